From an optimization exercise on the open Yosys and OpenROAD flow, aimed at a short achievable clock period and few clock cycles; shortcuts taken in it are not production practice. At most, simulation tests tie the RTL to the original design; equivalence was not proved. Runs are listed by start time; runs that overlapped did not see each other's results, and the first one shown may already differ from the original design. The series may have gaps, and a smaller design here may also do less where the tests do not look. For run 4, only the layout was checked, not whether the RTL still works.

$ cat flow/design.v
module rafb_top (
    input  wire        clk,
    input  wire        rst,
    input  wire        cmd_valid,
    output wire        cmd_ready,
    input  wire [31:0] cmd_data,
    output wire        rsp_valid,
    input  wire        rsp_ready,
    output wire [7:0]  rsp_data,
    output wire        frm_valid,
    input  wire        frm_ready,
    output wire [7:0]  frm_data,
    output wire        frm_first,
    output wire [7:0]  frm_pages,
    output wire [7:0]  frm_width,
    output wire [7:0]  pos_x,
    output wire [7:0]  pos_y,
    output wire        dir,
    output wire [3:0]  step,
    output wire        mode,
    output wire        ind_manual,
    output wire        ind_auto,
    output wire        pos_changed,
    output reg         mem_en,
    output reg         mem_we,
    output reg  [9:0]  mem_addr,
    output reg  [7:0]  mem_wdata,
    input  wire [7:0]  mem_rdata
);
    localparam [7:0] OP_SETPX   = 8'h01, OP_GETPX  = 8'h02, OP_FILL    = 8'h03,
                     OP_DRAWSQ  = 8'h04, OP_ERASESQ = 8'h05, OP_DRAWX  = 8'h06,
                     OP_DRAWCH  = 8'h07, OP_DRAWSTR = 8'h08, OP_PRESENT = 8'h09,
                     OP_MVUP    = 8'h10, OP_MVDOWN = 8'h11, OP_MVLEFT  = 8'h12,
                     OP_MVRIGHT = 8'h13, OP_SETMODE = 8'h14, OP_TICK   = 8'h15,
                     OP_RENDER  = 8'h16, OP_CMD    = 8'h20, OP_RDREG   = 8'h30;
    localparam [3:0] S_IDLE     = 4'd0,
                     S_PIX      = 4'd1,    
                     S_PIX_WR   = 4'd2,    
                     S_FILL     = 4'd3,
                     S_GET_RD   = 4'd4,
                     S_GET_LAT  = 4'd5,
                     S_RSP      = 4'd6,
                     S_FRM_RD   = 4'd7,
                     S_FRM_LAT  = 4'd8,
                     S_FRM_SEND = 4'd9,
                     S_STR_WORD = 4'd10,   
                     S_STR_CHAR = 4'd11,   
                     S_STR_NEXT = 4'd12;
    localparam [1:0] R_IDLE = 2'd0, R_STR = 2'd1, R_RDRAW = 2'd2, R_RFRAME = 2'd3;
    localparam [1:0] K_SQ = 2'd0, K_CROSS = 2'd1, K_CHAR = 2'd2;
    function [24:0] glyph_rom;
        input [5:0] row;
        begin
            case (row)
            6'd0: glyph_rom = 25'h1f8c63f;
            6'd1: glyph_rom = 25'h0e9d72e;
            6'd2: glyph_rom = 25'h0087e40;
            6'd3: glyph_rom = 25'h12ad6b9;
            6'd4: glyph_rom = 25'h0aad6b1;
            6'd5: glyph_rom = 25'h04f9087;
            6'd6: glyph_rom = 25'h09ad6b7;
            6'd7: glyph_rom = 25'h08ad6ae;
            6'd8: glyph_rom = 25'h0119721;
            6'd9: glyph_rom = 25'h0aad6aa;
            6'd10: glyph_rom = 25'h0ead6a2;
            6'd11: glyph_rom = 25'h1e294be;
            6'd12: glyph_rom = 25'h0aad6bf;
            6'd13: glyph_rom = 25'h118c62e;
            6'd14: glyph_rom = 25'h0e8c63f;
            6'd15: glyph_rom = 25'h11ad6bf;
            6'd16: glyph_rom = 25'h01294bf;
            6'd17: glyph_rom = 25'h0dac62e;
            6'd18: glyph_rom = 25'h1f2109f;
            6'd19: glyph_rom = 25'h118fe31;
            6'd20: glyph_rom = 25'h017c608;
            6'd21: glyph_rom = 25'h008a89f;
            6'd22: glyph_rom = 25'h108421f;
            6'd23: glyph_rom = 25'h1f1105f;
            6'd24: glyph_rom = 25'h1f4105f;
            6'd25: glyph_rom = 25'h0e8c62e;
            6'd26: glyph_rom = 25'h02294bf;
            6'd27: glyph_rom = 25'h164d62e;
            6'd28: glyph_rom = 25'h12694bf;
            6'd29: glyph_rom = 25'h09ad6b2;
            6'd30: glyph_rom = 25'h010fc21;
            6'd31: glyph_rom = 25'h0f8420f;
            6'd32: glyph_rom = 25'h0744107;
            6'd33: glyph_rom = 25'h1f4111f;
            6'd34: glyph_rom = 25'h1151151;
            6'd35: glyph_rom = 25'h0117041;
            6'd36: glyph_rom = 25'h119d731;
            default: glyph_rom = 25'h0;
            endcase
        end
    endfunction
    function [4:0] glyph_col;
        input [7:0] ch;
        input [2:0] col;
        reg   [24:0] g;
        begin
            if (ch >= 8'h41 && ch <= 8'h5A)
                g = glyph_rom(ch[5:0] - 6'h01 + 6'd11);
            else if (ch >= 8'h30 && ch <= 8'h39)
                g = glyph_rom(ch[5:0] - 6'h30 + 6'd1);
            else
                g = 25'h0;
            glyph_col = g[col*5 +: 5];
        end
    endfunction
    reg [3:0]  state;
    reg [1:0]  ret;           
    reg [1:0]  kind;          
    reg [8:0]  bx, by;        
    reg [7:0]  sz;            
    reg [7:0]  ii, jj;        
    reg        pval;          
    reg [7:0]  ch_r;          
    reg [9:0]  cnt;           
    reg [7:0]  rsp_r;
    reg [7:0]  frm_r;
    reg [2:0]  getbit;
    reg [7:0]  fa_r, fb_r;    
    reg [8:0]  cx, cy;
    reg [7:0]  left;          
    reg [31:0] word_r;
    reg [1:0]  bi;            
    reg        stop;          
    reg [7:0]  px_r, py_r, prevx_r, prevy_r;
    reg        dir_r, mode_r;
    reg [3:0]  step_r;
    wire [7:0] op = cmd_data[31:24];
    wire [7:0] fa = cmd_data[23:16];
    wire [7:0] fb = cmd_data[15:8];
    wire [7:0] fc = cmd_data[7:0];
    assign cmd_ready   = (state == S_IDLE) || (state == S_STR_WORD);
    assign rsp_valid   = (state == S_RSP);
    assign rsp_data    = rsp_r;
    assign frm_valid   = (state == S_FRM_SEND);
    assign frm_data    = frm_r;
    assign frm_first   = (cnt == 10'd0);
    assign frm_pages   = 8'd8;
    assign frm_width   = 8'd128;
    assign pos_x       = px_r;
    assign pos_y       = py_r;
    assign dir         = dir_r;
    assign step        = step_r;
    assign mode        = mode_r;
    assign ind_manual  = ~mode_r;
    assign ind_auto    = mode_r;
    assign pos_changed = (px_r != prevx_r) || (py_r != prevy_r);
    wire [9:0] pix_x   = {1'b0, bx} + {2'b0, ii};
    wire [9:0] pix_y   = {1'b0, by} + {2'b0, jj};
    wire       pix_in  = (pix_x < 10'd128) && (pix_y < 10'd64);
    wire [9:0] pix_idx = {pix_x[6:0], pix_y[5:3]};
    wire [2:0] pix_bit = pix_y[2:0];
    wire [4:0] gcol    = glyph_col(ch_r, ii[2:0]);
    wire       on_diag = (ii == jj) || (ii == 8'd7 - jj);
    reg        pix_val;
    reg        pix_skip;
    always @(*) begin
        pix_val  = pval;
        pix_skip = 1'b0;
        case (kind)
            K_CROSS: begin pix_val = 1'b1; pix_skip = !on_diag; end
            K_CHAR:  pix_val = gcol[jj[2:0]];
            default: ;
        endcase
    end
    wire       pix_last_row = (jj + 8'd1 == sz);
    wire       pix_last     = pix_last_row && (ii + 8'd1 == sz);
    wire [7:0] str_ch = word_r[bi*8 +: 8];
    wire       str_wrap = (cx + 9'd5 > 9'd128);
    wire [8:0] str_x  = str_wrap ? 9'd0 : cx;
    wire [8:0] str_y  = str_wrap ? cy + 9'd5 : cy;
    wire       str_full = (str_y + 9'd5 > 9'd64);
    reg [7:0] reg_val;
    always @(*) begin
        case (fc)
            8'd0:  reg_val = px_r;
            8'd1:  reg_val = py_r;
            8'd2:  reg_val = prevx_r;
            8'd3:  reg_val = prevy_r;
            8'd4:  reg_val = {7'd0, dir_r};
            8'd5:  reg_val = {4'd0, step_r};
            8'd6:  reg_val = {7'd0, mode_r};
            8'd7:  reg_val = {5'd0, pos_changed, mode_r, ~mode_r};
            8'd8:  reg_val = 8'h80;
            8'd9:  reg_val = 8'h40;
            8'd10: reg_val = 8'h08;
            default: reg_val = 8'h00;
        endcase
    end
    always @(*) begin
        mem_en    = 1'b0;
        mem_we    = 1'b0;
        mem_addr  = 10'd0;
        mem_wdata = 8'd0;
        case (state)
            S_PIX: if (pix_in && !pix_skip) begin
                mem_en   = 1'b1;
                mem_addr = pix_idx;
            end
            S_PIX_WR: begin
                mem_en    = 1'b1;
                mem_we    = 1'b1;
                mem_addr  = pix_idx;
                mem_wdata = mem_rdata;
                mem_wdata[pix_bit] = pix_val;
            end
            S_FILL: begin
                mem_en    = 1'b1;
                mem_we    = 1'b1;
                mem_addr  = cnt;
                mem_wdata = {8{pval}};
            end
            S_GET_RD: begin
                mem_en   = 1'b1;
                mem_addr = {fa_r[6:0], fb_r[5:3]};
            end
            S_FRM_RD: begin
                mem_en   = 1'b1;
                mem_addr = cnt;
            end
            S_FRM_SEND: if (frm_ready && cnt != 10'd1023) begin
                mem_en   = 1'b1;
                mem_addr = cnt + 10'd1;
            end
            default: ;
        endcase
    end
    task start_loop;
        input [1:0] k;
        input [8:0] x0;
        input [8:0] y0;
        input [7:0] side;
        input       v;
        input [1:0] r;
        begin
            kind <= k;
            bx   <= x0;
            by   <= y0;
            sz   <= side;
            pval <= v;
            ret  <= r;
            ii   <= 8'd0;
            jj   <= 8'd0;
            state <= (side == 8'd0) ? S_IDLE : S_PIX;
        end
    endtask
    task loop_done;
        begin
            case (ret)
                R_STR:   state <= S_STR_NEXT;
                R_RDRAW: start_loop(K_SQ, {1'b0, px_r}, {1'b0, py_r}, 8'd8, 1'b1, R_RFRAME);
                R_RFRAME: begin
                    prevx_r <= px_r;
                    prevy_r <= py_r;
                    cnt     <= 10'd0;
                    state   <= S_FRM_RD;
                end
                default: state <= S_IDLE;
            endcase
        end
    endtask
    task loop_next;
        begin
            if (pix_last) begin
                loop_done;
            end else begin
                state <= S_PIX;
                if (pix_last_row) begin
                    jj <= 8'd0;
                    ii <= ii + 8'd1;
                end else begin
                    jj <= jj + 8'd1;
                end
            end
        end
    endtask
    always @(posedge clk) begin
        if (rst) begin
            state   <= S_IDLE;
            px_r    <= 8'd8;
            py_r    <= 8'd8;
            prevx_r <= 8'd8;
            prevy_r <= 8'd8;
            dir_r   <= 1'b0;
            step_r  <= 4'd0;
            mode_r  <= 1'b0;
        end else begin
            case (state)
            S_IDLE: if (cmd_valid) begin
                case (op)
                OP_SETPX:   start_loop(K_SQ, {1'b0, fa}, {1'b0, fb}, 8'd1, fc[0], R_IDLE);
                OP_GETPX: begin
                    fa_r   <= fa;
                    fb_r   <= fb;
                    getbit <= fb[2:0];
                    if (fa < 8'd128 && fb < 8'd64) begin
                        state <= S_GET_RD;
                    end else begin
                        rsp_r <= 8'd0;
                        state <= S_RSP;
                    end
                end
                OP_FILL: begin
                    pval  <= fc[0];
                    cnt   <= 10'd0;
                    state <= S_FILL;
                end
                OP_DRAWSQ:  start_loop(K_SQ, {1'b0, fa}, {1'b0, fb}, fc, 1'b1, R_IDLE);
                OP_ERASESQ: start_loop(K_SQ, {1'b0, fa}, {1'b0, fb}, fc, 1'b0, R_IDLE);
                OP_DRAWX:   start_loop(K_CROSS, {1'b0, fa}, {1'b0, fb}, 8'd8, 1'b1, R_IDLE);
                OP_DRAWCH: begin
                    ch_r <= fc;
                    start_loop(K_CHAR, {1'b0, fa}, {1'b0, fb}, 8'd5, 1'b1, R_IDLE);
                end
                OP_DRAWSTR: begin
                    cx    <= {1'b0, fa};
                    cy    <= {1'b0, fb};
                    left  <= fc;
                    stop  <= 1'b0;
                    state <= (fc == 8'd0) ? S_IDLE : S_STR_WORD;
                end
                OP_PRESENT: begin
                    cnt   <= 10'd0;
                    state <= S_FRM_RD;
                end
                OP_MVUP:    if (!(py_r < 8'd16))  py_r <= py_r - 8'd8;
                OP_MVDOWN:  if (!(py_r > 8'd48))  py_r <= py_r + 8'd8;
                OP_MVLEFT:  if (!(px_r < 8'd16))  px_r <= px_r - 8'd8;
                OP_MVRIGHT: if (!(px_r > 8'd104)) px_r <= px_r + 8'd8;
                OP_SETMODE: mode_r <= fc[0];
                OP_TICK: if (mode_r) begin
                    if (step_r < 4'd14) begin
                        if (!dir_r) begin
                            if (!(px_r > 8'd104)) px_r <= px_r + 8'd8;
                        end else begin
                            if (!(px_r < 8'd16))  px_r <= px_r - 8'd8;
                        end
                        step_r <= step_r + 4'd1;
                    end else begin
                        dir_r  <= ~dir_r;
                        step_r <= 4'd0;
                        if (!(py_r > 8'd48)) py_r <= py_r + 8'd8;
                    end
                end
                OP_RENDER: if (pos_changed)
                    start_loop(K_SQ, {1'b0, prevx_r}, {1'b0, prevy_r}, 8'd8, 1'b0, R_RDRAW);
                OP_CMD: begin
                    case (fc)
                    8'd0: begin mode_r <= 1'b0; if (!(py_r < 8'd16))  py_r <= py_r - 8'd8; end
                    8'd1: begin mode_r <= 1'b0; if (!(px_r < 8'd16))  px_r <= px_r - 8'd8; end
                    8'd2: begin mode_r <= 1'b0; if (!(px_r > 8'd104)) px_r <= px_r + 8'd8; end
                    8'd3: begin mode_r <= 1'b0; if (!(py_r > 8'd48))  py_r <= py_r + 8'd8; end
                    8'd4: mode_r <= 1'b1;
                    default: ;
                    endcase
                end
                OP_RDREG: begin
                    rsp_r <= reg_val;
                    state <= S_RSP;
                end
                default: ;
                endcase
            end
            S_PIX: begin
                if (pix_in && !pix_skip)
                    state <= S_PIX_WR;
                else
                    loop_next;
            end
            S_PIX_WR: loop_next;
            S_FILL: begin
                cnt <= cnt + 10'd1;
                if (cnt == 10'd1023)
                    state <= S_IDLE;
            end
            S_GET_RD:  state <= S_GET_LAT;
            S_GET_LAT: begin
                rsp_r <= {7'd0, mem_rdata[getbit]};
                state <= S_RSP;
            end
            S_RSP: if (rsp_ready) state <= S_IDLE;
            S_FRM_RD:  state <= S_FRM_LAT;
            S_FRM_LAT: begin
                frm_r <= mem_rdata;
                state <= S_FRM_SEND;
            end
            S_FRM_SEND: if (frm_ready) begin
                if (cnt == 10'd1023) begin
                    state <= S_IDLE;
                end else begin
                    cnt   <= cnt + 10'd1;
                    state <= S_FRM_LAT;
                end
            end
            S_STR_WORD: if (cmd_valid) begin
                word_r <= cmd_data;
                bi     <= 2'd0;
                state  <= S_STR_CHAR;
            end
            S_STR_CHAR: begin
                left <= left - 8'd1;
                bi   <= bi + 2'd1;
                if (stop || str_full) begin
                    stop  <= 1'b1;
                    state <= S_STR_NEXT;
                end else begin
                    cx   <= str_x + 9'd5;
                    cy   <= str_y;
                    ch_r <= str_ch;
                    start_loop(K_CHAR, str_x, str_y, 8'd5, 1'b1, R_STR);
                end
            end
            S_STR_NEXT: begin
                if (left == 8'd0)
                    state <= S_IDLE;
                else if (bi == 2'd0)
                    state <= S_STR_WORD;
                else
                    state <= S_STR_CHAR;
            end
            default: state <= S_IDLE;
            endcase
        end
    end
endmodule
$ cat flow/run.sh
#!/bin/bash
# synth_recipe.tcl (not shown) runs the flow's synth.tcl, then flattens the netlist and writes it again
# the make line also repeats each setting of config.mk as NAME=value (left out here)
make -C /OpenROAD-flow-scripts/flow DESIGN_CONFIG=/design/flow/config.mk WORK_HOME=/design/flow/orfs CLKGATE_MAP_FILE= SYNTH_SCRIPT=/design/flow/synth_recipe.tcl finish
$ cat flow/config.mk
export PLATFORM = sky130hd
export DESIGN_NAME = rafb_top
export DESIGN_NICKNAME = rafb_top
export VERILOG_FILES = /design/flow/design.v
export SDC_FILE = /design/flow/constraint.sdc
export NUM_CORES = 4
export LEC_CHECK = 0
export CAP_MARGIN = 20
export CORE_MARGIN = 2
export CORE_UTILIZATION = 40
export SLEW_MARGIN = 20
$ cat flow/constraint.sdc
create_clock -name core_clock -period 9.0 [get_ports {clk}]
set_input_delay 1.8000 -clock core_clock [delete_from_list [all_inputs] [get_ports {clk}]]
set_output_delay 1.8000 -clock core_clock [all_outputs]
set_load 0.01 [all_outputs]
==> reports/results.txt, run 1 <==
The number of enable flip-flop cells after synthesis was 155; the count of final setup violators was 0. Setup repair after global routing left no endpoint under its margin. From synthesis to final layout, the design area changed by 12.4%. The summed instance area of the synthesized netlist is 0.0154 mm2, and the post-synthesis sequential area ratio is 34.0%. The run finished with no timing, DRC or antenna violations. The largest net degree at the start of global routing came out at 60.

The most utilized layer in the global route result is met2. For the final-layout setup total negative slack, the log shows 0 ns. Initial antenna violation count: 0. The wire length per cell after detailed routing is 23.4 um, and the width of the chip is 200 um. The actual transition at the worst max-transition pin was 1.07 ns; the routing usage on met2 was 40.8%. After detailed routing, the number of vias per cell comes to 6.35.

The run gives 0 as the post-cts resize count. Counting flops and latches in the post-synthesis netlist gives 185. In the routed design, unresolved DRC markers number 0. The clock tree skew after final layout is 0.0103 ns, and the detailed-placement wirelength estimate is 41.1 mm. Data on the critical path is required at its endpoint by 7.20 ns. Synthesis produced a netlist whose cell count is 1822.

The initial utilization of the core area, before any placement, comes to 40.8%. Measured against its own limit, the worst slew margin works out to 28.8%. A synthesized cell averages 8.48 um2. The depth of the worst hold-timing path was 2. The final hold violation count was 0. The worst-path cell with the longest stage delay was sky130_fd_sc_hd__edfxtp_1. After clock tree synthesis, the clock-pin slew on the worst setup and hold paths is 0.07 ns. The share of synthesized registers carrying an async set or reset was 0%. The number of levels the H-tree was split into is 4, and the share of the clock period used by the worst path is 90.6%.

Counting distinct cell types in the post-synthesis netlist gives 92. The run gives 55.4 mm as the overall routed net length. Data on the critical path arrives at its endpoint at 6.35 ns. For this run, the post-layout net count is 1938. The number of slew-limit violations in the final report came out at 0. The congestion estimate from routability-driven global placement came to 0.964.

TritonCTS built the clock tree. The clock latency at the later pin of the worst-skew pair is 0.45 ns, and the number of global-route vias before repair is 13900. Sort of element at the start of the critical path: a register.

The cell type contributing the most total cell area after synthesis is sky130_fd_sc_hd__edfxtp_1. The die height is 200 um. The final critical delay including setup and external delays was 8.15 ns; the upper clock frequency limit was 0.123 GHz. The most frequently used flop master after synthesis is sky130_fd_sc_hd__edfxtp_1. The tools report the number of warnings reported in the yosys synthesis log as 1. The clock net in this run drives a total of 185 sinks.

The first global-routing pass estimated 84.5 mm of wire. The signal on the critical path passes through ha_1 -> ha_1 -> buf_4 -> and2_1 -> nor2_1 -> o21ai_0 -> a31oi_1 -> o311ai_0 -> nand4_1 -> nor4_1 -> a31oi_1 -> o211ai_2 -> o21ai_1 -> clkdlybuf4s50_1. The worst hold margin came out at 0.556 ns.

By area the synthesized netlist is led by sky130_fd_sc_hd__edfxtp_1 30%, sky130_fd_sc_hd__nand2_1 4.5%, sky130_fd_sc_hd__ha_1 4.2%, sky130_fd_sc_hd__o21ai_0 4.1%, sky130_fd_sc_hd__dfxtp_1 3.9%. The finished layout holds 2365 standard cells, fillers aside. The cell at the root of the clock tree is sky130_fd_sc_hd__clkbuf_16. In the post-synthesis netlist, the cell with the most instances is sky130_fd_sc_hd__nand2_1. The largest fanout of any net on the critical path works out to 30. The tightest min-delay check is of the register to register type. The via count is 15000, and the count of cells along the worst register-to-register path is 11. Once detail routing completed, the nets flagged for antenna violations numbered 0.

Row generation in the floorplan step produced 71 rows. The fraction of post-synthesis cell area in the top cell type by area is 30.1%, and the iteration-0 DRC count of the detailed router is 2014. Post-CTS timing repair inserted 0 buffers for setup. Global routing used 26.8% of the available tracks. Total I/O pin count: 126.

Max-cap violations in this run came to 0. For the routing usage on met3, the log shows 3.69%. TritonCTS created 17 clock buffers.

The met1 global-route usage is 39.4%. The floorplan step defined a die boundary enclosing 0.0402 mm2. For the flop-to-flop setup slack, the log shows 4.48 ns.

In the synthesized netlist, the cells that appear most often are 185 x sky130_fd_sc_hd__nand2_1, 158 x sky130_fd_sc_hd__nor2_1, 155 x sky130_fd_sc_hd__edfxtp_1, 125 x sky130_fd_sc_hd__o21ai_0, 116 x sky130_fd_sc_hd__a21oi_1. Buffers inserted to repair hold after CTS numbered 0. The number of placed instances, taps included, is 2330. Of the cells placed in the final design, the portion with a size suffix greater than 1 is 6.54%. The worst stage delay on the critical path was 1.00 ns; the total iterations of the first detailed-routing run was 6.

In this run the standard cell core region covers 0.0378 mm2. The type of the worst setup path was register to output port. The total overflow left after global routing is 0. Port buffering added 103 buffers. The worst setup path is captured at an output port. In this run the deepest clock path goes through 2 buffers.
[final timing paths]
check,from,to
min,step_r[2],step_r[2]
max reg2reg,cx[2],by[3]
max,ch_r[1],mem_wdata[5]
min reg2reg,step_r[2],step_r[2]
[kinds of logic after synthesis]
| logic type | after synthesis | synth area share (%) |
|---|---|---|
| compound gates | 543 | 23.5 |
| xor+xnor | 100 | 5.87 |
| fa+ha+maj | 55 | 4.60 |
| buf+inv | 209 | 5.81 |
| flops | 185 | 34.0 |
| mux | 51 | 4.42 |
| other cells | 2 | 0.0486 |
| simple gates | 677 | 21.7 |
[registers in the layout (all words and copies together) (netlist names), 9 cells and up]
signal	count
bx	9
by	9
cnt	10
cx	9
cy	9
word_r	32
[per-layer routing]
layer / wire length (um) / share of wire, %
met4: 1320 / 2.4
met5: 0 / 0
met1: 24400 / 44
met3: 4900 / 8.8
met2: 24800 / 45
[cells in the final DEF, fill, tap and decap left out, types with 34 or more instances in the layout]
cell,instances
sky130_fd_sc_hd__a21oi_1,116
sky130_fd_sc_hd__buf_4,35
sky130_fd_sc_hd__clkdlybuf4s50_1,103
sky130_fd_sc_hd__edfxtp_1,155
sky130_fd_sc_hd__ha_1,52
sky130_fd_sc_hd__inv_1,45
sky130_fd_sc_hd__nand2_1,185
sky130_fd_sc_hd__nand3_1,63
sky130_fd_sc_hd__nor2_1,158
sky130_fd_sc_hd__nor3_1,46
sky130_fd_sc_hd__o21ai_0,125
sky130_fd_sc_hd__xnor2_1,62
sky130_fd_sc_hd__xor2_1,34
[area by class of cell]
type / count / area, um2
sequential: 185 / 5260
clock inverter: 12 / 116
clock buffer: 20 / 437
antenna: 3 / 7.51
timing repair buffer: 138 / 1290
inverter: 48 / 180
fill: 3726 / 20500
multi-input combinational: 1448 / 9430
tap: 511 / 639
[worst max-delay path: cells and delay by family (launching register included)]
| family | cells | cell delay [ns] |
|---|---|---|
| flip-flops | 1 | 1.00 |
| buffers and inverters | 2 | 0.90 |
| adder cells (fa/ha/maj) | 2 | 1.58 |
| AO/OA/AOI/OAI | 6 | 1.59 |
| AND/OR/NAND/NOR | 4 | 0.83 |
[per-stage QoR]
step                      util (%)  cell area [um2]  worst slack, ns
after floorplan                  -            15500             3.26
after global placement        44.3            16800             1.73
after detailed placement      44.3            16800             1.58
after CTS                     45.8            17300             1.10
after global routing          45.8            17400            0.594
final                         45.9            17400            0.846
Testbench counts, summed over its fixed seeds: cycles 749,065.
Power of run 1 is not shown: the default activity estimate is doubtful for this run.
==> run 2, diff against run 1 <==
==> flow/design.v (replaced) <==
module rafb_top (
    input  wire        clk,
    input  wire        rst,
    input  wire        cmd_valid,
    output wire        cmd_ready,
    input  wire [31:0] cmd_data,
    output wire        rsp_valid,
    input  wire        rsp_ready,
    output wire [7:0]  rsp_data,
    output wire        frm_valid,
    input  wire        frm_ready,
    output wire [7:0]  frm_data,
    output wire        frm_first,
    output wire [7:0]  frm_pages,
    output wire [7:0]  frm_width,
    output wire [7:0]  pos_x,
    output wire [7:0]  pos_y,
    output wire        dir,
    output wire [3:0]  step,
    output wire        mode,
    output wire        ind_manual,
    output wire        ind_auto,
    output wire        pos_changed,
    output reg         mem_en,
    output reg         mem_we,
    output reg  [9:0]  mem_addr,
    output reg  [7:0]  mem_wdata,
    input  wire [7:0]  mem_rdata
);
    localparam [7:0] OP_SETPX   = 8'h01, OP_GETPX  = 8'h02, OP_FILL    = 8'h03,
                     OP_DRAWSQ  = 8'h04, OP_ERASESQ = 8'h05, OP_DRAWX  = 8'h06,
                     OP_DRAWCH  = 8'h07, OP_DRAWSTR = 8'h08, OP_PRESENT = 8'h09,
                     OP_MVUP    = 8'h10, OP_MVDOWN = 8'h11, OP_MVLEFT  = 8'h12,
                     OP_MVRIGHT = 8'h13, OP_SETMODE = 8'h14, OP_TICK   = 8'h15,
                     OP_RENDER  = 8'h16, OP_CMD    = 8'h20, OP_RDREG   = 8'h30;
    localparam [2:0] S_IDLE = 3'd0,    
                     S_DEC  = 3'd1,    
                     S_DRAW = 3'd2,    
                     S_REND = 3'd3,    
                     S_FRM  = 3'd4,    
                     S_GET  = 3'd5,    
                     S_RSP  = 3'd6,    
                     S_STR  = 3'd7;    
    localparam [1:0] K_SQ = 2'd0, K_CH = 2'd1, K_CX = 2'd2, K_SP = 2'd3;
    function [24:0] glyph_rom;
        input [5:0] row;
        begin
            case (row)
            6'd0: glyph_rom = 25'h1f8c63f;
            6'd1: glyph_rom = 25'h0e9d72e;
            6'd2: glyph_rom = 25'h0087e40;
            6'd3: glyph_rom = 25'h12ad6b9;
            6'd4: glyph_rom = 25'h0aad6b1;
            6'd5: glyph_rom = 25'h04f9087;
            6'd6: glyph_rom = 25'h09ad6b7;
            6'd7: glyph_rom = 25'h08ad6ae;
            6'd8: glyph_rom = 25'h0119721;
            6'd9: glyph_rom = 25'h0aad6aa;
            6'd10: glyph_rom = 25'h0ead6a2;
            6'd11: glyph_rom = 25'h1e294be;
            6'd12: glyph_rom = 25'h0aad6bf;
            6'd13: glyph_rom = 25'h118c62e;
            6'd14: glyph_rom = 25'h0e8c63f;
            6'd15: glyph_rom = 25'h11ad6bf;
            6'd16: glyph_rom = 25'h01294bf;
            6'd17: glyph_rom = 25'h0dac62e;
            6'd18: glyph_rom = 25'h1f2109f;
            6'd19: glyph_rom = 25'h118fe31;
            6'd20: glyph_rom = 25'h017c608;
            6'd21: glyph_rom = 25'h008a89f;
            6'd22: glyph_rom = 25'h108421f;
            6'd23: glyph_rom = 25'h1f1105f;
            6'd24: glyph_rom = 25'h1f4105f;
            6'd25: glyph_rom = 25'h0e8c62e;
            6'd26: glyph_rom = 25'h02294bf;
            6'd27: glyph_rom = 25'h164d62e;
            6'd28: glyph_rom = 25'h12694bf;
            6'd29: glyph_rom = 25'h09ad6b2;
            6'd30: glyph_rom = 25'h010fc21;
            6'd31: glyph_rom = 25'h0f8420f;
            6'd32: glyph_rom = 25'h0744107;
            6'd33: glyph_rom = 25'h1f4111f;
            6'd34: glyph_rom = 25'h1151151;
            6'd35: glyph_rom = 25'h0117041;
            6'd36: glyph_rom = 25'h119d731;
            default: glyph_rom = 25'h0;
            endcase
        end
    endfunction
    function [24:0] glyph_of;
        input [7:0] ch;
        begin
            if (ch >= 8'h41 && ch <= 8'h5A)
                glyph_of = glyph_rom(ch[5:0] - 6'h01 + 6'd11);
            else if (ch >= 8'h30 && ch <= 8'h39)
                glyph_of = glyph_rom(ch[5:0] - 6'h30 + 6'd1);
            else
                glyph_of = 25'h0;
        end
    endfunction
    reg [2:0]  state;
    reg        rdy_r;
    reg [31:0] cmd_r;
    reg        rsp_v_r;
    reg [7:0]  rsp_r;
    reg [2:0]  get_bit;
    reg        rend_2nd;       
    reg [7:0]  px_r, py_r, prevx_r, prevy_r;
    reg        dir_r, mode_r, nmode_r, pc_r;
    reg [3:0]  step_r;
    wire [7:0] op = cmd_r[31:24];
    wire [7:0] fa = cmd_r[23:16];
    wire [7:0] fb = cmd_r[15:8];
    wire [7:0] fc = cmd_r[7:0];
    assign cmd_ready   = rdy_r;
    assign rsp_valid   = rsp_v_r;
    assign rsp_data    = rsp_r;
    assign frm_pages   = 8'd8;
    assign frm_width   = 8'd128;
    assign pos_x       = px_r;
    assign pos_y       = py_r;
    assign dir         = dir_r;
    assign step        = step_r;
    assign mode        = mode_r;
    assign ind_manual  = nmode_r;
    assign ind_auto    = mode_r;
    assign pos_changed = pc_r;
    reg        g_act;
    reg [1:0]  g_kind;
    reg [7:0]  g_x, g_y;
    reg [7:0]  g_i;            
    reg [2:0]  g_p;            
    reg        g_h;            
    reg        g_v;            
    reg [24:0] g_glyph;
    reg [2:0]  g_p0, g_p1;     
    reg [7:0]  g_mf, g_ml;     
    reg [7:0]  g_ilast;        
    reg        g_twoh;         
    reg        gv;
    reg [9:0]  ga;
    reg [7:0]  gm, gd;
    reg        lv;
    reg [9:0]  la;
    reg [7:0]  lm, ld;
    reg        lhit;
    reg [7:0]  lcd;
    reg [1:0]  lph;
    reg [7:0]  c_dat [0:127];
    reg [2:0]  c_tag [0:127];
    reg [127:0] c_val;
    reg [7:0]  rq;
    reg        fr_act, fr_all;
    reg [9:0]  fr_a;
    reg [2:0]  fr_out;         
    reg        p1_fr, p1_first, p1_last, p1_get;
    reg        p2_fr, p2_first, p2_last, p2_get;
    reg        p3_fr, p3_first, p3_last, p3_get;
    reg        ov, of, ol;
    reg [7:0]  od;
    reg [7:0]  f_d [0:3];
    reg        f_f [0:3];
    reg        f_l [0:3];
    reg [1:0]  f_wp, f_rp;
    reg [2:0]  f_n;
    assign frm_valid = ov;
    assign frm_data  = od;
    assign frm_first = of;
    reg [31:0] w_q [0:3];      
    reg [1:0]  w_wp, w_rp;
    reg [2:0]  w_n;
    reg [6:0]  w_left;         
    reg [7:0]  s_left;         
    reg [1:0]  s_bi;           
    reg [8:0]  s_cx, s_cy;
    reg        s_stop;
    reg        a_v;            
    reg [7:0]  a_ch;
    reg [7:0]  a_x, a_y;
    reg        n_v;            
    reg [24:0] n_glyph;
    reg [7:0]  n_x, n_y;
    wire [8:0] g_col = {1'b0, g_x} + {1'b0, g_i};
    reg  [4:0] g_gcol;
    always @(*) begin
        case (g_i[2:0])
            3'd0: g_gcol = g_glyph[4:0];
            3'd1: g_gcol = g_glyph[9:5];
            3'd2: g_gcol = g_glyph[14:10];
            3'd3: g_gcol = g_glyph[19:15];
            default: g_gcol = g_glyph[24:20];
        endcase
    end
    wire [7:0] g_cross = (8'd1 << g_i[2:0]) | (8'd1 << (3'd7 - g_i[2:0]));
    reg  [7:0] g_pd, g_pm;
    always @(*) begin
        case (g_kind)
            K_CH:    begin g_pd = {3'd0, g_gcol}; g_pm = 8'h1F; end
            K_CX:    begin g_pd = g_cross;        g_pm = g_cross; end
            default: begin g_pd = {7'd0, g_v};    g_pm = 8'h01; end
        endcase
    end
    wire [15:0] g_sd = {8'd0, g_pd} << g_y[2:0];
    wire [15:0] g_sm = {8'd0, g_pm} << g_y[2:0];
    wire [5:0]  g_pp = {1'b0, g_y[7:3]} + {5'd0, g_h};
    wire        g_sq = (g_kind == K_SQ);
    wire [7:0]  g_sqm = ((g_p == g_p0) ? g_mf : 8'hFF) & ((g_p == g_p1) ? g_ml : 8'hFF);
    wire [7:0]  g_opm = g_sq ? g_sqm : (g_h ? g_sm[15:8] : g_sm[7:0]);
    wire [7:0]  g_opd = g_sq ? {8{g_v}} : (g_h ? g_sd[15:8] : g_sd[7:0]);
    wire [2:0]  g_opp = g_sq ? g_p : g_pp[2:0];
    wire        g_ok  = g_sq || (!g_col[8] && !g_col[7] && g_pp < 6'd8 && g_opm != 8'd0);
    wire        g_last = g_sq ? ((g_p == g_p1) && (g_i == g_ilast))
                              : ((g_i == g_ilast) && (!g_twoh || g_h));
    wire [7:0] l_src   = (lph == 2'd3) ? rq : lcd;
    wire [7:0] l_merge = (l_src & ~lm) | (ld & lm);
    wire       l_full  = (lm == 8'hFF);
    reg        l_done, l_wr, l_rd, l_cwe;
    always @(*) begin
        l_done = 1'b0; l_wr = 1'b0; l_rd = 1'b0; l_cwe = 1'b0;
        if (lv) begin
            if (lph == 2'd3) begin
                l_done = 1'b1; l_wr = 1'b1; l_cwe = 1'b1;
            end else if (lph != 2'd0) begin
                l_done = 1'b0;
            end else if (lhit) begin
                l_done = 1'b1;
                l_wr   = (l_merge != lcd);
                l_cwe  = 1'b1;
            end else if (l_full) begin
                l_done = 1'b1; l_wr = 1'b1;
            end else begin
                l_rd = 1'b1;
            end
        end
    end
    wire stall = lv && !l_done;
    wire [6:0] g_idx   = ga[9:3];
    wire       byp     = l_cwe && (la[9:3] == g_idx);
    wire [7:0] cl_dat  = byp ? l_merge : c_dat[g_idx];
    wire [2:0] cl_tag  = byp ? la[2:0] : c_tag[g_idx];
    wire       cl_val  = byp ? 1'b1 : c_val[g_idx];
    wire       cl_hit  = cl_val && (cl_tag == ga[2:0]);
    wire g_free    = !g_act || (!stall && g_last);
    wire drained   = !g_act && !gv && !lv;
    reg [7:0] reg_val;
    always @(*) begin
        case (fc)
            8'd0:  reg_val = px_r;
            8'd1:  reg_val = py_r;
            8'd2:  reg_val = prevx_r;
            8'd3:  reg_val = prevy_r;
            8'd4:  reg_val = {7'd0, dir_r};
            8'd5:  reg_val = {4'd0, step_r};
            8'd6:  reg_val = {7'd0, mode_r};
            8'd7:  reg_val = {5'd0, pc_r, mode_r, ~mode_r};
            8'd8:  reg_val = 8'h80;
            8'd9:  reg_val = 8'h40;
            8'd10: reg_val = 8'h08;
            default: reg_val = 8'h00;
        endcase
    end
    wire       up_ok    = !(py_r < 8'd16);
    wire       down_ok  = !(py_r > 8'd48);
    wire       left_ok  = !(px_r < 8'd16);
    wire       right_ok = !(px_r > 8'd104);
    reg  [7:0] nx, ny;
    reg        ndir, nmode;
    reg  [3:0] nstep;
    always @(*) begin
        nx = px_r; ny = py_r; ndir = dir_r; nmode = mode_r; nstep = step_r;
        case (op)
            OP_MVUP:    if (up_ok)    ny = py_r - 8'd8;
            OP_MVDOWN:  if (down_ok)  ny = py_r + 8'd8;
            OP_MVLEFT:  if (left_ok)  nx = px_r - 8'd8;
            OP_MVRIGHT: if (right_ok) nx = px_r + 8'd8;
            OP_SETMODE: nmode = fc[0];
            OP_TICK: if (mode_r) begin
                if (step_r < 4'd14) begin
                    if (!dir_r) begin
                        if (right_ok) nx = px_r + 8'd8;
                    end else begin
                        if (left_ok)  nx = px_r - 8'd8;
                    end
                    nstep = step_r + 4'd1;
                end else begin
                    ndir  = ~dir_r;
                    nstep = 4'd0;
                    if (down_ok) ny = py_r + 8'd8;
                end
            end
            OP_CMD: begin
                case (fc)
                8'd0: begin nmode = 1'b0; if (up_ok)    ny = py_r - 8'd8; end
                8'd1: begin nmode = 1'b0; if (left_ok)  nx = px_r - 8'd8; end
                8'd2: begin nmode = 1'b0; if (right_ok) nx = px_r + 8'd8; end
                8'd3: begin nmode = 1'b0; if (down_ok)  ny = py_r + 8'd8; end
                8'd4: nmode = 1'b1;
                default: ;
                endcase
            end
            default: ;
        endcase
    end
    task load_sq;
        input [7:0] x0;
        input [7:0] y0;
        input [7:0] side;
        input       v;
        reg   [8:0] e;
        reg   [8:0] xr;
        begin
            e  = {1'b0, y0} + {1'b0, side} - 9'd1;
            xr = 9'd127 - {1'b0, x0};
            g_kind  <= K_SQ;
            g_x     <= x0;
            g_y     <= y0;
            g_v     <= v;
            g_i     <= 8'd0;
            g_p     <= y0[5:3];
            g_h     <= 1'b0;
            g_p0    <= y0[5:3];
            g_p1    <= (e >= 9'd64) ? 3'd7 : e[5:3];
            g_mf    <= 8'hFF << y0[2:0];
            g_ml    <= (e >= 9'd64) ? 8'hFF : (8'hFF >> (3'd7 - e[2:0]));
            g_ilast <= ({1'b0, side} - 9'd1 < xr) ? side - 8'd1 : xr[7:0];
            g_act   <= (side != 8'd0) && (x0 < 8'd128) && (y0 < 8'd64);
        end
    endtask
    task load_pat;
        input [1:0]  k;
        input [7:0]  x0;
        input [7:0]  y0;
        input [24:0] gl;
        input        v;
        begin
            g_kind  <= k;
            g_x     <= x0;
            g_y     <= y0;
            g_v     <= v;
            g_glyph <= gl;
            g_i     <= 8'd0;
            g_h     <= 1'b0;
            g_ilast <= (k == K_CH) ? 8'd4 : (k == K_CX) ? 8'd7 : 8'd0;
            g_twoh  <= (k == K_CH) ? (y0[2:0] > 3'd3) : (k == K_CX) ? (y0[2:0] != 3'd0) : 1'b0;
            g_act   <= (x0 < 8'd128) && (y0 < 8'd64);
        end
    endtask
    wire fr_issue = fr_act && !fr_all && (fr_out < 3'd5);
    wire fr_pop   = ov && frm_ready;
    wire get_issue = (state == S_DEC) && (op == OP_GETPX) && (fa < 8'd128) && (fb < 8'd64);
    wire [31:0] w_head  = w_q[w_rp];
    wire [7:0]  s_ch    = w_head[s_bi*8 +: 8];
    wire        s_wrap  = (s_cx + 9'd5 > 9'd128);
    wire [8:0]  s_x     = s_wrap ? 9'd0 : s_cx;
    wire [8:0]  s_y     = s_wrap ? s_cy + 9'd5 : s_cy;
    wire        s_full  = (s_y + 9'd5 > 9'd64);
    wire        n_take  = n_v && g_free && (state == S_STR);
    wire        a_take  = a_v && (!n_v || n_take);
    wire        s_go    = (w_n != 3'd0) && (s_left != 8'd0) && (!a_v || a_take);
    wire        s_pop   = s_go && (s_bi == 2'd3 || s_left == 8'd1);
    wire        w_take  = rdy_r && cmd_valid && (state == S_STR);
    integer k;
    always @(posedge clk) begin
        rq <= mem_rdata;
        if (rst) begin
            state    <= S_IDLE;
            rdy_r    <= 1'b1;
            rsp_v_r  <= 1'b0;
            rend_2nd <= 1'b0;
            px_r     <= 8'd8;
            py_r     <= 8'd8;
            prevx_r  <= 8'd8;
            prevy_r  <= 8'd8;
            dir_r    <= 1'b0;
            step_r   <= 4'd0;
            mode_r   <= 1'b0;
            nmode_r  <= 1'b1;
            pc_r     <= 1'b0;
            g_act    <= 1'b0;
            gv       <= 1'b0;
            lv       <= 1'b0;
            lph      <= 2'd0;
            c_val    <= 128'd0;
            mem_en   <= 1'b0;
            mem_we   <= 1'b0;
            fr_act   <= 1'b0;
            fr_all   <= 1'b0;
            fr_out   <= 3'd0;
            p1_fr    <= 1'b0;
            p1_get   <= 1'b0;
            p2_fr    <= 1'b0;
            p2_get   <= 1'b0;
            p3_fr    <= 1'b0;
            p3_get   <= 1'b0;
            ov       <= 1'b0;
            f_wp     <= 2'd0;
            f_rp     <= 2'd0;
            f_n      <= 3'd0;
            w_wp     <= 2'd0;
            w_rp     <= 2'd0;
            w_n      <= 3'd0;
            w_left   <= 7'd0;
            s_left   <= 8'd0;
            a_v      <= 1'b0;
            n_v      <= 1'b0;
        end else begin
            if (!stall) begin
                if (g_act) begin
                    gv <= g_ok;
                    ga <= {g_col[6:0], g_opp};
                    gm <= g_opm;
                    gd <= g_opd;
                    if (g_last) begin
                        g_act <= 1'b0;
                    end else if (g_sq) begin
                        if (g_p == g_p1) begin
                            g_p <= g_p0;
                            g_i <= g_i + 8'd1;
                        end else begin
                            g_p <= g_p + 3'd1;
                        end
                    end else begin
                        if (g_twoh && !g_h) begin
                            g_h <= 1'b1;
                        end else begin
                            g_h <= 1'b0;
                            g_i <= g_i + 8'd1;
                        end
                    end
                end else begin
                    gv <= 1'b0;
                end
                lv   <= gv;
                la   <= ga;
                lm   <= gm;
                ld   <= gd;
                lhit <= cl_hit;
                lcd  <= cl_dat;
                lph  <= 2'd0;
            end else begin
                if (lph != 2'd0 || l_rd) lph <= lph + 2'd1;
            end
            if (g_free && rend_2nd) begin
                rend_2nd <= 1'b0;
                load_sq(px_r, py_r, 8'd8, 1'b1);
            end
            if (n_take)
                load_pat(K_CH, n_x, n_y, n_glyph, 1'b1);
            if (l_cwe) begin
                c_dat[la[9:3]] <= l_merge;
                c_tag[la[9:3]] <= la[2:0];
                c_val[la[9:3]] <= 1'b1;
            end
            p1_fr    <= 1'b0;
            p1_get   <= 1'b0;
            p1_first <= (fr_a == 10'd0);
            p1_last  <= (fr_a == 10'd1023);
            if (l_wr) begin
                mem_en    <= 1'b1;
                mem_we    <= 1'b1;
                mem_addr  <= la;
                mem_wdata <= l_merge;
            end else if (l_rd) begin
                mem_en    <= 1'b1;
                mem_we    <= 1'b0;
                mem_addr  <= la;
            end else if (fr_issue) begin
                mem_en    <= 1'b1;
                mem_we    <= 1'b0;
                mem_addr  <= fr_a;
                p1_fr     <= 1'b1;
            end else if (get_issue) begin
                mem_en    <= 1'b1;
                mem_we    <= 1'b0;
                mem_addr  <= {fa[6:0], fb[5:3]};
                p1_get    <= 1'b1;
            end else begin
                mem_en    <= 1'b0;
                mem_we    <= 1'b0;
            end
            p2_fr    <= p1_fr;
            p2_first <= p1_first;
            p2_last  <= p1_last;
            p2_get   <= p1_get;
            p3_fr    <= p2_fr;
            p3_first <= p2_first;
            p3_last  <= p2_last;
            p3_get   <= p2_get;
            if (fr_issue) begin
                fr_a <= fr_a + 10'd1;
                if (fr_a == 10'd1023) fr_all <= 1'b1;
            end
            fr_out <= fr_out + {2'd0, fr_issue} - {2'd0, fr_pop};
            if (!ov || fr_pop) begin
                if (f_n != 3'd0) begin
                    ov <= 1'b1;
                    od <= f_d[f_rp];
                    of <= f_f[f_rp];
                    ol <= f_l[f_rp];
                end else if (p3_fr) begin
                    ov <= 1'b1;
                    od <= rq;
                    of <= p3_first;
                    ol <= p3_last;
                end else begin
                    ov <= 1'b0;
                end
            end
            if (p3_fr && !((!ov || fr_pop) && f_n == 3'd0)) begin
                f_d[f_wp] <= rq;
                f_f[f_wp] <= p3_first;
                f_l[f_wp] <= p3_last;
                f_wp <= f_wp + 2'd1;
            end
            if ((!ov || fr_pop) && f_n != 3'd0)
                f_rp <= f_rp + 2'd1;
            f_n <= f_n + {2'd0, p3_fr && !((!ov || fr_pop) && f_n == 3'd0)}
                       - {2'd0, (!ov || fr_pop) && f_n != 3'd0};
            if (w_take) begin
                w_q[w_wp] <= cmd_data;
                w_wp <= w_wp + 2'd1;
            end
            if (s_pop) w_rp <= w_rp + 2'd1;
            w_n <= w_n + {2'd0, w_take} - {2'd0, s_pop};
            if (s_go) begin
                s_left <= s_left - 8'd1;
                s_bi   <= s_bi + 2'd1;
                if (s_pop) s_bi <= 2'd0;
                if (s_stop || s_full) begin
                    s_stop <= 1'b1;
                    a_v    <= 1'b0;
                end else begin
                    a_v  <= 1'b1;
                    a_ch <= s_ch;
                    a_x  <= s_x[7:0];
                    a_y  <= s_y[7:0];
                    s_cx <= s_x + 9'd5;
                    s_cy <= s_y;
                end
            end else if (a_take) begin
                a_v <= 1'b0;
            end
            if (a_take) begin
                n_v     <= 1'b1;
                n_glyph <= glyph_of(a_ch);
                n_x     <= a_x;
                n_y     <= a_y;
            end else if (n_take) begin
                n_v <= 1'b0;
            end
            case (state)
            S_IDLE: if (cmd_valid) begin
                cmd_r <= cmd_data;
                rdy_r <= 1'b0;
                state <= S_DEC;
            end
            S_DEC: begin
                px_r    <= nx;
                py_r    <= ny;
                dir_r   <= ndir;
                step_r  <= nstep;
                mode_r  <= nmode;
                nmode_r <= ~nmode;
                pc_r    <= (nx != prevx_r) || (ny != prevy_r);
                state   <= S_IDLE;
                rdy_r   <= 1'b1;
                case (op)
                OP_SETPX: begin
                    load_pat(K_SP, fa, fb, 25'd0, fc[0]);
                    state <= S_DRAW; rdy_r <= 1'b0;
                end
                OP_GETPX: begin
                    get_bit <= fb[2:0];
                    rdy_r   <= 1'b0;
                    if (fa < 8'd128 && fb < 8'd64) begin
                        state <= S_GET;
                    end else begin
                        rsp_r   <= 8'd0;
                        rsp_v_r <= 1'b1;
                        state   <= S_RSP;
                    end
                end
                OP_FILL: begin
                    load_sq(8'd0, 8'd0, 8'd128, fc[0]);
                    state <= S_DRAW; rdy_r <= 1'b0;
                end
                OP_DRAWSQ: begin
                    load_sq(fa, fb, fc, 1'b1);
                    state <= S_DRAW; rdy_r <= 1'b0;
                end
                OP_ERASESQ: begin
                    load_sq(fa, fb, fc, 1'b0);
                    state <= S_DRAW; rdy_r <= 1'b0;
                end
                OP_DRAWX: begin
                    load_pat(K_CX, fa, fb, 25'd0, 1'b1);
                    state <= S_DRAW; rdy_r <= 1'b0;
                end
                OP_DRAWCH: begin
                    load_pat(K_CH, fa, fb, glyph_of(fc), 1'b1);
                    state <= S_DRAW; rdy_r <= 1'b0;
                end
                OP_DRAWSTR: if (fc != 8'd0) begin
                    w_left <= fc[7:2] + {5'd0, fc[1:0] != 2'd0};
                    s_left <= fc;
                    s_bi   <= 2'd0;
                    s_cx   <= {1'b0, fa};
                    s_cy   <= {1'b0, fb};
                    s_stop <= 1'b0;
                    state  <= S_STR;
                end
                OP_PRESENT: begin
                    fr_act <= 1'b1;
                    fr_all <= 1'b0;
                    fr_a   <= 10'd0;
                    state  <= S_FRM; rdy_r <= 1'b0;
                end
                OP_RENDER: if (pc_r) begin
                    load_sq(prevx_r, prevy_r, 8'd8, 1'b0);
                    rend_2nd <= 1'b1;
                    prevx_r  <= px_r;
                    prevy_r  <= py_r;
                    pc_r     <= 1'b0;
                    state    <= S_REND; rdy_r <= 1'b0;
                end
                OP_RDREG: begin
                    rsp_r   <= reg_val;
                    rsp_v_r <= 1'b1;
                    state   <= S_RSP; rdy_r <= 1'b0;
                end
                default: ;
                endcase
            end
            S_DRAW: if (drained) begin
                rdy_r <= 1'b1;
                state <= S_IDLE;
            end
            S_REND: if (drained && !rend_2nd) begin
                fr_act <= 1'b1;
                fr_all <= 1'b0;
                fr_a   <= 10'd0;
                state  <= S_FRM;
            end
            S_FRM: if (fr_pop && ol) begin
                fr_act <= 1'b0;
                rdy_r  <= 1'b1;
                state  <= S_IDLE;
            end
            S_GET: if (p3_get) begin
                rsp_r   <= {7'd0, rq[get_bit]};
                rsp_v_r <= 1'b1;
                state   <= S_RSP;
            end
            S_RSP: if (rsp_ready) begin
                rsp_v_r <= 1'b0;
                rdy_r   <= 1'b1;
                state   <= S_IDLE;
            end
            S_STR: begin
                if (w_take) w_left <= w_left - 7'd1;
                rdy_r <= (w_left - {6'd0, w_take} != 7'd0) &&
                         (w_n + {2'd0, w_take} - {2'd0, s_pop} < 3'd4);
                if (s_left == 8'd0 && !a_v && !n_v && drained) begin
                    rdy_r <= 1'b1;
                    state <= S_IDLE;
                end
            end
            default: state <= S_IDLE;
            endcase
        end
    end
endmodule
==> reports/results.txt, run 2 <==
Share of the core filled with cells: 45.3% (-0.54 points). For the count of final setup violators, the log shows 0 (unchanged). Flip-flop count of the largest register after layout: 1024 (+3100%).

The tools report the post-synthesis sequential area ratio as 65.8% (+32 points). The tools report the post-cts resize count as 0 (unchanged). The placement-stage cell area came out at 0.0979 mm2 (+480%).

The run gives 14.5% (-14 points) as the worst slew margin relative to its limit. The number of nets in the final layout is 6427 (+230%). The largest fanout of any net on the critical path came out at 20 (-33%). The number of slew-limit violations in the final report was 0 (unchanged). The run gives 5 (+5) as the initial antenna violation count. The origin of the critical flop-to-flop path was cmd_r[1].

For the total CTS buffers, the log shows 214 (+197). The capture point of the critical path was g_ilast[5]. The summed instance area of the synthesized netlist was 0.0936 mm2 (+510%); the CTS clock-pin slew for the worst setup and hold paths was 0.06 ns (about the same). The final-layout setup total negative slack was 0 ns (unchanged).

The most used standard cell by instance count after synthesis was sky130_fd_sc_hd__edfxtp_1. Total of buffers placed on input and output ports: 103 (unchanged). The library cells used most frequently in the layout, excluding fill and tap cells, are 1897 x sky130_fd_sc_hd__edfxtp_1, 550 x sky130_fd_sc_hd__nor2_1, 525 x sky130_fd_sc_hd__mux4_2, 414 x sky130_fd_sc_hd__nand2_1, 395 x sky130_fd_sc_hd__a21oi_1.

The tools report the leftover overflow at the end of global routing as 0 (unchanged). The upper clock frequency limit is 0.209 GHz (+70%), and the number of vias per cell is 6.01 (-5.5%). The count of cells along the worst register-to-register path was 12 (+1); the sink count of the clock tree was 2128 (+1100%).

The final weighted congestion in routability-driven placement was 0.934 (-3.1%); the xor and xnor fraction of the mapped netlist area was 1.31% (-4.6 points). The effective utilization at floorplan is 40.2% (-0.56 points), and the buffer depth of the longest clock path is 3 (+1). The fraction of layout cells with a size suffix above 1 was 17.0% (+11 points). For the clock latency at the later pin of the worst-skew pair, the log shows 0.90 ns (+0.45 ns).

Summed over all instances, the cell type with the most area after synthesis is sky130_fd_sc_hd__edfxtp_1. Compared with the post-synthesis result, the final layout area differs by 12.6%. The number of buffers added to fix hold violations after cts was 0 (unchanged). The cell at the root of the clock tree is sky130_fd_sc_hd__clkbuf_16. The via count was 57100 (+280%).

The width of the chip works out to 488 um (+140%). TritonCTS built the clock tree. The detailed-placement wirelength estimate is 169 mm (+310%), and the die height is 488 um (+140%).

The number of setup buffers added after CTS is 0 (unchanged). The floorplan die area is 0.238 mm2 (+490%). The run gives 0 (unchanged) as the final hold violation count. The tools report the startpoint of the worst setup timing path as cmd_r[1]. The total I/O pin count is 126 (unchanged), and the share of the clock period used by the worst path is 53.2% (-37 points). The remaining number of nets flagged by the antenna check after routing is 0 (unchanged), and the overall routed net length is 265 mm (+380%). For the synthesized netlist cell count, the log shows 6217 (+240%). Reg-to-reg endpoint: g_ilast[5]. The compound-cell area share of the yosys netlist works out to 7.85% (-16 points). The finished layout cell area is 0.105 mm2 (+510%), and the core region area is 0.233 mm2 (+510%). The run gives 386 mm (+360%) as the global-route wire length before repair. The flow ran to the end and the layout has no timing, DRC or antenna violations. In the synthesized netlist, the cells that appear most often are 1897 x sky130_fd_sc_hd__edfxtp_1, 564 x sky130_fd_sc_hd__nor2_1, 525 x sky130_fd_sc_hd__mux4_2, 420 x sky130_fd_sc_hd__nand2_1, 396 x sky130_fd_sc_hd__a21oi_1. Sorting the synthesized cells by area gives the leading types as sky130_fd_sc_hd__edfxtp_1 61%, sky130_fd_sc_hd__mux4_2 13%, sky130_fd_sc_hd__dfxtp_1 4.9%, sky130_fd_sc_hd__nor2_1 2.3%, sky130_fd_sc_hd__a21oi_1 2.1%. In the synthesized netlist the dominant register cell turns out to be sky130_fd_sc_hd__edfxtp_1. The average footprint of a synthesized cell works out to 15.1 um2 (+78%).

The number of remaining DRC errors is 0 (unchanged). The number of inserted filler cells in the final layout was 20100 (+440%). The most frequent standard cell in the layout excluding fill and tap cells is sky130_fd_sc_hd__edfxtp_1. For the site row count, the log shows 177 (+150%). The actual transition at the worst max-transition pin works out to 1.27 ns (+0.204 ns).

Final critical delay including setup and external delays: 4.79 ns (-3.36 ns). The flop-to-flop setup slack was 4.21 ns (-0.27 ns). The class of the tightest hold or removal check was register to register. The tools report the iteration-0 DRC count of the detailed router as 7115 (+250%). The run gives 9.61 ns (+2.41 ns) as the required time of the worst setup path. The kind of capture point of the worst setup path was a register.

The run gives 1 (unchanged) as the number of warnings reported in the yosys synthesis log. The clock tree skew after final layout is 0.0956 ns (+0.0853 ns), and the fraction of the mapped netlist area in simple logic gates is 6.96% (-15 points). Setup repair after global routing left no endpoint under its margin. Post-synthesis adder-cell area fraction: 1.61% (-3.0 points). The fraction of post-synthesis cell area in the top cell type by area was 60.9% (+31 points); the combined global-route utilization of all metal layers was 21.9% (-4.9 points).

The wire length per cell after detailed routing was 27.9 um (+19%). Share of synthesized registers carrying an async set or reset: 0% (unchanged). The number of levels the H-tree was split into was 4 (unchanged); the post-synthesis mux area share was 14.0% (+9.6 points). The type of the worst setup path is register to register. The sort of element at the start of the critical path is a register.

After synthesis, the largest family of logic cells by area is multiplexers. Register bit total from synthesis: 2128 (+1100%). The number of enable flip-flop cells after synthesis works out to 1897 (+1100%). The max capacitance violation total is 0 (unchanged), and the largest net degree at the start of global routing is 133 (+120%). The number of global-route vias before repair was 55000 (+300%). The signal arrival time at the worst endpoint is 5.40 ns (-0.95 ns), and the total iterations of the first detailed-routing run is 6 (unchanged). The tools report the post-synthesis cell type count as 92 (unchanged).
-- run 2: metal layers --
layer | GRT usage (%) | routed length [um]
met5 | 0 | 0
met4 | 5.73 | 6630
met3 | 3.53 | 22000
met2 | 34.5 | 124000
met1 | 31.7 | 112000
-- run 2: kinds of logic after synthesis --
| family | count (synthesis) |
|---|---|
| flip-flops | 2128 |
| AND/OR/NAND/NOR | 1452 |
| buffers and inverters | 550 |
| adder cells (fa/ha/maj) | 116 |
| other | 2 |
| XOR/XNOR | 140 |
| AO/OA/AOI/OAI | 1182 |
| multiplexers | 647 |
-- run 2: critical path: stages, from the launching register on --
cell	delay, ns
sky130_fd_sc_hd__edfxtp_1	0.88
sky130_fd_sc_hd__inv_1	0.45
sky130_fd_sc_hd__ha_1	0.42
sky130_fd_sc_hd__buf_4	0.26
sky130_fd_sc_hd__nand3_1	0.21
sky130_fd_sc_hd__clkinv_1	0.36
sky130_fd_sc_hd__ha_1	0.41
sky130_fd_sc_hd__o21a_1	0.13
sky130_fd_sc_hd__nand2_1	0.06
sky130_fd_sc_hd__o21ai_0	0.65
sky130_fd_sc_hd__buf_4	0.29
sky130_fd_sc_hd__a21oi_1	0.07
sky130_fd_sc_hd__a221o_1	0.35
-- run 2: how the worst min path moves through the flow --
stage / startpoint / endpoint / slack [ns] / cells after the start
floorplan: gd[0] / ld[0] / 0.40 / 0
global placement: p1_first / p2_first / 0.40 / 0
detailed placement: gd[2] / ld[2] / 0.40 / 0
CTS: a_x[7] / n_x[7] / 0.40 / 0
global route: gd[7] / ld[7] / 0.42 / 0
finish: a_x[7] / n_x[7] / 0.41 / 0
-- run 2: stage by stage --
stage / hold WS [ns] / setup WS [ns] / instances
6_report: 0.409 / 4.21 / 9500
2_1_floorplan: 0.400 / 0.595 / 6237
3_5_place_dp: 0.405 / 4.08 / 9091
5_1_grt: 0.421 / 3.92 / 9499
3_3_place_gp: 0.403 / 4.20 / 9090
4_1_cts: 0.399 / 4.34 / 9495
-- run 2: final cells by class --
cell class / count / area, um2 / share of cell area (%)
antenna: 3 / 7.51 / 0.00712
clock buffer: 254 / 5670 / 5.38
clock inverter: 150 / 1750 / 1.66
inverter: 126 / 485 / 0.461
multi-input combinational: 3559 / 30000 / 28.4
sequential: 2128 / 61600 / 58.4
tap: 3043 / 3810 / 3.61
timing repair buffer: 237 / 2100 / 1.99
Testbench counts for the RTL of run 2, summed over its fixed seeds: cycles 269,083.
Power of run 2 is not shown: the default activity estimate is doubtful for this run.
==> run 3, diff against run 2 <==
--- a/flow/design.v
+++ b/flow/design.v
@@ -37,5 +37,5 @@
                      S_DEC  = 3'd1,    
                      S_DRAW = 3'd2,    
-                     S_REND = 3'd3,    
+                     S_LD   = 3'd3,    
                      S_FRM  = 3'd4,    
                      S_GET  = 3'd5,    
@@ -128,4 +128,5 @@
     reg        g_act;
     reg [1:0]  g_kind;
+    reg        g_co;           
     reg [7:0]  g_x, g_y;
     reg [7:0]  g_i;            
@@ -138,23 +139,39 @@
     reg [7:0]  g_ilast;        
     reg        g_twoh;         
-    reg        gv;
-    reg [9:0]  ga;
-    reg [7:0]  gm, gd;
+    reg        pl_act;
+    reg [1:0]  pl_kind;
+    reg [7:0]  pl_x, pl_y;
+    reg        pl_v;
+    reg [24:0] pl_glyph;
+    reg [2:0]  pl_p0, pl_p1;
+    reg [7:0]  pl_mf, pl_ml;
+    reg [7:0]  pl_ilast;
+    reg        pl_twoh;
+    reg [1:0]  q_n;
+    reg [9:0]  q0_a, q1_a;
+    reg [7:0]  q0_m, q1_m, q0_d, q1_d;
+    reg        q0_co, q1_co;
     reg        lv;
     reg [9:0]  la;
     reg [7:0]  lm, ld;
+    reg        lco;
     reg        lhit;
     reg [7:0]  lcd;
-    reg [1:0]  lph;
-    reg [7:0]  c_dat [0:127];
-    reg [2:0]  c_tag [0:127];
-    reg [127:0] c_val;
+    reg [7:0]  c_dat [0:255];
+    reg [1:0]  c_tag [0:255];
+    reg [255:0] c_val;
     reg [7:0]  rq;
+    reg        p1_fr, p1_first, p1_last, p1_get, p1_k, p1_kv, p1_miss;
+    reg        p2_fr, p2_first, p2_last, p2_get, p2_k, p2_kv, p2_miss;
+    reg        p3_fr, p3_first, p3_last, p3_get, p3_k, p3_kv, p3_miss;
+    reg [9:0]  p1_ma, p2_ma, p3_ma;       
+    reg [7:0]  p1_mm, p2_mm, p3_mm;
+    reg [7:0]  p1_md, p2_md, p3_md;
     reg        fr_act, fr_all;
     reg [9:0]  fr_a;
     reg [2:0]  fr_out;         
-    reg        p1_fr, p1_first, p1_last, p1_get;
-    reg        p2_fr, p2_first, p2_last, p2_get;
-    reg        p3_fr, p3_first, p3_last, p3_get;
+    reg        fz;             
+    reg [3:0]  fo_blk, fn_blk;
+    reg [2:0]  fo_pg, fn_pg;
     reg        ov, of, ol;
     reg [7:0]  od;
@@ -175,10 +192,8 @@
     reg [8:0]  s_cx, s_cy;
     reg        s_stop;
-    reg        a_v;            
-    reg [7:0]  a_ch;
-    reg [7:0]  a_x, a_y;
-    reg        n_v;            
-    reg [24:0] n_glyph;
-    reg [7:0]  n_x, n_y;
+    reg [1:0]  c_n;            
+    reg [7:0]  c0_ch, c1_ch;
+    reg [6:0]  c0_x, c1_x;
+    reg [5:0]  c0_y, c1_y;
     wire [8:0] g_col = {1'b0, g_x} + {1'b0, g_i};
     reg  [4:0] g_gcol;
@@ -209,38 +224,41 @@
     wire [7:0]  g_opd = g_sq ? {8{g_v}} : (g_h ? g_sd[15:8] : g_sd[7:0]);
     wire [2:0]  g_opp = g_sq ? g_p : g_pp[2:0];
+    wire [9:0]  g_opa = {g_col[6:0], g_opp};
     wire        g_ok  = g_sq || (!g_col[8] && !g_col[7] && g_pp < 6'd8 && g_opm != 8'd0);
     wire        g_last = g_sq ? ((g_p == g_p1) && (g_i == g_ilast))
                               : ((g_i == g_ilast) && (!g_twoh || g_h));
-    wire [7:0] l_src   = (lph == 2'd3) ? rq : lcd;
-    wire [7:0] l_merge = (l_src & ~lm) | (ld & lm);
+    wire        g_step = g_act && (q_n != 2'd2);
+    wire        g_free = !g_act || (g_step && g_last);
+    wire        q_push = g_step && g_ok;
+    wire       ret     = p3_miss;         
+    wire [7:0] r_merge = (rq & ~p3_mm) | (p3_md & p3_mm);
+    wire [7:0] l_merge = (lcd & ~lm) | (ld & lm);
     wire       l_full  = (lm == 8'hFF);
-    reg        l_done, l_wr, l_rd, l_cwe;
-    always @(*) begin
-        l_done = 1'b0; l_wr = 1'b0; l_rd = 1'b0; l_cwe = 1'b0;
-        if (lv) begin
-            if (lph == 2'd3) begin
-                l_done = 1'b1; l_wr = 1'b1; l_cwe = 1'b1;
-            end else if (lph != 2'd0) begin
-                l_done = 1'b0;
-            end else if (lhit) begin
-                l_done = 1'b1;
-                l_wr   = (l_merge != lcd);
-                l_cwe  = 1'b1;
-            end else if (l_full) begin
-                l_done = 1'b1; l_wr = 1'b1;
-            end else begin
-                l_rd = 1'b1;
-            end
-        end
-    end
-    wire stall = lv && !l_done;
-    wire [6:0] g_idx   = ga[9:3];
-    wire       byp     = l_cwe && (la[9:3] == g_idx);
-    wire [7:0] cl_dat  = byp ? l_merge : c_dat[g_idx];
-    wire [2:0] cl_tag  = byp ? la[2:0] : c_tag[g_idx];
-    wire       cl_val  = byp ? 1'b1 : c_val[g_idx];
-    wire       cl_hit  = cl_val && (cl_tag == ga[2:0]);
-    wire g_free    = !g_act || (!stall && g_last);
-    wire drained   = !g_act && !gv && !lv;
+    wire       l_go    = lv && !ret;
+    wire       l_wr    = l_go && !lco && (lhit ? (l_merge != lcd) : l_full);
+    wire       l_rd    = l_go && !lco && !lhit && !l_full;
+    wire       l_cwe   = l_go && lhit;
+    wire       cw_en   = ret || l_cwe;
+    wire [7:0] cw_idx  = ret ? {p3_ma[9:3], p3_ma[0]} : {la[9:3], la[0]};
+    wire [1:0] cw_tag  = ret ? p3_ma[2:1] : la[2:1];
+    wire [7:0] cw_dat  = ret ? r_merge : l_merge;
+    wire [7:0] h_idx   = {q0_a[9:3], q0_a[0]};
+    wire       byp     = cw_en && (cw_idx == h_idx);
+    wire [7:0] cl_dat  = byp ? cw_dat : c_dat[h_idx];
+    wire       cl_hit  = byp ? (cw_tag == q0_a[2:1])
+                             : (c_val[h_idx] && (c_tag[h_idx] == q0_a[2:1]));
+    wire       h_conf  = (l_rd && {la[9:3], la[0]} == h_idx) ||
+                         (p1_miss && {p1_ma[9:3], p1_ma[0]} == h_idx) ||
+                         (p2_miss && {p2_ma[9:3], p2_ma[0]} == h_idx);
+    wire       l_free  = !lv || l_go;
+    wire       q_pop   = (q_n != 2'd0) && l_free && !h_conf;
+    wire       drained = !g_act && (q_n == 2'd0) && !lv &&
+                         !p1_miss && !p2_miss && !p3_miss;
+    wire fr_issue = fr_act && !fr_all && (fr_out < 3'd5);
+    wire fr_pop   = ov && frm_ready;
+    wire fr_new   = fz && (fr_a[9:6] == fn_blk) && (fr_a[2:0] == fn_pg);
+    wire fr_old   = fz && (fr_a[9:6] == fo_blk) && (fr_a[2:0] == fo_pg);
+    wire fr_k     = fr_new || fr_old;
+    wire get_issue = (state == S_DEC) && (op == OP_GETPX) && (fa < 8'd128) && (fb < 8'd64);
     reg [7:0] reg_val;
     always @(*) begin
@@ -302,51 +320,33 @@
         endcase
     end
-    task load_sq;
+    wire        d_fill = (op == OP_FILL);
+    wire        d_sq   = d_fill || (op == OP_DRAWSQ) || (op == OP_ERASESQ);
+    wire [7:0]  d_x    = d_fill ? 8'd0 : fa;
+    wire [7:0]  d_y    = d_fill ? 8'd0 : fb;
+    wire [7:0]  d_s    = d_fill ? 8'd128 : fc;
+    wire [8:0]  d_e    = {1'b0, d_y} + {1'b0, d_s} - 9'd1;
+    wire [8:0]  d_xr   = 9'd127 - {1'b0, d_x};
+    wire [1:0]  d_kind = d_sq ? K_SQ : (op == OP_DRAWCH) ? K_CH : (op == OP_DRAWX) ? K_CX : K_SP;
+    task load_rsq;
         input [7:0] x0;
         input [7:0] y0;
-        input [7:0] side;
         input       v;
-        reg   [8:0] e;
-        reg   [8:0] xr;
         begin
-            e  = {1'b0, y0} + {1'b0, side} - 9'd1;
-            xr = 9'd127 - {1'b0, x0};
             g_kind  <= K_SQ;
+            g_co    <= 1'b1;
             g_x     <= x0;
             g_y     <= y0;
             g_v     <= v;
             g_i     <= 8'd0;
-            g_p     <= y0[5:3];
             g_h     <= 1'b0;
+            g_p     <= y0[5:3];
             g_p0    <= y0[5:3];
-            g_p1    <= (e >= 9'd64) ? 3'd7 : e[5:3];
-            g_mf    <= 8'hFF << y0[2:0];
-            g_ml    <= (e >= 9'd64) ? 8'hFF : (8'hFF >> (3'd7 - e[2:0]));
-            g_ilast <= ({1'b0, side} - 9'd1 < xr) ? side - 8'd1 : xr[7:0];
-            g_act   <= (side != 8'd0) && (x0 < 8'd128) && (y0 < 8'd64);
-        end
-    endtask
-    task load_pat;
-        input [1:0]  k;
-        input [7:0]  x0;
-        input [7:0]  y0;
-        input [24:0] gl;
-        input        v;
-        begin
-            g_kind  <= k;
-            g_x     <= x0;
-            g_y     <= y0;
-            g_v     <= v;
-            g_glyph <= gl;
-            g_i     <= 8'd0;
-            g_h     <= 1'b0;
-            g_ilast <= (k == K_CH) ? 8'd4 : (k == K_CX) ? 8'd7 : 8'd0;
-            g_twoh  <= (k == K_CH) ? (y0[2:0] > 3'd3) : (k == K_CX) ? (y0[2:0] != 3'd0) : 1'b0;
-            g_act   <= (x0 < 8'd128) && (y0 < 8'd64);
+            g_p1    <= y0[5:3];
+            g_mf    <= 8'hFF;
+            g_ml    <= 8'hFF;
+            g_ilast <= 8'd7;
+            g_act   <= 1'b1;
         end
     endtask
-    wire fr_issue = fr_act && !fr_all && (fr_out < 3'd5);
-    wire fr_pop   = ov && frm_ready;
-    wire get_issue = (state == S_DEC) && (op == OP_GETPX) && (fa < 8'd128) && (fb < 8'd64);
     wire [31:0] w_head  = w_q[w_rp];
     wire [7:0]  s_ch    = w_head[s_bi*8 +: 8];
@@ -355,12 +355,25 @@
     wire [8:0]  s_y     = s_wrap ? s_cy + 9'd5 : s_cy;
     wire        s_full  = (s_y + 9'd5 > 9'd64);
-    wire        n_take  = n_v && g_free && (state == S_STR);
-    wire        a_take  = a_v && (!n_v || n_take);
-    wire        s_go    = (w_n != 3'd0) && (s_left != 8'd0) && (!a_v || a_take);
+    wire        s_go    = (w_n != 3'd0) && (s_left != 8'd0) && (c_n != 2'd2);
     wire        s_pop   = s_go && (s_bi == 2'd3 || s_left == 8'd1);
+    wire        c_push  = s_go && !s_stop && !s_full;
+    wire        a_take  = (c_n != 2'd0) && g_free && (state == S_STR);
     wire        w_take  = rdy_r && cmd_valid && (state == S_STR);
-    integer k;
+    integer q;
     always @(posedge clk) begin
         rq <= mem_rdata;
+        pl_kind  <= d_kind;
+        pl_x     <= d_x;
+        pl_y     <= d_y;
+        pl_v     <= d_sq ? (op != OP_ERASESQ) && (!d_fill || fc[0]) : fc[0];
+        pl_glyph <= glyph_of(fc);
+        pl_p0    <= d_y[5:3];
+        pl_p1    <= (d_e >= 9'd64) ? 3'd7 : d_e[5:3];
+        pl_mf    <= 8'hFF << d_y[2:0];
+        pl_ml    <= (d_e >= 9'd64) ? 8'hFF : (8'hFF >> (3'd7 - d_e[2:0]));
+        pl_ilast <= !d_sq ? ((op == OP_DRAWCH) ? 8'd4 : (op == OP_DRAWX) ? 8'd7 : 8'd0)
+                  : ({1'b0, d_s} - 9'd1 < d_xr) ? d_s - 8'd1 : d_xr[7:0];
+        pl_twoh  <= (op == OP_DRAWCH) ? (d_y[2:0] > 3'd3) : (op == OP_DRAWX) ? (d_y[2:0] != 3'd0) : 1'b0;
+        pl_act   <= (!d_sq || d_s != 8'd0) && (d_x < 8'd128) && (d_y < 8'd64);
         if (rst) begin
             state    <= S_IDLE;
@@ -378,8 +391,7 @@
             pc_r     <= 1'b0;
             g_act    <= 1'b0;
-            gv       <= 1'b0;
+            q_n      <= 2'd0;
             lv       <= 1'b0;
-            lph      <= 2'd0;
-            c_val    <= 128'd0;
+            c_val    <= 256'd0;
             mem_en   <= 1'b0;
             mem_we   <= 1'b0;
@@ -387,10 +399,14 @@
             fr_all   <= 1'b0;
             fr_out   <= 3'd0;
+            fz       <= 1'b0;
             p1_fr    <= 1'b0;
             p1_get   <= 1'b0;
+            p1_miss  <= 1'b0;
             p2_fr    <= 1'b0;
             p2_get   <= 1'b0;
+            p2_miss  <= 1'b0;
             p3_fr    <= 1'b0;
             p3_get   <= 1'b0;
+            p3_miss  <= 1'b0;
             ov       <= 1'b0;
             f_wp     <= 2'd0;
@@ -402,59 +418,110 @@
             w_left   <= 7'd0;
             s_left   <= 8'd0;
-            a_v      <= 1'b0;
-            n_v      <= 1'b0;
+            c_n      <= 2'd0;
         end else begin
-            if (!stall) begin
-                if (g_act) begin
-                    gv <= g_ok;
-                    ga <= {g_col[6:0], g_opp};
-                    gm <= g_opm;
-                    gd <= g_opd;
-                    if (g_last) begin
-                        g_act <= 1'b0;
-                    end else if (g_sq) begin
-                        if (g_p == g_p1) begin
-                            g_p <= g_p0;
-                            g_i <= g_i + 8'd1;
-                        end else begin
-                            g_p <= g_p + 3'd1;
-                        end
+            if (g_step) begin
+                if (g_last) begin
+                    g_act <= 1'b0;
+                end else if (g_sq) begin
+                    if (g_p == g_p1) begin
+                        g_p <= g_p0;
+                        g_i <= g_i + 8'd1;
                     end else begin
-                        if (g_twoh && !g_h) begin
-                            g_h <= 1'b1;
-                        end else begin
-                            g_h <= 1'b0;
-                            g_i <= g_i + 8'd1;
-                        end
+                        g_p <= g_p + 3'd1;
                     end
                 end else begin
-                    gv <= 1'b0;
+                    if (g_twoh && !g_h) begin
+                        g_h <= 1'b1;
+                    end else begin
+                        g_h <= 1'b0;
+                        g_i <= g_i + 8'd1;
+                    end
                 end
-                lv   <= gv;
-                la   <= ga;
-                lm   <= gm;
-                ld   <= gd;
-                lhit <= cl_hit;
-                lcd  <= cl_dat;
-                lph  <= 2'd0;
-            end else begin
-                if (lph != 2'd0 || l_rd) lph <= lph + 2'd1;
+            end
+            if (state == S_LD) begin
+                g_kind  <= pl_kind;
+                g_co    <= 1'b0;
+                g_x     <= pl_x;
+                g_y     <= pl_y;
+                g_v     <= pl_v;
+                g_glyph <= pl_glyph;
+                g_i     <= 8'd0;
+                g_h     <= 1'b0;
+                g_p     <= pl_p0;
+                g_p0    <= pl_p0;
+                g_p1    <= pl_p1;
+                g_mf    <= pl_mf;
+                g_ml    <= pl_ml;
+                g_ilast <= pl_ilast;
+                g_twoh  <= pl_twoh;
+                g_act   <= pl_act;
             end
             if (g_free && rend_2nd) begin
                 rend_2nd <= 1'b0;
-                load_sq(px_r, py_r, 8'd8, 1'b1);
+                load_rsq(px_r, py_r, 1'b1);
+            end
+            if (a_take) begin
+                g_kind  <= K_CH;
+                g_co    <= 1'b0;
+                g_x     <= {1'b0, c0_x};
+                g_y     <= {2'b0, c0_y};
+                g_v     <= 1'b1;
+                g_glyph <= glyph_of(c0_ch);
+                g_i     <= 8'd0;
+                g_h     <= 1'b0;
+                g_ilast <= 8'd4;
+                g_twoh  <= (c0_y[2:0] > 3'd3);
+                g_act   <= 1'b1;
+            end
+            if (q_pop) begin
+                if (q_n == 2'd2) begin
+                    q0_a <= q1_a; q0_m <= q1_m; q0_d <= q1_d; q0_co <= q1_co;
+                end
+                if (q_push && q_n == 2'd1) begin
+                    q0_a <= g_opa; q0_m <= g_opm; q0_d <= g_opd; q0_co <= g_co;
+                end
+                if (q_push && q_n == 2'd2) begin
+                    q1_a <= g_opa; q1_m <= g_opm; q1_d <= g_opd; q1_co <= g_co;
+                end
+            end else if (q_push) begin
+                if (q_n == 2'd0) begin
+                    q0_a <= g_opa; q0_m <= g_opm; q0_d <= g_opd; q0_co <= g_co;
+                end else begin
+                    q1_a <= g_opa; q1_m <= g_opm; q1_d <= g_opd; q1_co <= g_co;
+                end
+            end
+            q_n <= q_n + {1'b0, q_push} - {1'b0, q_pop};
+            if (q_pop) begin
+                lv   <= 1'b1;
+                la   <= q0_a;
+                lm   <= q0_m;
+                ld   <= q0_d;
+                lco  <= q0_co;
+                lhit <= cl_hit;
+                lcd  <= cl_dat;
+            end else if (l_free) begin
+                lv   <= 1'b0;
             end
-            if (n_take)
-                load_pat(K_CH, n_x, n_y, n_glyph, 1'b1);
-            if (l_cwe) begin
-                c_dat[la[9:3]] <= l_merge;
-                c_tag[la[9:3]] <= la[2:0];
-                c_val[la[9:3]] <= 1'b1;
+            if (cw_en) begin
+                c_dat[cw_idx] <= cw_dat;
+                c_tag[cw_idx] <= cw_tag;
+                c_val[cw_idx] <= 1'b1;
             end
             p1_fr    <= 1'b0;
             p1_get   <= 1'b0;
+            p1_miss  <= 1'b0;
+            p1_k     <= fr_k;
+            p1_kv    <= fr_new;
             p1_first <= (fr_a == 10'd0);
             p1_last  <= (fr_a == 10'd1023);
-            if (l_wr) begin
+            p1_ma    <= la;
+            p1_mm    <= lm;
+            p1_md    <= ld;
+            if (ret) begin
+                mem_en    <= 1'b1;
+                mem_we    <= 1'b1;
+                mem_addr  <= p3_ma;
+                mem_wdata <= r_merge;
+            end else if (l_wr) begin
                 mem_en    <= 1'b1;
                 mem_we    <= 1'b1;
@@ -465,8 +532,10 @@
                 mem_we    <= 1'b0;
                 mem_addr  <= la;
+                p1_miss   <= 1'b1;
             end else if (fr_issue) begin
                 mem_en    <= 1'b1;
-                mem_we    <= 1'b0;
+                mem_we    <= fr_k;
                 mem_addr  <= fr_a;
+                mem_wdata <= {8{fr_new}};
                 p1_fr     <= 1'b1;
             end else if (get_issue) begin
@@ -483,8 +552,20 @@
             p2_last  <= p1_last;
             p2_get   <= p1_get;
+            p2_k     <= p1_k;
+            p2_kv    <= p1_kv;
+            p2_miss  <= p1_miss;
+            p2_ma    <= p1_ma;
+            p2_mm    <= p1_mm;
+            p2_md    <= p1_md;
             p3_fr    <= p2_fr;
             p3_first <= p2_first;
             p3_last  <= p2_last;
             p3_get   <= p2_get;
+            p3_k     <= p2_k;
+            p3_kv    <= p2_kv;
+            p3_miss  <= p2_miss;
+            p3_ma    <= p2_ma;
+            p3_mm    <= p2_mm;
+            p3_md    <= p2_md;
             if (fr_issue) begin
                 fr_a <= fr_a + 10'd1;
@@ -500,5 +581,5 @@
                 end else if (p3_fr) begin
                     ov <= 1'b1;
-                    od <= rq;
+                    od <= p3_k ? {8{p3_kv}} : rq;
                     of <= p3_first;
                     ol <= p3_last;
@@ -508,5 +589,5 @@
             end
             if (p3_fr && !((!ov || fr_pop) && f_n == 3'd0)) begin
-                f_d[f_wp] <= rq;
+                f_d[f_wp] <= p3_k ? {8{p3_kv}} : rq;
                 f_f[f_wp] <= p3_first;
                 f_l[f_wp] <= p3_last;
@@ -529,24 +610,27 @@
                 if (s_stop || s_full) begin
                     s_stop <= 1'b1;
-                    a_v    <= 1'b0;
                 end else begin
-                    a_v  <= 1'b1;
-                    a_ch <= s_ch;
-                    a_x  <= s_x[7:0];
-                    a_y  <= s_y[7:0];
                     s_cx <= s_x + 9'd5;
                     s_cy <= s_y;
                 end
-            end else if (a_take) begin
-                a_v <= 1'b0;
             end
             if (a_take) begin
-                n_v     <= 1'b1;
-                n_glyph <= glyph_of(a_ch);
-                n_x     <= a_x;
-                n_y     <= a_y;
-            end else if (n_take) begin
-                n_v <= 1'b0;
+                if (c_n == 2'd2) begin
+                    c0_ch <= c1_ch; c0_x <= c1_x; c0_y <= c1_y;
+                end
+                if (c_push && c_n == 2'd1) begin
+                    c0_ch <= s_ch; c0_x <= s_x[6:0]; c0_y <= s_y[5:0];
+                end
+                if (c_push && c_n == 2'd2) begin
+                    c1_ch <= s_ch; c1_x <= s_x[6:0]; c1_y <= s_y[5:0];
+                end
+            end else if (c_push) begin
+                if (c_n == 2'd0) begin
+                    c0_ch <= s_ch; c0_x <= s_x[6:0]; c0_y <= s_y[5:0];
+                end else begin
+                    c1_ch <= s_ch; c1_x <= s_x[6:0]; c1_y <= s_y[5:0];
+                end
             end
+            c_n <= c_n + {1'b0, c_push} - {1'b0, a_take};
             case (state)
             S_IDLE: if (cmd_valid) begin
@@ -566,7 +650,6 @@
                 rdy_r   <= 1'b1;
                 case (op)
-                OP_SETPX: begin
-                    load_pat(K_SP, fa, fb, 25'd0, fc[0]);
-                    state <= S_DRAW; rdy_r <= 1'b0;
+                OP_SETPX, OP_FILL, OP_DRAWSQ, OP_ERASESQ, OP_DRAWX, OP_DRAWCH: begin
+                    state <= S_LD; rdy_r <= 1'b0;
                 end
                 OP_GETPX: begin
@@ -581,24 +664,4 @@
                     end
                 end
-                OP_FILL: begin
-                    load_sq(8'd0, 8'd0, 8'd128, fc[0]);
-                    state <= S_DRAW; rdy_r <= 1'b0;
-                end
-                OP_DRAWSQ: begin
-                    load_sq(fa, fb, fc, 1'b1);
-                    state <= S_DRAW; rdy_r <= 1'b0;
-                end
-                OP_ERASESQ: begin
-                    load_sq(fa, fb, fc, 1'b0);
-                    state <= S_DRAW; rdy_r <= 1'b0;
-                end
-                OP_DRAWX: begin
-                    load_pat(K_CX, fa, fb, 25'd0, 1'b1);
-                    state <= S_DRAW; rdy_r <= 1'b0;
-                end
-                OP_DRAWCH: begin
-                    load_pat(K_CH, fa, fb, glyph_of(fc), 1'b1);
-                    state <= S_DRAW; rdy_r <= 1'b0;
-                end
                 OP_DRAWSTR: if (fc != 8'd0) begin
                     w_left <= fc[7:2] + {5'd0, fc[1:0] != 2'd0};
@@ -614,13 +677,22 @@
                     fr_all <= 1'b0;
                     fr_a   <= 10'd0;
+                    fz     <= 1'b0;
                     state  <= S_FRM; rdy_r <= 1'b0;
                 end
                 OP_RENDER: if (pc_r) begin
-                    load_sq(prevx_r, prevy_r, 8'd8, 1'b0);
+                    fr_act   <= 1'b1;
+                    fr_all   <= 1'b0;
+                    fr_a     <= 10'd0;
+                    fz       <= 1'b1;
+                    fo_blk   <= prevx_r[6:3];
+                    fo_pg    <= prevy_r[5:3];
+                    fn_blk   <= px_r[6:3];
+                    fn_pg    <= py_r[5:3];
+                    load_rsq(prevx_r, prevy_r, 1'b0);
                     rend_2nd <= 1'b1;
                     prevx_r  <= px_r;
                     prevy_r  <= py_r;
                     pc_r     <= 1'b0;
-                    state    <= S_REND; rdy_r <= 1'b0;
+                    state    <= S_FRM; rdy_r <= 1'b0;
                 end
                 OP_RDREG: begin
@@ -632,15 +704,10 @@
                 endcase
             end
+            S_LD: state <= S_DRAW;
             S_DRAW: if (drained) begin
                 rdy_r <= 1'b1;
                 state <= S_IDLE;
             end
-            S_REND: if (drained && !rend_2nd) begin
-                fr_act <= 1'b1;
-                fr_all <= 1'b0;
-                fr_a   <= 10'd0;
-                state  <= S_FRM;
-            end
-            S_FRM: if (fr_pop && ol) begin
+            S_FRM: if (fr_pop && ol && drained && !rend_2nd) begin
                 fr_act <= 1'b0;
                 rdy_r  <= 1'b1;
@@ -660,6 +727,6 @@
                 if (w_take) w_left <= w_left - 7'd1;
                 rdy_r <= (w_left - {6'd0, w_take} != 7'd0) &&
-                         (w_n + {2'd0, w_take} - {2'd0, s_pop} < 3'd4);
-                if (s_left == 8'd0 && !a_v && !n_v && drained) begin
+                         (w_n + {2'd0, w_take} < 3'd4);
+                if (s_left == 8'd0 && c_n == 2'd0 && drained) begin
                     rdy_r <= 1'b1;
                     state <= S_IDLE;
--- a/flow/config.mk
+++ b/flow/config.mk
@@ -9,3 +9,4 @@
 export CORE_MARGIN = 2
 export CORE_UTILIZATION = 40
+export SETUP_SLACK_MARGIN = 5
 export SLEW_MARGIN = 20
==> reports/results.txt, run 3 <==
The flow ran to the end, but the layout failed its checks. The checks that failed: slew limit. For the number of inserted filler cells in the final layout, the log shows 31400 (+56%). The post-synthesis to final-layout area growth came out at 15.2%. The largest fanout of any net on the critical path came out at 8 (-60%). Fraction of post-synthesis cell area in the top cell type by area: 63.3% (+2.4 points).

Most used standard cell by instance count after synthesis: sky130_fd_sc_hd__edfxtp_1. For the leftover overflow at the end of global routing, the log shows 0 (unchanged). Fraction of layout cells with a size suffix above 1: 24.2% (+7.1 points). Number of slew-limit violations in the final report: 116 (+116).

Class of the tightest hold or removal check: register to register. Average footprint of a synthesized cell: 16.5 um2 (+9.3%). The startpoint of the worst setup timing path is g_i[0].

Total CTS buffers: 367 (+71%). For the total area of sequential cells, the log shows 0.103 mm2 (+68%). Summed instance area of the synthesized netlist: 0.150 mm2 (+60%). The number of enable flip-flop cells after synthesis is 3154 (+66%), and the max capacitance violation total is 0 (unchanged). The run gives 426 mm (+61%) as the overall routed net length. TritonCTS built the clock tree. The flip-flop count of the largest register after layout was 2048 (+100%). The total iterations of the first detailed-routing run was 8 (+2); the clock latency at the later pin of the worst-skew pair was 0.96 ns (+0.06 ns).

For the iteration-0 DRC count of the detailed router, the log shows 11300 (+58%). By count the netlist is led by 3154 x sky130_fd_sc_hd__edfxtp_1, 905 x sky130_fd_sc_hd__mux4_2, 826 x sky130_fd_sc_hd__nor2_1, 525 x sky130_fd_sc_hd__nand2_1, 517 x sky130_fd_sc_hd__a21oi_1. The tools report the flop-to-flop setup slack as 4.90 ns (+0.69 ns). The post-synthesis cell type count is 98 (+6.5%), and the final critical delay including setup and external delays is 4.10 ns (-0.688 ns). For the clock tree skew after final layout, the log shows 0.124 ns (+0.0285 ns).

For the synthesized netlist cell count, the log shows 9098 (+46%). For the post-synthesis sequential area ratio, the log shows 69.1% (+3.3 points). For the number of levels the H-tree was split into, the log shows 5 (+1). Of all cell types, the one taking the most synthesized area is sky130_fd_sc_hd__edfxtp_1. The logs give 9507 (+48%) for the number of nets in the final layout and 9.68 ns (+0.07 ns) for the required time of the worst setup path. The upper clock frequency limit was 0.244 GHz (+17%). The type of the worst setup path was register to register. The die height came out at 616 um (+26%). The effective utilization at floorplan is 40.2% (-0.060 points). The via count is 87100 (+53%). Final weighted congestion in routability-driven placement: 0.870 (-6.9%). The top cell types in the final layout, fill and taps aside, are 3154 x sky130_fd_sc_hd__edfxtp_1, 905 x sky130_fd_sc_hd__mux4_2, 599 x sky130_fd_sc_hd__nor2_1, 506 x sky130_fd_sc_hd__a21oi_1, 501 x sky130_fd_sc_hd__nand2_1. The CTS clock-pin slew for the worst setup and hold paths came out at 0.06 ns (about the same).

STA classifies the critical path startpoint as a register. Following the worst setup path forward leads to its endpoint at q0_d[6]. Final hold violation count: 0 (unchanged). The final-layout setup total negative slack was 0 ns (unchanged); the signal arrival time at the worst endpoint was 4.79 ns (-0.61 ns). For the total I/O pin count, the log shows 126 (unchanged).

For the core region area, the log shows 0.372 mm2 (+60%). The logs give 84800 (+54%) for the number of global-route vias before repair and 0.0453 mm2 (+51%) for the combined area of the multi-input logic cells. The cell at the root of the clock tree was sky130_fd_sc_hd__clkbuf_16. The share of synthesized registers carrying an async set or reset is 0% (unchanged). In this run the critical register-to-register path is captured at q0_d[6]. Count of final setup violators: 0 (unchanged). The logs give 3588 (+69%) for the sink count of the clock tree and 0 (unchanged) for the remaining number of nets flagged by the antenna check after routing. For this run, the leading register cell type out of synthesis is sky130_fd_sc_hd__edfxtp_1. Leaving out fill and tap cells, the most frequent cell in the layout is sky130_fd_sc_hd__edfxtp_1. The register bit total from synthesis was 3588 (+69%). The share of the clock period used by the worst path works out to 45.6% (-7.6 points). Number of remaining DRC errors: 0 (unchanged). The global-route wire length before repair came out at 612 mm (+58%). The count of cells along the worst register-to-register path was 17 (+5); the wire length per cell after detailed routing was 29.1 um (+4.4%).

Setup repair after global routing could not meet its margin everywhere. The total of buffers placed on input and output ports was 103 (unchanged); the number of warnings reported in the yosys synthesis log was 1 (unchanged). For the combined global-route utilization of all metal layers, the log shows 21.8% (-0.078 points). The tools report the origin of the critical flop-to-flop path as g_i[0]. The worst setup path is captured at a register. The number of vias per cell was 5.95 (-0.89%). The buffer depth of the longest clock path is 4 (+1), and the floorplan die area is 0.379 mm2 (+59%). The largest net degree at the start of global routing came out at 261 (+96%). The initial antenna violation count is 19 (+14), and the actual transition at the worst max-transition pin is 1.74 ns (+0.470 ns). Site row count: 224 (+27%).

By area the synthesized netlist is led by sky130_fd_sc_hd__edfxtp_1 63%, sky130_fd_sc_hd__mux4_2 14%, sky130_fd_sc_hd__dfxtp_1 5.8%, sky130_fd_sc_hd__nor2_1 2.1%, sky130_fd_sc_hd__a21oi_1 1.7%. The width of the chip is 616 um (+26%), and the worst slew margin relative to its limit is -16.1% (-31 points). The detailed-placement wirelength estimate was 265 mm (+57%).
[run 3: worst min-delay path by stage]
stage / from / end / cells after the start
final: p1_mm[2] / p2_mm[2] / 0
after global routing: p1_md[3] / p2_md[3] / 0
after CTS: p1_mm[3] / p2_mm[3] / 0
after detailed placement: q0_m[7] / lm[7] / 0
after global placement: p2_md[5] / p3_md[5] / 0
after floorplan: q0_co / lco / 0
[run 3: through the flow]
step	setup WS [ns]	cells	hold WS, ns	utilization, %	area, um2
2_1_floorplan	3.49	9118	0.400	-	150000
3_3_place_gp	3.74	13800	0.400	42.1	157000
3_5_place_dp	3.70	13800	0.405	42.1	157000
4_1_cts	4.63	14600	0.397	45.9	171000
5_1_grt	4.76	14600	0.410	46.3	172000
6_report	4.90	14600	0.409	46.3	172000
[run 3: metal layers]
layer  share of wire (%)  global-route usage (%)  vias to the layer above
met4                 3.0                    5.77                        2
met5              0.0031                       0                        -
met2                  47                    34.4                     4306
met3                 8.9                    3.92                      629
met1                  42                    31.3                    45600
li1                    -                       -                    36500
[run 3: critical path, cell delays in order, from the launching register on]
cell and delay [ns]:
sky130_fd_sc_hd__edfxtp_1 0.51, sky130_fd_sc_hd__inv_2 0.12, sky130_fd_sc_hd__ha_4 0.19, sky130_fd_sc_hd__mux2_4 0.32
sky130_fd_sc_hd__a211oi_4 0.44, sky130_fd_sc_hd__a221oi_2 0.14, sky130_fd_sc_hd__o32a_4 0.33, sky130_fd_sc_hd__nand4b_4 0.18
sky130_fd_sc_hd__nor4_4 0.29, sky130_fd_sc_hd__nand2_2 0.10, sky130_fd_sc_hd__buf_4 0.13, sky130_fd_sc_hd__buf_4 0.12
sky130_fd_sc_hd__buf_6 0.12, sky130_fd_sc_hd__a31oi_4 0.25, sky130_fd_sc_hd__buf_12 0.16, sky130_fd_sc_hd__buf_12 0.13
sky130_fd_sc_hd__a21oi_4 0.11, sky130_fd_sc_hd__clkbuf_16 0.21
[run 3: timing repair]
item | CTS | global route
pin swaps | 18 | 24
setup endpoints to repair | 2695 | 1829
cloned | 11 | 8
hold buffers | 0 | 0
setup buffers | 70 | 55
resized for setup | 426 | 141
[run 3: cells by family (layout without fill, tap and decap cells)]
kind of cell | after synthesis | after routing | share of synthesized area (%)
compound gates | 1409 | 1409 | 5.94
xor+xnor | 183 | 183 | 1.07
fa+ha+maj | 126 | 126 | 1.08
buf+inv | 761 | 1289 | 2.08
flops | 3588 | 3588 | 69.1
mux | 1098 | 1098 | 15.0
other cells | 2 | 30 | 0.00502
simple gates | 1931 | 1932 | 5.69
[run 3: area by class of cell]
type                       count  share of cell area (%)
antenna                        8                  0.0116
clock buffer                 473                    5.74
tap                         4972                    3.61
clock inverter               207                    1.18
inverter                     128                   0.303
timing repair buffer         481                    2.87
multi-input combinational   4770                    26.3
sequential                  3588                    60.0
Testbench counts for the RTL of run 3, summed over its fixed seeds: cycles 259,485.
Power of run 3 is not shown: the default activity estimate is doubtful for this run.
==> run 4, diff against run 3 <==
--- a/flow/design.v
+++ b/flow/design.v
@@ -246,6 +246,5 @@
     wire       byp     = cw_en && (cw_idx == h_idx);
     wire [7:0] cl_dat  = byp ? cw_dat : c_dat[h_idx];
-    wire       cl_hit  = byp ? (cw_tag == q0_a[2:1])
-                             : (c_val[h_idx] && (c_tag[h_idx] == q0_a[2:1]));
+    wire       cl_hit  = 1'b0;
     wire       h_conf  = (l_rd && {la[9:3], la[0]} == h_idx) ||
                          (p1_miss && {p1_ma[9:3], p1_ma[0]} == h_idx) ||
@@ -527,5 +526,5 @@
                 mem_we    <= 1'b1;
                 mem_addr  <= la;
-                mem_wdata <= l_merge;
+                mem_wdata <= lhit ? l_merge : ld;
             end else if (l_rd) begin
                 mem_en    <= 1'b1;
==> reports/results.txt, run 4 <==
The flow ran to the end and the layout has no timing, DRC or antenna violations. Count of final setup violators: 0 (unchanged). In this run the critical register-to-register path is launched from cmd_r[0]. The summed instance area of the synthesized netlist is 0.0392 mm2 (-74%), and the combined global-route utilization of all metal layers is 22.0% (+0.18 points). The register bit total from synthesis was 755 (-79%). The total I/O pin count is 126 (unchanged), and the post-synthesis adder-cell area fraction is 3.88% (+2.8 points).

The final weighted congestion in routability-driven placement is 0.941 (+8.2%). For the clock tree skew after final layout, the log shows 0.0261 ns (-0.0980 ns). The die height came out at 317 um (-48%). The site row count was 114 (-49%). The fraction of layout cells with a size suffix above 1 works out to 11.8% (-12 points). The reg-to-reg endpoint was pl_glyph[19].

The worst stage delay on the critical path was 0.82 ns (+0.31 ns). The number of levels the H-tree was split into was 3 (-2). Leftover overflow at the end of global routing: 0 (unchanged). The share of the clock period used by the worst path came out at 43.8% (-1.7 points).

The worst setup path is launched from a register. The depth of the worst hold-timing path was 0 (unchanged). The buffers plus inverters on the worst setup path is 1 (-6). By area, the combinational part of the netlist is dominated by compound AO/OA/AOI/OAI gates. In the synthesized netlist the dominant register cell turns out to be sky130_fd_sc_hd__edfxtp_1. The run gives 0 (-100%) as the number of slew-limit violations in the final report.

The final hold violation count was 0 (unchanged); the number of enable flip-flop cells after synthesis was 585 (-81%). The upper clock frequency limit is 0.253 GHz (+4.0%). Count of cells along the worst register-to-register path: 10 (-7).

The worst slew margin relative to its limit is 18.9% (+35 points). Yosys attributes the largest share of cell area to sky130_fd_sc_hd__edfxtp_1 45%, sky130_fd_sc_hd__dfxtp_1 8.7%, sky130_fd_sc_hd__nand2_1 4.3%, sky130_fd_sc_hd__ha_1 3.6%, sky130_fd_sc_hd__a21oi_1 3.3%. The xor and xnor fraction of the mapped netlist area is 3.28% (+2.2 points). For the floorplan die area, the log shows 0.101 mm2 (-73%).

The number of vias per cell is 5.86 (-1.5%), and the post-synthesis cell type count is 85 (-13%). The number of global-route vias before repair is 27800 (-67%), and the required time of the worst setup path is 7.20 ns (-2.48 ns). The actual transition at the worst max-transition pin is 1.20 ns (-0.541 ns), and the number of buffers added to fix hold violations after cts is 0 (unchanged). Cell type contributing the most total cell area after synthesis: sky130_fd_sc_hd__edfxtp_1. The worst setup path is of the register to output port kind. The final critical delay including setup and external delays was 3.95 ns (-0.157 ns); the flip-flop count of the largest register after layout was 128 (-94%). The total of buffers placed on input and output ports came out at 103 (unchanged). The sink count of the clock tree is 755 (-79%), and the count of inserted antenna diode cells is 0 (-8). Leaving out fill and tap cells, the most frequent cells in the layout are 585 x sky130_fd_sc_hd__edfxtp_1, 450 x sky130_fd_sc_hd__nand2_1, 262 x sky130_fd_sc_hd__nor2_1, 259 x sky130_fd_sc_hd__o21ai_0, 255 x sky130_fd_sc_hd__a21oi_1.

The remaining number of nets flagged by the antenna check after routing came out at 0 (unchanged). TritonCTS built the clock tree. The tools report the iteration-0 DRC count of the detailed router as 3560 (-68%).

The width of the chip was 317 um (-48%); the post-synthesis to final-layout area growth was 14.1%. Fraction of the mapped netlist area in simple logic gates: 13.4% (+7.7 points). The logs give 29700 (-66%) for the via count and 2 (-17) for the initial antenna violation count. The max capacitance violation total was 0 (unchanged). After synthesis, the most frequently instantiated cells are 585 x sky130_fd_sc_hd__edfxtp_1, 453 x sky130_fd_sc_hd__nand2_1, 266 x sky130_fd_sc_hd__nor2_1, 260 x sky130_fd_sc_hd__a21oi_1, 260 x sky130_fd_sc_hd__o21ai_0.

STA classifies the critical path endpoint as an output port. On the critical path the largest part of the delay comes from flip-flops. The signal arrival time at the worst endpoint came out at 2.15 ns (-2.64 ns). The detailed-placement wirelength estimate is 77.8 mm (-71%), and the number of warnings reported in the yosys synthesis log is 1 (unchanged). The critical path goes through clkdlybuf4s50_1.

The logs give 3895 (-59%) for the number of nets in the final layout and 9016 (-71%) for the number of inserted filler cells in the final layout. The final-layout setup total negative slack is 0 ns (unchanged), and the number of remaining DRC errors is 0 (unchanged). The run gives 0.0970 mm2 (-74%) as the core region area. The effective utilization at floorplan is 40.4% (+0.26 points).

Setup repair after global routing could not meet its margin everywhere. The overall routed net length came out at 113 mm (-73%). The slowest stage of the critical path is the sky130_fd_sc_hd__dfxtp_1 cell. The class of the tightest hold or removal check was register to register. The average footprint of a synthesized cell is 10.6 um2 (-36%), and the total iterations of the first detailed-routing run is 6 (-2).

The flop-to-flop setup slack was 5.07 ns (+0.17 ns). The buffer depth of the longest clock path was 3 (-1). The path with the worst hold slack has its endpoint at p2_k.

The fraction of post-synthesis cell area in the top cell type by area is 44.8% (-18 points). For the clock latency at the later pin of the worst-skew pair, the log shows 0.65 ns (-0.31 ns). The tools report the cell at the root of the clock tree as sky130_fd_sc_hd__clkbuf_16.

Share of synthesized registers carrying an async set or reset: 0% (unchanged). The post-synthesis sequential area ratio is 53.5% (-16 points), and the synthesized netlist cell count is 3697 (-59%). The post-synthesis mux area share is 6.52% (-8.5 points). Among all cell types in the netlist, the one instantiated most often is sky130_fd_sc_hd__edfxtp_1.

The tools report the largest net degree at the start of global routing as 80 (-69%). For the global-route wire length before repair, the log shows 171 mm (-72%). The wire length per cell after detailed routing works out to 22.3 um (-24%). The CTS clock-pin slew for the worst setup and hold paths came out at 0.06 ns (about the same).

The largest fanout of any net on the critical path came out at 16 (+8). The startpoint identified for the worst hold timing path is p1_k. The compound-cell area share of the yosys netlist was 15.3% (+9.4 points). The library cell used most frequently in the layout, excluding fill and tap cells, is sky130_fd_sc_hd__edfxtp_1. The total CTS buffers is 78 (-79%).
run 4: cell types whose count changed after synthesis, moves of 58 or more:
| cell | delta |
|---|---|
| sky130_fd_sc_hd__edfxtp_1 | -2569 |
| sky130_fd_sc_hd__mux4_2 | -850 |
| sky130_fd_sc_hd__nor2_1 | -560 |
| sky130_fd_sc_hd__dfxtp_1 | -264 |
| sky130_fd_sc_hd__a21oi_1 | -257 |
| sky130_fd_sc_hd__clkbuf_1 | -214 |
| sky130_fd_sc_hd__nand2_1 | -72 |
| sky130_fd_sc_hd__buf_2 | -67 |
| sky130_fd_sc_hd__mux2i_1 | -67 |
| sky130_fd_sc_hd__a22oi_1 | -58 |
run 4: metal layers:
| layer | vias to the layer above | GRT usage [%] | share of wire [%] | routed length [um] |
|---|---|---|---|---|
| li1 | 13800 | - | - | - |
| met1 | 14500 | 30.6 | 43 | 48900 |
| met2 | 1238 | 35.4 | 46 | 52500 |
| met3 | 206 | 3.08 | 7.0 | 7940 |
| met4 | 0 | 7.62 | 3.3 | 3780 |
| met5 | - | 0 | 0 | 0 |
run 4: repair_timing:
| action | CTS | global route |
|---|---|---|
| setup buffers | 14 | 27 |
| gates resized for setup | 26 | 43 |
| cloned | 3 | 1 |
| setup endpoints to repair | 193 | 172 |
| pin swaps | 6 | 6 |
run 4: layout make-up:
cell class,count,area (um2),area share [%]
timing repair buffer,217,1960,4.37
multi-input combinational,2569,17100,38.3
clock buffer,105,2200,4.91
sequential,755,21000,46.9
inverter,111,435,0.973
clock inverter,40,469,1.05
tap,1276,1600,3.57
run 4: worst max path at each step:
stage	from	endpoint	cells after the start
2_1_floorplan	rst	la[0]	4
3_3_place_gp	g_y[0]	q0_d[0]	10
3_5_place_dp	g_y[0]	q0_d[1]	10
4_1_cts	g_i[0]	q0_d[1]	12
5_1_grt	g_i[0]	q0_a[6]	12
6_report	px_r[6]	pos_x[6]	1
run 4: stage by stage:
step	hold WS [ns]	std cells	instance area, um2	utilization, %	worst slack [ns]
finish	0.413	5073	44800	46.1	5.05
global route	0.423	5073	44800	46.1	4.97
CTS	0.403	5045	44400	45.7	5.00
detailed placement	0.405	4883	41400	42.7	4.31
global placement	0.400	4882	41400	42.7	4.38
floorplan	0.400	3717	39400	-	4.98
run 4: logic make-up (layout without fill, tap and decap cells):
family | after synthesis | after routing
other cells | 2 | 22
flops | 755 | 755
buf+inv | 396 | 473
xor+xnor | 147 | 147
compound gates | 957 | 958
mux | 170 | 170
fa+ha+maj | 118 | 118
simple gates | 1152 | 1154
Power of run 4 is not shown: the default activity estimate is doubtful for this run.
==> run 5, diff against run 4 <==
--- a/flow/design.v
+++ b/flow/design.v
@@ -43,46 +43,45 @@
                      S_STR  = 3'd7;    
     localparam [1:0] K_SQ = 2'd0, K_CH = 2'd1, K_CX = 2'd2, K_SP = 2'd3;
-    function [24:0] glyph_rom;
-        input [5:0] row;
+    function [24:0] glyph_code;
+        input [5:0] c;
         begin
-            case (row)
-            6'd0: glyph_rom = 25'h1f8c63f;
-            6'd1: glyph_rom = 25'h0e9d72e;
-            6'd2: glyph_rom = 25'h0087e40;
-            6'd3: glyph_rom = 25'h12ad6b9;
-            6'd4: glyph_rom = 25'h0aad6b1;
-            6'd5: glyph_rom = 25'h04f9087;
-            6'd6: glyph_rom = 25'h09ad6b7;
-            6'd7: glyph_rom = 25'h08ad6ae;
-            6'd8: glyph_rom = 25'h0119721;
-            6'd9: glyph_rom = 25'h0aad6aa;
-            6'd10: glyph_rom = 25'h0ead6a2;
-            6'd11: glyph_rom = 25'h1e294be;
-            6'd12: glyph_rom = 25'h0aad6bf;
-            6'd13: glyph_rom = 25'h118c62e;
-            6'd14: glyph_rom = 25'h0e8c63f;
-            6'd15: glyph_rom = 25'h11ad6bf;
-            6'd16: glyph_rom = 25'h01294bf;
-            6'd17: glyph_rom = 25'h0dac62e;
-            6'd18: glyph_rom = 25'h1f2109f;
-            6'd19: glyph_rom = 25'h118fe31;
-            6'd20: glyph_rom = 25'h017c608;
-            6'd21: glyph_rom = 25'h008a89f;
-            6'd22: glyph_rom = 25'h108421f;
-            6'd23: glyph_rom = 25'h1f1105f;
-            6'd24: glyph_rom = 25'h1f4105f;
-            6'd25: glyph_rom = 25'h0e8c62e;
-            6'd26: glyph_rom = 25'h02294bf;
-            6'd27: glyph_rom = 25'h164d62e;
-            6'd28: glyph_rom = 25'h12694bf;
-            6'd29: glyph_rom = 25'h09ad6b2;
-            6'd30: glyph_rom = 25'h010fc21;
-            6'd31: glyph_rom = 25'h0f8420f;
-            6'd32: glyph_rom = 25'h0744107;
-            6'd33: glyph_rom = 25'h1f4111f;
-            6'd34: glyph_rom = 25'h1151151;
-            6'd35: glyph_rom = 25'h0117041;
-            6'd36: glyph_rom = 25'h119d731;
-            default: glyph_rom = 25'h0;
+            case (c)
+            6'd1: glyph_code = 25'h1e294be;
+            6'd2: glyph_code = 25'h0aad6bf;
+            6'd3: glyph_code = 25'h118c62e;
+            6'd4: glyph_code = 25'h0e8c63f;
+            6'd5: glyph_code = 25'h11ad6bf;
+            6'd6: glyph_code = 25'h01294bf;
+            6'd7: glyph_code = 25'h0dac62e;
+            6'd8: glyph_code = 25'h1f2109f;
+            6'd9: glyph_code = 25'h118fe31;
+            6'd10: glyph_code = 25'h017c608;
+            6'd11: glyph_code = 25'h008a89f;
+            6'd12: glyph_code = 25'h108421f;
+            6'd13: glyph_code = 25'h1f1105f;
+            6'd14: glyph_code = 25'h1f4105f;
+            6'd15: glyph_code = 25'h0e8c62e;
+            6'd16: glyph_code = 25'h02294bf;
+            6'd17: glyph_code = 25'h164d62e;
+            6'd18: glyph_code = 25'h12694bf;
+            6'd19: glyph_code = 25'h09ad6b2;
+            6'd20: glyph_code = 25'h010fc21;
+            6'd21: glyph_code = 25'h0f8420f;
+            6'd22: glyph_code = 25'h0744107;
+            6'd23: glyph_code = 25'h1f4111f;
+            6'd24: glyph_code = 25'h1151151;
+            6'd25: glyph_code = 25'h0117041;
+            6'd26: glyph_code = 25'h119d731;
+            6'd48: glyph_code = 25'h0e9d72e;
+            6'd49: glyph_code = 25'h0087e40;
+            6'd50: glyph_code = 25'h12ad6b9;
+            6'd51: glyph_code = 25'h0aad6b1;
+            6'd52: glyph_code = 25'h04f9087;
+            6'd53: glyph_code = 25'h09ad6b7;
+            6'd54: glyph_code = 25'h08ad6ae;
+            6'd55: glyph_code = 25'h0119721;
+            6'd56: glyph_code = 25'h0aad6aa;
+            6'd57: glyph_code = 25'h0ead6a2;
+            default: glyph_code = 25'h0;
             endcase
         end
@@ -91,8 +90,6 @@
         input [7:0] ch;
         begin
-            if (ch >= 8'h41 && ch <= 8'h5A)
-                glyph_of = glyph_rom(ch[5:0] - 6'h01 + 6'd11);
-            else if (ch >= 8'h30 && ch <= 8'h39)
-                glyph_of = glyph_rom(ch[5:0] - 6'h30 + 6'd1);
+            if (ch[7:5] == 3'b010 || ch[7:5] == 3'b001)
+                glyph_of = glyph_code(ch[5:0]);
             else
                 glyph_of = 25'h0;
@@ -105,5 +102,4 @@
     reg [7:0]  rsp_r;
     reg [2:0]  get_bit;
-    reg        rend_2nd;       
     reg [7:0]  px_r, py_r, prevx_r, prevy_r;
     reg        dir_r, mode_r, nmode_r, pc_r;
@@ -127,38 +123,42 @@
     assign pos_changed = pc_r;
     reg        g_act;
-    reg [1:0]  g_kind;
-    reg        g_co;           
-    reg [7:0]  g_x, g_y;
-    reg [7:0]  g_i;            
-    reg [2:0]  g_p;            
-    reg        g_h;            
+    reg        g_sq;           
     reg        g_v;            
-    reg [24:0] g_glyph;
+    reg [8:0]  g_col;          
+    reg        g_cok;          
+    reg [7:0]  g_rem;          
+    reg        g_lc;           
+    reg [3:0]  g_pc;           
     reg [2:0]  g_p0, g_p1;     
+    reg        g_pf, g_pl;     
     reg [7:0]  g_mf, g_ml;     
-    reg [7:0]  g_ilast;        
+    reg        g_h;            
     reg        g_twoh;         
+    reg [3:0]  g_pb;           
+    reg [2:0]  g_ys;           
+    reg [1:0]  g_kind;
+    reg [24:0] g_gl;           
+    reg [7:0]  g_clo, g_chi;   
+    reg [15:0] g_sd, g_sm;     
     reg        pl_act;
-    reg [1:0]  pl_kind;
-    reg [7:0]  pl_x, pl_y;
+    reg        pl_sq;
     reg        pl_v;
-    reg [24:0] pl_glyph;
+    reg [1:0]  pl_kind;
+    reg [8:0]  pl_col;
+    reg [7:0]  pl_rem;
+    reg [3:0]  pl_pc;
     reg [2:0]  pl_p0, pl_p1;
     reg [7:0]  pl_mf, pl_ml;
-    reg [7:0]  pl_ilast;
     reg        pl_twoh;
+    reg [2:0]  pl_ys;
+    reg [24:0] pl_gl;
+    reg [7:0]  pl_pat, pl_msk;
     reg [1:0]  q_n;
     reg [9:0]  q0_a, q1_a;
     reg [7:0]  q0_m, q1_m, q0_d, q1_d;
-    reg        q0_co, q1_co;
+    reg        q0_ok, q1_ok;
     reg        lv;
     reg [9:0]  la;
     reg [7:0]  lm, ld;
-    reg        lco;
-    reg        lhit;
-    reg [7:0]  lcd;
-    reg [7:0]  c_dat [0:255];
-    reg [1:0]  c_tag [0:255];
-    reg [255:0] c_val;
     reg [7:0]  rq;
     reg        p1_fr, p1_first, p1_last, p1_get, p1_k, p1_kv, p1_miss;
@@ -184,7 +184,7 @@
     assign frm_data  = od;
     assign frm_first = of;
-    reg [31:0] w_q [0:3];      
-    reg [1:0]  w_wp, w_rp;
-    reg [2:0]  w_n;
+    reg [31:0] w_q0, w_q1;     
+    reg        w_wp, w_rp;
+    reg [1:0]  w_n;
     reg [6:0]  w_left;         
     reg [7:0]  s_left;         
@@ -193,61 +193,31 @@
     reg        s_stop;
     reg [1:0]  c_n;            
-    reg [7:0]  c0_ch, c1_ch;
+    reg [24:0] c0_gl, c1_gl;
     reg [6:0]  c0_x, c1_x;
     reg [5:0]  c0_y, c1_y;
-    wire [8:0] g_col = {1'b0, g_x} + {1'b0, g_i};
-    reg  [4:0] g_gcol;
-    always @(*) begin
-        case (g_i[2:0])
-            3'd0: g_gcol = g_glyph[4:0];
-            3'd1: g_gcol = g_glyph[9:5];
-            3'd2: g_gcol = g_glyph[14:10];
-            3'd3: g_gcol = g_glyph[19:15];
-            default: g_gcol = g_glyph[24:20];
-        endcase
-    end
-    wire [7:0] g_cross = (8'd1 << g_i[2:0]) | (8'd1 << (3'd7 - g_i[2:0]));
-    reg  [7:0] g_pd, g_pm;
-    always @(*) begin
-        case (g_kind)
-            K_CH:    begin g_pd = {3'd0, g_gcol}; g_pm = 8'h1F; end
-            K_CX:    begin g_pd = g_cross;        g_pm = g_cross; end
-            default: begin g_pd = {7'd0, g_v};    g_pm = 8'h01; end
-        endcase
-    end
-    wire [15:0] g_sd = {8'd0, g_pd} << g_y[2:0];
-    wire [15:0] g_sm = {8'd0, g_pm} << g_y[2:0];
-    wire [5:0]  g_pp = {1'b0, g_y[7:3]} + {5'd0, g_h};
-    wire        g_sq = (g_kind == K_SQ);
-    wire [7:0]  g_sqm = ((g_p == g_p0) ? g_mf : 8'hFF) & ((g_p == g_p1) ? g_ml : 8'hFF);
-    wire [7:0]  g_opm = g_sq ? g_sqm : (g_h ? g_sm[15:8] : g_sm[7:0]);
+    wire [7:0]  g_opm = g_sq ? ((g_pf ? g_mf : 8'hFF) & (g_pl ? g_ml : 8'hFF))
+                             : (g_h ? g_sm[15:8] : g_sm[7:0]);
     wire [7:0]  g_opd = g_sq ? {8{g_v}} : (g_h ? g_sd[15:8] : g_sd[7:0]);
-    wire [2:0]  g_opp = g_sq ? g_p : g_pp[2:0];
-    wire [9:0]  g_opa = {g_col[6:0], g_opp};
-    wire        g_ok  = g_sq || (!g_col[8] && !g_col[7] && g_pp < 6'd8 && g_opm != 8'd0);
-    wire        g_last = g_sq ? ((g_p == g_p1) && (g_i == g_ilast))
-                              : ((g_i == g_ilast) && (!g_twoh || g_h));
+    wire [9:0]  g_opa = {g_col[6:0], g_pc[2:0]};
+    wire        g_ok  = g_sq || (g_cok && !g_pc[3] && g_opm != 8'd0);
+    wire        g_last = g_lc && (g_sq ? g_pl : (!g_twoh || g_h));
     wire        g_step = g_act && (q_n != 2'd2);
     wire        g_free = !g_act || (g_step && g_last);
-    wire        q_push = g_step && g_ok;
+    wire        q_push = g_step;
+    wire [24:0] g_gl_n  = g_gl >> 5;
+    wire [7:0]  g_clo_n = g_clo << 1;
+    wire [7:0]  g_chi_n = g_chi >> 1;
+    wire [7:0]  g_pat_n = (g_kind == K_CH) ? {3'd0, g_gl_n[4:0]} : (g_clo_n | g_chi_n);
+    wire [7:0]  g_msk_n = (g_kind == K_CH) ? 8'h1F : (g_clo_n | g_chi_n);
+    wire [9:0]  g_col_n = g_col + 9'd1;
     wire       ret     = p3_miss;         
     wire [7:0] r_merge = (rq & ~p3_mm) | (p3_md & p3_mm);
-    wire [7:0] l_merge = (lcd & ~lm) | (ld & lm);
     wire       l_full  = (lm == 8'hFF);
     wire       l_go    = lv && !ret;
-    wire       l_wr    = l_go && !lco && (lhit ? (l_merge != lcd) : l_full);
-    wire       l_rd    = l_go && !lco && !lhit && !l_full;
-    wire       l_cwe   = l_go && lhit;
-    wire       cw_en   = ret || l_cwe;
-    wire [7:0] cw_idx  = ret ? {p3_ma[9:3], p3_ma[0]} : {la[9:3], la[0]};
-    wire [1:0] cw_tag  = ret ? p3_ma[2:1] : la[2:1];
-    wire [7:0] cw_dat  = ret ? r_merge : l_merge;
-    wire [7:0] h_idx   = {q0_a[9:3], q0_a[0]};
-    wire       byp     = cw_en && (cw_idx == h_idx);
-    wire [7:0] cl_dat  = byp ? cw_dat : c_dat[h_idx];
-    wire       cl_hit  = 1'b0;
-    wire       h_conf  = (l_rd && {la[9:3], la[0]} == h_idx) ||
-                         (p1_miss && {p1_ma[9:3], p1_ma[0]} == h_idx) ||
-                         (p2_miss && {p2_ma[9:3], p2_ma[0]} == h_idx);
+    wire       l_wr    = l_go && l_full;
+    wire       l_rd    = l_go && !l_full;
+    wire       h_conf  = (l_rd && la == q0_a) ||
+                         (p1_miss && p1_ma == q0_a) ||
+                         (p2_miss && p2_ma == q0_a);
     wire       l_free  = !lv || l_go;
     wire       q_pop   = (q_n != 2'd0) && l_free && !h_conf;
@@ -256,4 +226,6 @@
     wire fr_issue = fr_act && !fr_all && (fr_out < 3'd5);
     wire fr_pop   = ov && frm_ready;
+    wire fr_adv   = !ov || frm_ready;    
+    wire [7:0] fr_byte = p3_k ? {8{p3_kv}} : rq;
     wire fr_new   = fz && (fr_a[9:6] == fn_blk) && (fr_a[2:0] == fn_pg);
     wire fr_old   = fz && (fr_a[9:6] == fo_blk) && (fr_a[2:0] == fo_pg);
@@ -326,27 +298,10 @@
     wire [8:0]  d_e    = {1'b0, d_y} + {1'b0, d_s} - 9'd1;
     wire [8:0]  d_xr   = 9'd127 - {1'b0, d_x};
-    wire [1:0]  d_kind = d_sq ? K_SQ : (op == OP_DRAWCH) ? K_CH : (op == OP_DRAWX) ? K_CX : K_SP;
-    task load_rsq;
-        input [7:0] x0;
-        input [7:0] y0;
-        input       v;
-        begin
-            g_kind  <= K_SQ;
-            g_co    <= 1'b1;
-            g_x     <= x0;
-            g_y     <= y0;
-            g_v     <= v;
-            g_i     <= 8'd0;
-            g_h     <= 1'b0;
-            g_p     <= y0[5:3];
-            g_p0    <= y0[5:3];
-            g_p1    <= y0[5:3];
-            g_mf    <= 8'hFF;
-            g_ml    <= 8'hFF;
-            g_ilast <= 8'd7;
-            g_act   <= 1'b1;
-        end
-    endtask
-    wire [31:0] w_head  = w_q[w_rp];
+    wire [1:0]  d_kind = (op == OP_DRAWCH) ? K_CH : (op == OP_DRAWX) ? K_CX : K_SP;
+    wire [24:0] d_gl   = glyph_of(fc);
+    wire [7:0]  d_pat  = (op == OP_DRAWCH) ? {3'd0, d_gl[4:0]} : (op == OP_DRAWX) ? 8'h81 : {7'd0, fc[0]};
+    wire [7:0]  d_msk  = (op == OP_DRAWCH) ? 8'h1F : (op == OP_DRAWX) ? 8'h81 : 8'h01;
+    wire [2:0]  d_p1   = (d_e >= 9'd64) ? 3'd7 : d_e[5:3];
+    wire [31:0] w_head  = w_rp ? w_q1 : w_q0;
     wire [7:0]  s_ch    = w_head[s_bi*8 +: 8];
     wire        s_wrap  = (s_cx + 9'd5 > 9'd128);
@@ -354,7 +309,10 @@
     wire [8:0]  s_y     = s_wrap ? s_cy + 9'd5 : s_cy;
     wire        s_full  = (s_y + 9'd5 > 9'd64);
-    wire        s_go    = (w_n != 3'd0) && (s_left != 8'd0) && (c_n != 2'd2);
+    wire        s_go    = (w_n != 2'd0) && (s_left != 8'd0) && (c_n != 2'd2);
     wire        s_pop   = s_go && (s_bi == 2'd3 || s_left == 8'd1);
     wire        c_push  = s_go && !s_stop && !s_full;
+    wire [24:0] s_gl    = glyph_of(s_ch);
+    wire [15:0] c0_sd   = {11'd0, c0_gl[4:0]} << c0_y[2:0];
+    wire [15:0] c0_sm   = 16'h001F << c0_y[2:0];
     wire        a_take  = (c_n != 2'd0) && g_free && (state == S_STR);
     wire        w_take  = rdy_r && cmd_valid && (state == S_STR);
@@ -362,16 +320,20 @@
     always @(posedge clk) begin
         rq <= mem_rdata;
+        pl_sq    <= d_sq;
+        pl_v     <= (op != OP_ERASESQ) && (!d_fill || fc[0]);
         pl_kind  <= d_kind;
-        pl_x     <= d_x;
-        pl_y     <= d_y;
-        pl_v     <= d_sq ? (op != OP_ERASESQ) && (!d_fill || fc[0]) : fc[0];
-        pl_glyph <= glyph_of(fc);
+        pl_col   <= {1'b0, d_x};
+        pl_rem   <= !d_sq ? ((op == OP_DRAWCH) ? 8'd4 : (op == OP_DRAWX) ? 8'd7 : 8'd0)
+                  : ({1'b0, d_s} - 9'd1 < d_xr) ? d_s - 8'd1 : d_xr[7:0];
+        pl_pc    <= {1'b0, d_y[5:3]};
         pl_p0    <= d_y[5:3];
-        pl_p1    <= (d_e >= 9'd64) ? 3'd7 : d_e[5:3];
+        pl_p1    <= d_p1;
         pl_mf    <= 8'hFF << d_y[2:0];
         pl_ml    <= (d_e >= 9'd64) ? 8'hFF : (8'hFF >> (3'd7 - d_e[2:0]));
-        pl_ilast <= !d_sq ? ((op == OP_DRAWCH) ? 8'd4 : (op == OP_DRAWX) ? 8'd7 : 8'd0)
-                  : ({1'b0, d_s} - 9'd1 < d_xr) ? d_s - 8'd1 : d_xr[7:0];
         pl_twoh  <= (op == OP_DRAWCH) ? (d_y[2:0] > 3'd3) : (op == OP_DRAWX) ? (d_y[2:0] != 3'd0) : 1'b0;
+        pl_ys    <= d_y[2:0];
+        pl_gl    <= d_gl;
+        pl_pat   <= d_pat;
+        pl_msk   <= d_msk;
         pl_act   <= (!d_sq || d_s != 8'd0) && (d_x < 8'd128) && (d_y < 8'd64);
         if (rst) begin
@@ -379,5 +341,4 @@
             rdy_r    <= 1'b1;
             rsp_v_r  <= 1'b0;
-            rend_2nd <= 1'b0;
             px_r     <= 8'd8;
             py_r     <= 8'd8;
@@ -392,5 +353,4 @@
             q_n      <= 2'd0;
             lv       <= 1'b0;
-            c_val    <= 256'd0;
             mem_en   <= 1'b0;
             mem_we   <= 1'b0;
@@ -412,7 +372,7 @@
             f_rp     <= 2'd0;
             f_n      <= 3'd0;
-            w_wp     <= 2'd0;
-            w_rp     <= 2'd0;
-            w_n      <= 3'd0;
+            w_wp     <= 1'b0;
+            w_rp     <= 1'b0;
+            w_n      <= 2'd0;
             w_left   <= 7'd0;
             s_left   <= 8'd0;
@@ -423,88 +383,104 @@
                     g_act <= 1'b0;
                 end else if (g_sq) begin
-                    if (g_p == g_p1) begin
-                        g_p <= g_p0;
-                        g_i <= g_i + 8'd1;
+                    if (g_pl) begin
+                        g_col <= g_col_n[8:0];
+                        g_rem <= g_rem - 8'd1;
+                        g_lc  <= (g_rem == 8'd1);
+                        g_pc  <= {1'b0, g_p0};
+                        g_pf  <= 1'b1;
+                        g_pl  <= (g_p0 == g_p1);
                     end else begin
-                        g_p <= g_p + 3'd1;
+                        g_pc  <= g_pc + 4'd1;
+                        g_pf  <= 1'b0;
+                        g_pl  <= (g_pc[2:0] + 3'd1 == g_p1);
                     end
                 end else begin
                     if (g_twoh && !g_h) begin
-                        g_h <= 1'b1;
+                        g_h  <= 1'b1;
+                        g_pc <= g_pc + 4'd1;
                     end else begin
-                        g_h <= 1'b0;
-                        g_i <= g_i + 8'd1;
+                        g_h   <= 1'b0;
+                        g_pc  <= g_pb;
+                        g_col <= g_col_n[8:0];
+                        g_cok <= (g_col_n < 10'd128);
+                        g_rem <= g_rem - 8'd1;
+                        g_lc  <= (g_rem == 8'd1);
+                        g_gl  <= g_gl_n;
+                        g_clo <= g_clo_n;
+                        g_chi <= g_chi_n;
+                        g_sd  <= {8'd0, g_pat_n} << g_ys;
+                        g_sm  <= {8'd0, g_msk_n} << g_ys;
                     end
                 end
             end
             if (state == S_LD) begin
-                g_kind  <= pl_kind;
-                g_co    <= 1'b0;
-                g_x     <= pl_x;
-                g_y     <= pl_y;
+                g_sq    <= pl_sq;
                 g_v     <= pl_v;
-                g_glyph <= pl_glyph;
-                g_i     <= 8'd0;
-                g_h     <= 1'b0;
-                g_p     <= pl_p0;
+                g_kind  <= pl_kind;
+                g_col   <= pl_col;
+                g_cok   <= 1'b1;
+                g_rem   <= pl_rem;
+                g_lc    <= (pl_rem == 8'd0);
+                g_pc    <= pl_pc;
                 g_p0    <= pl_p0;
                 g_p1    <= pl_p1;
+                g_pf    <= 1'b1;
+                g_pl    <= (pl_p0 == pl_p1);
                 g_mf    <= pl_mf;
                 g_ml    <= pl_ml;
-                g_ilast <= pl_ilast;
+                g_h     <= 1'b0;
                 g_twoh  <= pl_twoh;
+                g_pb    <= pl_pc;
+                g_ys    <= pl_ys;
+                g_gl    <= pl_gl;
+                g_clo   <= 8'h01;
+                g_chi   <= 8'h80;
+                g_sd    <= {8'd0, pl_pat} << pl_ys;
+                g_sm    <= {8'd0, pl_msk} << pl_ys;
                 g_act   <= pl_act;
             end
-            if (g_free && rend_2nd) begin
-                rend_2nd <= 1'b0;
-                load_rsq(px_r, py_r, 1'b1);
-            end
             if (a_take) begin
+                g_sq    <= 1'b0;
                 g_kind  <= K_CH;
-                g_co    <= 1'b0;
-                g_x     <= {1'b0, c0_x};
-                g_y     <= {2'b0, c0_y};
-                g_v     <= 1'b1;
-                g_glyph <= glyph_of(c0_ch);
-                g_i     <= 8'd0;
+                g_col   <= {2'b0, c0_x};
+                g_cok   <= 1'b1;
+                g_rem   <= 8'd4;
+                g_lc    <= 1'b0;
+                g_pc    <= {1'b0, c0_y[5:3]};
                 g_h     <= 1'b0;
-                g_ilast <= 8'd4;
                 g_twoh  <= (c0_y[2:0] > 3'd3);
+                g_pb    <= {1'b0, c0_y[5:3]};
+                g_ys    <= c0_y[2:0];
+                g_gl    <= c0_gl;
+                g_sd    <= c0_sd;
+                g_sm    <= c0_sm;
                 g_act   <= 1'b1;
             end
             if (q_pop) begin
                 if (q_n == 2'd2) begin
-                    q0_a <= q1_a; q0_m <= q1_m; q0_d <= q1_d; q0_co <= q1_co;
+                    q0_a <= q1_a; q0_m <= q1_m; q0_d <= q1_d; q0_ok <= q1_ok;
                 end
                 if (q_push && q_n == 2'd1) begin
-                    q0_a <= g_opa; q0_m <= g_opm; q0_d <= g_opd; q0_co <= g_co;
+                    q0_a <= g_opa; q0_m <= g_opm; q0_d <= g_opd; q0_ok <= g_ok;
                 end
                 if (q_push && q_n == 2'd2) begin
-                    q1_a <= g_opa; q1_m <= g_opm; q1_d <= g_opd; q1_co <= g_co;
+                    q1_a <= g_opa; q1_m <= g_opm; q1_d <= g_opd; q1_ok <= g_ok;
                 end
             end else if (q_push) begin
                 if (q_n == 2'd0) begin
-                    q0_a <= g_opa; q0_m <= g_opm; q0_d <= g_opd; q0_co <= g_co;
+                    q0_a <= g_opa; q0_m <= g_opm; q0_d <= g_opd; q0_ok <= g_ok;
                 end else begin
-                    q1_a <= g_opa; q1_m <= g_opm; q1_d <= g_opd; q1_co <= g_co;
+                    q1_a <= g_opa; q1_m <= g_opm; q1_d <= g_opd; q1_ok <= g_ok;
                 end
             end
             q_n <= q_n + {1'b0, q_push} - {1'b0, q_pop};
             if (q_pop) begin
-                lv   <= 1'b1;
+                lv   <= q0_ok;
                 la   <= q0_a;
                 lm   <= q0_m;
                 ld   <= q0_d;
-                lco  <= q0_co;
-                lhit <= cl_hit;
-                lcd  <= cl_dat;
             end else if (l_free) begin
                 lv   <= 1'b0;
             end
-            if (cw_en) begin
-                c_dat[cw_idx] <= cw_dat;
-                c_tag[cw_idx] <= cw_tag;
-                c_val[cw_idx] <= 1'b1;
-            end
             p1_fr    <= 1'b0;
             p1_get   <= 1'b0;
@@ -526,5 +502,5 @@
                 mem_we    <= 1'b1;
                 mem_addr  <= la;
-                mem_wdata <= lhit ? l_merge : ld;
+                mem_wdata <= ld;
             end else if (l_rd) begin
                 mem_en    <= 1'b1;
@@ -571,6 +547,7 @@
                 if (fr_a == 10'd1023) fr_all <= 1'b1;
             end
-            fr_out <= fr_out + {2'd0, fr_issue} - {2'd0, fr_pop};
-            if (!ov || fr_pop) begin
+            fr_out <= (ov && frm_ready) ? fr_out + {2'd0, fr_issue} - 3'd1
+                                        : fr_out + {2'd0, fr_issue};
+            if (fr_adv) begin
                 if (f_n != 3'd0) begin
                     ov <= 1'b1;
@@ -580,5 +557,5 @@
                 end else if (p3_fr) begin
                     ov <= 1'b1;
-                    od <= p3_k ? {8{p3_kv}} : rq;
+                    od <= fr_byte;
                     of <= p3_first;
                     ol <= p3_last;
@@ -587,20 +564,22 @@
                 end
             end
-            if (p3_fr && !((!ov || fr_pop) && f_n == 3'd0)) begin
-                f_d[f_wp] <= p3_k ? {8{p3_kv}} : rq;
+            if (p3_fr) begin
+                f_d[f_wp] <= fr_byte;
                 f_f[f_wp] <= p3_first;
                 f_l[f_wp] <= p3_last;
-                f_wp <= f_wp + 2'd1;
             end
-            if ((!ov || fr_pop) && f_n != 3'd0)
+            if (p3_fr && (!fr_adv || f_n != 3'd0))
+                f_wp <= f_wp + 2'd1;
+            if (fr_adv && f_n != 3'd0)
                 f_rp <= f_rp + 2'd1;
-            f_n <= f_n + {2'd0, p3_fr && !((!ov || fr_pop) && f_n == 3'd0)}
-                       - {2'd0, (!ov || fr_pop) && f_n != 3'd0};
-            if (w_take) begin
-                w_q[w_wp] <= cmd_data;
-                w_wp <= w_wp + 2'd1;
-            end
-            if (s_pop) w_rp <= w_rp + 2'd1;
-            w_n <= w_n + {2'd0, w_take} - {2'd0, s_pop};
+            f_n <= fr_adv ? ((f_n != 3'd0) ? f_n - 3'd1 + {2'd0, p3_fr} : 3'd0)
+                          : f_n + {2'd0, p3_fr};
+            if (state == S_STR && rdy_r) begin
+                if (w_wp) w_q1 <= cmd_data;
+                else      w_q0 <= cmd_data;
+            end
+            if (w_take) w_wp <= !w_wp;
+            if (s_pop)  w_rp <= !w_rp;
+            w_n <= w_n + {1'b0, w_take} - {1'b0, s_pop};
             if (s_go) begin
                 s_left <= s_left - 8'd1;
@@ -616,25 +595,27 @@
             if (a_take) begin
                 if (c_n == 2'd2) begin
-                    c0_ch <= c1_ch; c0_x <= c1_x; c0_y <= c1_y;
+                    c0_gl <= c1_gl; c0_x <= c1_x; c0_y <= c1_y;
                 end
                 if (c_push && c_n == 2'd1) begin
-                    c0_ch <= s_ch; c0_x <= s_x[6:0]; c0_y <= s_y[5:0];
+                    c0_gl <= s_gl; c0_x <= s_x[6:0]; c0_y <= s_y[5:0];
                 end
                 if (c_push && c_n == 2'd2) begin
-                    c1_ch <= s_ch; c1_x <= s_x[6:0]; c1_y <= s_y[5:0];
+                    c1_gl <= s_gl; c1_x <= s_x[6:0]; c1_y <= s_y[5:0];
                 end
             end else if (c_push) begin
                 if (c_n == 2'd0) begin
-                    c0_ch <= s_ch; c0_x <= s_x[6:0]; c0_y <= s_y[5:0];
+                    c0_gl <= s_gl; c0_x <= s_x[6:0]; c0_y <= s_y[5:0];
                 end else begin
-                    c1_ch <= s_ch; c1_x <= s_x[6:0]; c1_y <= s_y[5:0];
+                    c1_gl <= s_gl; c1_x <= s_x[6:0]; c1_y <= s_y[5:0];
                 end
             end
             c_n <= c_n + {1'b0, c_push} - {1'b0, a_take};
             case (state)
-            S_IDLE: if (cmd_valid) begin
+            S_IDLE: begin
                 cmd_r <= cmd_data;
-                rdy_r <= 1'b0;
-                state <= S_DEC;
+                if (cmd_valid) begin
+                    rdy_r <= 1'b0;
+                    state <= S_DEC;
+                end
             end
             S_DEC: begin
@@ -688,6 +669,4 @@
                     fn_blk   <= px_r[6:3];
                     fn_pg    <= py_r[5:3];
-                    load_rsq(prevx_r, prevy_r, 1'b0);
-                    rend_2nd <= 1'b1;
                     prevx_r  <= px_r;
                     prevy_r  <= py_r;
@@ -708,5 +687,5 @@
                 state <= S_IDLE;
             end
-            S_FRM: if (fr_pop && ol && drained && !rend_2nd) begin
+            S_FRM: if (fr_pop && ol) begin
                 fr_act <= 1'b0;
                 rdy_r  <= 1'b1;
@@ -725,6 +704,6 @@
             S_STR: begin
                 if (w_take) w_left <= w_left - 7'd1;
-                rdy_r <= (w_left - {6'd0, w_take} != 7'd0) &&
-                         (w_n + {2'd0, w_take} < 3'd4);
+                rdy_r <= w_take ? (w_left != 7'd1) && (w_n == 2'd0)
+                                : (w_left != 7'd0) && (w_n != 2'd2);
                 if (s_left == 8'd0 && c_n == 2'd0 && drained) begin
                     rdy_r <= 1'b1;
==> flow/flow/run.sh (new file) <==
#!/bin/bash
set -euo pipefail
export SETUP_SLACK_MARGIN=6.3
bash standard.sh > standard.log 2>&1
==> flow/standard.sh (new file) <==
#!/bin/bash
# synth_recipe.tcl (not shown) runs the flow's synth.tcl, then flattens the netlist and writes it again
# the make line also repeats each setting of config.mk as NAME=value (left out here)
make -C /OpenROAD-flow-scripts/flow DESIGN_CONFIG=/design/flow/config.mk WORK_HOME=/design/flow/orfs CLKGATE_MAP_FILE= SYNTH_SCRIPT=/design/flow/synth_recipe.tcl "${@:-finish}"
--- a/flow/config.mk
+++ b/flow/config.mk
@@ -9,4 +9,4 @@
 export CORE_MARGIN = 2
 export CORE_UTILIZATION = 40
-export SETUP_SLACK_MARGIN = 5
 export SLEW_MARGIN = 20
+export TNS_END_PERCENT = 20
removed: flow/run.sh
==> reports/results.txt, run 5 <==
The run finished with no timing, DRC or antenna violations. For the sink count of the clock tree, the log shows 767 (+1.6%). The tools report the number of remaining DRC errors as 0 (unchanged). The max capacitance violation total came out at 0 (unchanged). TritonCTS built the clock tree. The count of final setup violators came out at 0 (unchanged). The tools report the flop-to-flop setup slack as 5.57 ns (+0.50 ns). The global-route wire length before repair is 164 mm (-4.1%). The type of the worst setup path is register to register. The logs give 27900 (-6.0%) for the via count and 0.0915 mm2 (-5.6%) for the core region area. Number of warnings reported in the yosys synthesis log: 1 (unchanged). The worst hold path begins at pl_ml[6].

The largest fanout of any net on the critical path was 7 (-9); the signal arrival time at the worst endpoint was 3.95 ns (+1.80 ns). The count of cells along the worst register-to-register path was 18 (+8). The commonest cells after synthesis are 577 x sky130_fd_sc_hd__edfxtp_1, 408 x sky130_fd_sc_hd__nand2_1, 300 x sky130_fd_sc_hd__nor2_1, 252 x sky130_fd_sc_hd__a21oi_1, 190 x sky130_fd_sc_hd__dfxtp_1. For the clock tree skew after final layout, the log shows 0.0362 ns (+0.0101 ns).

The fraction of post-synthesis cell area in the top cell type by area came out at 46.9% (+2.1 points). The share of the clock period used by the worst path came out at 38.1% (-5.7 points). The logs give 0 (unchanged) for the remaining number of nets flagged by the antenna check after routing and 2 (unchanged) for the initial antenna violation count. Traced cell by cell, the critical path runs through nor4bb_4 -> nand2_2 -> buf_12 -> nand2_4 -> ha_4 -> inv_2 -> ha_4 -> inv_2 -> fa_2 -> nor2b_4 -> o21ai_2 -> nand2b_1 -> a211o_1 -> nand2_1 -> o22ai_2 -> a21oi_4 -> nor2_4 -> o21ai_1. The summed instance area of the synthesized netlist was 0.0369 mm2 (-5.8%).

Leaving out fill and tap cells, the most frequent cells in the layout are 577 x sky130_fd_sc_hd__edfxtp_1, 384 x sky130_fd_sc_hd__nand2_1, 277 x sky130_fd_sc_hd__nor2_1, 230 x sky130_fd_sc_hd__a21oi_1, 190 x sky130_fd_sc_hd__buf_4. The register bit total from synthesis is 767 (+1.6%). The kind of cell adding the most delay to the critical path was simple AND/OR/NAND/NOR gates. The width of the chip was 308 um (-2.9%). The synthesized netlist cell count came out at 3386 (-8.4%).

The combined global-route utilization of all metal layers came out at 22.4% (+0.38 points). The class of the tightest hold or removal check was register to register. The number of enable flip-flop cells after synthesis was 577 (-1.4%). In the post-synthesis netlist, the cell with the most instances is sky130_fd_sc_hd__edfxtp_1.

The leftover overflow at the end of global routing is 0 (unchanged), and the share of synthesized registers carrying an async set or reset is 0% (unchanged). The number of nets in the final layout is 3768 (-3.3%). The cell type contributing the most total cell area after synthesis is sky130_fd_sc_hd__edfxtp_1. The worst setup path is launched from a register.

Fraction of layout cells with a size suffix above 1: 20.2% (+8.4 points). Depth of the worst hold-timing path: 0 (unchanged). The final weighted congestion in routability-driven placement came out at 0.901 (-4.2%).

The kind of capture point of the worst setup path was a register. The upper clock frequency limit was 0.291 GHz (+15%); the placement-stage cell area was 0.0392 mm2 (-5.4%). The average footprint of a synthesized cell was 10.9 um2 (+2.8%); the post-synthesis cell type count was 95 (+12%).

The worst register-to-register path begins at cmd_r[26]. By area the synthesized netlist is led by sky130_fd_sc_hd__edfxtp_1 47%, sky130_fd_sc_hd__dfxtp_1 10%, sky130_fd_sc_hd__nand2_1 4.1%, sky130_fd_sc_hd__a21oi_1 3.4%, sky130_fd_sc_hd__nor2_1 3.0%. The final worst setup slack was 5.57 ns (+0.515 ns). The tools report the post-synthesis sequential area ratio as 57.2% (+3.7 points). In the synthesized netlist the dominant register cell turns out to be sky130_fd_sc_hd__edfxtp_1.

The tools report the largest net degree at the start of global routing as 79 (-1.3%). The number of global-route vias before repair is 26700 (-3.9%). The effective utilization at floorplan was 40.4% (-0.085 points).

The floorplan die area came out at 0.0948 mm2 (-5.8%). The detailed-placement wirelength estimate was 69.7 mm (-10%); the total of buffers placed on input and output ports was 103 (unchanged). The post-synthesis to final-layout area growth was 24.1%; the number of vias per cell was 5.70 (-2.7%). The setup slack after placement was 3.51 ns (-0.794 ns); the total CTS buffers was 81 (+3.8%). The tools report the worst slew margin relative to its limit as 33.8% (+15 points). In this run the critical register-to-register path is captured at pl_ml[5]. For the finished layout cell area, the log shows 0.0458 mm2 (+2.4%). Number of slew-limit violations in the final report: 0 (unchanged). The cell sitting at the root of the clock tree is a sky130_fd_sc_hd__clkbuf_16.

The tools report the required time of the worst setup path as 9.52 ns (+2.32 ns). The die height works out to 308 um (-2.9%). The logs give 3 (unchanged) for the number of levels the H-tree was split into and 0 (unchanged) for the final hold violation count.

The buffer depth of the longest clock path is 3 (unchanged). The share of the core filled with cells came out at 50.1% (+3.9 points). For this design, the slowest cell found on the critical path is sky130_fd_sc_hd__edfxtp_1. The actual transition at the worst max-transition pin is 0.993 ns (-0.207 ns), and the worst stage delay on the critical path is 0.48 ns (-0.34 ns).

The buffers plus inverters on the worst setup path is 3 (+2). The number of buffers added to fix hold violations after cts was 0 (unchanged). Clock latency at the later pin of the worst-skew pair: 0.65 ns (about the same). Setup repair after global routing could not meet its margin everywhere. The library cell used most frequently in the layout, excluding fill and tap cells, is sky130_fd_sc_hd__edfxtp_1. The wire length per cell after detailed routing is 22.2 um (-0.57%), and the total iterations of the first detailed-routing run is 6 (unchanged).

Endpoint of the worst hold path: g_ml[6]. Final critical delay including setup and external delays: 3.43 ns (-0.515 ns). Overall routed net length: 109 mm (-3.9%). For the site row count, the log shows 111 (-2.6%). The logs give 0 ns (unchanged) for the final-layout setup total negative slack and 126 (unchanged) for the total I/O pin count.

The CTS clock-pin slew for the worst setup and hold paths is 0.06 ns (about the same), and the iteration-0 DRC count of the detailed router is 3315 (-6.9%).
[run 5: worst max path at each step]
stage	slack, ns	cells past startpoint	from	end
3_3_place_gp	3.48	11	rst	register
4_1_cts	5.57	1	step_r[1]	step[1]
2_1_floorplan	4.88	9	s_cx[3]	c1_gl[0]
3_5_place_dp	3.51	11	rst	register
5_1_grt	5.47	16	cmd_r[31]	pl_ml[5]
6_report	5.57	18	cmd_r[26]	pl_ml[5]
[run 5: worst register-to-register path, stage by stage, from the launching register on]
cell	delay, ns
sky130_fd_sc_hd__edfxtp_1	0.48
sky130_fd_sc_hd__nor4bb_4	0.45
sky130_fd_sc_hd__nand2_2	0.17
sky130_fd_sc_hd__buf_12	0.20
sky130_fd_sc_hd__nand2_4	0.09
sky130_fd_sc_hd__ha_4	0.21
sky130_fd_sc_hd__inv_2	0.06
sky130_fd_sc_hd__ha_4	0.12
sky130_fd_sc_hd__inv_2	0.04
sky130_fd_sc_hd__fa_2	0.40
sky130_fd_sc_hd__nor2b_4	0.14
sky130_fd_sc_hd__o21ai_2	0.06
sky130_fd_sc_hd__nand2b_1	0.15
sky130_fd_sc_hd__a211o_1	0.17
sky130_fd_sc_hd__nand2_1	0.06
sky130_fd_sc_hd__o22ai_2	0.13
sky130_fd_sc_hd__a21oi_4	0.11
sky130_fd_sc_hd__nor2_4	0.19
sky130_fd_sc_hd__o21ai_1	0.10
[run 5: what timing repair did]
action                                  in CTS  in global routing
pin swaps                                   84                 36
setup buffers                              164                 30
resized for setup                          366                 47
endpoints found under the setup margin     833                701
cloned                                      22                  9
endpoints found under the hold margin        0                  0
[run 5: cells by family (layout without fill, tap and decap cells)]
group	Yosys count	in the layout	synth area share [%]
other cells	2	29	0.0203
xor+xnor	139	139	3.30
mux	160	162	5.58
buf+inv	329	629	3.67
simple gates	1121	1122	14.1
fa+ha+maj	82	82	2.82
flops	767	767	57.2
compound gates	786	786	13.3
[run 5: metal layers]
metal / global-route usage, % / up-vias / share of wire (%)
met1: 31.2 / 13600 / 43
met3: 3.92 / 228 / 7.4
met4: 6.95 / 0 / 3.4
met5: 0 / - / 0
li1: - / 12900 / -
met2: 35.7 / 1236 / 46
[run 5: area by class of cell]
type / count / area (um2)
Fill cell: 8015 / 45700
Sequential cell: 767 / 21200
Multi-Input combinational cell: 2313 / 15800
Timing Repair Buffer: 382 / 4080
Clock buffer: 107 / 2270
Tap cell: 1186 / 1480
Clock inverter: 44 / 563
Inverter: 96 / 413
Antenna cell: 7 / 17.5
[run 5: per-stage QoR]
step                      instances  hold WS, ns
after floorplan                3406        0.386
after global placement         4517        0.388
after detailed placement       4519        0.389
after CTS                      4856        0.405
after global routing           4895        0.405
final                          4902        0.405
Testbench counts for the RTL of run 5, summed over its fixed seeds: cycles 282,960.
Power of run 5 is not shown: the default activity estimate is doubtful for this run.
==> run 6, diff against run 5 <==
--- a/flow/design.v
+++ b/flow/design.v
@@ -34,12 +34,13 @@
                      OP_MVRIGHT = 8'h13, OP_SETMODE = 8'h14, OP_TICK   = 8'h15,
                      OP_RENDER  = 8'h16, OP_CMD    = 8'h20, OP_RDREG   = 8'h30;
-    localparam [2:0] S_IDLE = 3'd0,    
-                     S_DEC  = 3'd1,    
-                     S_DRAW = 3'd2,    
-                     S_LD   = 3'd3,    
-                     S_FRM  = 3'd4,    
-                     S_GET  = 3'd5,    
-                     S_RSP  = 3'd6,    
-                     S_STR  = 3'd7;    
+    localparam [3:0] S_IDLE = 4'd0,    
+                     S_DEC  = 4'd1,    
+                     S_DRAW = 4'd2,    
+                     S_LD   = 4'd3,    
+                     S_FRM  = 4'd4,    
+                     S_GET  = 4'd5,    
+                     S_RSP  = 4'd6,    
+                     S_STR  = 4'd7,    
+                     S_LD1  = 4'd8;    
     localparam [1:0] K_SQ = 2'd0, K_CH = 2'd1, K_CX = 2'd2, K_SP = 2'd3;
     function [24:0] glyph_code;
@@ -96,5 +97,5 @@
         end
     endfunction
-    reg [2:0]  state;
+    reg [3:0]  state;
     reg        rdy_r;
     reg [31:0] cmd_r;
@@ -141,17 +142,15 @@
     reg [7:0]  g_clo, g_chi;   
     reg [15:0] g_sd, g_sm;     
-    reg        pl_act;
-    reg        pl_sq;
+    reg        pl_sq, pl_ch, pl_cx;
     reg        pl_v;
     reg [1:0]  pl_kind;
-    reg [8:0]  pl_col;
-    reg [7:0]  pl_rem;
-    reg [3:0]  pl_pc;
-    reg [2:0]  pl_p0, pl_p1;
-    reg [7:0]  pl_mf, pl_ml;
-    reg        pl_twoh;
-    reg [2:0]  pl_ys;
+    reg [7:0]  pl_x, pl_y, pl_s;
     reg [24:0] pl_gl;
     reg [7:0]  pl_pat, pl_msk;
+    reg        pm_act;
+    reg [7:0]  pm_rem;
+    reg [2:0]  pm_p1;
+    reg [7:0]  pm_mf, pm_ml;
+    reg        pm_twoh;
     reg [1:0]  q_n;
     reg [9:0]  q0_a, q1_a;
@@ -190,6 +189,7 @@
     reg [7:0]  s_left;         
     reg [1:0]  s_bi;           
-    reg [8:0]  s_cx, s_cy;
-    reg        s_stop;
+    reg [7:0]  s_x;            
+    reg [8:0]  s_y;
+    reg        s_full;         
     reg [1:0]  c_n;            
     reg [24:0] c0_gl, c1_gl;
@@ -296,20 +296,19 @@
     wire [7:0]  d_y    = d_fill ? 8'd0 : fb;
     wire [7:0]  d_s    = d_fill ? 8'd128 : fc;
-    wire [8:0]  d_e    = {1'b0, d_y} + {1'b0, d_s} - 9'd1;
-    wire [8:0]  d_xr   = 9'd127 - {1'b0, d_x};
+    wire [8:0]  p_e    = {1'b0, pl_y} + {1'b0, pl_s} - 9'd1;
+    wire [8:0]  p_xr   = 9'd127 - {1'b0, pl_x};
     wire [1:0]  d_kind = (op == OP_DRAWCH) ? K_CH : (op == OP_DRAWX) ? K_CX : K_SP;
     wire [24:0] d_gl   = glyph_of(fc);
     wire [7:0]  d_pat  = (op == OP_DRAWCH) ? {3'd0, d_gl[4:0]} : (op == OP_DRAWX) ? 8'h81 : {7'd0, fc[0]};
     wire [7:0]  d_msk  = (op == OP_DRAWCH) ? 8'h1F : (op == OP_DRAWX) ? 8'h81 : 8'h01;
-    wire [2:0]  d_p1   = (d_e >= 9'd64) ? 3'd7 : d_e[5:3];
     wire [31:0] w_head  = w_rp ? w_q1 : w_q0;
     wire [7:0]  s_ch    = w_head[s_bi*8 +: 8];
-    wire        s_wrap  = (s_cx + 9'd5 > 9'd128);
-    wire [8:0]  s_x     = s_wrap ? 9'd0 : s_cx;
-    wire [8:0]  s_y     = s_wrap ? s_cy + 9'd5 : s_cy;
-    wire        s_full  = (s_y + 9'd5 > 9'd64);
+    wire        s_wrapn = ({1'b0, s_x} + 9'd10 > 9'd128);
+    wire [8:0]  s_yn    = s_wrapn ? s_y + 9'd5 : s_y;
+    wire        s_wrap0 = ({1'b0, fa} + 9'd5 > 9'd128);
+    wire [8:0]  s_y0    = s_wrap0 ? {1'b0, fb} + 9'd5 : {1'b0, fb};
     wire        s_go    = (w_n != 2'd0) && (s_left != 8'd0) && (c_n != 2'd2);
     wire        s_pop   = s_go && (s_bi == 2'd3 || s_left == 8'd1);
-    wire        c_push  = s_go && !s_stop && !s_full;
+    wire        c_push  = s_go && !s_full;
     wire [24:0] s_gl    = glyph_of(s_ch);
     wire [15:0] c0_sd   = {11'd0, c0_gl[4:0]} << c0_y[2:0];
@@ -321,20 +320,21 @@
         rq <= mem_rdata;
         pl_sq    <= d_sq;
+        pl_ch    <= (op == OP_DRAWCH);
+        pl_cx    <= (op == OP_DRAWX);
         pl_v     <= (op != OP_ERASESQ) && (!d_fill || fc[0]);
         pl_kind  <= d_kind;
-        pl_col   <= {1'b0, d_x};
-        pl_rem   <= !d_sq ? ((op == OP_DRAWCH) ? 8'd4 : (op == OP_DRAWX) ? 8'd7 : 8'd0)
-                  : ({1'b0, d_s} - 9'd1 < d_xr) ? d_s - 8'd1 : d_xr[7:0];
-        pl_pc    <= {1'b0, d_y[5:3]};
-        pl_p0    <= d_y[5:3];
-        pl_p1    <= d_p1;
-        pl_mf    <= 8'hFF << d_y[2:0];
-        pl_ml    <= (d_e >= 9'd64) ? 8'hFF : (8'hFF >> (3'd7 - d_e[2:0]));
-        pl_twoh  <= (op == OP_DRAWCH) ? (d_y[2:0] > 3'd3) : (op == OP_DRAWX) ? (d_y[2:0] != 3'd0) : 1'b0;
-        pl_ys    <= d_y[2:0];
+        pl_x     <= d_x;
+        pl_y     <= d_y;
+        pl_s     <= d_s;
         pl_gl    <= d_gl;
         pl_pat   <= d_pat;
         pl_msk   <= d_msk;
-        pl_act   <= (!d_sq || d_s != 8'd0) && (d_x < 8'd128) && (d_y < 8'd64);
+        pm_rem   <= !pl_sq ? (pl_ch ? 8'd4 : pl_cx ? 8'd7 : 8'd0)
+                  : ({1'b0, pl_s} - 9'd1 < p_xr) ? pl_s - 8'd1 : p_xr[7:0];
+        pm_p1    <= (p_e >= 9'd64) ? 3'd7 : p_e[5:3];
+        pm_mf    <= 8'hFF << pl_y[2:0];
+        pm_ml    <= (p_e >= 9'd64) ? 8'hFF : (8'hFF >> (3'd7 - p_e[2:0]));
+        pm_twoh  <= pl_ch ? (pl_y[2:0] > 3'd3) : pl_cx ? (pl_y[2:0] != 3'd0) : 1'b0;
+        pm_act   <= (!pl_sq || pl_s != 8'd0) && (pl_x < 8'd128) && (pl_y < 8'd64);
         if (rst) begin
             state    <= S_IDLE;
@@ -418,25 +418,25 @@
                 g_v     <= pl_v;
                 g_kind  <= pl_kind;
-                g_col   <= pl_col;
+                g_col   <= {1'b0, pl_x};
                 g_cok   <= 1'b1;
-                g_rem   <= pl_rem;
-                g_lc    <= (pl_rem == 8'd0);
-                g_pc    <= pl_pc;
-                g_p0    <= pl_p0;
-                g_p1    <= pl_p1;
+                g_rem   <= pm_rem;
+                g_lc    <= (pm_rem == 8'd0);
+                g_pc    <= {1'b0, pl_y[5:3]};
+                g_p0    <= pl_y[5:3];
+                g_p1    <= pm_p1;
                 g_pf    <= 1'b1;
-                g_pl    <= (pl_p0 == pl_p1);
-                g_mf    <= pl_mf;
-                g_ml    <= pl_ml;
+                g_pl    <= (pl_y[5:3] == pm_p1);
+                g_mf    <= pm_mf;
+                g_ml    <= pm_ml;
                 g_h     <= 1'b0;
-                g_twoh  <= pl_twoh;
-                g_pb    <= pl_pc;
-                g_ys    <= pl_ys;
+                g_twoh  <= pm_twoh;
+                g_pb    <= {1'b0, pl_y[5:3]};
+                g_ys    <= pl_y[2:0];
                 g_gl    <= pl_gl;
                 g_clo   <= 8'h01;
                 g_chi   <= 8'h80;
-                g_sd    <= {8'd0, pl_pat} << pl_ys;
-                g_sm    <= {8'd0, pl_msk} << pl_ys;
-                g_act   <= pl_act;
+                g_sd    <= {8'd0, pl_pat} << pl_y[2:0];
+                g_sm    <= {8'd0, pl_msk} << pl_y[2:0];
+                g_act   <= pm_act;
             end
             if (a_take) begin
@@ -586,9 +586,8 @@
                 s_bi   <= s_bi + 2'd1;
                 if (s_pop) s_bi <= 2'd0;
-                if (s_stop || s_full) begin
-                    s_stop <= 1'b1;
-                end else begin
-                    s_cx <= s_x + 9'd5;
-                    s_cy <= s_y;
+                if (!s_full) begin
+                    s_x    <= s_wrapn ? 8'd0 : s_x + 8'd5;
+                    s_y    <= s_yn;
+                    s_full <= (s_yn + 9'd5 > 9'd64);
                 end
             end
@@ -631,5 +630,5 @@
                 case (op)
                 OP_SETPX, OP_FILL, OP_DRAWSQ, OP_ERASESQ, OP_DRAWX, OP_DRAWCH: begin
-                    state <= S_LD; rdy_r <= 1'b0;
+                    state <= S_LD1; rdy_r <= 1'b0;
                 end
                 OP_GETPX: begin
@@ -648,7 +647,7 @@
                     s_left <= fc;
                     s_bi   <= 2'd0;
-                    s_cx   <= {1'b0, fa};
-                    s_cy   <= {1'b0, fb};
-                    s_stop <= 1'b0;
+                    s_x    <= s_wrap0 ? 8'd0 : fa;
+                    s_y    <= s_y0;
+                    s_full <= (s_y0 + 9'd5 > 9'd64);
                     state  <= S_STR;
                 end
@@ -682,4 +681,5 @@
                 endcase
             end
+            S_LD1: state <= S_LD;
             S_LD: state <= S_DRAW;
             S_DRAW: if (drained) begin
==> flow/flow/run.sh (replaced) <==
#!/bin/bash
set -euo pipefail
export SETUP_SLACK_MARGIN=6.4
export BUFFER_PORTS_ARGS="-buffer_cell sky130_fd_sc_hd__buf_4"
bash standard.sh > standard.log 2>&1
==> reports/results.txt, run 6 <==
The critical path goes through buf_16 -> nor4b_4 -> buf_6 -> buf_12 -> mux2i_4 -> inv_4 -> ha_4 -> buf_12 -> a21oi_2 -> nand2_1 -> a311o_1 -> o31ai_2. The final hold violation count came out at 0 (unchanged). The tools report the core region area as 0.0933 mm2 (+2.0%). Broken down by cell family, the worst path's largest delay share belongs to buffers and inverters. The number of vias per cell works out to 5.73 (+0.52%).

The initial antenna violation count is 6 (+4), and the CTS clock-pin slew for the worst setup and hold paths is 0.06 ns (about the same). For the clock latency at the later pin of the worst-skew pair, the log shows 0.67 ns (+0.02 ns). Total CTS buffers: 81 (unchanged). The run gives 0 (unchanged) as the leftover overflow at the end of global routing. The most used standard cell by instance count after synthesis is sky130_fd_sc_hd__edfxtp_1. The clock tree skew after final layout came out at 0.0318 ns (-0.00438 ns). Final weighted congestion in routability-driven placement: 0.908 (+0.74%). The cell type contributing the most total cell area after synthesis is sky130_fd_sc_hd__edfxtp_1.

The max capacitance violation total came out at 0 (unchanged). The fraction of layout cells with a size suffix above 1 was 28.0% (+7.8 points); the number of levels the H-tree was split into was 3 (unchanged). Yosys attributes the largest share of cell area to sky130_fd_sc_hd__edfxtp_1 46%, sky130_fd_sc_hd__dfxtp_1 11%, sky130_fd_sc_hd__a21oi_1 2.9%, sky130_fd_sc_hd__ha_1 2.8%, sky130_fd_sc_hd__nor2_1 2.7%. The signal arrival time at the worst endpoint is 3.90 ns (-0.05 ns).

Combined global-route utilization of all metal layers: 22.3% (-0.16 points). The final-layout setup total negative slack is 0 ns (unchanged). The floorplan die area is 0.0967 mm2 (+2.0%), and the largest fanout of any net on the critical path is 6 (-1). The share of the clock period used by the worst path is 37.0% (-1.2 points). Among the stages of the critical path, the cell type that occurs most often is sky130_fd_sc_hd__buf_12. The number of enable flip-flop cells after synthesis is 576 (-0.17%), and the finished layout cell area is 0.0477 mm2 (+4.2%). The largest net degree at the start of global routing came out at 132 (+67%).

The tools report the effective utilization at floorplan as 40.4% (about the same). The number of remaining DRC errors was 0 (unchanged). The tools report the number of buffers added to fix hold violations after cts as 0 (unchanged).

The slowest stage of the critical path belongs to the cell sky130_fd_sc_hd__a311o_1. The library cells used most frequently in the layout, excluding fill and tap cells, are 576 x sky130_fd_sc_hd__edfxtp_1, 356 x sky130_fd_sc_hd__buf_4, 244 x sky130_fd_sc_hd__nand2_1, 240 x sky130_fd_sc_hd__nor2_1, 182 x sky130_fd_sc_hd__a21oi_1. The upper clock frequency limit is 0.301 GHz (+3.1%), and the width of the chip is 311 um (+0.99%). The register bit total from synthesis was 779 (+1.6%); the sink count of the clock tree was 779 (+1.6%). The logs give 3602 (+8.7%) for the iteration-0 DRC count of the detailed router and 69.6 mm (-0.19%) for the detailed-placement wirelength estimate. The buffers plus inverters on the worst setup path is 5 (+2), and the overall routed net length is 112 mm (+3.3%). Post-synthesis cell type count: 114 (+20%).

The fraction of post-synthesis cell area in the top cell type by area was 45.9% (-1.0 points). In this run the most used layer during global routing was met2. The placement-stage cell area is 0.0396 mm2 (+1.1%), and the site row count is 112 (+0.90%).

The run gives 3823 (+1.5%) as the number of nets in the final layout. Compared with the post-synthesis result, the final layout area differs by 26.7%. Among all flip-flop cells after synthesis, the most frequent one is sky130_fd_sc_hd__edfxtp_1. The wire length per cell after detailed routing is 22.4 um (+0.96%). The worst hold path belongs to the class register to register. The run gives 28800 (+2.9%) as the via count. The die height was 311 um (+0.99%); the average footprint of a synthesized cell was 11.3 um2 (+3.9%). The run gives 3326 (-1.8%) as the synthesized netlist cell count.

TritonCTS built the clock tree. The required time of the worst setup path is 9.57 ns (+0.05 ns). The remaining number of nets flagged by the antenna check after routing came out at 0 (unchanged).

The global-route wire length before repair is 167 mm (+2.0%), and the routing usage on met3 is 4.33% (+0.40 points). The actual transition at the worst max-transition pin works out to 0.834 ns (-0.159 ns). The tools report the number of warnings reported in the yosys synthesis log as 1 (unchanged). The tools report the count of final setup violators as 0 (unchanged). The worst setup path is captured at a register. The final critical delay including setup and external delays came out at 3.33 ns (-0.104 ns). The run gives 6 (unchanged) as the total iterations of the first detailed-routing run. The logs give 56.7% (-0.52 points) for the post-synthesis sequential area ratio and 0 (unchanged) for the number of slew-limit violations in the final report. The run gives 26900 (+0.70%) as the number of global-route vias before repair.

The buffer depth of the longest clock path was 3 (unchanged). The flow ran to the end and the layout has no timing, DRC or antenna violations. Setup repair after global routing could not meet its margin everywhere.

The routing usage on met2 was 34.9% (-0.85 points). Summed instance area of the synthesized netlist: 0.0377 mm2 (+2.0%). Clock tree synthesis selected as its root buffer the cell sky130_fd_sc_hd__clkbuf_16. The worst stage delay on the critical path came out at 0.38 ns (-0.10 ns). The worst slew margin relative to its limit was 43.9% (+10 points). The share of synthesized registers carrying an async set or reset works out to 0% (unchanged). The type of the worst setup path is input port to register. Met1 global-route usage: 31.2% (about the same). The sort of element at the start of the critical path is an input port. The total I/O pin count was 126 (unchanged).

After synthesis, the most frequently instantiated cells are 576 x sky130_fd_sc_hd__edfxtp_1, 273 x sky130_fd_sc_hd__nor2_1, 267 x sky130_fd_sc_hd__nand2_1, 218 x sky130_fd_sc_hd__a21oi_1, 203 x sky130_fd_sc_hd__dfxtp_1. The library cell used most frequently in the layout, excluding fill and tap cells, is sky130_fd_sc_hd__edfxtp_1. The total of buffers placed on input and output ports came out at 103 (unchanged).
-- run 6: cell types whose count changed in the layout (fill, tap and decap cells not counted), sizes merged, moves of 11 or more --
cell / previous run / this run
buf: 265 / 462
nand2: 408 / 270
clkdlybuf4s50: 93 / 0
a21oi: 255 / 221
nor2: 301 / 276
mux2: 67 / 87
mux2i: 65 / 85
nand3: 65 / 81
inv: 96 / 111
dfxtp: 190 / 203
or3: 14 / 26
or2: 17 / 6
-- run 6: what timing repair did --
item                                   CTS  global route
cloned                                  25             8
pin swaps                               61            78
endpoints found under the hold margin    0             0
setup buffers                          171           136
setup endpoints to repair              760           652
gates resized for setup                326           190
-- run 6: cell type report --
class / instances / area [um2]
Sequential cell: 779 / 21400
Clock buffer: 114 / 2360
Clock inverter: 38 / 492
Fill cell: 8047 / 45600
Timing Repair Buffer: 477 / 4730
Antenna cell: 2 / 5.00
Tap cell: 1254 / 1570
Inverter: 113 / 494
Multi-Input combinational cell: 2241 / 16600
-- run 6: logic make-up (layout without fill, tap and decap cells) --
family / Yosys count / after routing / synth area share (%)
simple gates: 997 / 998 / 13.0
compound gates: 795 / 795 / 13.7
flops: 779 / 779 / 56.7
buf+inv: 336 / 742 / 3.84
mux: 194 / 203 / 6.64
xor+xnor: 137 / 137 / 3.18
fa+ha+maj: 86 / 86 / 2.89
other cells: 2 / 24 / 0.0199
-- run 6: through the flow --
stage          util (%)  hold WS [ns]  setup slack (ns)  instances
6_report           51.2         0.404              5.67       5018
5_1_grt            51.1         0.409              5.63       5016
4_1_cts            49.0         0.404              5.70       4872
3_5_place_dp       42.5         0.390              4.02       4524
3_3_place_gp       42.5         0.386              3.95       4524
2_1_floorplan         -         0.386              5.16       3346
-- run 6: path summary, 6_finish.rpt --
kind,startpoint,end,slack [ns],depth (start not counted)
worst min register to register,pm_ml[1],g_ml[1],0.40,0
worst max-delay path,rst,register,5.67,12
worst min-delay path,pm_ml[1],g_ml[1],0.40,0
worst max register to register,w_rp,c0_gl[16],5.87,11
-- run 6: worst reg2reg max path: cells and delay by family, from the launching register on --
family	cells	cell delay, ns
AO/OA/AOI/OAI	3	0.56
multiplexers	3	1.29
AND/OR/NAND/NOR	1	0.13
flip-flops	1	0.34
buffers and inverters	4	0.54
-- run 6: metal layers --
layer	wire length, um	up-vias
li1	-	13200
met1	47300	13900
met2	51500	1381
met3	9430	302
met4	4020	4
met5	27	-
Testbench counts for the RTL of run 6, summed over its fixed seeds: cycles 283,261.
Power of run 6 is not shown: the default activity estimate is doubtful for this run.
==> run 7, diff against run 6 <==
==> flow/design.v (replaced) <==
module rafb_top (
    input  wire        clk,
    input  wire        rst,
    input  wire        cmd_valid,
    output wire        cmd_ready,
    input  wire [31:0] cmd_data,
    output wire        rsp_valid,
    input  wire        rsp_ready,
    output wire [7:0]  rsp_data,
    output wire        frm_valid,
    input  wire        frm_ready,
    output wire [7:0]  frm_data,
    output wire        frm_first,
    output wire [7:0]  frm_pages,
    output wire [7:0]  frm_width,
    output wire [7:0]  pos_x,
    output wire [7:0]  pos_y,
    output wire        dir,
    output wire [3:0]  step,
    output wire        mode,
    output wire        ind_manual,
    output wire        ind_auto,
    output wire        pos_changed,
    output reg         mem_en,
    output reg         mem_we,
    output reg  [9:0]  mem_addr,
    output reg  [7:0]  mem_wdata,
    input  wire [7:0]  mem_rdata
);
    localparam [7:0] OP_SETPX   = 8'h01, OP_GETPX  = 8'h02, OP_FILL    = 8'h03,
                     OP_DRAWSQ  = 8'h04, OP_ERASESQ = 8'h05, OP_DRAWX  = 8'h06,
                     OP_DRAWCH  = 8'h07, OP_DRAWSTR = 8'h08, OP_PRESENT = 8'h09,
                     OP_MVUP    = 8'h10, OP_MVDOWN = 8'h11, OP_MVLEFT  = 8'h12,
                     OP_MVRIGHT = 8'h13, OP_SETMODE = 8'h14, OP_TICK   = 8'h15,
                     OP_RENDER  = 8'h16, OP_CMD    = 8'h20, OP_RDREG   = 8'h30;
    localparam [3:0] S_IDLE = 4'd0,    
                     S_DEC  = 4'd1,    
                     S_DRAW = 4'd2,    
                     S_LD   = 4'd3,    
                     S_FRM  = 4'd4,    
                     S_GET  = 4'd5,    
                     S_RSP  = 4'd6,    
                     S_STR  = 4'd7,    
                     S_LD1  = 4'd8;    
    localparam [1:0] K_SQ = 2'd0, K_CH = 2'd1, K_CX = 2'd2, K_SP = 2'd3;
    function [24:0] glyph_code;
        input [5:0] c;
        begin
            case (c)
            6'd1: glyph_code = 25'h1e294be;
            6'd2: glyph_code = 25'h0aad6bf;
            6'd3: glyph_code = 25'h118c62e;
            6'd4: glyph_code = 25'h0e8c63f;
            6'd5: glyph_code = 25'h11ad6bf;
            6'd6: glyph_code = 25'h01294bf;
            6'd7: glyph_code = 25'h0dac62e;
            6'd8: glyph_code = 25'h1f2109f;
            6'd9: glyph_code = 25'h118fe31;
            6'd10: glyph_code = 25'h017c608;
            6'd11: glyph_code = 25'h008a89f;
            6'd12: glyph_code = 25'h108421f;
            6'd13: glyph_code = 25'h1f1105f;
            6'd14: glyph_code = 25'h1f4105f;
            6'd15: glyph_code = 25'h0e8c62e;
            6'd16: glyph_code = 25'h02294bf;
            6'd17: glyph_code = 25'h164d62e;
            6'd18: glyph_code = 25'h12694bf;
            6'd19: glyph_code = 25'h09ad6b2;
            6'd20: glyph_code = 25'h010fc21;
            6'd21: glyph_code = 25'h0f8420f;
            6'd22: glyph_code = 25'h0744107;
            6'd23: glyph_code = 25'h1f4111f;
            6'd24: glyph_code = 25'h1151151;
            6'd25: glyph_code = 25'h0117041;
            6'd26: glyph_code = 25'h119d731;
            6'd48: glyph_code = 25'h0e9d72e;
            6'd49: glyph_code = 25'h0087e40;
            6'd50: glyph_code = 25'h12ad6b9;
            6'd51: glyph_code = 25'h0aad6b1;
            6'd52: glyph_code = 25'h04f9087;
            6'd53: glyph_code = 25'h09ad6b7;
            6'd54: glyph_code = 25'h08ad6ae;
            6'd55: glyph_code = 25'h0119721;
            6'd56: glyph_code = 25'h0aad6aa;
            6'd57: glyph_code = 25'h0ead6a2;
            default: glyph_code = 25'h0;
            endcase
        end
    endfunction
    function [24:0] glyph_of;
        input [7:0] ch;
        begin
            if (ch[7:5] == 3'b010 || ch[7:5] == 3'b001)
                glyph_of = glyph_code(ch[5:0]);
            else
                glyph_of = 25'h0;
        end
    endfunction
    reg [3:0]  state;
    reg        rdy_r;
    reg [31:0] cmd_r;
    reg        rsp_v_r;
    reg [7:0]  rsp_r;
    reg [2:0]  get_bit;
    reg [7:0]  px_r, py_r, prevx_r, prevy_r;
    reg        dir_r, mode_r, nmode_r, pc_r;
    reg [3:0]  step_r;
    wire [7:0] op = cmd_r[31:24];
    wire [7:0] fa = cmd_r[23:16];
    wire [7:0] fb = cmd_r[15:8];
    wire [7:0] fc = cmd_r[7:0];
    assign cmd_ready   = rdy_r;
    assign rsp_valid   = rsp_v_r;
    assign rsp_data    = rsp_r;
    assign frm_pages   = 8'd8;
    assign frm_width   = 8'd128;
    assign pos_x       = px_r;
    assign pos_y       = py_r;
    assign dir         = dir_r;
    assign step        = step_r;
    assign mode        = mode_r;
    assign ind_manual  = nmode_r;
    assign ind_auto    = mode_r;
    assign pos_changed = pc_r;
    reg        g_act;
    reg        g_sq;           
    reg        g_v;            
    reg [8:0]  g_col;          
    reg        g_cok;          
    reg [7:0]  g_rem;          
    reg        g_lc;           
    reg [3:0]  g_pc;           
    reg [2:0]  g_p0, g_p1;     
    reg        g_pf, g_pl;     
    reg [7:0]  g_mf, g_ml;     
    reg        g_h;            
    reg        g_twoh;         
    reg [3:0]  g_pb;           
    reg [2:0]  g_ys;           
    reg [1:0]  g_kind;
    reg [24:0] g_gl;           
    reg [7:0]  g_clo, g_chi;   
    reg [15:0] g_sd, g_sm;     
    reg        pl_sq, pl_ch, pl_cx;
    reg        pl_v;
    reg [1:0]  pl_kind;
    reg [7:0]  pl_x, pl_y, pl_s;
    reg [24:0] pl_gl;
    reg [7:0]  pl_pat, pl_msk;
    reg        pm_act;
    reg [7:0]  pm_rem;
    reg [2:0]  pm_p1;
    reg [7:0]  pm_mf, pm_ml;
    reg        pm_twoh;
    reg [1:0]  q_n;
    reg [9:0]  q0_a, q1_a;
    reg [7:0]  q0_m, q1_m, q0_d, q1_d;
    reg        q0_ok, q1_ok;
    reg        lv;
    reg [9:0]  la;
    reg [7:0]  lm, ld;
    reg [7:0]  rq;
    reg        p1_fr, p1_first, p1_last, p1_get, p1_k, p1_kv, p1_miss;
    reg        p2_fr, p2_first, p2_last, p2_get, p2_k, p2_kv, p2_miss;
    reg        p3_fr, p3_first, p3_last, p3_get, p3_k, p3_kv, p3_miss;
    reg [9:0]  p1_ma, p2_ma, p3_ma;       
    reg [7:0]  p1_mm, p2_mm, p3_mm;
    reg [7:0]  p1_md, p2_md, p3_md;
    reg        fr_act, fr_all;
    reg [9:0]  fr_a;
    reg [2:0]  fr_out;         
    reg        fz;             
    reg [3:0]  fo_blk, fn_blk;
    reg [2:0]  fo_pg, fn_pg;
    reg        ov, of, ol;
    reg [7:0]  od;
    reg [7:0]  f_d [0:3];
    reg        f_f [0:3];
    reg        f_l [0:3];
    reg [1:0]  f_wp, f_rp;
    reg [2:0]  f_n;
    assign frm_valid = ov;
    assign frm_data  = od;
    assign frm_first = of;
    reg [31:0] w_q0, w_q1;     
    reg        w_wp, w_rp;
    reg [1:0]  w_n;
    reg [6:0]  w_left;         
    reg [7:0]  s_left;         
    reg [1:0]  s_bi;           
    reg [7:0]  s_x;            
    reg [8:0]  s_y;
    reg        s_full;         
    reg [1:0]  c_n;            
    reg [24:0] c0_gl, c1_gl;
    reg [6:0]  c0_x, c1_x;
    reg [5:0]  c0_y, c1_y;
    wire [7:0]  g_opm = g_sq ? ((g_pf ? g_mf : 8'hFF) & (g_pl ? g_ml : 8'hFF))
                             : (g_h ? g_sm[15:8] : g_sm[7:0]);
    wire [7:0]  g_opd = g_sq ? {8{g_v}} : (g_h ? g_sd[15:8] : g_sd[7:0]);
    wire [9:0]  g_opa = {g_col[6:0], g_pc[2:0]};
    wire        g_ok  = g_sq || (g_cok && !g_pc[3] && g_opm != 8'd0);
    wire        g_last = g_lc && (g_sq ? g_pl : (!g_twoh || g_h));
    wire        g_step = g_act && (q_n != 2'd2);
    wire        g_free = !g_act || (g_step && g_last);
    wire        q_push = g_step;
    wire [24:0] g_gl_n  = g_gl >> 5;
    wire [7:0]  g_clo_n = g_clo << 1;
    wire [7:0]  g_chi_n = g_chi >> 1;
    wire [7:0]  g_pat_n = (g_kind == K_CH) ? {3'd0, g_gl_n[4:0]} : (g_clo_n | g_chi_n);
    wire [7:0]  g_msk_n = (g_kind == K_CH) ? 8'h1F : (g_clo_n | g_chi_n);
    wire [9:0]  g_col_n = g_col + 9'd1;
    wire       ret     = p3_miss;         
    wire [7:0] r_merge = (rq & ~p3_mm) | (p3_md & p3_mm);
    wire       l_full  = (lm == 8'hFF);
    wire       l_go    = lv && !ret;
    wire       l_wr    = l_go && l_full;
    wire       l_rd    = l_go && !l_full;
    wire       l_free  = !lv || l_go;
    wire       q_pop   = (q_n != 2'd0) && l_free;
    wire       drained = !g_act && (q_n == 2'd0) && !lv &&
                         !p1_miss && !p2_miss && !p3_miss;
    wire fr_issue = fr_act && !fr_all && (fr_out < 3'd5);
    wire fr_pop   = ov && frm_ready;
    wire fr_adv   = !ov || frm_ready;    
    wire [7:0] fr_byte = p3_k ? {8{p3_kv}} : rq;
    wire fr_new   = fz && (fr_a[9:6] == fn_blk) && (fr_a[2:0] == fn_pg);
    wire fr_old   = fz && (fr_a[9:6] == fo_blk) && (fr_a[2:0] == fo_pg);
    wire fr_k     = fr_new || fr_old;
    wire get_issue = (state == S_DEC) && (op == OP_GETPX) && (fa < 8'd128) && (fb < 8'd64);
    reg [7:0] reg_val;
    always @(*) begin
        case (fc)
            8'd0:  reg_val = px_r;
            8'd1:  reg_val = py_r;
            8'd2:  reg_val = prevx_r;
            8'd3:  reg_val = prevy_r;
            8'd4:  reg_val = {7'd0, dir_r};
            8'd5:  reg_val = {4'd0, step_r};
            8'd6:  reg_val = {7'd0, mode_r};
            8'd7:  reg_val = {5'd0, pc_r, mode_r, ~mode_r};
            8'd8:  reg_val = 8'h80;
            8'd9:  reg_val = 8'h40;
            8'd10: reg_val = 8'h08;
            default: reg_val = 8'h00;
        endcase
    end
    wire       up_ok    = !(py_r < 8'd16);
    wire       down_ok  = !(py_r > 8'd48);
    wire       left_ok  = !(px_r < 8'd16);
    wire       right_ok = !(px_r > 8'd104);
    reg        mxp, mxm, myp, mym;      
    reg        ndir, nmode;
    reg  [3:0] nstep;
    always @(*) begin
        mxp = 1'b0; mxm = 1'b0; myp = 1'b0; mym = 1'b0;
        ndir = dir_r; nmode = mode_r; nstep = step_r;
        case (op)
            OP_MVUP:    mym = up_ok;
            OP_MVDOWN:  myp = down_ok;
            OP_MVLEFT:  mxm = left_ok;
            OP_MVRIGHT: mxp = right_ok;
            OP_SETMODE: nmode = fc[0];
            OP_TICK: if (mode_r) begin
                if (step_r < 4'd14) begin
                    if (!dir_r) mxp = right_ok;
                    else        mxm = left_ok;
                    nstep = step_r + 4'd1;
                end else begin
                    ndir  = ~dir_r;
                    nstep = 4'd0;
                    myp   = down_ok;
                end
            end
            OP_CMD: begin
                case (fc)
                8'd0: begin nmode = 1'b0; mym = up_ok;    end
                8'd1: begin nmode = 1'b0; mxm = left_ok;  end
                8'd2: begin nmode = 1'b0; mxp = right_ok; end
                8'd3: begin nmode = 1'b0; myp = down_ok;  end
                8'd4: nmode = 1'b1;
                default: ;
                endcase
            end
            default: ;
        endcase
    end
    wire [7:0] nx = mxp ? px_r + 8'd8 : mxm ? px_r - 8'd8 : px_r;
    wire [7:0] ny = myp ? py_r + 8'd8 : mym ? py_r - 8'd8 : py_r;
    reg        ex0, exp, exm, ey0, eyp, eym;
    wire       n_same = (mxp ? exp : mxm ? exm : ex0) && (myp ? eyp : mym ? eym : ey0);
    wire        d_fill = (op == OP_FILL);
    wire        d_sq   = d_fill || (op == OP_DRAWSQ) || (op == OP_ERASESQ);
    wire [7:0]  d_x    = d_fill ? 8'd0 : fa;
    wire [7:0]  d_y    = d_fill ? 8'd0 : fb;
    wire [7:0]  d_s    = d_fill ? 8'd128 : fc;
    wire [8:0]  p_e    = {1'b0, pl_y} + {1'b0, pl_s} - 9'd1;
    wire [8:0]  p_xr   = 9'd127 - {1'b0, pl_x};
    wire [1:0]  d_kind = (op == OP_DRAWCH) ? K_CH : (op == OP_DRAWX) ? K_CX : K_SP;
    wire [24:0] d_gl   = glyph_of(fc);
    wire [7:0]  d_pat  = (op == OP_DRAWCH) ? {3'd0, d_gl[4:0]} : (op == OP_DRAWX) ? 8'h81 : {7'd0, fc[0]};
    wire [7:0]  d_msk  = (op == OP_DRAWCH) ? 8'h1F : (op == OP_DRAWX) ? 8'h81 : 8'h01;
    wire [31:0] w_head  = w_rp ? w_q1 : w_q0;
    wire [7:0]  s_ch    = w_head[s_bi*8 +: 8];
    wire        s_wrapn = ({1'b0, s_x} + 9'd10 > 9'd128);
    wire [8:0]  s_yn    = s_wrapn ? s_y + 9'd5 : s_y;
    wire        s_wrap0 = ({1'b0, fa} + 9'd5 > 9'd128);
    wire [8:0]  s_y0    = s_wrap0 ? {1'b0, fb} + 9'd5 : {1'b0, fb};
    wire        s_go    = (w_n != 2'd0) && (s_left != 8'd0) && (c_n != 2'd2);
    wire        s_pop   = s_go && (s_bi == 2'd3 || s_left == 8'd1);
    wire        c_push  = s_go && !s_full;
    wire [24:0] s_gl    = glyph_of(s_ch);
    wire [15:0] c0_sd   = {11'd0, c0_gl[4:0]} << c0_y[2:0];
    wire [15:0] c0_sm   = 16'h001F << c0_y[2:0];
    wire        a_take  = (c_n != 2'd0) && g_free && (state == S_STR);
    wire        w_take  = rdy_r && cmd_valid && (state == S_STR);
    integer q;
    always @(posedge clk) begin
        rq <= mem_rdata;
        ex0 <= (px_r == prevx_r);
        exp <= (px_r + 8'd8 == prevx_r);
        exm <= (px_r - 8'd8 == prevx_r);
        ey0 <= (py_r == prevy_r);
        eyp <= (py_r + 8'd8 == prevy_r);
        eym <= (py_r - 8'd8 == prevy_r);
        pl_sq    <= d_sq;
        pl_ch    <= (op == OP_DRAWCH);
        pl_cx    <= (op == OP_DRAWX);
        pl_v     <= (op != OP_ERASESQ) && (!d_fill || fc[0]);
        pl_kind  <= d_kind;
        pl_x     <= d_x;
        pl_y     <= d_y;
        pl_s     <= d_s;
        pl_gl    <= d_gl;
        pl_pat   <= d_pat;
        pl_msk   <= d_msk;
        pm_rem   <= !pl_sq ? (pl_ch ? 8'd4 : pl_cx ? 8'd7 : 8'd0)
                  : ({1'b0, pl_s} - 9'd1 < p_xr) ? pl_s - 8'd1 : p_xr[7:0];
        pm_p1    <= (p_e >= 9'd64) ? 3'd7 : p_e[5:3];
        pm_mf    <= 8'hFF << pl_y[2:0];
        pm_ml    <= (p_e >= 9'd64) ? 8'hFF : (8'hFF >> (3'd7 - p_e[2:0]));
        pm_twoh  <= pl_ch ? (pl_y[2:0] > 3'd3) : pl_cx ? (pl_y[2:0] != 3'd0) : 1'b0;
        pm_act   <= (!pl_sq || pl_s != 8'd0) && (pl_x < 8'd128) && (pl_y < 8'd64);
        if (g_step) begin
            if (g_last) begin
                g_act <= 1'b0;
            end else if (g_sq) begin
                if (g_pl) begin
                    g_col <= g_col_n[8:0];
                    g_rem <= g_rem - 8'd1;
                    g_lc  <= (g_rem == 8'd1);
                    g_pc  <= {1'b0, g_p0};
                    g_pf  <= 1'b1;
                    g_pl  <= (g_p0 == g_p1);
                end else begin
                    g_pc  <= g_pc + 4'd1;
                    g_pf  <= 1'b0;
                    g_pl  <= (g_pc[2:0] + 3'd1 == g_p1);
                end
            end else begin
                if (g_twoh && !g_h) begin
                    g_h  <= 1'b1;
                    g_pc <= g_pc + 4'd1;
                end else begin
                    g_h   <= 1'b0;
                    g_pc  <= g_pb;
                    g_col <= g_col_n[8:0];
                    g_cok <= (g_col_n < 10'd128);
                    g_rem <= g_rem - 8'd1;
                    g_lc  <= (g_rem == 8'd1);
                    g_gl  <= g_gl_n;
                    g_clo <= g_clo_n;
                    g_chi <= g_chi_n;
                    g_sd  <= {8'd0, g_pat_n} << g_ys;
                    g_sm  <= {8'd0, g_msk_n} << g_ys;
                end
            end
        end
        if (state == S_LD) begin
            g_sq    <= pl_sq;
            g_v     <= pl_v;
            g_kind  <= pl_kind;
            g_col   <= {1'b0, pl_x};
            g_cok   <= 1'b1;
            g_rem   <= pm_rem;
            g_lc    <= (pm_rem == 8'd0);
            g_pc    <= {1'b0, pl_y[5:3]};
            g_p0    <= pl_y[5:3];
            g_p1    <= pm_p1;
            g_pf    <= 1'b1;
            g_pl    <= (pl_y[5:3] == pm_p1);
            g_mf    <= pm_mf;
            g_ml    <= pm_ml;
            g_h     <= 1'b0;
            g_twoh  <= pm_twoh;
            g_pb    <= {1'b0, pl_y[5:3]};
            g_ys    <= pl_y[2:0];
            g_gl    <= pl_gl;
            g_clo   <= 8'h01;
            g_chi   <= 8'h80;
            g_sd    <= {8'd0, pl_pat} << pl_y[2:0];
            g_sm    <= {8'd0, pl_msk} << pl_y[2:0];
            g_act   <= pm_act;
        end
        if (a_take) begin
            g_sq    <= 1'b0;
            g_kind  <= K_CH;
            g_col   <= {2'b0, c0_x};
            g_cok   <= 1'b1;
            g_rem   <= 8'd4;
            g_lc    <= 1'b0;
            g_pc    <= {1'b0, c0_y[5:3]};
            g_h     <= 1'b0;
            g_twoh  <= (c0_y[2:0] > 3'd3);
            g_pb    <= {1'b0, c0_y[5:3]};
            g_ys    <= c0_y[2:0];
            g_gl    <= c0_gl;
            g_sd    <= c0_sd;
            g_sm    <= c0_sm;
            g_act   <= 1'b1;
        end
        if (q_pop) begin
            if (q_n == 2'd2) begin
                q0_a <= q1_a; q0_m <= q1_m; q0_d <= q1_d; q0_ok <= q1_ok;
            end
            if (q_push && q_n == 2'd1) begin
                q0_a <= g_opa; q0_m <= g_opm; q0_d <= g_opd; q0_ok <= g_ok;
            end
            if (q_push && q_n == 2'd2) begin
                q1_a <= g_opa; q1_m <= g_opm; q1_d <= g_opd; q1_ok <= g_ok;
            end
        end else if (q_push) begin
            if (q_n == 2'd0) begin
                q0_a <= g_opa; q0_m <= g_opm; q0_d <= g_opd; q0_ok <= g_ok;
            end else begin
                q1_a <= g_opa; q1_m <= g_opm; q1_d <= g_opd; q1_ok <= g_ok;
            end
        end
        q_n <= q_n + {1'b0, q_push} - {1'b0, q_pop};
        if (q_pop) begin
            lv   <= q0_ok;
            la   <= q0_a;
            lm   <= q0_m;
            ld   <= q0_d;
        end else if (l_free) begin
            lv   <= 1'b0;
        end
        p1_fr    <= 1'b0;
        p1_get   <= 1'b0;
        p1_miss  <= 1'b0;
        p1_k     <= fr_k;
        p1_kv    <= fr_new;
        p1_first <= (fr_a == 10'd0);
        p1_last  <= (fr_a == 10'd1023);
        p1_ma    <= la;
        p1_mm    <= lm;
        p1_md    <= ld;
        if (ret) begin
            mem_en    <= 1'b1;
            mem_we    <= 1'b1;
            mem_addr  <= p3_ma;
            mem_wdata <= r_merge;
        end else if (l_wr) begin
            mem_en    <= 1'b1;
            mem_we    <= 1'b1;
            mem_addr  <= la;
            mem_wdata <= ld;
        end else if (l_rd) begin
            mem_en    <= 1'b1;
            mem_we    <= 1'b0;
            mem_addr  <= la;
            p1_miss   <= 1'b1;
        end else if (fr_issue) begin
            mem_en    <= 1'b1;
            mem_we    <= fr_k;
            mem_addr  <= fr_a;
            mem_wdata <= {8{fr_new}};
            p1_fr     <= 1'b1;
        end else if (get_issue) begin
            mem_en    <= 1'b1;
            mem_we    <= 1'b0;
            mem_addr  <= {fa[6:0], fb[5:3]};
            p1_get    <= 1'b1;
        end else begin
            mem_en    <= 1'b0;
            mem_we    <= 1'b0;
        end
        p2_fr    <= p1_fr;
        p2_first <= p1_first;
        p2_last  <= p1_last;
        p2_get   <= p1_get;
        p2_k     <= p1_k;
        p2_kv    <= p1_kv;
        p2_miss  <= p1_miss;
        p2_ma    <= p1_ma;
        p2_mm    <= p1_mm;
        p2_md    <= p1_md;
        p3_fr    <= p2_fr;
        p3_first <= p2_first;
        p3_last  <= p2_last;
        p3_get   <= p2_get;
        p3_k     <= p2_k;
        p3_kv    <= p2_kv;
        p3_miss  <= p2_miss;
        p3_ma    <= p2_ma;
        p3_mm    <= p2_mm;
        p3_md    <= p2_md;
        if (fr_issue) begin
            fr_a <= fr_a + 10'd1;
            if (fr_a == 10'd1023) fr_all <= 1'b1;
        end
        fr_out <= (ov && frm_ready) ? fr_out + {2'd0, fr_issue} - 3'd1
                                    : fr_out + {2'd0, fr_issue};
        if (fr_adv) begin
            if (f_n != 3'd0) begin
                ov <= 1'b1;
                od <= f_d[f_rp];
                of <= f_f[f_rp];
                ol <= f_l[f_rp];
            end else if (p3_fr) begin
                ov <= 1'b1;
                od <= fr_byte;
                of <= p3_first;
                ol <= p3_last;
            end else begin
                ov <= 1'b0;
            end
        end
        if (p3_fr) begin
            f_d[f_wp] <= fr_byte;
            f_f[f_wp] <= p3_first;
            f_l[f_wp] <= p3_last;
        end
        if (p3_fr && (!fr_adv || f_n != 3'd0))
            f_wp <= f_wp + 2'd1;
        if (fr_adv && f_n != 3'd0)
            f_rp <= f_rp + 2'd1;
        f_n <= fr_adv ? ((f_n != 3'd0) ? f_n - 3'd1 + {2'd0, p3_fr} : 3'd0)
                      : f_n + {2'd0, p3_fr};
        if (state == S_STR && rdy_r) begin
            if (w_wp) w_q1 <= cmd_data;
            else      w_q0 <= cmd_data;
        end
        if (w_take) w_wp <= !w_wp;
        if (s_pop)  w_rp <= !w_rp;
        w_n <= w_n + {1'b0, w_take} - {1'b0, s_pop};
        if (s_go) begin
            s_left <= s_left - 8'd1;
            s_bi   <= s_bi + 2'd1;
            if (s_pop) s_bi <= 2'd0;
            if (!s_full) begin
                s_x    <= s_wrapn ? 8'd0 : s_x + 8'd5;
                s_y    <= s_yn;
                s_full <= (s_yn + 9'd5 > 9'd64);
            end
        end
        if (a_take) begin
            if (c_n == 2'd2) begin
                c0_gl <= c1_gl; c0_x <= c1_x; c0_y <= c1_y;
            end
            if (c_push && c_n == 2'd1) begin
                c0_gl <= s_gl; c0_x <= s_x[6:0]; c0_y <= s_y[5:0];
            end
            if (c_push && c_n == 2'd2) begin
                c1_gl <= s_gl; c1_x <= s_x[6:0]; c1_y <= s_y[5:0];
            end
        end else if (c_push) begin
            if (c_n == 2'd0) begin
                c0_gl <= s_gl; c0_x <= s_x[6:0]; c0_y <= s_y[5:0];
            end else begin
                c1_gl <= s_gl; c1_x <= s_x[6:0]; c1_y <= s_y[5:0];
            end
        end
        c_n <= c_n + {1'b0, c_push} - {1'b0, a_take};
        case (state)
        S_IDLE: begin
            cmd_r <= cmd_data;
            if (cmd_valid) begin
                rdy_r <= 1'b0;
                state <= S_DEC;
            end
        end
        S_DEC: begin
            px_r    <= nx;
            py_r    <= ny;
            dir_r   <= ndir;
            step_r  <= nstep;
            mode_r  <= nmode;
            nmode_r <= ~nmode;
            pc_r    <= !n_same;
            state   <= S_IDLE;
            rdy_r   <= 1'b1;
            case (op)
            OP_SETPX, OP_FILL, OP_DRAWSQ, OP_ERASESQ, OP_DRAWX, OP_DRAWCH: begin
                state <= S_LD1; rdy_r <= 1'b0;
            end
            OP_GETPX: begin
                get_bit <= fb[2:0];
                rdy_r   <= 1'b0;
                if (fa < 8'd128 && fb < 8'd64) begin
                    state <= S_GET;
                end else begin
                    rsp_r   <= 8'd0;
                    rsp_v_r <= 1'b1;
                    state   <= S_RSP;
                end
            end
            OP_DRAWSTR: if (fc != 8'd0) begin
                w_left <= fc[7:2] + {5'd0, fc[1:0] != 2'd0};
                s_left <= fc;
                s_bi   <= 2'd0;
                s_x    <= s_wrap0 ? 8'd0 : fa;
                s_y    <= s_y0;
                s_full <= (s_y0 + 9'd5 > 9'd64);
                state  <= S_STR;
            end
            OP_PRESENT: begin
                fr_act <= 1'b1;
                fr_all <= 1'b0;
                fr_a   <= 10'd0;
                fz     <= 1'b0;
                state  <= S_FRM; rdy_r <= 1'b0;
            end
            OP_RENDER: if (pc_r) begin
                fr_act   <= 1'b1;
                fr_all   <= 1'b0;
                fr_a     <= 10'd0;
                fz       <= 1'b1;
                fo_blk   <= prevx_r[6:3];
                fo_pg    <= prevy_r[5:3];
                fn_blk   <= px_r[6:3];
                fn_pg    <= py_r[5:3];
                prevx_r  <= px_r;
                prevy_r  <= py_r;
                pc_r     <= 1'b0;
                state    <= S_FRM; rdy_r <= 1'b0;
            end
            OP_RDREG: begin
                rsp_r   <= reg_val;
                rsp_v_r <= 1'b1;
                state   <= S_RSP; rdy_r <= 1'b0;
            end
            default: ;
            endcase
        end
        S_LD1: state <= S_LD;
        S_LD: state <= S_DRAW;
        S_DRAW: if (drained) begin
            rdy_r <= 1'b1;
            state <= S_IDLE;
        end
        S_FRM: if (fr_pop && ol) begin
            fr_act <= 1'b0;
            rdy_r  <= 1'b1;
            state  <= S_IDLE;
        end
        S_GET: if (p3_get) begin
            rsp_r   <= {7'd0, rq[get_bit]};
            rsp_v_r <= 1'b1;
            state   <= S_RSP;
        end
        S_RSP: if (rsp_ready) begin
            rsp_v_r <= 1'b0;
            rdy_r   <= 1'b1;
            state   <= S_IDLE;
        end
        S_STR: begin
            if (w_take) w_left <= w_left - 7'd1;
            rdy_r <= w_take ? (w_left != 7'd1) && (w_n == 2'd0)
                            : (w_left != 7'd0) && (w_n != 2'd2);
            if (s_left == 8'd0 && c_n == 2'd0 && drained) begin
                rdy_r <= 1'b1;
                state <= S_IDLE;
            end
        end
        default: state <= S_IDLE;
        endcase
        if (rst) begin
            state    <= S_IDLE;
            rdy_r    <= 1'b1;
            rsp_v_r  <= 1'b0;
            px_r     <= 8'd8;
            py_r     <= 8'd8;
            prevx_r  <= 8'd8;
            prevy_r  <= 8'd8;
            dir_r    <= 1'b0;
            step_r   <= 4'd0;
            mode_r   <= 1'b0;
            nmode_r  <= 1'b1;
            pc_r     <= 1'b0;
            g_act    <= 1'b0;
            q_n      <= 2'd0;
            lv       <= 1'b0;
            mem_en   <= 1'b0;
            mem_we   <= 1'b0;
            fr_act   <= 1'b0;
            fr_all   <= 1'b0;
            fr_out   <= 3'd0;
            fz       <= 1'b0;
            p1_fr    <= 1'b0;
            p1_get   <= 1'b0;
            p1_miss  <= 1'b0;
            p2_fr    <= 1'b0;
            p2_get   <= 1'b0;
            p2_miss  <= 1'b0;
            p3_fr    <= 1'b0;
            p3_get   <= 1'b0;
            p3_miss  <= 1'b0;
            ov       <= 1'b0;
            f_wp     <= 2'd0;
            f_rp     <= 2'd0;
            f_n      <= 3'd0;
            w_wp     <= 1'b0;
            w_rp     <= 1'b0;
            w_n      <= 2'd0;
            w_left   <= 7'd0;
            s_left   <= 8'd0;
            c_n      <= 2'd0;
        end
    end
endmodule
==> reports/results.txt, run 7 <==
The run finished with no timing, DRC or antenna violations. Yosys instantiated no cell more often than sky130_fd_sc_hd__edfxtp_1. The logs give 4 (-2) for the initial antenna violation count and 3307 (-0.57%) for the synthesized netlist cell count. The run gives 9.38 ns (-0.19 ns) as the required time of the worst setup path.

The floorplan die area came out at 0.0917 mm2 (-5.2%). The final hold violation count was 0 (unchanged). For the overall routed net length, the log shows 105 mm (-6.7%).

Most frequently used flop master after synthesis: sky130_fd_sc_hd__edfxtp_1. The tools report the largest net degree at the start of global routing as 66 (-50%). By instance count, the cell type seen most on the critical path is sky130_fd_sc_hd__buf_12.

The logs give 30.8% (-13 points) for the worst slew margin relative to its limit and 21.7% (-0.57 points) for the combined global-route utilization of all metal layers. The wire length per cell after detailed routing was 21.7 um (-3.2%). The die height was 303 um (-2.6%). The site row count came out at 109 (-2.7%). The final critical delay including setup and external delays was 3.08 ns (-0.249 ns); the total CTS buffers was 81 (unchanged). The number of levels the H-tree was split into is 3 (unchanged), and the number of buffers added to fix hold violations after cts is 0 (unchanged). The number of slew-limit violations in the final report came out at 0 (unchanged). The cell type contributing the most total cell area after synthesis is sky130_fd_sc_hd__edfxtp_1.

Setup repair after global routing could not meet its margin everywhere. The number of vias per cell is 5.71 (-0.41%), and the final-layout setup total negative slack is 0 ns (unchanged). Leaving out fill and tap cells, the most frequent cell in the layout is sky130_fd_sc_hd__edfxtp_1. For the effective utilization at floorplan, the log shows 40.4% (about the same). The worst setup path is captured at a register. The average footprint of a synthesized cell was 10.8 um2 (-4.7%).

From synthesis to final layout, the design area changed by 26.5%. The final worst setup slack is 5.92 ns (+0.249 ns). Count of cells along the worst register-to-register path: 13 (+2). The library cells used most frequently in the layout, excluding fill and tap cells, are 431 x sky130_fd_sc_hd__edfxtp_1, 345 x sky130_fd_sc_hd__nand2_1, 320 x sky130_fd_sc_hd__dfxtp_1, 281 x sky130_fd_sc_hd__buf_4, 238 x sky130_fd_sc_hd__nor2_1.

The startpoint identified for the worst hold timing path is p2_ma[1]. Sorting the synthesized cells by how often they occur yields 431 x sky130_fd_sc_hd__edfxtp_1, 376 x sky130_fd_sc_hd__nand2_1, 354 x sky130_fd_sc_hd__dfxtp_1, 265 x sky130_fd_sc_hd__nor2_1, 229 x sky130_fd_sc_hd__a21oi_1. For the total iterations of the first detailed-routing run, the log shows 6 (unchanged). The CTS clock-pin slew for the worst setup and hold paths is 0.06 ns (about the same), and the number of remaining DRC errors is 0 (unchanged). The register bit total from synthesis is 785 (+0.77%).

The clock tree skew after final layout came out at 0.0264 ns (-0.00541 ns). The number of inserted filler cells in the final layout was 7680 (-4.6%); the share of the clock period used by the worst path was 34.2% (-2.8 points). The path class of the tightest hold or removal check is register to register. The run gives 27600 (-4.0%) as the via count.

The total of buffers placed on input and output ports is 103 (unchanged), and the buffers plus inverters on the worst setup path is 5 (unchanged). The run gives 0 (-2) as the count of inserted antenna diode cells. The leftover overflow at the end of global routing was 0 (unchanged); the fraction of layout cells with a size suffix above 1 was 26.8% (-1.2 points). The run gives 100 (-12%) as the post-synthesis cell type count. Traced cell by cell, the critical path runs through buf_12 -> mux4_2 -> mux2i_4 -> buf_6 -> buf_12 -> buf_12 -> ha_4 -> buf_6 -> nand2_4 -> a21oi_4 -> o32ai_4 -> o22ai_2 -> mux2_4. The tools report the core region area as 0.0884 mm2 (-5.3%).

The finished layout cell area was 0.0452 mm2 (-5.4%). The remaining number of nets flagged by the antenna check after routing was 0 (unchanged); the post-synthesis sequential area ratio was 56.1% (-0.60 points). For the number of nets in the final layout, the log shows 3733 (-2.4%). The tools report the startpoint of the worst setup timing path as s_bi[0]. For the global-route wire length before repair, the log shows 154 mm (-7.8%). Worst hold margin: 0.323 ns (-0.0808 ns).

The critical path in this run is classified as register to register. By area the synthesized netlist is led by sky130_fd_sc_hd__edfxtp_1 36%, sky130_fd_sc_hd__dfxtp_1 20%, sky130_fd_sc_hd__nand2_1 4.0%, sky130_fd_sc_hd__a21oi_1 3.2%, sky130_fd_sc_hd__ha_1 2.9%. Largest fanout of any net on the critical path: 7 (+1). The width of the chip works out to 303 um (-2.6%).

The slowest stage of the critical path is the sky130_fd_sc_hd__mux4_2 cell. The fraction of post-synthesis cell area in the top cell type by area came out at 36.2% (-9.7 points). TritonCTS built the clock tree. The logs give 0 (unchanged) for the count of final setup violators and 25500 (-5.1%) for the number of global-route vias before repair.

The signal arrival time at the worst endpoint was 3.45 ns (-0.45 ns). The summed instance area of the synthesized netlist is 0.0357 mm2 (-5.2%), and the total I/O pin count is 126 (unchanged). Grouping stages by cell kind, the critical path spends the most delay in multiplexers. The setup slack after placement is 5.05 ns (+1.03 ns). Upper clock frequency limit: 0.325 GHz (+8.1%). The tree is rooted in a sky130_fd_sc_hd__clkbuf_16.

Clock latency at the later pin of the worst-skew pair: 0.65 ns (-0.02 ns). The tools report the final weighted congestion in routability-driven placement as 0.904 (-0.39%). The buffer depth of the longest clock path was 3 (unchanged). The detailed-placement wirelength estimate was 63.1 mm (-9.3%). The number of warnings reported in the yosys synthesis log was 1 (unchanged); the number of enable flip-flop cells after synthesis was 431 (-25%). Origin of the critical flop-to-flop path: s_bi[0]. The sink count of the clock tree was 785 (+0.77%). STA classifies the critical path startpoint as a register. The depth of the worst hold-timing path was 0 (unchanged).

The share of synthesized registers carrying an async set or reset is 0% (unchanged). The iteration-0 DRC count of the detailed router was 2818 (-22%); the path length in cells of the critical path was 13 (+1). The actual transition at the worst max-transition pin is 1.03 ns (+0.199 ns), and the max capacitance violation total is 0 (unchanged). The worst stage delay on the critical path is 0.51 ns (+0.13 ns). The run gives 0.0375 mm2 (-5.5%) as the placement-stage cell area.
-- run 7: changes by cell type in the layout (fill, tap and decap cells not counted), sizes merged, moves of 11 or more --
cell	delta
dfxtp	+151
edfxtp	-145
nand2	+108
buf	-66
o21ai	-35
mux2i	-27
a211oi	+19
xnor2	-16
a22oi	-13
nor2	-11
-- run 7: stage by stage --
step / std cells / util, %
after global routing: 4836 / 51.1
after detailed placement: 4407 / 42.4
after global placement: 4407 / 42.4
after CTS: 4733 / 49.0
after floorplan: 3327 / -
final: 4836 / 51.1
-- run 7: repair_timing --
item                                    in CTS  in global routing
setup buffers                              153                 99
resized for setup                          374                217
endpoints found under the setup margin     578                557
gates cloned                                21                  4
pin swaps                                  104                 66
-- run 7: kinds of logic after synthesis --
logic type / Yosys count / synth area share (%)
simple gates: 1081 / 14.4
fa+ha+maj: 86 / 3.06
mux: 171 / 6.55
compound gates: 729 / 12.9
flops: 785 / 56.1
xor+xnor: 126 / 3.11
buf+inv: 327 / 3.83
other cells: 2 / 0.0210
-- run 7: layout make-up --
class                      instances  area [um2]  area share, %
clock inverter                    37         479           1.06
sequential                       785       20100           44.6
timing repair inverter             3        21.3         0.0471
clock buffer                     115        2330           5.17
tap                             1165        1460           3.23
timing repair buffer             401        3790           8.38
multi-input combinational       2227       16500           36.5
inverter                         103         458           1.01
-- run 7: path summary, 6_finish.rpt --
path | end | slack (ns)
setup / recovery | c0_gl[14] | 5.92
hold / removal | p3_ma[1] | 0.32
setup reg to reg | c0_gl[14] | 5.92
hold reg to reg | p3_ma[1] | 0.32
-- run 7: metal layers --
layer | vias to the layer above | global-route usage (%) | routed length, um
met5 | - | 0 | 13
met4 | 2 | 8.70 | 4730
met3 | 368 | 3.37 | 7950
met2 | 1374 | 33.8 | 47200
met1 | 13200 | 30.3 | 44800
li1 | 12600 | - | -
Testbench counts for the RTL of run 7, summed over its fixed seeds: cycles 283,261.
Power of run 7 is not shown: the default activity estimate is doubtful for this run.
==> run 8, diff against run 7 <==
--- a/flow/design.v
+++ b/flow/design.v
@@ -192,4 +192,8 @@
     reg [8:0]  s_y;
     reg        s_full;         
+    reg        a_v;            
+    reg [7:0]  a_ch;
+    reg [6:0]  a_x;
+    reg [5:0]  a_y;
     reg [1:0]  c_n;            
     reg [24:0] c0_gl, c1_gl;
@@ -204,5 +208,4 @@
     wire        g_step = g_act && (q_n != 2'd2);
     wire        g_free = !g_act || (g_step && g_last);
-    wire        q_push = g_step;
     wire [24:0] g_gl_n  = g_gl >> 5;
     wire [7:0]  g_clo_n = g_clo << 1;
@@ -219,4 +222,6 @@
     wire       l_free  = !lv || l_go;
     wire       q_pop   = (q_n != 2'd0) && l_free;
+    wire       g_to_l  = (q_n == 2'd0) && l_free && g_step;
+    wire       q_push  = g_step && !g_to_l;
     wire       drained = !g_act && (q_n == 2'd0) && !lv &&
                          !p1_miss && !p2_miss && !p3_miss;
@@ -307,8 +312,9 @@
     wire        s_wrap0 = ({1'b0, fa} + 9'd5 > 9'd128);
     wire [8:0]  s_y0    = s_wrap0 ? {1'b0, fb} + 9'd5 : {1'b0, fb};
-    wire        s_go    = (w_n != 2'd0) && (s_left != 8'd0) && (c_n != 2'd2);
+    wire        a_to_q  = a_v && (c_n != 2'd2);
+    wire        s_go    = (w_n != 2'd0) && (s_left != 8'd0) && (!a_v || a_to_q);
     wire        s_pop   = s_go && (s_bi == 2'd3 || s_left == 8'd1);
-    wire        c_push  = s_go && !s_full;
-    wire [24:0] s_gl    = glyph_of(s_ch);
+    wire        c_push  = a_to_q;
+    wire [24:0] s_gl    = glyph_of(a_ch);
     wire [15:0] c0_sd   = {11'd0, c0_gl[4:0]} << c0_y[2:0];
     wire [15:0] c0_sm   = 16'h001F << c0_y[2:0];
@@ -443,4 +449,9 @@
             lm   <= q0_m;
             ld   <= q0_d;
+        end else if (g_to_l) begin
+            lv   <= g_ok;
+            la   <= g_opa;
+            lm   <= g_opm;
+            ld   <= g_opd;
         end else if (l_free) begin
             lv   <= 1'b0;
@@ -456,29 +467,23 @@
         p1_mm    <= lm;
         p1_md    <= ld;
+        mem_addr  <= ret ? p3_ma : (l_wr || l_rd) ? la : fr_issue ? fr_a : {fa[6:0], fb[5:3]};
+        mem_wdata <= ret ? r_merge : l_wr ? ld : {8{fr_new}};
         if (ret) begin
             mem_en    <= 1'b1;
             mem_we    <= 1'b1;
-            mem_addr  <= p3_ma;
-            mem_wdata <= r_merge;
         end else if (l_wr) begin
             mem_en    <= 1'b1;
             mem_we    <= 1'b1;
-            mem_addr  <= la;
-            mem_wdata <= ld;
         end else if (l_rd) begin
             mem_en    <= 1'b1;
             mem_we    <= 1'b0;
-            mem_addr  <= la;
             p1_miss   <= 1'b1;
         end else if (fr_issue) begin
             mem_en    <= 1'b1;
             mem_we    <= fr_k;
-            mem_addr  <= fr_a;
-            mem_wdata <= {8{fr_new}};
             p1_fr     <= 1'b1;
         end else if (get_issue) begin
             mem_en    <= 1'b1;
             mem_we    <= 1'b0;
-            mem_addr  <= {fa[6:0], fb[5:3]};
             p1_get    <= 1'b1;
         end else begin
@@ -549,9 +554,15 @@
             s_bi   <= s_bi + 2'd1;
             if (s_pop) s_bi <= 2'd0;
+            a_v <= !s_full;
             if (!s_full) begin
+                a_ch   <= s_ch;
+                a_x    <= s_x[6:0];
+                a_y    <= s_y[5:0];
                 s_x    <= s_wrapn ? 8'd0 : s_x + 8'd5;
                 s_y    <= s_yn;
-                s_full <= (s_yn + 9'd5 > 9'd64);
+                s_full <= s_wrapn && (s_y > 9'd54);
             end
+        end else if (a_to_q) begin
+            a_v <= 1'b0;
         end
         if (a_take) begin
@@ -560,14 +571,14 @@
             end
             if (c_push && c_n == 2'd1) begin
-                c0_gl <= s_gl; c0_x <= s_x[6:0]; c0_y <= s_y[5:0];
+                c0_gl <= s_gl; c0_x <= a_x; c0_y <= a_y;
             end
             if (c_push && c_n == 2'd2) begin
-                c1_gl <= s_gl; c1_x <= s_x[6:0]; c1_y <= s_y[5:0];
+                c1_gl <= s_gl; c1_x <= a_x; c1_y <= a_y;
             end
         end else if (c_push) begin
             if (c_n == 2'd0) begin
-                c0_gl <= s_gl; c0_x <= s_x[6:0]; c0_y <= s_y[5:0];
+                c0_gl <= s_gl; c0_x <= a_x; c0_y <= a_y;
             end else begin
-                c1_gl <= s_gl; c1_x <= s_x[6:0]; c1_y <= s_y[5:0];
+                c1_gl <= s_gl; c1_x <= a_x; c1_y <= a_y;
             end
         end
@@ -669,5 +680,5 @@
             rdy_r <= w_take ? (w_left != 7'd1) && (w_n == 2'd0)
                             : (w_left != 7'd0) && (w_n != 2'd2);
-            if (s_left == 8'd0 && c_n == 2'd0 && drained) begin
+            if (s_left == 8'd0 && !a_v && c_n == 2'd0 && drained) begin
                 rdy_r <= 1'b1;
                 state <= S_IDLE;
@@ -717,4 +728,5 @@
             s_left   <= 8'd0;
             c_n      <= 2'd0;
+            a_v      <= 1'b0;
         end
     end
==> reports/results.txt, run 8 <==
Cell at the root of the clock tree: sky130_fd_sc_hd__clkbuf_16. For the total CTS buffers, the log shows 86 (+6.2%). The global-route wire length before repair is 152 mm (-1.3%), and the actual transition at the worst max-transition pin is 1.06 ns (+0.0305 ns). For the final-layout setup total negative slack, the log shows 0 ns (unchanged). In the synthesized netlist, the cells that appear most often are 434 x sky130_fd_sc_hd__edfxtp_1, 398 x sky130_fd_sc_hd__dfxtp_1, 384 x sky130_fd_sc_hd__nand2_1, 249 x sky130_fd_sc_hd__nor2_1, 200 x sky130_fd_sc_hd__a21oi_1. The tools report the required time of the worst setup path as 9.57 ns (+0.19 ns). Ranked by total cell area, the synthesized netlist is headed by sky130_fd_sc_hd__edfxtp_1 35%, sky130_fd_sc_hd__dfxtp_1 22%, sky130_fd_sc_hd__nand2_1 3.9%, sky130_fd_sc_hd__ha_1 2.9%, sky130_fd_sc_hd__a21oi_1 2.7%. The number of enable flip-flop cells after synthesis is 434 (+0.70%).

The width of the chip was 308 um (+1.7%); the max capacitance violation total was 0 (unchanged). The synthesized design spends more area on one cell type than any other, namely sky130_fd_sc_hd__edfxtp_1. The total I/O pin count was 126 (unchanged).

The tools report the site row count as 111 (+1.8%). The synthesized netlist cell count was 3427 (+3.6%); the worst slew margin relative to its limit was 29.1% (-1.7 points). The total of buffers placed on input and output ports came out at 103 (unchanged). The run gives 20.5% (-1.2 points) as the combined global-route utilization of all metal layers. For the post-synthesis sequential area ratio, the log shows 56.8% (+0.76 points). For the signal arrival time at the worst endpoint, the log shows 3.55 ns (+0.10 ns). The run gives 1 (unchanged) as the number of warnings reported in the yosys synthesis log. The tools report the sort of element at the start of the critical path as a register. The floorplan die area was 0.0948 mm2 (+3.4%). The iteration-0 DRC count of the detailed router is 2794 (-0.85%), and the initial antenna violation count is 4 (unchanged). The class of the tightest hold or removal check is register to register. The number of inserted filler cells in the final layout is 8110 (+5.6%), and the share of synthesized registers carrying an async set or reset is 0% (unchanged). The leftover overflow at the end of global routing came out at 0 (unchanged).

Leaving out fill and tap cells, the most frequent cells in the layout are 434 x sky130_fd_sc_hd__edfxtp_1, 367 x sky130_fd_sc_hd__nand2_1, 360 x sky130_fd_sc_hd__dfxtp_1, 266 x sky130_fd_sc_hd__buf_4, 222 x sky130_fd_sc_hd__nor2_1. The run gives 27400 (-0.86%) as the via count. The CTS clock-pin slew for the worst setup and hold paths is 0.06 ns (about the same), and the number of vias per cell is 5.56 (-2.6%).

Relative to the synthesized area, the layout overhead comes to 23.1%. The average footprint of a synthesized cell was 10.8 um2 (-0.17%); the final critical delay including setup and external delays was 2.98 ns (-0.0984 ns). For the clock tree skew after final layout, the log shows 0.0213 ns (-0.00505 ns).

The logs give 0.0917 mm2 (+3.7%) for the core region area and 3 (unchanged) for the number of levels the H-tree was split into. The count of final setup violators is 0 (unchanged), and the number of global-route vias before repair is 25200 (-1.2%). Most frequently used flop master after synthesis: sky130_fd_sc_hd__edfxtp_1.

Number of placed instances, taps included: 4539 (+3.0%). The number of slew-limit violations in the final report was 0 (unchanged); the largest net degree at the start of global routing was 89 (+35%). The run gives 0.336 GHz (+3.3%) as the upper clock frequency limit. The buffer depth of the longest clock path came out at 3 (unchanged).

The most used standard cell by instance count after synthesis was sky130_fd_sc_hd__edfxtp_1. The worst hold margin is 0.317 ns (-0.00621 ns). The remaining number of nets flagged by the antenna check after routing is 0 (unchanged), and the fraction of layout cells with a size suffix above 1 is 24.2% (-2.6 points). The largest fanout of any net on the critical path came out at 13 (+6).

The die height was 308 um (+1.7%). The critical path in this run is classified as register to register. The number of nets in the final layout is 3796 (+1.7%).

The tools report the effective utilization at floorplan as 40.3% (-0.10 points). The sink count of the clock tree was 832 (+6.0%); the final weighted congestion in routability-driven placement was 0.908 (+0.38%). The number of remaining DRC errors is 0 (unchanged), and the overall routed net length is 102 mm (-2.3%). Clock latency at the later pin of the worst-skew pair: 0.65 ns (about the same). The summed instance area of the synthesized netlist came out at 0.0369 mm2 (+3.5%).

For the number of non-filler instances in the completed layout, the log shows 4923 (+1.8%). The detailed-placement wirelength estimate was 64.4 mm (+2.0%). The wire length per cell after detailed routing came out at 20.8 um (-4.0%). The run gives 0 (unchanged) as the number of buffers added to fix hold violations after cts. The register bit total from synthesis is 832 (+6.0%). Share of the clock period used by the worst path: 33.1% (-1.1 points). Leaving out fill and tap cells, the most frequent cell in the layout is sky130_fd_sc_hd__edfxtp_1. Setup repair after global routing could not meet its margin everywhere.

The final hold violation count is 0 (unchanged). The fraction of post-synthesis cell area in the top cell type by area was 35.3% (-0.97 points). The kind of capture point of the worst setup path was a register.

The post-synthesis cell type count came out at 94 (-6.0%). The run finished with no timing, DRC or antenna violations. TritonCTS built the clock tree. The total iterations of the first detailed-routing run came out at 6 (unchanged).
## run 8: cell count changes in the layout (fill, tap and decap cells not counted), moves of 16 or more
cell                      before  now
sky130_fd_sc_hd__buf_6        86   55
sky130_fd_sc_hd__mux2i_1      42   70
sky130_fd_sc_hd__nor2_1      238  222
sky130_fd_sc_hd__mux2_2       56   75
sky130_fd_sc_hd__inv_1        85  112
sky130_fd_sc_hd__mux2_4       27    8
sky130_fd_sc_hd__nand2_1     345  367
sky130_fd_sc_hd__and2_1       62   80
sky130_fd_sc_hd__o21ai_1      11   35
sky130_fd_sc_hd__o21ai_0     134  160
sky130_fd_sc_hd__a21oi_1     198  180
sky130_fd_sc_hd__dfxtp_1     320  360
## run 8: metrics by stage
step	setup slack, ns	cell area (um2)	util [%]
floorplan	5.84	37200	-
global placement	4.92	38700	42.2
detailed placement	4.87	38700	42.2
CTS	5.98	43400	47.4
global route	5.96	45500	49.6
finish	6.02	45500	49.6
## run 8: final cells by class
| class | instances | area, um2 | area share, % |
|---|---|---|---|
| Inverter | 132 | 584 | 1.28 |
| Timing Repair inverter | 2 | 13.8 | 0.0303 |
| Timing Repair Buffer | 354 | 3350 | 7.36 |
| Multi-Input combinational cell | 2254 | 16000 | 35.2 |
| Sequential cell | 832 | 21100 | 46.4 |
| Clock inverter | 50 | 536 | 1.18 |
| Antenna cell | 1 | 2.50 | 0.00550 |
| Clock buffer | 112 | 2380 | 5.24 |
| Tap cell | 1186 | 1480 | 3.26 |
## run 8: path summary, 6_finish.rpt
kind | cells after the start | start | slack [ns] | to
max | 10 | s_bi[0] | 6.02 | register
min | 0 | p2_md[7] | 0.32 | p3_md[7]
max reg2reg | 10 | s_bi[0] | 6.02 | register
min reg2reg | 0 | p2_md[7] | 0.32 | p3_md[7]
## run 8: per-layer routing
| metal | up-vias | wire, um | global-route usage [%] |
|---|---|---|---|
| li1 | 12800 | - | - |
| met1 | 13300 | 45000 | 28.8 |
| met2 | 1067 | 47300 | 32.6 |
| met3 | 254 | 6740 | 3.53 |
| met4 | 2 | 3250 | 5.68 |
| met5 | - | 13 | 0 |
## run 8: worst max-delay path, cell delays in order (launching register included)
cell and delay (ns):
sky130_fd_sc_hd__dfxtp_4 0.37, sky130_fd_sc_hd__buf_6 0.11, sky130_fd_sc_hd__mux4_2 0.48, sky130_fd_sc_hd__mux2_4 0.31, sky130_fd_sc_hd__or4_4 0.52, sky130_fd_sc_hd__nand2_4 0.10
sky130_fd_sc_hd__buf_12 0.14, sky130_fd_sc_hd__inv_16 0.06, sky130_fd_sc_hd__a221o_1 0.30, sky130_fd_sc_hd__or3_1 0.35, sky130_fd_sc_hd__a31oi_1 0.19
## run 8: logic make-up (layout without fill, tap and decap cells)
kind of cell	Yosys count	in the layout	share of synthesized area (%)
buffers and inverters	367	650	4.11
other	2	23	0.0203
flip-flops	832	832	56.8
multiplexers	190	191	6.51
adder cells (fa/ha/maj)	89	89	3.06
AND/OR/NAND/NOR	1087	1091	14.1
XOR/XNOR	132	132	3.13
AO/OA/AOI/OAI	728	729	12.2
## run 8: what timing repair did
action / 4_1_cts / 5_1_grt
gates resized for setup: 225 / 248
pin swaps: 47 / 61
cloned: 12 / 7
endpoints found under the hold margin: 0 / 0
setup buffers: 87 / 115
endpoints found under the setup margin: 526 / 502
Testbench counts for the RTL of run 8, summed over its fixed seeds: cycles 282,960.
Power of run 8 is not shown: the default activity estimate is doubtful for this run.
==> run 9, diff against run 8 <==
--- a/flow/config.mk
+++ b/flow/config.mk
@@ -9,4 +9,6 @@
 export CORE_MARGIN = 2
 export CORE_UTILIZATION = 40
+export CTS_CLUSTER_DIAMETER = 100
+export CTS_CLUSTER_SIZE = 25
 export SLEW_MARGIN = 20
 export TNS_END_PERCENT = 20
==> reports/results.txt, run 9 <==
The worst stage delay on the critical path is 0.41 ns (-0.11 ns). The run gives 0 (unchanged) as the max capacitance violation total. The final-layout setup total negative slack was 0 ns (unchanged). The critical path is of the register to output port type. The capture point of the critical path is rsp_data[0]. The run gives 40.3% (unchanged) as the effective utilization at floorplan.

STA classifies the critical path startpoint as a register. The path length in cells of the critical path is 1 (-9), and the upper clock frequency limit is 0.339 GHz (+0.96%). The library cells used most frequently in the layout, excluding fill and tap cells, are 434 x sky130_fd_sc_hd__edfxtp_1, 371 x sky130_fd_sc_hd__nand2_1, 361 x sky130_fd_sc_hd__dfxtp_1, 279 x sky130_fd_sc_hd__buf_4, 224 x sky130_fd_sc_hd__nor2_1. For the number of nets in the final layout, the log shows 3776 (-0.53%). The total iterations of the first detailed-routing run is 6 (unchanged), and the number of vias per cell is 5.59 (+0.52%). The sink count of the clock tree was 832 (unchanged); the share of the clock period used by the worst path was 32.8% (-0.32 points). For the number of remaining DRC errors, the log shows 0 (unchanged). By area the synthesized netlist is led by sky130_fd_sc_hd__edfxtp_1 35%, sky130_fd_sc_hd__dfxtp_1 22%, sky130_fd_sc_hd__nand2_1 3.9%, sky130_fd_sc_hd__ha_1 2.9%, sky130_fd_sc_hd__a21oi_1 2.7%.

The largest net degree at the start of global routing came out at 89 (unchanged). The global-route wire length before repair is 149 mm (-1.9%). Among all flip-flop cells after synthesis, the most frequent one is sky130_fd_sc_hd__edfxtp_1. Among all cell types in the netlist, the one instantiated most often is sky130_fd_sc_hd__edfxtp_1. The via count is 27200 (-0.77%).

The tools report the leftover overflow at the end of global routing as 0 (unchanged). The run gives 126 (unchanged) as the total I/O pin count. Setup repair after global routing could not meet its margin everywhere. The signal arrival time at the worst endpoint was 1.15 ns (-2.40 ns); the count of cells along the worst register-to-register path was 13 (+3). The library cell used most frequently in the layout, excluding fill and tap cells, is sky130_fd_sc_hd__edfxtp_1.

Required time of the worst setup path: 7.20 ns (-2.37 ns). The CTS clock-pin slew for the worst setup and hold paths is 0.10 ns (+0.04 ns), and the initial antenna violation count is 6 (+2). The fraction of post-synthesis cell area in the top cell type by area came out at 35.3% (unchanged). The tools report the finished layout cell area as 0.0440 mm2 (-3.2%). In this run the clock root is driven by a sky130_fd_sc_hd__clkbuf_16. For the summed instance area of the synthesized netlist, the log shows 0.0369 mm2 (unchanged). STA classifies the critical path endpoint as an output port.

For the number of slew-limit violations in the final report, the log shows 0 (unchanged). The combined global-route utilization of all metal layers is 20.0% (-0.45 points), and the buffer depth of the longest clock path is 3 (unchanged). The largest individual stage delay along the critical path comes from the cell sky130_fd_sc_hd__edfxtp_1. The flop-to-flop setup slack came out at 6.07 ns (+0.05 ns). The combined area of the multi-input logic cells was 0.0160 mm2 (unchanged); the buffers plus inverters on the worst setup path was 1 (-2).

The logs give 3427 (unchanged) for the synthesized netlist cell count and 0 (unchanged) for the count of final setup violators. The worst slew margin relative to its limit is 28.8% (-0.31 points). The average footprint of a synthesized cell works out to 10.8 um2 (unchanged). Tracing the worst setup path back leads to its startpoint at rsp_r[0]. The run gives 0 (unchanged) as the remaining number of nets flagged by the antenna check after routing. The class of the tightest hold or removal check was register to register.

Walking the worst path, the cells encountered are buf_6. The die height came out at 308 um (unchanged). The register bit total from synthesis works out to 832 (unchanged). The wire length per cell after detailed routing was 20.9 um (+0.42%). The clock latency at the later pin of the worst-skew pair was 0.61 ns (-0.04 ns); the post-synthesis to final-layout area growth was 19.1%. The iteration-0 DRC count of the detailed router is 3013 (+7.8%). The tools report the floorplan die area as 0.0948 mm2 (unchanged).

sky130_fd_sc_hd__edfxtp_1 takes more of the synthesized area than any other cell. The width of the chip works out to 308 um (unchanged). The overall routed net length is 101 mm (-0.87%), and the total CTS buffers is 39 (-55%).

For the core region area, the log shows 0.0917 mm2 (unchanged). The flow ran to the end and the layout has no timing, DRC or antenna violations. The share of synthesized registers carrying an async set or reset is 0% (unchanged). The final weighted congestion in routability-driven placement was 0.908 (unchanged). The number of enable flip-flop cells after synthesis was 434 (unchanged); the post-synthesis sequential area ratio was 56.8% (unchanged). TritonCTS built the clock tree. The fraction of layout cells with a size suffix above 1 was 22.7% (-1.5 points); the number of inserted filler cells in the final layout was 8270 (+2.0%). The logs give 0 (unchanged) for the final hold violation count and 64.4 mm (unchanged) for the detailed-placement wirelength estimate. The final critical delay including setup and external delays was 2.95 ns (-0.0284 ns). The share of the core filled with cells is 48.0% (-1.6 points), and the post-synthesis cell type count is 94 (unchanged). Site row count: 111 (unchanged). The run gives 0.0211 mm2 (about the same) as the total area of sequential cells. The largest fanout of any net on the critical path works out to 1 (-12). The number of levels the H-tree was split into is 2 (-1).

The actual transition at the worst max-transition pin is 1.07 ns (+0.00472 ns), and the clock tree skew after final layout is 0.0295 ns (+0.00822 ns). The origin of the critical flop-to-flop path is s_bi[0]. For the number of buffers added to fix hold violations after cts, the log shows 0 (unchanged).

Number of warnings reported in the yosys synthesis log: 1 (unchanged). The placement-stage cell area is 0.0387 mm2 (unchanged). In the synthesized netlist, the cells that appear most often are 434 x sky130_fd_sc_hd__edfxtp_1, 398 x sky130_fd_sc_hd__dfxtp_1, 384 x sky130_fd_sc_hd__nand2_1, 249 x sky130_fd_sc_hd__nor2_1, 200 x sky130_fd_sc_hd__a21oi_1. The number of global-route vias before repair was 24700 (-2.3%). The kind of cell with the highest combined delay along the critical path is flip-flops. The total of buffers placed on input and output ports was 103 (unchanged).
run 9: cell counts after synthesis:
Identical to the previous run, type by type.
run 9: repair_timing:
action | 4_1_cts | 5_1_grt
pin swaps | 48 | 86
gates cloned | 11 | 9
gates resized for setup | 228 | 268
setup buffers | 92 | 136
endpoints found under the setup margin | 528 | 499
run 9: through the flow:
step | hold slack (ns) | instances | setup slack [ns]
after floorplan | 0.310 | 3447 | 5.84
after global placement | 0.309 | 4539 | 4.92
after detailed placement | 0.312 | 4539 | 4.87
after CTS | 0.326 | 4714 | 6.01
after global routing | 0.331 | 4859 | 5.96
final | 0.327 | 4860 | 6.05
run 9: area by class of cell:
cell class | instances | share of cell area, %
diodes | 1 | 0.00569
inverters | 132 | 1.32
clock inverters | 5 | 0.0995
multi-input cells | 2254 | 36.4
repair inverters | 3 | 0.0512
flip-flops and latches | 832 | 48.0
clock buffers | 67 | 2.50
well taps | 1186 | 3.37
repair buffers | 380 | 8.27
run 9: cells by family after synthesis:
| logic type | count (synthesis) | share of synthesized area (%) |
|---|---|---|
| compound gates | 728 | 12.2 |
| xor+xnor | 132 | 3.13 |
| fa+ha+maj | 89 | 3.06 |
| buf+inv | 367 | 4.11 |
| flops | 832 | 56.8 |
| mux | 190 | 6.51 |
| other cells | 2 | 0.0203 |
| simple gates | 1087 | 14.1 |
run 9: worst min path at each step:
stage                   from  slack, ns  depth (start not counted)  endpoint
floorplan           p1_first       0.31                          0  p2_first
global placement    p2_md[2]       0.31                          0  p3_md[2]
detailed placement   p2_last       0.31                          0   p3_last
CTS                 p1_mm[6]       0.33                          0  p2_mm[6]
global route        p1_mm[6]       0.33                          0  p2_mm[6]
finish              p1_mm[6]       0.33                          0  p2_mm[6]
run 9: routing by layer:
layer | vias to the layer above | GRT usage [%] | wire (um)
met2 | 1046 | 32.0 | 46600
li1 | 12700 | - | -
met4 | 2 | 5.39 | 3160
met5 | - | 0 | 14
met3 | 217 | 2.56 | 6450
met1 | 13200 | 28.7 | 45200
Power of run 9 is not shown: the default activity estimate is doubtful for this run.
==> run 10, diff against run 9 <==
--- a/flow/design.v
+++ b/flow/design.v
@@ -160,4 +160,10 @@
     reg [9:0]  la;
     reg [7:0]  lm, ld;
+    reg [2:0]  rc_pg;
+    reg [127:0] rc_v;
+    reg [7:0]  rc_d [0:127];
+    reg        lhit;
+    reg [7:0]  lcd;
+    reg [9:0]  fr_ra;          
     reg [7:0]  rq;
     reg        p1_fr, p1_first, p1_last, p1_get, p1_k, p1_kv, p1_miss;
@@ -188,4 +194,5 @@
     reg [6:0]  w_left;         
     reg [7:0]  s_left;         
+    reg        s_one, s_none;  
     reg [1:0]  s_bi;           
     reg [7:0]  s_x;            
@@ -216,8 +223,9 @@
     wire       ret     = p3_miss;         
     wire [7:0] r_merge = (rq & ~p3_mm) | (p3_md & p3_mm);
+    wire [7:0] l_merge = (lcd & ~lm) | (ld & lm);
     wire       l_full  = (lm == 8'hFF);
     wire       l_go    = lv && !ret;
-    wire       l_wr    = l_go && l_full;
-    wire       l_rd    = l_go && !l_full;
+    wire       l_wr    = l_go && (lhit ? (l_merge != lcd) : l_full);
+    wire       l_rd    = l_go && !lhit && !l_full;
     wire       l_free  = !lv || l_go;
     wire       q_pop   = (q_n != 2'd0) && l_free;
@@ -234,4 +242,29 @@
     wire fr_k     = fr_new || fr_old;
     wire get_issue = (state == S_DEC) && (op == OP_GETPX) && (fa < 8'd128) && (fb < 8'd64);
+    reg        cw_en;
+    reg [6:0]  cw_col;
+    reg [7:0]  cw_dat;
+    always @(*) begin
+        cw_en  = 1'b0;
+        cw_col = p3_ma[9:3];
+        cw_dat = r_merge;
+        if (ret) begin
+            cw_en  = (p3_ma[2:0] == rc_pg);
+        end else if (l_go && (lhit || l_full)) begin
+            cw_en  = lhit || (la[2:0] == rc_pg);
+            cw_col = la[9:3];
+            cw_dat = l_merge;
+        end else if (p3_fr) begin
+            cw_en  = (fr_ra[2:0] == rc_pg);
+            cw_col = fr_ra[9:3];
+            cw_dat = fr_byte;
+        end
+    end
+    wire [6:0] lk_qc   = q0_a[9:3];
+    wire [6:0] lk_gc   = g_opa[9:3];
+    wire       lk_qh   = (q0_a[2:0] == rc_pg) && ((cw_en && cw_col == lk_qc) || rc_v[lk_qc]);
+    wire       lk_gh   = (g_opa[2:0] == rc_pg) && ((cw_en && cw_col == lk_gc) || rc_v[lk_gc]);
+    wire [7:0] lk_qd   = (cw_en && cw_col == lk_qc) ? cw_dat : rc_d[lk_qc];
+    wire [7:0] lk_gd   = (cw_en && cw_col == lk_gc) ? cw_dat : rc_d[lk_gc];
     reg [7:0] reg_val;
     always @(*) begin
@@ -313,6 +346,6 @@
     wire [8:0]  s_y0    = s_wrap0 ? {1'b0, fb} + 9'd5 : {1'b0, fb};
     wire        a_to_q  = a_v && (c_n != 2'd2);
-    wire        s_go    = (w_n != 2'd0) && (s_left != 8'd0) && (!a_v || a_to_q);
-    wire        s_pop   = s_go && (s_bi == 2'd3 || s_left == 8'd1);
+    wire        s_go    = (w_n != 2'd0) && !s_none && (!a_v || a_to_q);
+    wire        s_pop   = s_go && (s_bi == 2'd3 || s_one);
     wire        c_push  = a_to_q;
     wire [24:0] s_gl    = glyph_of(a_ch);
@@ -321,5 +354,4 @@
     wire        a_take  = (c_n != 2'd0) && g_free && (state == S_STR);
     wire        w_take  = rdy_r && cmd_valid && (state == S_STR);
-    integer q;
     always @(posedge clk) begin
         rq <= mem_rdata;
@@ -449,4 +481,6 @@
             lm   <= q0_m;
             ld   <= q0_d;
+            lhit <= lk_qh;
+            lcd  <= lk_qd;
         end else if (g_to_l) begin
             lv   <= g_ok;
@@ -454,4 +488,6 @@
             lm   <= g_opm;
             ld   <= g_opd;
+            lhit <= lk_gh;
+            lcd  <= lk_gd;
         end else if (l_free) begin
             lv   <= 1'b0;
@@ -468,5 +504,5 @@
         p1_md    <= ld;
         mem_addr  <= ret ? p3_ma : (l_wr || l_rd) ? la : fr_issue ? fr_a : {fa[6:0], fb[5:3]};
-        mem_wdata <= ret ? r_merge : l_wr ? ld : {8{fr_new}};
+        mem_wdata <= ret ? r_merge : l_wr ? l_merge : {8{fr_new}};
         if (ret) begin
             mem_en    <= 1'b1;
@@ -511,4 +547,9 @@
         p3_mm    <= p2_mm;
         p3_md    <= p2_md;
+        if (cw_en) begin
+            rc_d[cw_col] <= cw_dat;
+            rc_v[cw_col] <= 1'b1;
+        end
+        if (p3_fr) fr_ra <= fr_ra + 10'd1;
         if (fr_issue) begin
             fr_a <= fr_a + 10'd1;
@@ -552,4 +593,6 @@
         if (s_go) begin
             s_left <= s_left - 8'd1;
+            s_one  <= (s_left == 8'd2);
+            s_none <= s_one;
             s_bi   <= s_bi + 2'd1;
             if (s_pop) s_bi <= 2'd0;
@@ -618,6 +661,12 @@
             end
             OP_DRAWSTR: if (fc != 8'd0) begin
+                if (s_y0[5:3] != rc_pg) begin
+                    rc_pg <= s_y0[5:3];
+                    rc_v  <= 128'd0;
+                end
                 w_left <= fc[7:2] + {5'd0, fc[1:0] != 2'd0};
                 s_left <= fc;
+                s_one  <= (fc == 8'd1);
+                s_none <= 1'b0;
                 s_bi   <= 2'd0;
                 s_x    <= s_wrap0 ? 8'd0 : fa;
@@ -630,4 +679,5 @@
                 fr_all <= 1'b0;
                 fr_a   <= 10'd0;
+                fr_ra  <= 10'd0;
                 fz     <= 1'b0;
                 state  <= S_FRM; rdy_r <= 1'b0;
@@ -637,4 +687,5 @@
                 fr_all   <= 1'b0;
                 fr_a     <= 10'd0;
+                fr_ra    <= 10'd0;
                 fz       <= 1'b1;
                 fo_blk   <= prevx_r[6:3];
@@ -680,5 +731,5 @@
             rdy_r <= w_take ? (w_left != 7'd1) && (w_n == 2'd0)
                             : (w_left != 7'd0) && (w_n != 2'd2);
-            if (s_left == 8'd0 && !a_v && c_n == 2'd0 && drained) begin
+            if (s_none && !a_v && c_n == 2'd0 && drained) begin
                 rdy_r <= 1'b1;
                 state <= S_IDLE;
@@ -727,6 +778,10 @@
             w_left   <= 7'd0;
             s_left   <= 8'd0;
+            s_none   <= 1'b1;
+            s_one    <= 1'b0;
             c_n      <= 2'd0;
             a_v      <= 1'b0;
+            rc_v     <= 128'd0;
+            rc_pg    <= 3'd0;
         end
     end
==> reports/results.txt, run 10 <==
The number of inserted filler cells in the final layout was 19900 (+140%); the number of slew-limit violations in the final report was 0 (unchanged). The most used flip-flop cell after synthesis is sky130_fd_sc_hd__edfxtp_1. The die height is 487 um (+58%), and the number of levels the H-tree was split into is 3 (+1).

The floorplan die area was 0.238 mm2 (+150%); the flip-flop count of the largest register after layout was 1024. The final critical delay including setup and external delays is 3.37 ns (+0.419 ns). The library cells used most frequently in the layout, excluding fill and tap cells, are 1467 x sky130_fd_sc_hd__edfxtp_1, 646 x sky130_fd_sc_hd__nand2_1, 588 x sky130_fd_sc_hd__mux4_2, 507 x sky130_fd_sc_hd__dfxtp_1, 473 x sky130_fd_sc_hd__buf_4. The tools report the via count as 65000 (+140%).

The tools report the post-synthesis sequential area ratio as 59.0% (+2.2 points). The register bit total from synthesis was 2022 (+140%). Type of the worst setup path: register to register. The run gives 6912 (+100%) as the synthesized netlist cell count. The run finished with no timing, DRC or antenna violations. The number of global-route vias before repair came out at 61700 (+150%). The run gives 3.96 ns (+2.81 ns) as the signal arrival time at the worst endpoint.

The tools report the total CTS buffers as 94 (+140%). The clock latency at the later pin of the worst-skew pair is 0.84 ns (+0.23 ns). The largest fanout of any net on the critical path was 45 (+44). The synthesized design spends more area on one cell type than any other, namely sky130_fd_sc_hd__edfxtp_1. TritonCTS built the clock tree.

After synthesis, the cell types taking the most area are sky130_fd_sc_hd__edfxtp_1 47%, sky130_fd_sc_hd__mux4_2 14%, sky130_fd_sc_hd__dfxtp_1 12%, sky130_fd_sc_hd__nand2_1 2.9%, sky130_fd_sc_hd__mux2i_1 2.5%. Setup repair after global routing could not meet its margin everywhere. The tools report the final hold violation count as 0 (unchanged). CTS placed an instance of sky130_fd_sc_hd__clkbuf_16 at the clock tree root.

The site row count was 177 (+59%); the total of buffers placed on input and output ports was 103 (unchanged). The buffer depth of the longest clock path came out at 3 (unchanged). The class of the tightest hold or removal check was register to register. Leaving out fill and tap cells, the most frequent cell in the layout is sky130_fd_sc_hd__edfxtp_1. The overall routed net length is 306 mm (+200%). The total iterations of the first detailed-routing run came out at 6 (unchanged).

Sorting the synthesized cells by how often they occur yields 1467 x sky130_fd_sc_hd__edfxtp_1, 719 x sky130_fd_sc_hd__nand2_1, 588 x sky130_fd_sc_hd__mux4_2, 555 x sky130_fd_sc_hd__dfxtp_1, 480 x sky130_fd_sc_hd__nor2_1. The run gives 0 (unchanged) as the count of final setup violators. The combined area of the multi-input logic cells was 0.0402 mm2 (+150%); the max capacitance violation total was 0 (unchanged).

The effective utilization at floorplan came out at 40.2% (-0.11 points). STA classifies the critical path endpoint as a register. The largest net degree at the start of global routing was 130 (+46%).

The number of placed instances, taps included is 9730 (+110%), and the CTS clock-pin slew for the worst setup and hold paths is 0.10 ns (about the same). The average footprint of a synthesized cell was 13.5 um2 (+25%); the worst slew margin relative to its limit was 27.1% (-1.7 points). The fraction of post-synthesis cell area in the top cell type by area is 47.1% (+12 points), and the summed instance area of the synthesized netlist is 0.0935 mm2 (+150%). The post-synthesis cell type count is 103 (+9.6%), and the number of vias per cell is 6.23 (+11%). The wire length per cell after detailed routing came out at 29.4 um (+41%). The sort of element at the start of the critical path is a register.

The initial antenna violation count is 4 (-2). The upper clock frequency limit is 0.297 GHz (-12%), and the detailed-placement wirelength estimate is 189 mm (+190%). The number of non-filler instances in the completed layout is 10400 (+110%), and the share of synthesized registers carrying an async set or reset is 0% (unchanged). The actual transition at the worst max-transition pin was 1.08 ns (+0.0140 ns); the clock tree skew after final layout was 0.0782 ns (+0.0487 ns).

The logs give 0.333 ns (+0.00522 ns) for the worst hold margin and 0.0553 mm2 (+160%) for the total area of sequential cells. The number of warnings reported in the yosys synthesis log is 1 (unchanged). The run gives 2022 (+140%) as the sink count of the clock tree.

The leftover overflow at the end of global routing was 0 (unchanged). For the number of remaining DRC errors, the log shows 0 (unchanged). The final weighted congestion in routability-driven placement is 0.945 (+4.1%), and the share of the clock period used by the worst path is 37.4% (+4.7 points). The run gives 7755 (+160%) as the iteration-0 DRC count of the detailed router. The remaining number of nets flagged by the antenna check after routing was 0 (unchanged).

The number of nets in the final layout is 7463 (+98%), and the required time of the worst setup path is 9.59 ns (+2.39 ns). Post-synthesis to final-layout area growth: 19.1% (about the same). The combined global-route utilization of all metal layers is 24.2% (+4.2 points), and the core region area is 0.233 mm2 (+150%).

The width of the chip is 487 um (+58%). The tools report the total I/O pin count as 126 (unchanged). Global-route wire length before repair: 426 mm (+190%). The final-layout setup total negative slack came out at 0 ns (unchanged). The most used standard cell by instance count after synthesis was sky130_fd_sc_hd__edfxtp_1.

The number of enable flip-flop cells after synthesis was 1467 (+240%); the fraction of layout cells with a size suffix above 1 was 30.8% (+8.2 points).
==> run 10: final timing paths <==
| kind | end | cells past startpoint | from | slack [ns] |
|---|---|---|---|---|
| setup / recovery | lcd[0] | 9 | register | 5.63 |
| hold / removal | p3_first | 0 | p2_first | 0.33 |
| setup reg to reg | lcd[0] | 9 | register | 5.63 |
| hold reg to reg | p3_first | 0 | p2_first | 0.33 |
==> run 10: critical path, stage by stage, from the launching register on <==
cell,delay (ns)
sky130_fd_sc_hd__dfxtp_4,0.38
sky130_fd_sc_hd__buf_16,0.29
sky130_fd_sc_hd__and2_4,0.26
sky130_fd_sc_hd__buf_4,0.26
sky130_fd_sc_hd__a22oi_1,0.19
sky130_fd_sc_hd__a22oi_1,0.22
sky130_fd_sc_hd__o211ai_1,0.34
sky130_fd_sc_hd__o311a_1,0.53
sky130_fd_sc_hd__o311a_1,0.37
sky130_fd_sc_hd__a221o_1,0.28
==> run 10: metrics by stage <==
stage / worst slack [ns] / utilization [%] / cell area [um2]
after floorplan: 3.59 / - / 93800
after global placement: 3.80 / 41.9 / 97400
after detailed placement: 3.59 / 41.9 / 97500
after CTS: 5.66 / 46.0 / 107000
after global routing: 5.60 / 47.9 / 111000
final: 5.63 / 47.9 / 111000
==> run 10: repair_timing <==
item / 4_1_cts / 5_1_grt
pin swaps: 155 / 159
gates resized for setup: 866 / 552
hold buffers: 0 / 0
setup buffers: 267 / 216
cloned: 25 / 33
setup endpoints to repair: 2613 / 2527
==> run 10: cell type report <==
| cell class | instances | area share [%] |
|---|---|---|
| Inverter | 158 | 0.623 |
| Clock inverter | 19 | 0.252 |
| Antenna cell | 2 | 0.00450 |
| Timing Repair Buffer | 755 | 7.56 |
| Multi-Input combinational cell | 4292 | 36.1 |
| Clock buffer | 140 | 2.31 |
| Timing Repair inverter | 2 | 0.0157 |
| Sequential cell | 2022 | 49.7 |
| Tap cell | 3043 | 3.42 |
==> run 10: layer usage <==
metal	wire length [um]	global-route usage, %
met3	26200	3.65
met4	18800	12.7
met1	115000	31.3
met2	147000	39.5
met5	0	0
==> run 10: kinds of logic (layout without fill, tap and decap cells) <==
group                    Yosys count  in the layout  share of synthesized area, %
multiplexers                     916            921                          17.8
AND/OR/NAND/NOR                 1807           1817                          8.80
buffers and inverters            636           1074                          2.81
adder cells (fa/ha/maj)           93             93                          1.26
flip-flops                      2022           2022                          59.0
XOR/XNOR                         169            169                          1.58
other                              2             24                       0.00804
AO/OA/AOI/OAI                   1267           1270                          8.70
Testbench counts for the RTL of run 10, summed over its fixed seeds: cycles 258,399.
Power of run 10 is not shown: the default activity estimate is doubtful for this run.
==> run 11, diff against run 10 <==
--- a/flow/design.v
+++ b/flow/design.v
@@ -160,10 +160,4 @@
     reg [9:0]  la;
     reg [7:0]  lm, ld;
-    reg [2:0]  rc_pg;
-    reg [127:0] rc_v;
-    reg [7:0]  rc_d [0:127];
-    reg        lhit;
-    reg [7:0]  lcd;
-    reg [9:0]  fr_ra;          
     reg [7:0]  rq;
     reg        p1_fr, p1_first, p1_last, p1_get, p1_k, p1_kv, p1_miss;
@@ -194,5 +188,4 @@
     reg [6:0]  w_left;         
     reg [7:0]  s_left;         
-    reg        s_one, s_none;  
     reg [1:0]  s_bi;           
     reg [7:0]  s_x;            
@@ -223,9 +216,8 @@
     wire       ret     = p3_miss;         
     wire [7:0] r_merge = (rq & ~p3_mm) | (p3_md & p3_mm);
-    wire [7:0] l_merge = (lcd & ~lm) | (ld & lm);
     wire       l_full  = (lm == 8'hFF);
     wire       l_go    = lv && !ret;
-    wire       l_wr    = l_go && (lhit ? (l_merge != lcd) : l_full);
-    wire       l_rd    = l_go && !lhit && !l_full;
+    wire       l_wr    = l_go && l_full;
+    wire       l_rd    = l_go && !l_full;
     wire       l_free  = !lv || l_go;
     wire       q_pop   = (q_n != 2'd0) && l_free;
@@ -242,29 +234,4 @@
     wire fr_k     = fr_new || fr_old;
     wire get_issue = (state == S_DEC) && (op == OP_GETPX) && (fa < 8'd128) && (fb < 8'd64);
-    reg        cw_en;
-    reg [6:0]  cw_col;
-    reg [7:0]  cw_dat;
-    always @(*) begin
-        cw_en  = 1'b0;
-        cw_col = p3_ma[9:3];
-        cw_dat = r_merge;
-        if (ret) begin
-            cw_en  = (p3_ma[2:0] == rc_pg);
-        end else if (l_go && (lhit || l_full)) begin
-            cw_en  = lhit || (la[2:0] == rc_pg);
-            cw_col = la[9:3];
-            cw_dat = l_merge;
-        end else if (p3_fr) begin
-            cw_en  = (fr_ra[2:0] == rc_pg);
-            cw_col = fr_ra[9:3];
-            cw_dat = fr_byte;
-        end
-    end
-    wire [6:0] lk_qc   = q0_a[9:3];
-    wire [6:0] lk_gc   = g_opa[9:3];
-    wire       lk_qh   = (q0_a[2:0] == rc_pg) && ((cw_en && cw_col == lk_qc) || rc_v[lk_qc]);
-    wire       lk_gh   = (g_opa[2:0] == rc_pg) && ((cw_en && cw_col == lk_gc) || rc_v[lk_gc]);
-    wire [7:0] lk_qd   = (cw_en && cw_col == lk_qc) ? cw_dat : rc_d[lk_qc];
-    wire [7:0] lk_gd   = (cw_en && cw_col == lk_gc) ? cw_dat : rc_d[lk_gc];
     reg [7:0] reg_val;
     always @(*) begin
@@ -346,6 +313,6 @@
     wire [8:0]  s_y0    = s_wrap0 ? {1'b0, fb} + 9'd5 : {1'b0, fb};
     wire        a_to_q  = a_v && (c_n != 2'd2);
-    wire        s_go    = (w_n != 2'd0) && !s_none && (!a_v || a_to_q);
-    wire        s_pop   = s_go && (s_bi == 2'd3 || s_one);
+    wire        s_go    = (w_n != 2'd0) && (s_left != 8'd0) && (!a_v || a_to_q);
+    wire        s_pop   = s_go && (s_bi == 2'd3 || s_left == 8'd1);
     wire        c_push  = a_to_q;
     wire [24:0] s_gl    = glyph_of(a_ch);
@@ -353,5 +320,8 @@
     wire [15:0] c0_sm   = 16'h001F << c0_y[2:0];
     wire        a_take  = (c_n != 2'd0) && g_free && (state == S_STR);
-    wire        w_take  = rdy_r && cmd_valid && (state == S_STR);
+    wire        w_open  = (state == S_STR) || (state == S_DEC);
+    wire        w_take  = rdy_r && cmd_valid && w_open;
+    wire [6:0]  d_nw    = fc[7:2] + {5'd0, fc[1:0] != 2'd0};
+    integer q;
     always @(posedge clk) begin
         rq <= mem_rdata;
@@ -481,6 +451,4 @@
             lm   <= q0_m;
             ld   <= q0_d;
-            lhit <= lk_qh;
-            lcd  <= lk_qd;
         end else if (g_to_l) begin
             lv   <= g_ok;
@@ -488,6 +456,4 @@
             lm   <= g_opm;
             ld   <= g_opd;
-            lhit <= lk_gh;
-            lcd  <= lk_gd;
         end else if (l_free) begin
             lv   <= 1'b0;
@@ -504,5 +470,5 @@
         p1_md    <= ld;
         mem_addr  <= ret ? p3_ma : (l_wr || l_rd) ? la : fr_issue ? fr_a : {fa[6:0], fb[5:3]};
-        mem_wdata <= ret ? r_merge : l_wr ? l_merge : {8{fr_new}};
+        mem_wdata <= ret ? r_merge : l_wr ? ld : {8{fr_new}};
         if (ret) begin
             mem_en    <= 1'b1;
@@ -547,9 +513,4 @@
         p3_mm    <= p2_mm;
         p3_md    <= p2_md;
-        if (cw_en) begin
-            rc_d[cw_col] <= cw_dat;
-            rc_v[cw_col] <= 1'b1;
-        end
-        if (p3_fr) fr_ra <= fr_ra + 10'd1;
         if (fr_issue) begin
             fr_a <= fr_a + 10'd1;
@@ -584,5 +545,5 @@
         f_n <= fr_adv ? ((f_n != 3'd0) ? f_n - 3'd1 + {2'd0, p3_fr} : 3'd0)
                       : f_n + {2'd0, p3_fr};
-        if (state == S_STR && rdy_r) begin
+        if (w_open && rdy_r) begin
             if (w_wp) w_q1 <= cmd_data;
             else      w_q0 <= cmd_data;
@@ -593,6 +554,4 @@
         if (s_go) begin
             s_left <= s_left - 8'd1;
-            s_one  <= (s_left == 8'd2);
-            s_none <= s_one;
             s_bi   <= s_bi + 2'd1;
             if (s_pop) s_bi <= 2'd0;
@@ -631,5 +590,5 @@
             cmd_r <= cmd_data;
             if (cmd_valid) begin
-                rdy_r <= 1'b0;
+                rdy_r <= (cmd_data[31:24] == OP_DRAWSTR) && (cmd_data[7:0] != 8'd0);
                 state <= S_DEC;
             end
@@ -661,12 +620,7 @@
             end
             OP_DRAWSTR: if (fc != 8'd0) begin
-                if (s_y0[5:3] != rc_pg) begin
-                    rc_pg <= s_y0[5:3];
-                    rc_v  <= 128'd0;
-                end
-                w_left <= fc[7:2] + {5'd0, fc[1:0] != 2'd0};
+                w_left <= w_take ? d_nw - 7'd1 : d_nw;
+                rdy_r  <= !w_take || (d_nw != 7'd1);
                 s_left <= fc;
-                s_one  <= (fc == 8'd1);
-                s_none <= 1'b0;
                 s_bi   <= 2'd0;
                 s_x    <= s_wrap0 ? 8'd0 : fa;
@@ -679,5 +633,4 @@
                 fr_all <= 1'b0;
                 fr_a   <= 10'd0;
-                fr_ra  <= 10'd0;
                 fz     <= 1'b0;
                 state  <= S_FRM; rdy_r <= 1'b0;
@@ -687,5 +640,4 @@
                 fr_all   <= 1'b0;
                 fr_a     <= 10'd0;
-                fr_ra    <= 10'd0;
                 fz       <= 1'b1;
                 fo_blk   <= prevx_r[6:3];
@@ -731,5 +683,5 @@
             rdy_r <= w_take ? (w_left != 7'd1) && (w_n == 2'd0)
                             : (w_left != 7'd0) && (w_n != 2'd2);
-            if (s_none && !a_v && c_n == 2'd0 && drained) begin
+            if (s_left == 8'd0 && !a_v && c_n == 2'd0 && drained) begin
                 rdy_r <= 1'b1;
                 state <= S_IDLE;
@@ -778,10 +730,6 @@
             w_left   <= 7'd0;
             s_left   <= 8'd0;
-            s_none   <= 1'b1;
-            s_one    <= 1'b0;
             c_n      <= 2'd0;
             a_v      <= 1'b0;
-            rc_v     <= 128'd0;
-            rc_pg    <= 3'd0;
         end
     end
==> reports/results.txt, run 11 <==
The die height works out to 309 um (-37%). The worst slew margin relative to its limit is 31.5% (+4.4 points), and the overall routed net length is 103 mm (-67%). The most used standard cell by instance count after synthesis is sky130_fd_sc_hd__edfxtp_1.

Total CTS buffers: 41 (-56%). Cell type contributing the most total cell area after synthesis: sky130_fd_sc_hd__edfxtp_1. The share of synthesized registers carrying an async set or reset is 0% (unchanged). The tools report the site row count as 111 (-37%). The signal on the critical path passes through buf_6. The class of the tightest hold or removal check was register to register. The launch instance of the worst min-delay path is p2_md[0]. The largest fanout of any net on the critical path was 1 (-98%).

TritonCTS built the clock tree. The width of the chip is 309 um (-37%). In the layout the commonest cells are 434 x sky130_fd_sc_hd__edfxtp_1, 389 x sky130_fd_sc_hd__nand2_1, 355 x sky130_fd_sc_hd__dfxtp_1, 274 x sky130_fd_sc_hd__buf_4, 248 x sky130_fd_sc_hd__nor2_1. The register bit total from synthesis is 832 (-59%), and the leftover overflow at the end of global routing is 0 (unchanged).

The detailed-placement wirelength estimate was 66.3 mm (-65%). For the upper clock frequency limit, the log shows 0.338 GHz (+14%). The number of global-route vias before repair is 25700 (-58%). The final hold violation count is 0 (unchanged). The fraction of post-synthesis cell area in the top cell type by area works out to 34.9% (-12 points). The number of vias per cell is 5.54 (-11%). Setup repair after global routing could not meet its margin everywhere. The tools report the initial antenna violation count as 2 (-2). The remaining number of nets flagged by the antenna check after routing was 0 (unchanged). The CTS clock-pin slew for the worst setup and hold paths was 0.09 ns (about the same); the actual transition at the worst max-transition pin was 1.03 ns (-0.0546 ns). The floorplan die area was 0.0957 mm2 (-60%).

The post-synthesis to final-layout area growth is 19.2% (about the same). On the critical path the largest part of the delay comes from flip-flops. The effective utilization at floorplan is 40.5% (+0.31 points).

The global-route wire length before repair was 155 mm (-64%). The tools report the core region area as 0.0921 mm2 (-60%). Leaving out fill and tap cells, the most frequent cell in the layout is sky130_fd_sc_hd__edfxtp_1. The number of warnings reported in the yosys synthesis log is 1 (unchanged). The kind of capture point of the worst setup path is an output port.

The final weighted congestion in routability-driven placement is 0.916 (-3.0%). Via count: 27600 (-58%). The share of the clock period used by the worst path was 32.9% (-4.6 points). Number of levels the H-tree was split into: 2 (-1). The tools report the origin of the critical flop-to-flop path as s_bi[0]. The wire length per cell after detailed routing came out at 20.6 um (-30%). The run finished with no timing, DRC or antenna violations. The total I/O pin count is 126 (unchanged). The endpoint of the worst hold path was p3_md[0].

Depth of the worst hold-timing path: 0 (unchanged). The number of remaining DRC errors was 0 (unchanged); the number of slew-limit violations in the final report was 0 (unchanged). The fraction of layout cells with a size suffix above 1 is 22.3% (-8.5 points). The count of cells along the worst register-to-register path is 12 (+3).

The run gives 96 (-6.8%) as the post-synthesis cell type count. The logs give 2987 (-61%) for the iteration-0 DRC count of the detailed router and 1.16 ns (-2.80 ns) for the signal arrival time at the worst endpoint. Sort of element at the start of the critical path: a register.

Worst-path cell with the longest stage delay: sky130_fd_sc_hd__edfxtp_1. The total iterations of the first detailed-routing run was 6 (unchanged); the clock latency at the later pin of the worst-skew pair was 0.63 ns (-0.21 ns). The combined global-route utilization of all metal layers was 20.7% (-3.5 points); the largest net degree at the start of global routing was 91 (-30%).

The total of buffers placed on input and output ports works out to 103 (unchanged). The worst setup path is of the register to output port kind. The buffer depth of the longest clock path is 3 (unchanged). For the flop-to-flop setup slack, the log shows 6.08 ns (+0.45 ns). The summed instance area of the synthesized netlist came out at 0.0373 mm2 (-60%). The average footprint of a synthesized cell is 10.7 um2 (-21%). The tools report the count of inserted antenna diode cells as 0 (-2). The required time of the worst setup path is 7.20 ns (-2.39 ns).

The logs give 0 (unchanged) for the count of final setup violators and 0 (unchanged) for the max capacitance violation total. Most frequently used flop master after synthesis: sky130_fd_sc_hd__edfxtp_1. The number of enable flip-flop cells after synthesis came out at 434 (-70%). The final critical delay including setup and external delays came out at 2.96 ns (-0.412 ns). Buffers plus inverters on the worst setup path: 1 (-1).

Yosys attributes the largest share of cell area to sky130_fd_sc_hd__edfxtp_1 35%, sky130_fd_sc_hd__dfxtp_1 21%, sky130_fd_sc_hd__nand2_1 4.1%, sky130_fd_sc_hd__ha_1 3.0%, sky130_fd_sc_hd__a21oi_1 2.9%. The synthesized netlist cell count was 3494 (-49%). For the sink count of the clock tree, the log shows 832 (-59%).

The final-layout setup total negative slack was 0 ns (unchanged). The commonest cells after synthesis are 434 x sky130_fd_sc_hd__edfxtp_1, 405 x sky130_fd_sc_hd__nand2_1, 398 x sky130_fd_sc_hd__dfxtp_1, 276 x sky130_fd_sc_hd__nor2_1, 218 x sky130_fd_sc_hd__a21oi_1. The run gives 56.3% (-2.7 points) as the post-synthesis sequential area ratio.

The number of nets in the final layout was 3840 (-49%). Clock tree skew after final layout: 0.0444 ns (-0.0338 ns). The worst stage delay on the critical path works out to 0.41 ns (-0.12 ns).

In this run the clock root is driven by a sky130_fd_sc_hd__clkbuf_16.
run 11: cell count changes after synthesis, moves of 37 or more:
cell                       before  now
sky130_fd_sc_hd__mux2i_1      233   63
sky130_fd_sc_hd__edfxtp_1    1467  434
sky130_fd_sc_hd__buf_2         89   28
sky130_fd_sc_hd__o22ai_1       55   18
sky130_fd_sc_hd__dfxtp_1      555  398
sky130_fd_sc_hd__clkbuf_1     288  146
sky130_fd_sc_hd__mux4_2       588   31
sky130_fd_sc_hd__buf_1         69   25
sky130_fd_sc_hd__nand3_1      135   62
sky130_fd_sc_hd__nor2_1       480  276
sky130_fd_sc_hd__a21oi_1      259  218
sky130_fd_sc_hd__o21ai_0      374  196
sky130_fd_sc_hd__nand2_1      719  405
sky130_fd_sc_hd__a22oi_1      120   18
run 11: how the worst max path moves through the flow:
stage	startpoint	cells after the start	endpoint	slack, ns
detailed placement	state[1]	7	g_gl[16]	4.73
global placement	state[1]	7	g_gl[11]	4.85
global route	od[2]	1	frm_data[2]	5.99
CTS	of	1	frm_first	6.00
finish	rsp_r[0]	1	rsp_data[0]	6.04
floorplan	cmd_data[0]	7	register	5.72
run 11: cells by family (layout without fill, tap and decap cells):
kind of cell	Yosys count	after routing	synth area share, %
multiplexers	170	171	5.90
other	2	22	0.0201
XOR/XNOR	132	132	3.10
AO/OA/AOI/OAI	779	781	13.2
AND/OR/NAND/NOR	1129	1134	14.3
buffers and inverters	359	572	4.01
adder cells (fa/ha/maj)	91	91	3.09
flip-flops	832	832	56.3
run 11: worst reg2reg max path, cell delays in order, from the launching register on:
cell,delay [ns]
sky130_fd_sc_hd__dfxtp_4,0.38
sky130_fd_sc_hd__buf_12,0.13
sky130_fd_sc_hd__mux4_2,0.50
sky130_fd_sc_hd__mux2_4,0.31
sky130_fd_sc_hd__or3_4,0.35
sky130_fd_sc_hd__o21ai_4,0.09
sky130_fd_sc_hd__buf_12,0.16
sky130_fd_sc_hd__buf_12,0.13
sky130_fd_sc_hd__buf_12,0.10
sky130_fd_sc_hd__buf_6,0.09
sky130_fd_sc_hd__nor2_2,0.03
sky130_fd_sc_hd__o31ai_2,0.32
sky130_fd_sc_hd__o311ai_2,0.15
run 11: area by class of cell:
type / instances / area [um2]
Multi-Input combinational cell: 2331 / 16500
Inverter: 131 / 609
Tap cell: 1243 / 1560
Clock inverter: 9 / 101
Sequential cell: 832 / 21100
Timing Repair inverter: 4 / 31.3
Clock buffer: 65 / 1130
Fill cell: 8370 / 47600
Timing Repair Buffer: 363 / 3460
run 11: through the flow:
stage	instance area, um2	worst slack [ns]	hold slack (ns)	utilization [%]	cells
finish	44500	6.04	0.322	48.3	4978
global route	44500	5.99	0.341	48.3	4978
CTS	43100	6.00	0.328	46.8	4887
detailed placement	39100	4.73	0.312	42.5	4670
global placement	39100	4.85	0.310	42.5	4670
floorplan	37500	5.72	0.310	-	3514
run 11: timing repair:
action                                  CTS  global route
gates cloned                             21             2
gates resized for setup                 342           168
pin swaps                                84            52
endpoints found under the setup margin  570           507
hold buffers                              0             0
setup buffers                           122            89
run 11: layer usage:
layer  up-vias  part of all wire (%)  GRT usage, %
li1      13000                     -             -
met1     13400                    45          29.7
met2       999                    46          32.7
met3       192                   5.8          2.27
met4         0                   3.0          6.72
met5         -                     0             0
Testbench counts for the RTL of run 11, summed over its fixed seeds: cycles 282,568.
Power of run 11 is not shown: the default activity estimate is doubtful for this run.
==> run 12, diff against run 11 <==
--- a/flow/design.v
+++ b/flow/design.v
@@ -255,4 +255,8 @@
     wire       left_ok  = !(px_r < 8'd16);
     wire       right_ok = !(px_r > 8'd104);
+    wire [7:0] iop = cmd_data[31:24];
+    wire [7:0] ifc = cmd_data[7:0];
+    wire       i_slow = (iop >= OP_SETPX && iop <= OP_PRESENT) || (iop == OP_RDREG) ||
+                        (iop == OP_RENDER && pc_r);
     reg        mxp, mxm, myp, mym;      
     reg        ndir, nmode;
@@ -261,10 +265,10 @@
         mxp = 1'b0; mxm = 1'b0; myp = 1'b0; mym = 1'b0;
         ndir = dir_r; nmode = mode_r; nstep = step_r;
-        case (op)
+        case (iop)
             OP_MVUP:    mym = up_ok;
             OP_MVDOWN:  myp = down_ok;
             OP_MVLEFT:  mxm = left_ok;
             OP_MVRIGHT: mxp = right_ok;
-            OP_SETMODE: nmode = fc[0];
+            OP_SETMODE: nmode = ifc[0];
             OP_TICK: if (mode_r) begin
                 if (step_r < 4'd14) begin
@@ -279,5 +283,5 @@
             end
             OP_CMD: begin
-                case (fc)
+                case (ifc)
                 8'd0: begin nmode = 1'b0; mym = up_ok;    end
                 8'd1: begin nmode = 1'b0; mxm = left_ok;  end
@@ -291,7 +295,10 @@
         endcase
     end
-    wire [7:0] nx = mxp ? px_r + 8'd8 : mxm ? px_r - 8'd8 : px_r;
-    wire [7:0] ny = myp ? py_r + 8'd8 : mym ? py_r - 8'd8 : py_r;
-    reg        ex0, exp, exm, ey0, eyp, eym;
+    wire       ex0 = (px_r == prevx_r);
+    wire       exp = (px_r + 8'd8 == prevx_r);
+    wire       exm = (px_r - 8'd8 == prevx_r);
+    wire       ey0 = (py_r == prevy_r);
+    wire       eyp = (py_r + 8'd8 == prevy_r);
+    wire       eym = (py_r - 8'd8 == prevy_r);
     wire       n_same = (mxp ? exp : mxm ? exm : ex0) && (myp ? eyp : mym ? eym : ey0);
     wire        d_fill = (op == OP_FILL);
@@ -326,10 +333,4 @@
     always @(posedge clk) begin
         rq <= mem_rdata;
-        ex0 <= (px_r == prevx_r);
-        exp <= (px_r + 8'd8 == prevx_r);
-        exm <= (px_r - 8'd8 == prevx_r);
-        ey0 <= (py_r == prevy_r);
-        eyp <= (py_r + 8'd8 == prevy_r);
-        eym <= (py_r - 8'd8 == prevy_r);
         pl_sq    <= d_sq;
         pl_ch    <= (op == OP_DRAWCH);
@@ -589,17 +590,18 @@
         S_IDLE: begin
             cmd_r <= cmd_data;
-            if (cmd_valid) begin
-                rdy_r <= (cmd_data[31:24] == OP_DRAWSTR) && (cmd_data[7:0] != 8'd0);
+            if (cmd_valid && i_slow) begin
+                rdy_r <= (iop == OP_DRAWSTR) && (ifc != 8'd0);
                 state <= S_DEC;
+            end else if (cmd_valid) begin
+                px_r    <= mxp ? px_r + 8'd8 : mxm ? px_r - 8'd8 : px_r;
+                py_r    <= myp ? py_r + 8'd8 : mym ? py_r - 8'd8 : py_r;
+                dir_r   <= ndir;
+                step_r  <= nstep;
+                mode_r  <= nmode;
+                nmode_r <= ~nmode;
+                pc_r    <= !n_same;
             end
         end
         S_DEC: begin
-            px_r    <= nx;
-            py_r    <= ny;
-            dir_r   <= ndir;
-            step_r  <= nstep;
-            mode_r  <= nmode;
-            nmode_r <= ~nmode;
-            pc_r    <= !n_same;
             state   <= S_IDLE;
             rdy_r   <= 1'b1;
==> reports/results.txt, run 12 <==
The flow ran to the end and the layout has no timing, DRC or antenna violations. The register bit total from synthesis is 826 (-0.72%), and the number of remaining DRC errors is 0 (unchanged). The tools report the worst hold margin as 0.326 ns (+0.00454 ns).

The worst hold path terminates at p3_mm[4]. The run gives 9.51 ns (+2.31 ns) as the required time of the worst setup path. After synthesis, the cell types taking the most area are sky130_fd_sc_hd__edfxtp_1 35%, sky130_fd_sc_hd__dfxtp_1 21%, sky130_fd_sc_hd__nand2_1 4.2%, sky130_fd_sc_hd__ha_1 3.0%, sky130_fd_sc_hd__o21ai_0 3.0%.

The most frequently used flop master after synthesis is sky130_fd_sc_hd__edfxtp_1. The fraction of layout cells with a size suffix above 1 is 21.5% (-0.73 points). The sink count of the clock tree was 826 (-0.72%). The worst-path cell with the longest stage delay is sky130_fd_sc_hd__or3b_4. Sort of element at the start of the critical path: an input port.

Via count: 27300 (-0.89%). Leftover overflow at the end of global routing: 0 (unchanged). The commonest cells after synthesis are 434 x sky130_fd_sc_hd__edfxtp_1, 413 x sky130_fd_sc_hd__nand2_1, 392 x sky130_fd_sc_hd__dfxtp_1, 270 x sky130_fd_sc_hd__nor2_1, 220 x sky130_fd_sc_hd__o21ai_0.

The total iterations of the first detailed-routing run was 6 (unchanged). The tools report the max capacitance violation total as 0 (unchanged). The total CTS buffers came out at 40 (-2.4%).

The tools report the number of placed instances, taps included as 4682 (+0.26%). The number of enable flip-flop cells after synthesis was 434 (unchanged). Buffer depth of the longest clock path: 3 (unchanged).

The buffers plus inverters on the worst setup path is 2 (+1), and the global-route wire length before repair is 152 mm (-1.4%). In this run the clock root is driven by a sky130_fd_sc_hd__clkbuf_16. The initial antenna violation count is 4 (+2). Worst slew margin relative to its limit: 21.0% (-11 points). The actual transition at the worst max-transition pin was 1.17 ns (+0.147 ns). For the number of buffers added to fix hold violations after cts, the log shows 0 (unchanged).

The number of non-filler instances in the completed layout is 4966 (-0.24%). STA classifies the critical path endpoint as a register. The width of the chip is 309 um (-0.11%). Number of vias per cell: 5.50 (-0.65%). The share of synthesized registers carrying an async set or reset came out at 0% (unchanged).

Type of the worst setup path: input port to register. Clock latency at the later pin of the worst-skew pair: 0.63 ns (about the same). The biggest area contributor in the post-synthesis netlist is sky130_fd_sc_hd__edfxtp_1. For the signal arrival time at the worst endpoint, the log shows 3.93 ns (+2.77 ns). The run gives 0 ns (unchanged) as the final-layout setup total negative slack. The die height was 309 um (-0.11%); the post-synthesis to final-layout area growth was 19.0%.

In this run the worst hold path is classified as register to register. The tools report the launch instance of the worst min-delay path as p2_mm[4]. The number of warnings reported in the yosys synthesis log was 1 (unchanged).

The CTS clock-pin slew for the worst setup and hold paths works out to 0.10 ns (about the same). The count of cells along the worst register-to-register path was 12 (unchanged); the number of levels the H-tree was split into was 2 (unchanged). The worst stage delay on the critical path was 0.45 ns (+0.04 ns); the overall routed net length was 101 mm (-1.1%). Traced cell by cell, the critical path runs through buf_12 -> or3b_4 -> or4_4 -> a31oi_4 -> buf_6 -> a2111oi_4 -> a211oi_1 -> nand3_1 -> o41a_1.

The core region area came out at 0.0919 mm2 (-0.15%). The effective utilization at floorplan was 40.5% (about the same); the remaining number of nets flagged by the antenna check after routing was 0 (unchanged). For the post-synthesis sequential area ratio, the log shows 56.1% (-0.20 points). Site row count: 111 (unchanged). The average footprint of a synthesized cell was 10.6 um2 (-0.51%). Summed instance area of the synthesized netlist: 0.0372 mm2 (-0.22%).

Leaving out fill and tap cells, the most frequent cell in the layout is sky130_fd_sc_hd__edfxtp_1. For the setup slack after placement, the log shows 4.41 ns (-0.328 ns). In the layout the commonest cells are 434 x sky130_fd_sc_hd__edfxtp_1, 392 x sky130_fd_sc_hd__nand2_1, 357 x sky130_fd_sc_hd__dfxtp_1, 249 x sky130_fd_sc_hd__buf_4, 245 x sky130_fd_sc_hd__nor2_1. The run gives 0.0955 mm2 (-0.22%) as the floorplan die area. The fraction of post-synthesis cell area in the top cell type by area was 35.0% (+0.079 points). The depth of the worst hold-timing path was 0 (unchanged). Setup repair after global routing could not meet its margin everywhere. The final critical delay including setup and external delays came out at 3.42 ns (+0.466 ns).

Among all cell types in the netlist, the one instantiated most often is sky130_fd_sc_hd__edfxtp_1. The total I/O pin count was 126 (unchanged). The logs give 3504 (+0.29%) for the synthesized netlist cell count and 0.887 (-3.2%) for the final weighted congestion in routability-driven placement. The number of slew-limit violations in the final report is 0 (unchanged), and the clock tree skew after final layout is 0.0559 ns (+0.0115 ns). The number of nets in the final layout came out at 3827 (-0.34%).

The worst register-to-register path begins at s_bi[0]. The total of buffers placed on input and output ports was 103 (unchanged); the number of global-route vias before repair was 25300 (-1.6%). Among cell families on the critical path, the largest total delay comes from simple AND/OR/NAND/NOR gates. The final hold violation count was 0 (unchanged).

The largest fanout of any net on the critical path works out to 6 (+5). TritonCTS built the clock tree. The logs give 0 (unchanged) for the count of inserted antenna diode cells and 0.292 GHz (-14%) for the upper clock frequency limit.

The combined global-route utilization of all metal layers came out at 20.3% (-0.35 points). The largest net degree at the start of global routing is 87 (-4.4%). The final worst setup slack is 5.58 ns (-0.466 ns), and the share of the clock period used by the worst path is 38.0% (+5.2 points). The wire length per cell after detailed routing came out at 20.4 um (-0.87%).

The run gives 0 (unchanged) as the count of final setup violators. The flop-to-flop setup slack came out at 5.91 ns (-0.17 ns). The tools report the post-synthesis cell type count as 101 (+5.2%). The run gives 2907 (-2.7%) as the iteration-0 DRC count of the detailed router.

The detailed-placement wirelength estimate was 65.8 mm (-0.72%).
[run 12: worst max-delay path by stage]
| stage | start | endpoint | slack [ns] | cells past startpoint |
|---|---|---|---|---|
| final | cmd_data[27] | pc_r | 5.58 | 9 |
| after global routing | cmd_data[27] | pc_r | 5.55 | 8 |
| after CTS | cmd_data[29] | pc_r | 5.69 | 8 |
| after detailed placement | cmd_data[1] | register | 4.41 | 9 |
| after global placement | cmd_data[3] | pc_r | 4.12 | 9 |
| after floorplan | cmd_data[30] | pc_r | 5.17 | 8 |
[run 12: kinds of logic (layout without fill, tap and decap cells)]
group                      after synthesis  in the layout  synth area share, %
AOI/OAI and AO/OA                      768            769                 12.8
adders and majority gates               91             91                 3.10
xor gates and xnor gates               124            124                 2.92
other                                    2             22               0.0202
buffers and inverters                  348            545                 4.03
and+or+nand+nor                       1176           1176                 15.1
muxes                                  169            170                 5.91
DFF                                    826            826                 56.1
[run 12: per-stage QoR]
stage	util, %	instance area, um2
final	48.2	44300
after global routing	48.2	44300
after CTS	46.7	42900
after detailed placement	42.5	39100
after global placement	42.4	39000
after floorplan	-	37400
[run 12: cell type report]
type / instances / area [um2]
Fill cell: 8351 / 47700
Sequential cell: 826 / 21000
Multi-Input combinational cell: 2352 / 16500
Timing Repair Buffer: 350 / 3480
Tap cell: 1243 / 1560
Clock buffer: 66 / 1120
Inverter: 117 / 529
Clock inverter: 8 / 103
Timing Repair inverter: 4 / 33.8
[run 12: metal layers]
metal / up-vias / part of all wire (%) / global-route usage [%]
met4: 0 / 2.6 / 4.93
met3: 186 / 6.3 / 2.63
met5: - / 0 / 0
met2: 989 / 46 / 32.1
li1: 12900 / - / -
met1: 13200 / 46 / 29.6
[run 12: worst reg2reg max path: stages (launching register included)]
cell and delay [ns]:
sky130_fd_sc_hd__dfxtp_2 0.37, sky130_fd_sc_hd__buf_12 0.14, sky130_fd_sc_hd__buf_4 0.14, sky130_fd_sc_hd__mux4_2 0.49
sky130_fd_sc_hd__mux2_2 0.31, sky130_fd_sc_hd__nor3_2 0.14, sky130_fd_sc_hd__a21o_4 0.18, sky130_fd_sc_hd__buf_12 0.20
sky130_fd_sc_hd__inv_8 0.17, sky130_fd_sc_hd__o21ai_1 0.32, sky130_fd_sc_hd__nand2_4 0.15, sky130_fd_sc_hd__a21oi_1 0.20
sky130_fd_sc_hd__a211o_1 0.15
[run 12: timing repair]
item / CTS / global route
resized for setup: 361 / 169
setup buffers: 113 / 78
cloned: 17 / 1
setup endpoints to repair: 659 / 422
pin swaps: 90 / 60
Testbench counts for the RTL of run 12, summed over its fixed seeds: cycles 281,980.
Power of run 12 is not shown: the default activity estimate is doubtful for this run.

-- static timing again, ports no longer ideal --
Ports are ideal in the flow. The routed layouts listed here were re-timed in OpenROAD.
Step 1 assumes that a clkbuf_16 drives the clock port and a buf_2 every other input.
Step 2 adds t to the input delays and takes it off the output delays; t is the mean of the earliest and latest rising clock arrival at the registers after step 1. Input paths then give back, and output paths get back, about the clock's delay inside the block.
a / b / c = no drivers / after step 1 / after step 2; a / b = the first two.
run	t, ns	slack for setup (ns)	clock arrival spread, ns
run 1	0.490	0.846 / 0.799 / 1.289	0.011 / 0.010
run 2	0.942	4.208 / 4.208 / 4.076	0.098 / 0.098
run 3	1.011	4.896 / 4.896 / 4.169	0.134 / 0.134
run 4	0.707	5.054 / 4.985 / 4.697	0.027 / 0.026
run 5	0.698	5.569 / 5.542 / 4.936	0.038 / 0.038
run 6	0.709	5.673 / 5.672 / 4.963	0.036 / 0.036
run 7	0.700	5.922 / 5.922 / 5.444	0.028 / 0.028
run 8	0.715	6.020 / 5.948 / 5.505	0.021 / 0.022
run 9	0.668	6.049 / 5.978 / 5.490	0.037 / 0.038
run 10	0.887	5.630 / 5.627 / 5.376	0.088 / 0.089
run 11	0.658	6.043 / 5.984 / 5.439	0.054 / 0.054
run 12	0.660	5.577 / 5.584 / 4.923	0.057 / 0.057
For run 3, which loses most, drivers alone change the setup slack by 0.000 ns; drivers and shift together by -0.727 ns.
